This is an optimization exercise on Yosys and OpenROAD, whose aim is small area, a short achievable clock period and few clock cycles per item, not a production implementation.
RTL that was checked went through simulation tests only; none was proved equivalent to the original.
The runs stand in the order in which they began. Some may have run side by side, so a run need not build on the results above it, and the first need not be the original design.
The series may have gaps, and a smaller design here may also do less where the tests do not look.
Only the layout flow was run in runs 2, 4, 5, 7 to 10 and 15 to 17; the RTL was not checked for function there.
Power is estimated from default activity; no workload was simulated.

$ cat flow/constraint.sdc
create_clock -name core_clock -period 15.0 [get_ports {clk}]
set_input_delay 3.0000 -clock core_clock [delete_from_list [all_inputs] [get_ports {clk}]]
set_output_delay 3.0000 -clock core_clock [all_outputs]
set_load 0.01 [all_outputs]
$ cat flow/run.sh
#!/bin/bash
# synth_recipe.tcl (not shown) runs the flow's synth.tcl, then flattens the netlist and writes it again
# the make line also repeats each setting of config.mk as NAME=value (left out here)
make -C /OpenROAD-flow-scripts/flow DESIGN_CONFIG=/design/flow/config.mk WORK_HOME=/design/flow/orfs CLKGATE_MAP_FILE= SYNTH_SCRIPT=/design/flow/synth_recipe.tcl finish
$ cat flow/beep_sin.hex
0000
0324
0648
096a
0c8c
0fab
12c8
15e2
18f9
1c0b
1f1a
2223
2528
2826
2b1f
2e11
30fb
33df
36ba
398c
3c56
3f17
41ce
447a
471c
49b4
4c3f
4ebf
5133
539b
55f5
5842
5a82
5cb3
5ed7
60eb
62f1
64e8
66cf
68a6
6a6d
6c23
6dc9
6f5e
70e2
7254
73b5
7504
7641
776b
7884
7989
7a7c
7b5c
7c29
7ce3
7d89
7e1d
7e9c
7f09
7f61
7fa6
7fd8
7ff5
7fff
7ff5
7fd8
7fa6
7f61
7f09
7e9c
7e1d
7d89
7ce3
7c29
7b5c
7a7c
7989
7884
776b
7641
7504
73b5
7254
70e2
6f5e
6dc9
6c23
6a6d
68a6
66cf
64e8
62f1
60eb
5ed7
5cb3
5a82
5842
55f5
539b
5133
4ebf
4c3f
49b4
471c
447a
41ce
3f17
3c56
398c
36ba
33df
30fb
2e11
2b1f
2826
2528
2223
1f1a
1c0b
18f9
15e2
12c8
0fab
0c8c
096a
0648
0324
0000
fcdc
f9b8
f696
f374
f055
ed38
ea1e
e707
e3f5
e0e6
dddd
dad8
d7da
d4e1
d1ef
cf05
cc21
c946
c674
c3aa
c0e9
be32
bb86
b8e4
b64c
b3c1
b141
aecd
ac65
aa0b
a7be
a57e
a34d
a129
9f15
9d0f
9b18
9931
975a
9593
93dd
9237
90a2
8f1e
8dac
8c4b
8afc
89bf
8895
877c
8677
8584
84a4
83d7
831d
8277
81e3
8164
80f7
809f
805a
8028
800b
8001
800b
8028
805a
809f
80f7
8164
81e3
8277
831d
83d7
84a4
8584
8677
877c
8895
89bf
8afc
8c4b
8dac
8f1e
90a2
9237
93dd
9593
975a
9931
9b18
9d0f
9f15
a129
a34d
a57e
a7be
aa0b
ac65
aecd
b141
b3c1
b64c
b8e4
bb86
be32
c0e9
c3aa
c674
c946
cc21
cf05
d1ef
d4e1
d7da
dad8
dddd
e0e6
e3f5
e707
ea1e
ed38
f055
f374
f696
f9b8
fcdc
$ cat flow/design.v
module beep_div #(
  parameter WN = 48,
  parameter WD = 34
) (
  input               clk,
  input               rst,
  input               start,
  input  [WN-1:0]     num,
  input  [WD-1:0]     den,
  output reg          done,
  output reg [WN-1:0] quo
);
  reg [WD-1:0]          rem;
  reg [WN-1:0]          nsh;
  reg [WD-1:0]          den_q;
  reg [7:0]             cnt;
  reg                   busy;
  wire [WD:0] rem_sh = {rem, nsh[WN-1]};
  wire [WD:0] diff   = rem_sh - {1'b0, den_q};
  wire        ge     = ~diff[WD];
  always @(posedge clk) begin
    if (rst) begin
      busy <= 1'b0;
      done <= 1'b0;
      cnt  <= 8'd0;
    end else begin
      done <= 1'b0;
      if (start) begin
        busy  <= 1'b1;
        rem   <= {WD{1'b0}};
        nsh   <= num;
        den_q <= den;
        quo   <= {WN{1'b0}};
        cnt   <= WN;
      end else if (busy) begin
        rem  <= ge ? diff[WD-1:0] : rem_sh[WD-1:0];
        nsh  <= {nsh[WN-2:0], 1'b0};
        quo  <= {quo[WN-2:0], ge};
        cnt  <= cnt - 8'd1;
        if (cnt == 8'd1) begin
          busy <= 1'b0;
          done <= 1'b1;
        end
      end
    end
  end
endmodule
module beep_filter (
  input                    clk,
  input                    rst,
  input                    start,
  input      [31:0]        sample_rate,
  input      [31:0]        cutoff,
  output     [7:0]         tan_addr,
  input      [15:0]        tan_data,
  output                   ready,
  output reg               done,
  output reg               err,
  output reg [7:0]         tidx,
  output reg [15:0]        wc,
  output reg signed [15:0] z1_re,
  output reg signed [15:0] z1_im,
  output reg signed [15:0] z2_re,
  output reg signed [15:0] z2_im,
  output reg signed [15:0] a1,
  output reg signed [15:0] a2,
  output reg signed [15:0] b0,
  output reg signed [15:0] b1,
  output reg signed [15:0] b2,
  output reg [31:0]        sum_a
);
  localparam [31:0] K_CORR = 32'd26214;
  localparam [3:0] S_IDLE   = 4'd0,
                   S_TIDX   = 4'd1,
                   S_TAN    = 4'd2,
                   S_POLE   = 4'd3,
                   S_BIL    = 4'd4,
                   S_BILW   = 4'd5,
                   S_EXP    = 4'd6,
                   S_NORM   = 4'd7;
  function signed [15:0] sat16;
    input signed [47:0] v;
    begin
      if (v > 48'sd32767)
        sat16 = 16'sd32767;
      else if (v < -48'sd32768)
        sat16 = -16'sd32768;
      else
        sat16 = v[15:0];
    end
  endfunction
  reg [15:0] sin_rom [0:255];
  initial $readmemh("beep_sin.hex", sin_rom);
  reg [3:0]  state;
  reg [31:0] sr_q;
  reg [7:0]  tidx_q;
  reg [15:0] wc_q;
  reg [1:0]  k;           
  reg        np;          
  reg        p;           
  reg        part;        
  reg signed [15:0] s_re [0:1];
  reg signed [15:0] s_im [0:1];
  reg signed [15:0] z_re [0:1];
  reg signed [15:0] z_im [0:1];
  reg signed [15:0] acc1_re, acc1_im, acc2_re, acc2_im;
  reg        q_neg;
  reg         div_go;
  reg  [47:0] div_num;
  reg  [33:0] div_den;
  wire        div_done;
  wire [47:0] div_quo;
  beep_div #(.WN(48), .WD(34)) u_div (
    .clk   (clk),
    .rst   (rst),
    .start (div_go),
    .num   (div_num),
    .den   (div_den),
    .done  (div_done),
    .quo   (div_quo)
  );
  assign ready    = (state == S_IDLE);
  assign tan_addr = tidx_q;
  wire [31:0] fmax = sample_rate >> 2;
  wire [31:0] fc   = (cutoff == 32'd0 || cutoff > fmax) ? fmax : cutoff;
  wire [7:0]         ang   = {k, 1'b1, 5'd0};           
  wire signed [15:0] sn    = sin_rom[ang];
  wire signed [15:0] cs    = sin_rom[ang + 8'd64];
  wire signed [32:0] pr_re = $signed({1'b0, wc_q}) * cs;
  wire signed [32:0] pr_im = $signed({1'b0, wc_q}) * sn;
  wire signed [15:0] pole_re = pr_re >>> 15;
  wire signed [15:0] pole_im = pr_im >>> 15;
  wire signed [15:0] bs_re = s_re[p];
  wire signed [15:0] bs_im = s_im[p];
  wire signed [33:0] re2   = bs_re * bs_re;
  wire signed [33:0] im2   = bs_im * bs_im;
  wire signed [17:0] omr   = 18'sd32768 - bs_re;
  wire signed [37:0] omr2  = omr * omr;
  wire signed [37:0] nr    = 38'sd1073741824 - (re2 + im2);
  wire signed [37:0] ni    = bs_im * 38'sd65536;
  wire signed [37:0] dd    = omr2 + im2;
  wire signed [37:0] nsel  = part ? ni : nr;
  wire [37:0]        nmag  = nsel[37] ? -nsel : nsel;
  wire signed [48:0] qs    = q_neg ? -$signed({1'b0, div_quo}) : $signed({1'b0, div_quo});
  wire signed [15:0] zq    = sat16(qs[47:0]);
  wire               ez    = k[1];                      
  wire               ehi   = ~k[0];                     
  wire signed [15:0] x_re  = ehi ? acc1_re : 16'sd16384;
  wire signed [15:0] x_im  = ehi ? acc1_im : 16'sd0;
  wire signed [15:0] y_re  = z_re[ez];
  wire signed [15:0] y_im  = z_im[ez];
  wire signed [32:0] cm_re = x_re * y_re - x_im * y_im;
  wire signed [32:0] cm_im = x_re * y_im + x_im * y_re;
  wire signed [32:0] ncm_re = -cm_re;
  wire signed [32:0] ncm_im = -cm_im;
  wire signed [15:0] mn_re = sat16(ncm_re >>> 15);
  wire signed [15:0] mn_im = sat16(ncm_im >>> 15);
  wire signed [15:0] t_re  = ehi ? acc2_re : acc1_re;
  wire signed [15:0] t_im  = ehi ? acc2_im : acc1_im;
  wire signed [16:0] ad_re = t_re + mn_re;
  wire signed [16:0] ad_im = t_im + mn_im;
  wire signed [17:0] suma  = 18'sd16384 + acc1_re + acc2_re;
  wire [17:0]        asuma = suma[17] ? -suma : suma;
  wire [31:0]        scale = {asuma, 16'd0} >> 2;
  wire [47:0]        cprod = scale * K_CORR;
  wire [31:0]        corr  = cprod >> 16;
  wire [47:0]        bq1   = {16'd0, corr} >> 16;
  wire [47:0]        bq2   = {15'd0, corr, 1'b0} >> 16;
  always @(posedge clk) begin
    if (rst) begin
      state  <= S_IDLE;
      done   <= 1'b0;
      err    <= 1'b0;
      div_go <= 1'b0;
      tidx_q <= 8'd0;
      tidx   <= 8'd0;
      wc     <= 16'd0;
      z1_re  <= 16'sd0;
      z1_im  <= 16'sd0;
      z2_re  <= 16'sd0;
      z2_im  <= 16'sd0;
      a1     <= 16'sd0;
      a2     <= 16'sd0;
      b0     <= 16'sd0;
      b1     <= 16'sd0;
      b2     <= 16'sd0;
      sum_a  <= 32'd0;
    end else begin
      done   <= 1'b0;
      div_go <= 1'b0;
      case (state)
        S_IDLE: begin
          if (start) begin
            if (sample_rate == 32'd0) begin
              done <= 1'b1;
              err  <= 1'b1;
            end else begin
              sr_q    <= sample_rate;
              div_num <= {6'd0, fc, 10'd0};
              div_den <= {2'd0, sample_rate};
              div_go  <= 1'b1;
              state   <= S_TIDX;
            end
          end
        end
        S_TIDX: begin
          if (div_done) begin
            tidx_q <= (div_quo > 48'd255) ? 8'd255 : div_quo[7:0];
            state  <= S_TAN;
          end
        end
        S_TAN: begin
          wc_q  <= tan_data;
          k     <= 2'd0;
          np    <= 1'b0;
          state <= S_POLE;
        end
        S_POLE: begin
          if (cs[15]) begin
            s_re[np] <= pole_re;
            s_im[np] <= pole_im;
            np       <= np + 1'b1;
          end
          k <= k + 2'd1;
          if (k == 2'd3) begin
            p     <= 1'b0;
            part  <= 1'b0;
            state <= S_BIL;
          end
        end
        S_BIL: begin
          div_num <= {nmag[32:0], 15'd0};
          div_den <= dd[33:0];
          q_neg   <= nsel[37];
          div_go  <= 1'b1;
          state   <= S_BILW;
        end
        S_BILW: begin
          if (div_done) begin
            if (part) begin
              z_im[p] <= zq;
              part    <= 1'b0;
              p       <= 1'b1;
              if (p) begin
                k       <= 2'd0;
                acc1_re <= 16'sd0;
                acc1_im <= 16'sd0;
                acc2_re <= 16'sd0;
                acc2_im <= 16'sd0;
                state   <= S_EXP;
              end else begin
                state   <= S_BIL;
              end
            end else begin
              z_re[p] <= zq;
              part    <= 1'b1;
              state   <= S_BIL;
            end
          end
        end
        S_EXP: begin
          if (ehi) begin
            acc2_re <= sat16(ad_re);
            acc2_im <= sat16(ad_im);
          end else begin
            acc1_re <= sat16(ad_re);
            acc1_im <= sat16(ad_im);
          end
          k <= k + 2'd1;
          if (k == 2'd3)
            state <= S_NORM;
        end
        S_NORM: begin
          tidx  <= tidx_q;
          wc    <= wc_q;
          z1_re <= z_re[0];
          z1_im <= z_im[0];
          z2_re <= z_re[1];
          z2_im <= z_im[1];
          a1    <= acc1_re;
          a2    <= acc2_re;
          b0    <= sat16(bq1);
          b1    <= sat16(bq2);
          b2    <= sat16(bq1);
          sum_a <= {{14{suma[17]}}, suma};
          err   <= 1'b0;
          done  <= 1'b1;
          state <= S_IDLE;
        end
        default: state <= S_IDLE;
      endcase
    end
  end
endmodule
$ cat flow/config.mk
export PLATFORM = sky130hd
export DESIGN_NAME = beep_filter
export DESIGN_NICKNAME = beep_filter
export VERILOG_FILES = /design/flow/design.v
export SDC_FILE = /design/flow/constraint.sdc
export NUM_CORES = 4
export LEC_CHECK = 0
export CAP_MARGIN = 20
export CORE_MARGIN = 2
export CORE_UTILIZATION = 40
export PLACE_DENSITY = 0.6
export SLEW_MARGIN = 20
==> summary.md, run 1 <==
| Metric | Value |
|---|---|
| Setup_tns | 0 ps |
| Crit path buf inv count | 10 |
| Die X-Extent | 544 um |
| Mapped Cells | 12300 |
| Routed vias/inst | 5.01 |
| R2R cell count | 42 |
| CTS resizes | 0 |
| Initial Utilization | 0.402 |
| Final setup vio count | 0 |
| Port Buffers | 291 |
| Final hold viol count | 0 |
| Mapped cell area | 0.117 mm^2 |
| Global Route Usage Sum | 0.228 |
| Post-synth ARST share | 0 |
| Critical path required time | 15430 ps |
| Root buf cell | clkbuf_16 |
| Routed WL | 328000 um |
| Worst-Margin Slew | 1190 ps |
| Crit path max-delay family | adder cells |
| Number of global-route vias before repair | 86600 |
| Die Y | 544 um |
| Synth area leader | fa_1 |
| DP Wirelength | 274000 um |
| Core Area | 0.291 mm^2 |
| CTS H-tree depth | 3 |
| Max-cap violation count | 0 |
| Vias after detailed routing | 82200 |
| Synth Warn # | 2 |
| Slowest CP cell | a2111oi_0 |
| Largest net degree at the start of global routing | 164 |
| Clock Path Buffers | 3 |
| CTS Hold Bufs | 0 |
| Worst setup path category | reg -> reg |
| GRT overflow | 0 |
| Nets | 16000 |
| Most numerous cell in the Yosys netlist | inv_1 |
| Commonest cells in the netlist | inv_1, fa_1, nand2_1, ha_1, nor2_1 |
| Endpoint class of the critical path | flip-flop |
| Tightest Hold Check Type | reg -> reg |
| Critical Path Max Stage Delay | 730 ps |
| Crit path depth | 42 |
| 1st-iter DRT viols | 5752 |
| Number of flops mapped to enable cells by yosys | 440 |
| IO Pins | 294 |
| CP most frequent cell | fa_1 |
| Routed wire per std cell | 20.0 um |
| Die ar. | 0.296 mm^2 |
| RSZ-0062 raised after global routing | no |
| Hold_sp | div_den[32]$_SDFFCE_PN0P_ |
| Sequential element share of the synthesized area | 0.147 |
| R2R Path End | div_num[25]$_DFFE_PP_ |
| Final Slew Violations | 0 |
| Initial antenna violation count | 5 |
| Post-synth top flop | edfxtp_1 |
| Clk latency of the worst-skew pair | 790 ps |
| Slew HR | 0.202 |
| Startpoint Class | flip-flop |
| Fin crit period | 14060 ps |
| Worst hold slack | 398 ps |
| Hold Crit Endpoint | u_div.den_q[32]$_DFFE_PP_ |
| Num rows | 198 |
| Crit path arrival time | 14480 ps |
| CP max FO | 20 |
| CTS tree | built |
| Fmax | 71.1 MHz |
| DRC | 0 |
| P&R area growth vs syn | 9.13% |
| FF+latch area | 0.0171 mm^2 |
| First-pass GRT wire length | 516000 um |
| Syn avg cell area | 9.50 um^2 |
| Netlist cell types | 90 |
| Synth area leaders | fa_1, ha_1, edfxtp_1 |
| Hold depth | 0 |
| Inserted Clock Buffers | 77 |
| Outcome | timing/DRC/antenna clean |
| CTS sink cnt | 636 |
| R2R Setup Slk | 940 ps |
| Tcrit/Tclk final | 0.937 |
| Reg clk slew, reported paths | 60 ps |
| Final Wtd Congestion | 0.942 |
| First-pass DRT Iterations | 6 |
| Post-CTS Setup Bufs | 0 |
| Flops & latches, synth | 636 |
| Fillers | 28100 |
| Share of cells above drive strength 1 | 0.0465 |
| Layout Skew | 95.5 ps |
| Final ANT Viol Nets | 0 |
| Area share of the largest cell type after synthesis | 0.400 |
| Area of the multi-input gates | 0.0869 mm^2 |
-- cell type report --
cell class,count,area share
Timing Repair Buffer,499,0.0354
Antenna cell,2,0.0000393
Multi-Input combinational cell,8195,0.682
Clock buffer,96,0.0161
Clock inverter,47,0.00440
Inverter,3039,0.0896
Tap cell,3900,0.0383
Sequential cell,636,0.135
-- through the flow --
step / utilization / area [um^2] / cells / setup slack, ps
after global routing: 0.439 / 127000 / 16400 / 201
after floorplan: - / 117000 / 12300 / 1510
after detailed placement: 0.429 / 125000 / 16300 / 601
final: 0.439 / 127000 / 16400 / 945
after global placement: 0.429 / 125000 / 16300 / 821
after CTS: 0.438 / 127000 / 16400 / 549
-- how the worst max path moves through the flow --
stage | start | to
floorplan | flip-flop | div_num[22]$_DFFE_PP_
global placement | flip-flop | div_num[30]$_DFFE_PP_
detailed placement | flip-flop | div_num[32]$_DFFE_PP_
CTS | flip-flop | div_num[32]$_DFFE_PP_
global route | flip-flop | div_num[26]$_DFFE_PP_
finish | flip-flop | div_num[25]$_DFFE_PP_
-- sequential cells by signal, indices dropped and copies added, names as in the netlist, 18 cells and up, named ones only --
signal / cells
z_im: 32
sum_a: 18
z_re: 32
u_div.nsh: 38
s_im: 32
s_re: 32
u_div.den_q: 34
div_den: 34
u_div.rem: 34
div_num: 38
u_div.quo: 48
-- layer usage --
metal / GRT usage / share of wire / wire length (um) / up-vias
met5: 0 / 0.000040 / 13 / -
met4: 0.0804 / 0.043 / 14000 / 2
met3: 0.0326 / 0.064 / 20900 / 503
met2: 0.383 / 0.48 / 157000 / 2441
met1: 0.300 / 0.42 / 137000 / 41500
li1: - / - / - / 37800
-- worst reg2reg max path, delay by kind of cell, from the launching register on --
| kind | cells | cell delay (ps) |
|---|---|---|
| buffers and inverters | 10 | 1560 |
| flip-flops | 1 | 680 |
| AO/OA/AOI/OAI | 11 | 3030 |
| adder cells (fa/ha/maj) | 14 | 6450 |
| multiplexers | 1 | 620 |
| AND/OR/NAND/NOR | 5 | 1210 |
| XOR/XNOR | 1 | 260 |
-- logic make-up (layout without fill, tap and decap cells) --
family	count (synthesis)	after routing	synth area share
buffers and inverters	3479	3681	0.113
adder cells (fa/ha/maj)	3458	3458	0.520
AND/OR/NAND/NOR	2957	2957	0.108
AO/OA/AOI/OAI	1147	1147	0.0620
flip-flops	636	636	0.147
XOR/XNOR	404	404	0.0303
multiplexers	211	211	0.0193
other	2	20	0.0000643
-- placed cells by master (no fill, tap or decap), types with 28 or more instances in the layout --
cell             netlist  routed
mux2_2               111     111
mux2i_1              100      72
clkdlybuf4s50_1        0     290
nor2b_1              117     104
ha_1                1125    1125
nor2_1               982     978
a21oi_1              387     384
fa_1                2333    2333
a211oi_1              35      33
and3_1                31      30
and2_1                28      28
o21a_1                54      54
nand4_1               32      32
clkbuf_16              0      77
dfxtp_1              196     193
xor2_1               140     139
inv_1               3020    3019
o21ai_0              243     243
edfxtp_1             440     440
o211ai_1              28      28
nand3_1               74      73
xnor2_1              264     262
nand2b_1              86      84
clkinv_1              19      30
a21o_1               125     125
o31ai_1               36      36
nand2_1             1342    1342
nor4_1                37      37
nor3_1               108     106
buf_4                 31     204
Testbench counts, summed over its fixed seeds: cycles 135,688, designs 512.
Power of run 1 is left out: the tool's default activity adds up to more than one toggle a clock period on the data nets, which glitch-free logic cannot reach.
==> inputs of run 2 (changes only) <==
==> flow/design.v (replaced) <==
module beep_div (
  input  [31:0] r,
  input  [31:0] d,
  output [31:0] r2,
  output [1:0]  q
);
  wire [32:0] s1  = {r, 1'b0};
  wire [33:0] t1  = {1'b0, s1} - {2'b0, d};
  wire        g1  = ~t1[33];
  wire [31:0] r1  = g1 ? t1[31:0] : s1[31:0];
  wire [32:0] s2  = {r1, 1'b0};
  wire [33:0] t2  = {1'b0, s2} - {2'b0, d};
  wire        g2  = ~t2[33];
  assign r2 = g2 ? t2[31:0] : s2[31:0];
  assign q  = {g1, g2};
endmodule
module beep_div1 (
  input  [31:0] r,
  input  [31:0] d,
  output [31:0] r1,
  output        q
);
  wire [32:0] s1 = {r, 1'b0};
  wire [33:0] t1 = {1'b0, s1} - {2'b0, d};
  assign q  = ~t1[33];
  assign r1 = q ? t1[31:0] : s1[31:0];
endmodule
module beep_filter (
  input                    clk,
  input                    rst,
  input                    start,
  input      [31:0]        sample_rate,
  input      [31:0]        cutoff,
  output     [7:0]         tan_addr,
  input      [15:0]        tan_data,
  output                   ready,
  output reg               done,
  output reg               err,
  output reg [7:0]         tidx,
  output reg [15:0]        wc,
  output reg signed [15:0] z1_re,
  output reg signed [15:0] z1_im,
  output reg signed [15:0] z2_re,
  output reg signed [15:0] z2_im,
  output reg signed [15:0] a1,
  output reg signed [15:0] a2,
  output reg signed [15:0] b0,
  output reg signed [15:0] b1,
  output reg signed [15:0] b2,
  output reg [31:0]        sum_a
);
  localparam [3:0] S_IDLE  = 4'd0,
                   S_CLAMP = 4'd1,
                   S_TDIV  = 4'd2,
                   S_WLD   = 4'd3,
                   S_Y1    = 4'd4,
                   S_SQ    = 4'd5,
                   S_LD1   = 4'd6,
                   S_Z1    = 4'd7,
                   S_Z2    = 4'd8,
                   S_PF    = 4'd9,
                   S_FIN   = 4'd10;
  reg [3:0]  state;
  reg        rdy;
  reg [2:0]  cnt;
  reg [31:0] dv;           
  reg [31:0] r0, r1;       
  reg [14:0] q0, q1;       
  reg        q8;           
  reg [7:0]  tq;           
  reg [15:0] w;            
  reg [14:0] y1;
  reg        nz;
  reg [14:0] u;
  reg [29:0] sq;           
  reg [14:0] h0, h1;       
  reg [29:0] pacc;         
  reg [15:0] a1q;
  assign ready    = rdy;
  assign tan_addr = tq;
  wire [31:0] fmax  = dv >> 2;
  wire        c_zero = (r0 == 32'd0);
  wire        c_big  = (r0 > fmax);
  wire [31:0] fc    = (c_zero || c_big) ? fmax : r0;
  wire [31:0] r0n, r1n;
  wire [1:0]  g0, g1;
  beep_div u_d0 (.r(r0), .d(dv), .r2(r0n), .q(g0));
  beep_div u_d1 (.r(r1), .d(dv), .r2(r1n), .q(g1));
  wire [29:0] t     = w[14:0] * 15'd23170;
  wire [15:0] tu    = {u, 1'b0} - 16'd1;                        
  wire [31:0] corr  = nz ? {16'd0, tu} : 32'd0;
  wire [31:0] d2c   = 32'h40000000 + {1'b0, u, 16'd0} + {1'b0, sq, 1'b0};
  wire [31:0] nr2c  = 32'h40000000 - {1'b0, sq, 1'b0};
  wire [31:0] d1c   = d2c - corr;
  wire [31:0] nr1c  = nr2c + corr;
  wire [31:0] ni1c  = {1'b0, y1, 16'd0};
  wire [31:0] ni2c  = {1'b0, u, 16'd0};
  wire [31:0] ldd   = (state == S_LD1) ? d1c  : d2c;
  wire [31:0] ldre  = (state == S_LD1) ? nr1c : nr2c;
  wire [31:0] ldim  = (state == S_LD1) ? ni1c : ni2c;
  wire [31:0] lr0, lr1;
  wire        lg0, lg1;
  beep_div1 u_l0 (.r(ldre), .d(ldd), .r1(lr0), .q(lg0));
  beep_div1 u_l1 (.r(ldim), .d(ldd), .r1(lr1), .q(lg1));
  wire [1:0]  e0    = q0[1:0];
  wire [1:0]  e1    = q1[1:0];
  wire [29:0] pnext = {pacc[27:0], 2'b00}
                    + e0 * h0 + (e0 & {2{h0[0]}})
                    + e1 * h1 + (e1 & {2{h1[0]}});
  wire [16:0] ac    = {2'b0, h0} + h0[0] + {2'b0, q0} + q0[0];
  wire [15:0] a1c   = -{1'b0, ac[16:1]};
  wire [14:0] a2c   = {1'b0, pacc[29:16]};
  wire [17:0] suma  = 18'sd16384 + {{2{a1q[15]}}, a1q} + {3'b0, a2c};
  wire [16:0] sabs  = suma[17] ? 17'd0 : suma[16:0];            
  wire [31:0] bm    = sabs * 15'd13107;
  wire [15:0] b1c   = bm[31:16];
  always @(posedge clk) begin
    if (rst) begin
      state <= S_IDLE;
      rdy   <= 1'b1;
      done  <= 1'b0;
      err   <= 1'b0;
      tq    <= 8'd0;
      tidx  <= 8'd0;
      wc    <= 16'd0;
      z1_re <= 16'sd0;
      z1_im <= 16'sd0;
      z2_re <= 16'sd0;
      z2_im <= 16'sd0;
      a1    <= 16'sd0;
      a2    <= 16'sd0;
      b0    <= 16'sd0;
      b1    <= 16'sd0;
      b2    <= 16'sd0;
      sum_a <= 32'd0;
    end else begin
      done <= 1'b0;
      case (state)
        S_IDLE: begin
          if (start) begin
            if (sample_rate == 32'd0) begin
              done <= 1'b1;
              err  <= 1'b1;
            end else begin
              dv    <= sample_rate;
              r0    <= cutoff;
              rdy   <= 1'b0;
              state <= S_CLAMP;
            end
          end
        end
        S_CLAMP: begin
          r0    <= {fc[29:0], 2'b00};
          q8    <= (dv[1:0] == 2'b00) && (c_zero || r0 >= fmax);
          q0    <= 15'd0;
          cnt   <= 3'd3;
          state <= S_TDIV;
        end
        S_TDIV: begin
          r0  <= r0n;
          q0  <= {q0[12:0], g0};
          cnt <= cnt - 3'd1;
          if (cnt == 3'd0) begin
            tq    <= q8 ? 8'hff : {q0[5:0], g0};
            state <= S_WLD;
          end
        end
        S_WLD: begin
          w     <= tan_data;
          state <= S_Y1;
        end
        S_Y1: begin
          y1    <= t[29:15];
          nz    <= (w[13:0] != 14'd0);
          state <= S_SQ;
        end
        S_SQ: begin
          u     <= y1 + nz;
          sq    <= y1 * y1 + (nz ? {14'd0, y1, 1'b1} : 30'd0);
          state <= S_LD1;
        end
        S_LD1: begin
          dv    <= ldd;
          r0    <= lr0;
          r1    <= lr1;
          q0    <= {14'd0, lg0};
          q1    <= {14'd0, lg1};
          cnt   <= 3'd6;
          state <= S_Z1;
        end
        S_Z1: begin
          r0  <= r0n;
          r1  <= r1n;
          q0  <= {q0[12:0], g0};
          q1  <= {q1[12:0], g1};
          cnt <= cnt - 3'd1;
          if (cnt == 3'd0) begin
            h0    <= {q0[12:0], g0};
            h1    <= {q1[12:0], g1};
            dv    <= ldd;
            r0    <= lr0;
            r1    <= lr1;
            q0    <= {14'd0, lg0};
            q1    <= {14'd0, lg1};
            pacc  <= 30'd0;
            cnt   <= 3'd6;
            state <= S_Z2;
          end
        end
        S_Z2: begin
          r0   <= r0n;
          r1   <= r1n;
          q0   <= {q0[12:0], g0};
          q1   <= {q1[12:0], g1};
          pacc <= pnext;
          cnt  <= cnt - 3'd1;
          if (cnt == 3'd0)
            state <= S_PF;
        end
        S_PF: begin
          pacc  <= pnext;
          a1q   <= a1c;
          state <= S_FIN;
        end
        S_FIN: begin
          tidx  <= tq;
          wc    <= w;
          z1_re <= {1'b0, h0};
          z1_im <= {1'b0, h1};
          z2_re <= {1'b0, q0};
          z2_im <= -{1'b0, q1};
          a1    <= a1q;
          a2    <= {1'b0, a2c};
          b0    <= {1'b0, b1c[15:1]};
          b1    <= b1c;
          b2    <= {1'b0, b1c[15:1]};
          sum_a <= {{14{suma[17]}}, suma};
          err   <= 1'b0;
          done  <= 1'b1;
          rdy   <= 1'b1;
          state <= S_IDLE;
        end
        default: state <= S_IDLE;
      endcase
    end
  end
endmodule
removed: flow/beep_sin.hex
==> run 2 against run 1 <==
Compared with the run above:
- highest routed layer unchanged
- final cell count decreased by 54%
- sequential share of layout area increased by 7.4 points
- register-to-register slack improved by 3800 ps
- first-iteration DRC count decreased by 44%
- flip-flop and latch count decreased by 193
- synthesized area decreased by 58%
- clock skew decreased by 48 ps
- die area decreased by 57%
- critical path depth decreased by 6
- critical endpoint is now b1[14]$_SDFFE_PP0P_
- synthesized cell count decreased by 54%
- worst hold slack improved by 53 ps
==> summary.md, run 2 <==
| Metric | Value |
|---|---|
| DP Wirelength | 121000 um |
| DRC | 0 |
| Mapped Cells | 5708 |
| Post-CTS Setup Bufs | 0 |
| Die ar. | 0.127 mm^2 |
| Simple-Gate Fraction of Synth Area | 0.166 |
| Number of global-route vias before repair | 40700 |
| Inserted Clock Buffers | 54 |
| RSZ-0062 raised after global routing | no |
| Fmax | 97.7 MHz |
| Root buf cell | clkbuf_16 |
| Mux cell area share after synthesis | 0.0149 |
| VDD IR max | 0.0866 mV |
| Synth area leader | edfxtp_1 |
| Commonest cells in the netlist | nand2_1, ha_1, inv_1, a21oi_1, nor2_1 |
| Most numerous cell in the Yosys netlist | nand2_1 |
| Fin crit period | 10230 ps |
| Fillers | 12000 |
| Post-synthesis xor/xnor area fraction | 0.0711 |
| Tightest Hold Check Type | reg -> reg |
| Nets | 6917 |
| Final Wtd Congestion | 0.922 |
| Routed WL | 152000 um |
| CTS sink cnt | 443 |
| IO Pins | 294 |
| CTS H-tree depth | 2 |
| CTS resizes | 0 |
| Placed Cells | 7462 |
| Clock Path Buffers | 3 |
| Largest net degree at the start of global routing | 92 |
| Hold_sp | z2_im[13]$_SDFFE_PP0P_ |
| Most common cell after layout, fill and taps aside | nand2_1 |
| Worst setup path category | reg -> reg |
| Slowest CP cell | a221oi_1 |
| Worst R2R Start | pacc[16]$_SDFFCE_PP0P_ |
| Startpoint Class | flip-flop |
| Largest family of logic cells by synthesized area | adder cells |
| Final hold viol count | 0 |
| Global Route Usage Sum | 0.235 |
| Slew HR | 0.270 |
| CP max FO | 23 |
| Crit path max-delay family | compound AO/OA/AOI/OAI gates |
| Sequential element share of the synthesized area | 0.235 |
| Most frequent cells in the layout | nand2_1, ha_1, inv_1 |
| Worst-Margin Slew | 1090 ps |
| Tcrit/Tclk final | 0.682 |
| Share of cells above drive strength 1 | 0.0423 |
| Setup_tns | 0 ps |
| Routed vias/inst | 5.48 |
| Worst Setup SP | pacc[16]$_SDFFCE_PP0P_ |
| Number of flops mapped to enable cells by yosys | 280 |
| Crit path arrival time | 10810 ps |
| Synth area leaders | edfxtp_1, ha_1, fa_1 |
| Initial Utilization | 0.402 |
| Reg clk slew, reported paths | 60 ps |
| Ratio of total power to cell area | 101 mW/mm^2 |
| Pre-CTS setup slack | 4690 ps |
| Die Y | 356 um |
| Layout Skew | 47.6 ps |
| P_leak | 24.2 nW |
| Flops & latches, synth | 443 |
| CTS tree | built |
| Critical path required time | 15570 ps |
| Post-synth ARST share | 0 |
| Area share of the largest cell type after synthesis | 0.169 |
| Die X-Extent | 356 um |
| Critical Path Max Stage Delay | 740 ps |
| First-pass GRT wire length | 234000 um |
| Final Slew Violations | 0 |
| Core Area | 0.123 mm^2 |
| Post-synth top flop | edfxtp_1 |
| Routed wire per std cell | 20.1 um |
| Netlist cell types | 104 |
| PnR worst setup slack | 4770 ps |
| Pwr Total | 5.63 mW |
| Largest regs | dv (32), r0 (32), r1 (32) |
| Mapped cell area | 0.0496 mm^2 |
| 1st-iter DRT viols | 3213 |
| Synth Warn # | 1 |
| Max-cap violation count | 0 |
| First-pass DRT Iterations | 8 |
| Vias after detailed routing | 41400 |
| GRT overflow | 0 |
| Outcome | timing/DRC/antenna clean |
| Final setup vio count | 0 |
| Post-synthesis compound-gate area fraction | 0.160 |
| Syn avg cell area | 8.69 um^2 |
| Num rows | 129 |
| P&R area growth vs syn | 12.7% |
| Crit path buf inv count | 3 |
| Initial antenna violation count | 2 |
| Endpoint class of the critical path | flip-flop |
| CTS Hold Bufs | 0 |
| Final ANT Viol Nets | 0 |
| Port Buffers | 283 |
| Adder-cell share of the synthesized area | 0.287 |
| Clk latency of the worst-skew pair | 670 ps |
| Non-Filler Instances | 7566 |
## run 2: cell types whose count changed after synthesis, moves of 33 or more
cell | previous run | this run
a21oi_1 | 387 | 461
and2_1 | 28 | 129
clkbuf_1 | 371 | 156
dfxtp_1 | 196 | 163
edfxtp_1 | 440 | 280
fa_1 | 2333 | 307
ha_1 | 1125 | 644
inv_1 | 3020 | 566
mux2_2 | 111 | 23
mux2i_1 | 100 | 32
nand2_1 | 1342 | 704
nor2_1 | 982 | 379
nor2b_1 | 117 | 48
## run 2: metal layers
layer	part of all wire	global-route usage	routed length, um	vias up
li1	-	-	-	20100
met2	0.47	0.396	71800	1089
met4	0.035	0.0792	5390	4
met3	0.051	0.0245	7770	218
met5	0.00018	0	28	-
met1	0.44	0.314	67200	20100
## run 2: stage by stage
stage | hold WS, ps | util | area (um^2)
finish | 451 | 0.453 | 55900
global route | 468 | 0.453 | 55900
CTS | 452 | 0.453 | 55900
detailed placement | 445 | 0.438 | 54000
global placement | 443 | 0.438 | 54000
floorplan | 424 | - | 49700
## run 2: area by class of cell
| cell class | count | area (um^2) | share of cell area |
|---|---|---|---|
| Tap cell | 1637 | 2050 | 0.0366 |
| Clock buffer | 83 | 1680 | 0.0300 |
| Inverter | 570 | 2140 | 0.0383 |
| Clock inverter | 18 | 160 | 0.00286 |
| Timing Repair Buffer | 345 | 3320 | 0.0593 |
| Sequential cell | 443 | 11700 | 0.209 |
| Antenna cell | 1 | 2.50 | 0.0000447 |
| Multi-Input combinational cell | 4469 | 34900 | 0.624 |
## run 2: power by group
| part | internal [mW] | switching (mW) |
|---|---|---|
| logic | 1.15 | 1.66 |
| clock network | 0.775 | 0.575 |
| registers | 1.41 | 0.0587 |
## run 2: logic make-up after synthesis
kind of cell	after synthesis
adder cells (fa/ha/maj)	953
other	1
buffers and inverters	806
AND/OR/NAND/NOR	1770
AO/OA/AOI/OAI	1267
XOR/XNOR	401
flip-flops	443
multiplexers	67
## run 2: path summary, 6_finish.rpt
kind	slack (ps)	endpoint	depth (start not counted)
worst min register to register	450	z2_im[13]$_SDFFE_PP0P_	2
worst max-delay path	4770	b1[14]$_SDFFE_PP0P_	36
worst min-delay path	450	z2_im[13]$_SDFFE_PP0P_	2
worst max register to register	4770	b1[14]$_SDFFE_PP0P_	36
## run 2: worst register-to-register path, delay by kind of cell, from the launching register on
family | cells | cell delay, ps
AOI/OAI and AO/OA | 17 | 4290
DFF | 1 | 560
adders and majority gates | 8 | 3430
and+or+nand+nor | 7 | 1300
xor gates and xnor gates | 1 | 190
buffers and inverters | 3 | 360
==> inputs of run 3 (changes only) <==
==> flow/design.v (replaced) <==
module beep_div (
  input  [31:0] r,
  input  [31:0] d,
  output [31:0] rn,
  output [1:0]  q
);
  wire [34:0] x   = {1'b0, r, 2'b00};
  wire [34:0] d1  = {3'b0, d};
  wire [34:0] d2  = {2'b0, d, 1'b0};
  wire [34:0] t1  = x - d1;
  wire [34:0] t2  = x - d2;
  wire [34:0] xa  = {1'b0, r, 2'b10};
  wire [34:0] na  = ~d1;
  wire [34:0] nb  = ~d2;
  wire [34:0] cs  = xa ^ na ^ nb;
  wire [34:0] cc  = (xa & na) | (xa & nb) | (na & nb);
  wire [34:0] t3  = cs + {cc[33:0], 1'b0};
  wire        s1  = ~t1[34];
  wire        s2  = ~t2[34];
  wire        s3  = ~t3[34];
  assign q  = s3 ? 2'd3 : s2 ? 2'd2 : s1 ? 2'd1 : 2'd0;
  assign rn = s3 ? t3[31:0] : s2 ? t2[31:0] : s1 ? t1[31:0] : x[31:0];
endmodule
module beep_filter (
  input                    clk,
  input                    rst,
  input                    start,
  input      [31:0]        sample_rate,
  input      [31:0]        cutoff,
  output     [7:0]         tan_addr,
  input      [15:0]        tan_data,
  output                   ready,
  output reg               done,
  output reg               err,
  output reg [7:0]         tidx,
  output reg [15:0]        wc,
  output reg signed [15:0] z1_re,
  output reg signed [15:0] z1_im,
  output reg signed [15:0] z2_re,
  output reg signed [15:0] z2_im,
  output reg signed [15:0] a1,
  output reg signed [15:0] a2,
  output reg signed [15:0] b0,
  output reg signed [15:0] b1,
  output reg signed [15:0] b2,
  output reg [31:0]        sum_a
);
  reg        ph_idle, ph_clamp, ph_tdiv, ph_wld, ph_y1, ph_sq, ph_ld1,
             ph_z1, ph_z2, ph_pf, ph_fin;
  reg [2:0]  cnt;
  reg        cz;           
  reg        pinit;        
  reg [31:0] dv;           
  reg [31:0] r0, r1;       
  reg [15:0] q0, q1;       
  reg        q8;           
  reg [7:0]  tq;           
  reg [15:0] w;            
  reg [14:0] y1;
  reg        nz;
  reg [14:0] u;
  reg [29:0] ss, sk;       
  reg [29:0] sq;           
  reg [14:0] h0, h1;       
  reg [15:0] abar;         
  reg [14:0] bp;           
  reg [33:0] pacc;         
  reg [15:0] a1q;
  assign ready    = ph_idle;
  assign tan_addr = tq;
  wire z1_end = ph_z1 & cz;
  wire start_ok = ph_idle & start & (sample_rate != 32'd0);
  wire [31:0] fmax   = dv >> 2;
  wire        c_zero = (r0 == 32'd0);
  wire        c_big  = (r0 > fmax);
  wire [31:0] fc     = (c_zero || c_big) ? fmax : r0;
  wire [31:0] r0n, r1n;
  wire [1:0]  g0, g1;
  beep_div u_d0 (.r(r0), .d(dv), .rn(r0n), .q(g0));
  beep_div u_d1 (.r(r1), .d(dv), .rn(r1n), .q(g1));
  wire [15:0] wl = {1'b0, w[14:0]};
  wire [30:0] t  = ({15'd0, wl} << 14) + ({15'd0, wl} << 12) + ({15'd0, wl} << 11)
                 + ({15'd0, wl} << 9)  + ({15'd0, wl} << 7)  + ({15'd0, wl} << 1);
  reg  [31:0] pp [0:15];
  integer i;
  always @* begin
    for (i = 0; i < 15; i = i + 1)
      pp[i] = y1[i] ? (((({17'd0, y1} >> (i + 1)) << 2) | 32'd1) << (2 * i)) : 32'd0;
    pp[15] = nz ? {16'd0, y1, 1'b1} : 32'd0;
  end
  function [63:0] csa;
    input [31:0] a, b, c;
    begin
      csa[31:0]  = a ^ b ^ c;
      csa[63:32] = ((a & b) | (a & c) | (b & c)) << 1;
    end
  endfunction
  wire [63:0] l1a = csa(pp[0],  pp[1],  pp[2]);
  wire [63:0] l1b = csa(pp[3],  pp[4],  pp[5]);
  wire [63:0] l1c = csa(pp[6],  pp[7],  pp[8]);
  wire [63:0] l1d = csa(pp[9],  pp[10], pp[11]);
  wire [63:0] l1e = csa(pp[12], pp[13], pp[14]);
  wire [63:0] l2a = csa(l1a[31:0], l1a[63:32], l1b[31:0]);
  wire [63:0] l2b = csa(l1b[63:32], l1c[31:0], l1c[63:32]);
  wire [63:0] l2c = csa(l1d[31:0], l1d[63:32], l1e[31:0]);
  wire [63:0] l2d = csa(l1e[63:32], pp[15], 32'd0);
  wire [63:0] l3a = csa(l2a[31:0], l2a[63:32], l2b[31:0]);
  wire [63:0] l3b = csa(l2b[63:32], l2c[31:0], l2c[63:32]);
  wire [63:0] l4a = csa(l3a[31:0], l3a[63:32], l3b[31:0]);
  wire [63:0] l4b = csa(l3b[63:32], l2d[31:0], l2d[63:32]);
  wire [63:0] l5a = csa(l4a[31:0], l4a[63:32], l4b[31:0]);
  wire [63:0] l6a = csa(l5a[31:0], l5a[63:32], l4b[63:32]);
  wire [15:0] tu    = {u, 1'b0} - 16'd1;                        
  wire [31:0] cor   = nz ? {16'd0, tu} : 32'd0;
  wire [31:0] d1c   = 32'h40000000 + {1'b0, u, 16'd0} + {1'b0, ss, 1'b0}
                    + {1'b0, sk, 1'b0} - cor;
  wire [31:0] nr1c  = 32'h40000000 - {1'b0, ss, 1'b0} - {1'b0, sk, 1'b0} + cor;
  wire [31:0] d2c   = 32'h40000000 + {1'b0, u, 16'd0} + {1'b0, sq, 1'b0};
  wire [31:0] nr2c  = 32'h40000000 - {1'b0, sq, 1'b0};
  wire [1:0]  e0    = q0[1:0];
  wire [1:0]  e1    = q1[1:0];
  wire        e0l   = e0[0] & ~ph_pf;
  wire        lb    = e0[1] & ph_pf;
  wire [33:0] pnext = {pacc[31:0], 2'b00}
                    - (e0l   ? {18'd0, abar} : 34'd0)
                    - (e0[1] ? {17'd0, abar, 1'b0} : 34'd0)
                    - (lb    ? 34'h10000 : 34'd0)
                    + (e1[0] ? {18'd0, bp, 1'b0} : 34'd0)
                    + (e1[1] ? {17'd0, bp, 2'b0} : 34'd0);
  wire [15:0] abarc = 16'h8000 - {1'b0, h0} - h0[0];
  wire [16:0] ac    = {1'b0, abar} - 17'h8000 - {2'b0, q0[15:1]} - q0[1];
  wire [15:0] a1c   = ac[16:1];
  wire [17:0] suma  = {pacc[33], pacc[33:17]};
  wire [14:0] sv    = suma[17] ? 15'd0 : suma[14:0];            
  wire [31:0] s32   = {17'd0, sv};
  wire [31:0] bm    = s32 + (s32 << 1) + (s32 << 4) + (s32 << 5)
                    + (s32 << 8) + (s32 << 9) + (s32 << 12) + (s32 << 13);
  wire [15:0] b1c   = bm[31:16];
  wire [15:0] a2c   = suma[15:0] - 16'd16384 - a1q;
  always @(posedge clk) begin
    y1   <= t[29:15];
    nz   <= (w[13:0] != 14'd0);
    u    <= y1 + nz;
    ss   <= l6a[29:0];
    sk   <= l6a[61:32];
    sq   <= ss + sk;
    abar <= abarc;
    bp   <= {1'b0, h1[13:0]} + h1[0];
    a1q  <= a1c;
    if (ph_idle)
      dv <= sample_rate;
    else if (ph_ld1)
      dv <= d1c;
    else if (z1_end)
      dv <= d2c;
    if (ph_idle)
      r0 <= cutoff;
    else if (ph_clamp)
      r0 <= {fc[29:0], 2'b00};
    else if (ph_ld1)
      r0 <= nr1c;
    else if (z1_end)
      r0 <= nr2c;
    else
      r0 <= r0n;
    if (ph_ld1)
      r1 <= {2'b0, y1, 15'd0};
    else if (z1_end)
      r1 <= {2'b0, u, 15'd0};
    else
      r1 <= r1n;
    if (!(ph_pf | ph_fin)) begin
      q0 <= {q0[13:0], g0};
      q1 <= {q1[13:0], g1};
    end
    if (ph_clamp)
      q8 <= (dv[1:0] == 2'b00) && (c_zero || r0 >= fmax);
    if (ph_wld)
      w <= tan_data;
    if (z1_end) begin
      h0 <= {q0[13:0], g0[1]};    
      h1 <= {q1[12:0], g1};
    end
    if (pinit)
      pacc <= {18'd0, abarc};
    else
      pacc <= pnext;
  end
  always @(posedge clk) begin
    cnt <= cnt - 3'd1;
    cz  <= (cnt == 3'd1);
    if (ph_clamp) begin
      cnt <= 3'd3;
      cz  <= 1'b0;
    end
    if (ph_ld1 | z1_end) begin
      cnt <= 3'd7;
      cz  <= 1'b0;
    end
    pinit <= z1_end;
    if (rst) begin
      ph_idle  <= 1'b1;
      ph_clamp <= 1'b0;
      ph_tdiv  <= 1'b0;
      ph_wld   <= 1'b0;
      ph_y1    <= 1'b0;
      ph_sq    <= 1'b0;
      ph_ld1   <= 1'b0;
      ph_z1    <= 1'b0;
      ph_z2    <= 1'b0;
      ph_pf    <= 1'b0;
      ph_fin   <= 1'b0;
      done     <= 1'b0;
      err      <= 1'b0;
      tq       <= 8'd0;
      tidx     <= 8'd0;
      wc       <= 16'd0;
      z1_re    <= 16'sd0;
      z1_im    <= 16'sd0;
      z2_re    <= 16'sd0;
      z2_im    <= 16'sd0;
      a1       <= 16'sd0;
      a2       <= 16'sd0;
      b0       <= 16'sd0;
      b1       <= 16'sd0;
      b2       <= 16'sd0;
      sum_a    <= 32'd0;
    end else begin
      ph_idle  <= (ph_idle & ~start_ok) | ph_fin;
      ph_clamp <= start_ok;
      ph_tdiv  <= ph_clamp | (ph_tdiv & ~cz);
      ph_wld   <= ph_tdiv & cz;
      ph_y1    <= ph_wld;
      ph_sq    <= ph_y1;
      ph_ld1   <= ph_sq;
      ph_z1    <= ph_ld1 | (ph_z1 & ~cz);
      ph_z2    <= z1_end | (ph_z2 & ~cz);
      ph_pf    <= ph_z2 & cz;
      ph_fin   <= ph_pf;
      done     <= ph_fin | (ph_idle & start & (sample_rate == 32'd0));
      if (ph_idle & start & (sample_rate == 32'd0))
        err <= 1'b1;
      if (ph_tdiv & cz)
        tq <= q8 ? 8'hff : {q0[5:0], g0};
      if (ph_fin) begin
        tidx  <= tq;
        wc    <= w;
        z1_re <= {1'b0, h0};
        z1_im <= {1'b0, h1};
        z2_re <= {1'b0, q0[15:1]};
        z2_im <= -q1;
        a1    <= a1q;
        a2    <= a2c;
        b0    <= {1'b0, b1c[15:1]};
        b1    <= b1c;
        b2    <= {1'b0, b1c[15:1]};
        sum_a <= {{14{suma[17]}}, suma};
        err   <= 1'b0;
      end
    end
  end
endmodule
==> run 3 against run 2 <==
Compared with the run above:
- critical path depth shrank 17
- synthesized cell count rose by 1.0%
- first-iteration DRC count grew 4.9%
- final cell count is 1.3% higher
- via count is 2.8% higher
- worst setup slack better by 3900 ps
- die area grew 2.9%
- critical path type unchanged
- highest routed layer is now met4
==> summary.md, run 3 <==
| Metric | Value |
|---|---|
| Outcome | timing/DRC/antenna clean |
| Critical path required time | 15430 ps |
| Worst setup path category | reg -> reg |
| Largest register by flop count | pacc |
| Nets | 7019 |
| Fmax | 158 MHz |
| Fin crit period | 6340 ps |
| Die Y | 361 um |
| Die X-Extent | 361 um |
| Tcrit/Tclk final | 0.423 |
| First-pass DRT Iterations | 7 |
| Clk latency of the worst-skew pair | 680 ps |
| DP Wirelength | 130000 um |
| CTS tree | built |
| CTS resizes | 0 |
| Initial Utilization | 0.402 |
| Worst-Margin Slew | 1170 ps |
| Layout Skew | 28.5 ps |
| Worst hold slack | 408 ps |
| First-pass GRT wire length | 247000 um |
| Mapped cell area | 0.0511 mm^2 |
| RSZ-0062 raised after global routing | no |
| Area share of the largest cell type after synthesis | 0.169 |
| Global Route Usage Sum | 0.245 |
| Post-synthesis xor/xnor area fraction | 0.0672 |
| Max reg flops | 33 |
| Final ANT Viol Nets | 0 |
| 1st-iter DRT viols | 3371 |
| Slew HR | 0.222 |
| GRT overflow | 0 |
| Die ar. | 0.131 mm^2 |
| Root buf cell | clkbuf_16 |
| Mapped Cells | 5765 |
| Max-cap violation count | 0 |
| Netlist cell types | 87 |
| Tightest Hold Check Type | reg -> reg |
| Routed wire per std cell | 21.4 um |
| Final Wtd Congestion | 0.971 |
| Commonest cells in the netlist | ha_1, inv_1, nor2_1, dfxtp_1, nand2_1 |
| Worst Setup SP | ss[0]$_DFF_P_ |
| Synth area leaders | ha_1, dfxtp_1, fa_1 |
| Crit path arrival time | 6770 ps |
| CP max FO | 10 |
| Slowest CP cell | a2111oi_0 |
| Setup_tns | 0 ps |
| Syn avg cell area | 8.86 um^2 |
| Most numerous cell in the Yosys netlist | ha_1 |
| Pre-CTS setup slack | 8810 ps |
| Reg clk slew, reported paths | 60 ps |
| Simple-Gate Fraction of Synth Area | 0.140 |
| Routed vias/inst | 5.56 |
| Cell-by-cell trace of the critical path | inv_1 > ha_1 > xor2_1 > and2_1 > fa_1 > inv_1 > ha_1 > ha_1 > a211o_1 > a2111oi_0 > o21ai_0 > a21oi_1 > o211ai_1 > o41ai_1 > o21ai_0 > xor2_1 > nand2_1 > o21ai_0 > mux2_2 |
| Setup crit end | dv[29]$_DFFE_PP_ |
| CTS H-tree depth | 3 |
| Crit path depth | 19 |
| PnR worst setup slack | 8660 ps |
| Synth Warn # | 2 |
| Worst R2R Start | ss[0]$_DFF_P_ |
| Sequential element share of the synthesized area | 0.234 |
| Vias after detailed routing | 42600 |
| Post-synth top flop | dfxtp_1 |
| Mux cell area share after synthesis | 0.0354 |
| Number of flops mapped to enable cells by yosys | 111 |
| Port Buffers | 279 |
| Fillers | 12400 |
| IO Pins | 294 |
| FF+latch area | 0.0120 mm^2 |
| Critical Path Max Stage Delay | 680 ps |
| R2R Path End | dv[29]$_DFFE_PP_ |
| Most frequent cells in the layout | ha_1, inv_1, nor2_1 |
| P&R area growth vs syn | 12.9% |
| Final setup vio count | 0 |
| Endpoint class of the critical path | flip-flop |
| Clock Path Buffers | 3 |
| Initial antenna violation count | 2 |
| Post-synth ARST share | 0 |
| Num rows | 131 |
| Adder-cell share of the synthesized area | 0.288 |
| Final hold viol count | 0 |
| R2R Setup Slk | 8660 ps |
| CTS Hold Bufs | 0 |
| Share of cells above drive strength 1 | 0.0385 |
| R2R cell count | 19 |
| Flops & latches, synth | 541 |
| Crit path buf inv count | 2 |
| Post-CTS Setup Bufs | 0 |
| Most common cell after layout, fill and taps aside | ha_1 |
| Number of global-route vias before repair | 40700 |
| Crit path max-delay family | compound AO/OA/AOI/OAI gates |
| Inserted Clock Buffers | 70 |
| Area of the multi-input gates | 0.0358 mm^2 |
| DRC | 0 |
| Post-synthesis compound-gate area fraction | 0.167 |
| Final Slew Violations | 0 |
| Routed WL | 164000 um |
| Synth area leader | ha_1 |
| Largest family of logic cells by synthesized area | adder cells |
| CTS sink cnt | 541 |
| Core Area | 0.127 mm^2 |
| Startpoint Class | flip-flop |
| Largest net degree at the start of global routing | 93 |
[run 3: stage by stage]
stage	cells	utilization	area [um^2]
final	7663	0.454	57700
after global routing	7661	0.454	57700
after CTS	7661	0.454	57700
after detailed placement	7532	0.435	55300
after global placement	7532	0.435	55300
after floorplan	5779	-	51100
[run 3: layout make-up]
| type | count | area share |
|---|---|---|
| multi-input cells | 4361 | 0.620 |
| flip-flops and latches | 541 | 0.207 |
| repair buffers | 319 | 0.0536 |
| inverters | 649 | 0.0422 |
| well taps | 1662 | 0.0360 |
| clock buffers | 95 | 0.0343 |
| clock inverters | 34 | 0.00648 |
| diodes | 2 | 0.0000867 |
[run 3: cells by family (layout without fill, tap and decap cells)]
logic type,count (synthesis),after routing
compound gates,1288,1288
xor+xnor,392,392
fa+ha+maj,994,994
buf+inv,877,1097
flops,541,541
mux,180,180
other cells,2,18
simple gates,1491,1491
[run 3: worst min-delay path by stage]
stage | startpoint | to | slack (ps) | depth (start not counted)
after floorplan | ss[0]$_DFF_P_ | sq[0]$_DFF_P_ | 350 | 0
final | cnt[0]$_SDFF_PP1_ | cnt[0]$_SDFF_PP1_ | 410 | 1
after CTS | cnt[0]$_SDFF_PP1_ | cnt[0]$_SDFF_PP1_ | 410 | 1
after global placement | cnt[0]$_SDFF_PP1_ | cnt[0]$_SDFF_PP1_ | 380 | 1
after detailed placement | cnt[0]$_SDFF_PP1_ | cnt[0]$_SDFF_PP1_ | 400 | 1
after global routing | cnt[0]$_SDFF_PP1_ | cnt[0]$_SDFF_PP1_ | 430 | 1
[run 3: metal layers]
layer  routed length [um]  GRT usage
met3                10300     0.0345
met4                 6490     0.0929
met5                    0          0
met2                74300      0.391
met1                72700      0.335
Testbench counts for the RTL of run 3, summed over its fixed seeds: cycles 14,344, designs 512.
Power of run 3 is not shown: default switching activity piles up to over one toggle a cycle in this logic, so the estimate is an artifact.
==> inputs of run 4 (changes only) <==
--- a/flow/design.v
+++ b/flow/design.v
@@ -46,7 +46,7 @@
   output reg [31:0]        sum_a
 );
   reg        ph_idle, ph_clamp, ph_tdiv, ph_wld, ph_y1, ph_sq, ph_ld1,
-             ph_z1, ph_z2, ph_pf, ph_fin;
+             ph_z1, ph_z2, ph_pf, ph_bm, ph_fin;
   reg [2:0]  cnt;
   reg        cz;           
   reg        pinit;        
@@ -63,7 +63,11 @@
   reg [29:0] sq;           
   reg [14:0] h0, h1;       
   reg [15:0] abar;         
-  reg [14:0] bp;           
+  reg [17:0] abar3;        
+  reg [17:0] abarl;        
+  reg [15:0] bq;           
+  reg [17:0] bq3;          
+  reg [30:0] bs, bc;       
   reg [33:0] pacc;         
   reg [15:0] a1q;
   assign ready    = ph_idle;
@@ -74,13 +78,23 @@
   wire        c_zero = (r0 == 32'd0);
   wire        c_big  = (r0 > fmax);
   wire [31:0] fc     = (c_zero || c_big) ? fmax : r0;
+  function [63:0] csa;
+    input [31:0] a, b, c;
+    begin
+      csa[31:0]  = a ^ b ^ c;
+      csa[63:32] = ((a & b) | (a & c) | (b & c)) << 1;
+    end
+  endfunction
   wire [31:0] r0n, r1n;
   wire [1:0]  g0, g1;
   beep_div u_d0 (.r(r0), .d(dv), .rn(r0n), .q(g0));
   beep_div u_d1 (.r(r1), .d(dv), .rn(r1n), .q(g1));
-  wire [15:0] wl = {1'b0, w[14:0]};
-  wire [30:0] t  = ({15'd0, wl} << 14) + ({15'd0, wl} << 12) + ({15'd0, wl} << 11)
-                 + ({15'd0, wl} << 9)  + ({15'd0, wl} << 7)  + ({15'd0, wl} << 1);
+  wire [31:0] wl = {17'd0, w[14:0]};
+  wire [63:0] ta = csa(wl << 14, wl << 12, wl << 11);
+  wire [63:0] tb = csa(wl << 9,  wl << 7,  wl << 1);
+  wire [63:0] tc = csa(ta[31:0], ta[63:32], tb[31:0]);
+  wire [63:0] td = csa(tc[31:0], tc[63:32], tb[63:32]);
+  wire [31:0] t  = td[31:0] + td[63:32];
   reg  [31:0] pp [0:15];
   integer i;
   always @* begin
@@ -88,13 +102,6 @@
       pp[i] = y1[i] ? (((({17'd0, y1} >> (i + 1)) << 2) | 32'd1) << (2 * i)) : 32'd0;
     pp[15] = nz ? {16'd0, y1, 1'b1} : 32'd0;
   end
-  function [63:0] csa;
-    input [31:0] a, b, c;
-    begin
-      csa[31:0]  = a ^ b ^ c;
-      csa[63:32] = ((a & b) | (a & c) | (b & c)) << 1;
-    end
-  endfunction
   wire [63:0] l1a = csa(pp[0],  pp[1],  pp[2]);
   wire [63:0] l1b = csa(pp[3],  pp[4],  pp[5]);
   wire [63:0] l1c = csa(pp[6],  pp[7],  pp[8]);
@@ -110,31 +117,50 @@
   wire [63:0] l4b = csa(l3b[63:32], l2d[31:0], l2d[63:32]);
   wire [63:0] l5a = csa(l4a[31:0], l4a[63:32], l4b[31:0]);
   wire [63:0] l6a = csa(l5a[31:0], l5a[63:32], l4b[63:32]);
-  wire [15:0] tu    = {u, 1'b0} - 16'd1;                        
-  wire [31:0] cor   = nz ? {16'd0, tu} : 32'd0;
-  wire [31:0] d1c   = 32'h40000000 + {1'b0, u, 16'd0} + {1'b0, ss, 1'b0}
-                    + {1'b0, sk, 1'b0} - cor;
-  wire [31:0] nr1c  = 32'h40000000 - {1'b0, ss, 1'b0} - {1'b0, sk, 1'b0} + cor;
-  wire [31:0] d2c   = 32'h40000000 + {1'b0, u, 16'd0} + {1'b0, sq, 1'b0};
-  wire [31:0] nr2c  = 32'h40000000 - {1'b0, sq, 1'b0};
+  wire        p1    = ph_ld1;
+  wire        c1    = p1 & nz;
+  wire [31:0] kd    = c1 ? {2'b00, 14'h3fff, ~y1, 1'b1} : 32'h40000000;   
+  wire [31:0] kn    = c1 ? {2'b01, 14'h0000,  y1, 1'b1} : 32'h40000000;   
+  wire [29:0] opx   = p1 ? ss : sq;
+  wire [29:0] opy   = p1 ? sk : 30'd0;
+  wire [63:0] da    = csa(kd, {1'b0, u, 16'd0}, {1'b0, opx, 1'b0});
+  wire [63:0] db    = csa(da[31:0], da[63:32], {1'b0, opy, 1'b0});
+  wire [31:0] dc    = db[31:0] + db[63:32];
+  wire [31:0] nrc   = kn - {1'b0, opx, 1'b0} - {1'b0, opy, 1'b0};
   wire [1:0]  e0    = q0[1:0];
   wire [1:0]  e1    = q1[1:0];
-  wire        e0l   = e0[0] & ~ph_pf;
-  wire        lb    = e0[1] & ph_pf;
-  wire [33:0] pnext = {pacc[31:0], 2'b00}
-                    - (e0l   ? {18'd0, abar} : 34'd0)
-                    - (e0[1] ? {17'd0, abar, 1'b0} : 34'd0)
-                    - (lb    ? 34'h10000 : 34'd0)
-                    + (e1[0] ? {18'd0, bp, 1'b0} : 34'd0)
-                    + (e1[1] ? {17'd0, bp, 2'b0} : 34'd0);
+  reg  [17:0] ra, rb;
+  always @* begin
+    if (ph_pf)
+      ra = e0[1] ? abarl : 18'd0;
+    else
+      case (e0)
+        2'd0: ra = 18'd0;
+        2'd1: ra = {2'b0, abar};
+        2'd2: ra = {1'b0, abar, 1'b0};
+        default: ra = abar3;
+      endcase
+    case (e1)
+      2'd0: rb = 18'd0;
+      2'd1: rb = {2'b0, bq};
+      2'd2: rb = {1'b0, bq, 1'b0};
+      default: rb = bq3;
+    endcase
+  end
+  wire [33:0] pnext = {pacc[31:0], 2'b01} + ~{16'd0, ra} + {16'd0, rb};
   wire [15:0] abarc = 16'h8000 - {1'b0, h0} - h0[0];
   wire [16:0] ac    = {1'b0, abar} - 17'h8000 - {2'b0, q0[15:1]} - q0[1];
   wire [15:0] a1c   = ac[16:1];
   wire [17:0] suma  = {pacc[33], pacc[33:17]};
   wire [14:0] sv    = suma[17] ? 15'd0 : suma[14:0];            
   wire [31:0] s32   = {17'd0, sv};
-  wire [31:0] bm    = s32 + (s32 << 1) + (s32 << 4) + (s32 << 5)
-                    + (s32 << 8) + (s32 << 9) + (s32 << 12) + (s32 << 13);
+  wire [63:0] ma    = csa(s32, s32 << 1, s32 << 4);
+  wire [63:0] mb    = csa(s32 << 5, s32 << 8, s32 << 9);
+  wire [63:0] mc    = csa(ma[31:0], ma[63:32], mb[31:0]);
+  wire [63:0] md    = csa(mb[63:32], s32 << 12, s32 << 13);
+  wire [63:0] me    = csa(mc[31:0], mc[63:32], md[31:0]);
+  wire [63:0] mf    = csa(me[31:0], me[63:32], md[63:32]);
+  wire [31:0] bm    = {1'b0, bs} + {1'b0, bc};
   wire [15:0] b1c   = bm[31:16];
   wire [15:0] a2c   = suma[15:0] - 16'd16384 - a1q;
   always @(posedge clk) begin
@@ -144,23 +170,24 @@
     ss   <= l6a[29:0];
     sk   <= l6a[61:32];
     sq   <= ss + sk;
-    abar <= abarc;
-    bp   <= {1'b0, h1[13:0]} + h1[0];
-    a1q  <= a1c;
+    abar  <= abarc;
+    abar3 <= {2'b0, abarc} + {1'b0, abarc, 1'b0};
+    abarl <= {1'b0, abarc, 1'b0} + 18'h10000;
+    bq    <= {h1[13:0], 1'b0} + {h1[0], 1'b0};
+    bq3   <= ({2'b0, h1[13:0], 1'b0} + {h1[0], 1'b0}) * 3;
+    a1q   <= a1c;
+    bs    <= mf[30:0];
+    bc    <= mf[62:32];
     if (ph_idle)
       dv <= sample_rate;
-    else if (ph_ld1)
-      dv <= d1c;
-    else if (z1_end)
-      dv <= d2c;
+    else if (ph_ld1 | z1_end)
+      dv <= dc;
     if (ph_idle)
       r0 <= cutoff;
     else if (ph_clamp)
       r0 <= {fc[29:0], 2'b00};
-    else if (ph_ld1)
-      r0 <= nr1c;
-    else if (z1_end)
-      r0 <= nr2c;
+    else if (ph_ld1 | z1_end)
+      r0 <= nrc;
     else
       r0 <= r0n;
     if (ph_ld1)
@@ -169,7 +196,7 @@
       r1 <= {2'b0, u, 15'd0};
     else
       r1 <= r1n;
-    if (!(ph_pf | ph_fin)) begin
+    if (!(ph_pf | ph_bm | ph_fin)) begin
       q0 <= {q0[13:0], g0};
       q1 <= {q1[13:0], g1};
     end
@@ -183,7 +210,7 @@
     end
     if (pinit)
       pacc <= {18'd0, abarc};
-    else
+    else if (!ph_bm)
       pacc <= pnext;
   end
   always @(posedge clk) begin
@@ -209,6 +236,7 @@
       ph_z1    <= 1'b0;
       ph_z2    <= 1'b0;
       ph_pf    <= 1'b0;
+      ph_bm    <= 1'b0;
       ph_fin   <= 1'b0;
       done     <= 1'b0;
       err      <= 1'b0;
@@ -236,7 +264,8 @@
       ph_z1    <= ph_ld1 | (ph_z1 & ~cz);
       ph_z2    <= z1_end | (ph_z2 & ~cz);
       ph_pf    <= ph_z2 & cz;
-      ph_fin   <= ph_pf;
+      ph_bm    <= ph_pf;
+      ph_fin   <= ph_bm;
       done     <= ph_fin | (ph_idle & start & (sample_rate == 32'd0));
       if (ph_idle & start & (sample_rate == 32'd0))
         err <= 1'b1;
==> run 4 against run 3 <==
Compared with the run above:
- sequential share of layout area grew 2.0 points
- utilization is essentially flat
- die area increased by 4.9%
- non-clock buffer count grew 9
- worst hold slack worse by 1.2 ps
- critical path type unchanged
- clock skew is 9.6 ps higher
- fmax up 2.0%
- routed wire length rose by 1.5%
==> summary.md, run 4 <==
| Metric | Value |
|---|---|
| Number of global-route vias before repair | 42900 |
| Fillers | 12900 |
| Busiest grt layer | met2 |
| Routed WL | 166000 um |
| Largest net degree at the start of global routing | 119 |
| Global routing usage on met3 | 0.0320 |
| Setup_tns | 0 ps |
| Adder-cell share of the synthesized area | 0.271 |
| Fin crit period | 6220 ps |
| Simple-Gate Fraction of Synth Area | 0.130 |
| Synth area leaders | dfxtp_1, ha_1, fa_1 |
| Initial Utilization | 0.402 |
| Synth Warn # | 2 |
| CTS tree | built |
| Port Buffers | 282 |
| R2R cell count | 16 |
| Worst R2R Start | ph_ld1$_SDFF_PP0_ |
| Post-synth top flop | dfxtp_1 |
| Share of cells above drive strength 1 | 0.0458 |
| Most frequent cells in the layout | ha_1, inv_1, dfxtp_1 |
| Grt met2 use | 0.387 |
| Worst setup path category | reg -> reg |
| First-pass GRT wire length | 255000 um |
| Most common cell after layout, fill and taps aside | ha_1 |
| Root buf cell | clkbuf_16 |
| Max-cap violation count | 0 |
| Area share of the largest cell type after synthesis | 0.185 |
| Critical path required time | 15400 ps |
| Commonest cells in the netlist | ha_1, inv_1, dfxtp_1, nor2_1, nand2_1 |
| Nets | 7194 |
| Sequential element share of the synthesized area | 0.256 |
| Core Area | 0.133 mm^2 |
| Syn avg cell area | 8.98 um^2 |
| Final ANT Viol Nets | 0 |
| P&R area growth vs syn | 12.7% |
| CTS H-tree depth | 3 |
| Crit path arrival time | 6620 ps |
| Crit path buf inv count | 1 |
| Num rows | 134 |
| Final setup vio count | 0 |
| Tightest Hold Check Type | reg -> reg |
| Die X-Extent | 370 um |
| Crit path depth | 16 |
| Synth area leader | dfxtp_1 |
| Met1 Use GR | 0.322 |
| Inserted Clock Buffers | 75 |
| Clk latency of the worst-skew pair | 690 ps |
| Diodes inserted | 0 |
| Netlist cell types | 107 |
| Critical Path Max Stage Delay | 830 ps |
| RSZ-0062 raised after global routing | no |
| Worst-Margin Slew | 1170 ps |
| Hold_sp | cnt[0]$_SDFF_PP1_ |
| Slowest CP cell | and2_2 |
| Reg clk slew, reported paths | 60 ps |
| Startpoint Class | flip-flop |
| CTS resizes | 0 |
| DRC | 0 |
| CP max FO | 35 |
| Post-synthesis compound-gate area fraction | 0.174 |
| Routed vias/inst | 5.53 |
| Final Slew Violations | 0 |
| GRT overflow | 0 |
| Max reg flops | 33 |
| Mux cell area share after synthesis | 0.0425 |
| Hold depth | 1 |
| Tcrit/Tclk final | 0.415 |
| CTS Hold Bufs | 0 |
| IO Pins | 294 |
| Endpoint class of the critical path | flip-flop |
| Outcome | timing/DRC/antenna clean |
| 1st-iter DRT viols | 3232 |
| Final hold viol count | 0 |
| CTS sink cnt | 622 |
| Post-synthesis xor/xnor area fraction | 0.0608 |
| Worst Setup SP | ph_ld1$_SDFF_PP0_ |
| Number of flops mapped to enable cells by yosys | 126 |
| Vias after detailed routing | 44000 |
| Clock Path Buffers | 3 |
| Cell-by-cell trace of the critical path | and2_2 > clkinv_1 > nor2_1 > ha_1 > ha_1 > ha_1 > fa_1 > a21o_1 > a21oi_1 > o21ai_0 > nand3_1 > a41oi_1 > a41oi_1 > o21ai_0 > a311oi_1 > o21ai_0 |
| Global Route Usage Sum | 0.238 |
| Largest family of logic cells by synthesized area | adder cells |
| Worst hold slack | 406 ps |
| Routed wire per std cell | 20.8 um |
| Final Wtd Congestion | 0.963 |
| Largest register by flop count | pacc |
| Mapped Cells | 5975 |
| Initial antenna violation count | 7 |
| Flops & latches, synth | 622 |
| Post-synth ARST share | 0 |
| Layout Skew | 38.1 ps |
| Slew HR | 0.217 |
| Fmax | 161 MHz |
| Mapped cell area | 0.0536 mm^2 |
| Crit path max-delay family | compound AO/OA/AOI/OAI gates |
| Die Y | 370 um |
| DP Wirelength | 132000 um |
| Post-CTS Setup Bufs | 0 |
| Die ar. | 0.137 mm^2 |
| Most numerous cell in the Yosys netlist | ha_1 |
| First-pass DRT Iterations | 6 |
[run 4: worst register-to-register path, stage by stage (launching register included)]
cell      delay (ps)
dfxtp_4          570
and2_2           840
clkinv_1         780
nor2_1           260
ha_1             260
ha_1             290
ha_1             220
fa_1             430
a21o_1           180
a21oi_1          260
o21ai_0          170
nand3_1          190
a41oi_1          260
a41oi_1          620
o21ai_0          240
a311oi_1         290
o21ai_0          110
[run 4: cell type report]
cell class                 count  area (um^2)  area share
timing repair buffer         328         3180      0.0526
clock inverter                33          370     0.00613
inverter                     618         2320      0.0384
multi-input combinational   4496        36500       0.604
tap                         1768         2210      0.0366
clock buffer                 106         2150      0.0355
sequential                   622        13700       0.227
[run 4: final timing paths]
| check | endpoint | slack, ps |
|---|---|---|
| worst max-delay path | dv[27]$_DFFE_PP_ | 8780 |
| worst min-delay path | cnt[0]$_SDFF_PP1_ | 410 |
| worst max register to register | dv[27]$_DFFE_PP_ | 8780 |
| worst min register to register | cnt[0]$_SDFF_PP1_ | 410 |
[run 4: cell families after synthesis]
group	Yosys count
compound gates	1429
xor+xnor	372
fa+ha+maj	970
buf+inv	867
flops	622
mux	223
other cells	2
simple gates	1490
[run 4: through the flow]
stage	utilization	std cells	instance area [um^2]	setup slack, ps
final	0.453	7971	60400	8780
after global routing	0.453	7971	60400	8100
after CTS	0.453	7971	60400	8780
after detailed placement	0.435	7832	57900	8810
after global placement	0.435	7832	57900	8870
after floorplan	-	5985	53700	10140
[run 4: routing by layer]
layer,wire (um),vias to the layer above,share of wire
met1,75200,21400,0.45
met2,75800,1236,0.46
met4,6190,4,0.037
met5,21,-,0.00013
li1,-,21100,-
met3,9010,242,0.054
Power of run 4 is not shown: the default activity estimate is doubtful for this run.
==> inputs of run 5 (changes only) <==
--- a/flow/design.v
+++ b/flow/design.v
@@ -21,6 +21,37 @@
   assign q  = s3 ? 2'd3 : s2 ? 2'd2 : s1 ? 2'd1 : 2'd0;
   assign rn = s3 ? t3[31:0] : s2 ? t2[31:0] : s1 ? t1[31:0] : x[31:0];
 endmodule
+module beep_add #(
+  parameter N = 32
+) (
+  input  [N-1:0] a,
+  input  [N-1:0] b,
+  input          ci,
+  output [N-1:0] s,
+  output         co
+);
+  localparam integer P2 = 2 ** $clog2(N);
+  reg [N-1:0] g, p, pg;
+  integer l, i;
+  always @* begin
+    p  = a ^ b;
+    g  = a & b;
+    g[0] = g[0] | (p[0] & ci);
+    pg = p;
+    for (l = 1; l < N; l = l * 2)
+      for (i = 2 * l - 1; i < N; i = i + 2 * l) begin
+        g[i]  = g[i] | (pg[i] & g[i - l]);
+        pg[i] = pg[i] & pg[i - l];
+      end
+    for (l = P2 / 4; l >= 1; l = l / 2)
+      for (i = 3 * l - 1; i < N; i = i + 2 * l) begin
+        g[i]  = g[i] | (pg[i] & g[i - l]);
+        pg[i] = pg[i] & pg[i - l];
+      end
+  end
+  assign s  = p ^ {g[N-2:0], ci};
+  assign co = g[N-1];
+endmodule
 module beep_filter (
   input                    clk,
   input                    rst,
@@ -60,14 +91,15 @@
   reg        nz;
   reg [14:0] u;
   reg [29:0] ss, sk;       
-  reg [29:0] sq;           
+  reg [31:0] d2r, nr2r;    
   reg [14:0] h0, h1;       
   reg [15:0] abar;         
   reg [17:0] abar3;        
   reg [17:0] abarl;        
   reg [15:0] bq;           
   reg [17:0] bq3;          
-  reg [30:0] bs, bc;       
+  reg [14:0] bs, bc;       
+  reg        bcy;          
   reg [33:0] pacc;         
   reg [15:0] a1q;
   assign ready    = ph_idle;
@@ -76,7 +108,11 @@
   wire start_ok = ph_idle & start & (sample_rate != 32'd0);
   wire [31:0] fmax   = dv >> 2;
   wire        c_zero = (r0 == 32'd0);
-  wire        c_big  = (r0 > fmax);
+  wire [31:0] fdif;
+  wire        fnb;                                    
+  beep_add #(32) u_cmp (.a(fmax), .b(~r0), .ci(1'b1), .s(fdif), .co(fnb));
+  wire        c_eq   = (r0 == fmax);
+  wire        c_big  = ~fnb;
   wire [31:0] fc     = (c_zero || c_big) ? fmax : r0;
   function [63:0] csa;
     input [31:0] a, b, c;
@@ -94,7 +130,9 @@
   wire [63:0] tb = csa(wl << 9,  wl << 7,  wl << 1);
   wire [63:0] tc = csa(ta[31:0], ta[63:32], tb[31:0]);
   wire [63:0] td = csa(tc[31:0], tc[63:32], tb[63:32]);
-  wire [31:0] t  = td[31:0] + td[63:32];
+  wire [31:0] t;
+  wire        t_co;
+  beep_add #(32) u_t (.a(td[31:0]), .b(td[63:32]), .ci(1'b0), .s(t), .co(t_co));
   reg  [31:0] pp [0:15];
   integer i;
   always @* begin
@@ -117,16 +155,24 @@
   wire [63:0] l4b = csa(l3b[63:32], l2d[31:0], l2d[63:32]);
   wire [63:0] l5a = csa(l4a[31:0], l4a[63:32], l4b[31:0]);
   wire [63:0] l6a = csa(l5a[31:0], l5a[63:32], l4b[63:32]);
-  wire        p1    = ph_ld1;
-  wire        c1    = p1 & nz;
-  wire [31:0] kd    = c1 ? {2'b00, 14'h3fff, ~y1, 1'b1} : 32'h40000000;   
-  wire [31:0] kn    = c1 ? {2'b01, 14'h0000,  y1, 1'b1} : 32'h40000000;   
-  wire [29:0] opx   = p1 ? ss : sq;
-  wire [29:0] opy   = p1 ? sk : 30'd0;
+  wire [31:0] kd    = nz ? {2'b00, 14'h3fff, ~y1, 1'b1} : 32'h40000000;   
+  wire [31:0] kn    = nz ? {2'b01, 14'h0000,  y1, 1'b1} : 32'h40000000;   
+  wire [29:0] opx   = ss;
+  wire [29:0] opy   = sk;
   wire [63:0] da    = csa(kd, {1'b0, u, 16'd0}, {1'b0, opx, 1'b0});
   wire [63:0] db    = csa(da[31:0], da[63:32], {1'b0, opy, 1'b0});
-  wire [31:0] dc    = db[31:0] + db[63:32];
-  wire [31:0] nrc   = kn - {1'b0, opx, 1'b0} - {1'b0, opy, 1'b0};
+  wire [31:0] dc, nrc;
+  wire        dc_co, nr_co;
+  beep_add #(32) u_dc (.a(db[31:0]), .b(db[63:32]), .ci(1'b0), .s(dc), .co(dc_co));
+  wire [63:0] na_   = csa(kn, ~{1'b0, opx, 1'b0}, ~{1'b0, opy, 1'b0});
+  beep_add #(32) u_nr (.a(na_[31:0]), .b({na_[63:33], 1'b1}), .ci(1'b1), .s(nrc), .co(nr_co));
+  wire [63:0] d2a   = csa(32'h40000000, {1'b0, u, 16'd0}, {1'b0, opx, 1'b0});
+  wire [63:0] d2b   = csa(d2a[31:0], d2a[63:32], {1'b0, opy, 1'b0});
+  wire [31:0] d2c, nr2c;
+  wire        d2_co, n2_co;
+  beep_add #(32) u_d2 (.a(d2b[31:0]), .b(d2b[63:32]), .ci(1'b0), .s(d2c), .co(d2_co));
+  wire [63:0] n2a   = csa(32'h40000000, ~{1'b0, opx, 1'b0}, ~{1'b0, opy, 1'b0});
+  beep_add #(32) u_n2 (.a(n2a[31:0]), .b({n2a[63:33], 1'b1}), .ci(1'b1), .s(nr2c), .co(n2_co));
   wire [1:0]  e0    = q0[1:0];
   wire [1:0]  e1    = q1[1:0];
   reg  [17:0] ra, rb;
@@ -147,9 +193,29 @@
       default: rb = bq3;
     endcase
   end
-  wire [33:0] pnext = {pacc[31:0], 2'b01} + ~{16'd0, ra} + {16'd0, rb};
-  wire [15:0] abarc = 16'h8000 - {1'b0, h0} - h0[0];
-  wire [16:0] ac    = {1'b0, abar} - 17'h8000 - {2'b0, q0[15:1]} - q0[1];
+  wire [33:0] pa    = {pacc[31:0], 2'b01};
+  wire [33:0] pb    = ~{16'd0, ra};
+  wire [33:0] pc    = {16'd0, rb};
+  wire [33:0] ps    = pa ^ pb ^ pc;
+  wire [33:0] pk    = (pa & pb) | (pa & pc) | (pb & pc);
+  wire [33:0] pnext;
+  wire        pn_co;
+  beep_add #(34) u_pn (.a(ps), .b({pk[32:0], 1'b0}), .ci(1'b0), .s(pnext), .co(pn_co));
+  wire [15:0] abarc;
+  wire        ab_co;
+  beep_add #(16) u_ab (.a(16'h8000), .b(~{1'b0, h0}), .ci(~h0[0]), .s(abarc), .co(ab_co));
+  wire [17:0] abar3c;
+  wire        a3_co;
+  beep_add #(18) u_a3 (.a({2'b0, abarc}), .b({1'b0, abarc, 1'b0}), .ci(1'b0), .s(abar3c), .co(a3_co));
+  wire [14:0] bpc;
+  wire        bp_co;
+  beep_add #(15) u_bp (.a({1'b0, h1[13:0]}), .b(15'd0), .ci(h1[0]), .s(bpc), .co(bp_co));
+  wire [17:0] bq3c;
+  wire        b3_co;
+  beep_add #(18) u_b3 (.a({2'b0, bpc, 1'b0}), .b({1'b0, bpc, 2'b0}), .ci(1'b0), .s(bq3c), .co(b3_co));
+  wire [16:0] ac;
+  wire        ac_co;
+  beep_add #(17) u_ac (.a({1'b0, abar} + 17'h18000), .b(~{2'b0, q0[15:1]}), .ci(~q0[1]), .s(ac), .co(ac_co));
   wire [15:0] a1c   = ac[16:1];
   wire [17:0] suma  = {pacc[33], pacc[33:17]};
   wire [14:0] sv    = suma[17] ? 15'd0 : suma[14:0];            
@@ -160,34 +226,46 @@
   wire [63:0] md    = csa(mb[63:32], s32 << 12, s32 << 13);
   wire [63:0] me    = csa(mc[31:0], mc[63:32], md[31:0]);
   wire [63:0] mf    = csa(me[31:0], me[63:32], md[63:32]);
-  wire [31:0] bm    = {1'b0, bs} + {1'b0, bc};
-  wire [15:0] b1c   = bm[31:16];
-  wire [15:0] a2c   = suma[15:0] - 16'd16384 - a1q;
+  wire [15:0] bl;
+  wire        bl_co;
+  beep_add #(16) u_bl (.a(mf[15:0]), .b(mf[47:32]), .ci(1'b0), .s(bl), .co(bl_co));
+  wire [15:0] b1c;
+  wire        bh_co;
+  beep_add #(16) u_bh (.a({1'b0, bs}), .b({1'b0, bc}), .ci(bcy), .s(b1c), .co(bh_co));
+  wire [15:0] a2c;
+  wire        a2_co;
+  beep_add #(16) u_a2 (.a({suma[15:14] + 2'b11, suma[13:0]}), .b(~a1q), .ci(1'b1), .s(a2c), .co(a2_co));
   always @(posedge clk) begin
     y1   <= t[29:15];
     nz   <= (w[13:0] != 14'd0);
     u    <= y1 + nz;
     ss   <= l6a[29:0];
     sk   <= l6a[61:32];
-    sq   <= ss + sk;
+    d2r  <= d2c;
+    nr2r <= nr2c;
     abar  <= abarc;
-    abar3 <= {2'b0, abarc} + {1'b0, abarc, 1'b0};
-    abarl <= {1'b0, abarc, 1'b0} + 18'h10000;
-    bq    <= {h1[13:0], 1'b0} + {h1[0], 1'b0};
-    bq3   <= ({2'b0, h1[13:0], 1'b0} + {h1[0], 1'b0}) * 3;
+    abar3 <= abar3c;
+    abarl <= {abarc[15], ~abarc[15], abarc[14:0], 1'b0};    
+    bq    <= {bpc, 1'b0};
+    bq3   <= bq3c;
     a1q   <= a1c;
-    bs    <= mf[30:0];
-    bc    <= mf[62:32];
+    bs    <= mf[30:16];
+    bc    <= mf[62:48];
+    bcy   <= bl_co;
     if (ph_idle)
       dv <= sample_rate;
-    else if (ph_ld1 | z1_end)
+    else if (ph_ld1)
       dv <= dc;
+    else if (z1_end)
+      dv <= d2r;
     if (ph_idle)
       r0 <= cutoff;
     else if (ph_clamp)
       r0 <= {fc[29:0], 2'b00};
-    else if (ph_ld1 | z1_end)
+    else if (ph_ld1)
       r0 <= nrc;
+    else if (z1_end)
+      r0 <= nr2r;
     else
       r0 <= r0n;
     if (ph_ld1)
@@ -201,7 +279,7 @@
       q1 <= {q1[13:0], g1};
     end
     if (ph_clamp)
-      q8 <= (dv[1:0] == 2'b00) && (c_zero || r0 >= fmax);
+      q8 <= (dv[1:0] == 2'b00) && (c_zero || c_big || c_eq);
     if (ph_wld)
       w <= tan_data;
     if (z1_end) begin
==> run 5 against run 4 <==
Compared with the run above:
- register-to-register slack worse by 610 ps
- largest cell class unchanged
- routed wire length up 0.77%
- synthesized area up 0.81%
- clock skew up 16 ps
- utilization up 0.31 points
- via count down 4.2%
- still clean
- global-route usage up 0.25 points
- die area up 0.80%
- final cell count down 2.6%
==> summary.md, run 5 <==
| Metric | Value |
|---|---|
| Outcome | timing/DRC/antenna clean |
| Dpl cell area | 0.0584 mm^2 |
| Largest register by flop count | pacc |
| Inserted Clock Buffers | 77 |
| Mapped Cells | 5768 |
| Clock Path Buffers | 3 |
| Setup_tns | 0 ps |
| CTS resizes | 0 |
| Routed vias/inst | 5.43 |
| Most frequent cells in the layout | inv_1, ha_1, dfxtp_1 |
| Critical Path Max Stage Delay | 730 ps |
| 1st-iter DRT viols | 3317 |
| Hold depth | 1 |
| Area of the multi-input gates | 0.0363 mm^2 |
| Share of cells above drive strength 1 | 0.0414 |
| Fmax | 147 MHz |
| Commonest cells in the netlist | inv_1, ha_1, dfxtp_1, nor2_1, fa_1 |
| Startpoint Class | flip-flop |
| PnR worst setup slack | 8180 ps |
| Crit path arrival time | 7390 ps |
| CTS Hold Bufs | 0 |
| CTS H-tree depth | 3 |
| Synth area leader | dfxtp_1 |
| Most numerous cell in the Yosys netlist | inv_1 |
| Num rows | 134 |
| CTS tree | built |
| Sequential element share of the synthesized area | 0.258 |
| DP Wirelength | 134000 um |
| IO Pins | 294 |
| First-pass GRT wire length | 256000 um |
| Die ar. | 0.138 mm^2 |
| Initial Utilization | 0.404 |
| Nets | 7139 |
| First-pass DRT Iterations | 6 |
| Grt met2 use | 0.388 |
| Global routing usage on met3 | 0.0333 |
| Syn avg cell area | 9.37 um^2 |
| Netlist cell types | 91 |
| Final Slew Violations | 0 |
| Routed wire per std cell | 21.6 um |
| Global Route Usage Sum | 0.241 |
| Largest net degree at the start of global routing | 82 |
| Final hold viol count | 0 |
| Final ANT Viol Nets | 0 |
| Max reg flops | 34 |
| Vias after detailed routing | 42200 |
| Fin crit period | 6820 ps |
| Met1 Use GR | 0.334 |
| GRT overflow | 0 |
| Initial antenna violation count | 1 |
| CTS sink cnt | 632 |
| Number of flops mapped to enable cells by yosys | 127 |
| Die Y | 372 um |
| Port Buffers | 282 |
| Post-synth ARST share | 0 |
| Final Wtd Congestion | 0.968 |
| DRC | 0 |
| Tightest Hold Check Type | reg -> reg |
| P&R area growth vs syn | 13.0% |
| Area share of the largest cell type after synthesis | 0.187 |
| Slew HR | 0.232 |
| Endpoint class of the critical path | flip-flop |
| Post-synth top flop | dfxtp_1 |
| R2R cell count | 25 |
| Post-CTS Setup Bufs | 0 |
| Reg clk slew, reported paths | 60 ps |
| Core Area | 0.134 mm^2 |
| Die X-Extent | 372 um |
| Flops & latches, synth | 632 |
| Fillers | 12900 |
| CP max FO | 31 |
| Worst setup path category | reg -> reg |
| Pre-CTS setup slack | 8190 ps |
| Routed WL | 167000 um |
| Mapped cell area | 0.0541 mm^2 |
| Synth area leaders | dfxtp_1, fa_1, ha_1 |
| Worst-Margin Slew | 1140 ps |
| Layout Skew | 54.6 ps |
| Number of global-route vias before repair | 41900 |
| Busiest grt layer | met2 |
| Critical path required time | 15570 ps |
| Max-cap violation count | 0 |
| Most common cell after layout, fill and taps aside | inv_1 |
| Final setup vio count | 0 |
| RSZ-0062 raised after global routing | no |
| Synth Warn # | 8 |
| Clk latency of the worst-skew pair | 720 ps |
| FF+latch area | 0.0139 mm^2 |
| Root buf cell | clkbuf_16 |
| Finished Cell Area | 0.0611 mm^2 |
| Tcrit/Tclk final | 0.455 |
| Slowest CP cell | clkinv_1 |
run 5: cell types whose count changed after synthesis, sizes merged, moves of 15 or more:
cell,delta
nor3,-15
fa,+122
nand2,-92
nand3,-44
ha,+33
mux2,-30
inv,+107
xnor2,-71
o21ai,-48
a21o,-30
o21a,-17
a21oi,-88
run 5: final timing paths:
path | start | endpoint | slack, ps
max | nz$_DFF_P_ | r0[29]$_DFF_P_ | 8180
min | cnt[0]$_SDFF_PP1_ | cnt[0]$_SDFF_PP1_ | 410
max reg2reg | nz$_DFF_P_ | r0[29]$_DFF_P_ | 8180
min reg2reg | cnt[0]$_SDFF_PP1_ | cnt[0]$_SDFF_PP1_ | 410
run 5: cell type report:
type | count | share of cell area
Antenna cell | 1 | 0.0000410
Clock buffer | 107 | 0.0374
Clock inverter | 37 | 0.00715
Inverter | 722 | 0.0444
Multi-Input combinational cell | 4165 | 0.594
Sequential cell | 632 | 0.228
Tap cell | 1768 | 0.0362
Timing Repair Buffer | 333 | 0.0525
run 5: kinds of logic after synthesis:
family | after synthesis | synth area share
xor gates and xnor gates | 312 | 0.0505
and+or+nand+nor | 1323 | 0.114
DFF | 632 | 0.258
AOI/OAI and AO/OA | 1200 | 0.147
other | 2 | 0.000139
buffers and inverters | 983 | 0.0730
muxes | 191 | 0.0355
adders and majority gates | 1125 | 0.322
run 5: per-layer routing:
| layer | up-vias | part of all wire |
|---|---|---|
| li1 | 19900 | - |
| met3 | 244 | 0.064 |
| met4 | 2 | 0.031 |
| met2 | 1315 | 0.46 |
| met1 | 20700 | 0.45 |
| met5 | - | 0.000066 |
run 5: worst max-delay path: cells and delay by family, from the launching register on:
kind	cells	cell delay (ps)
AOI/OAI and AO/OA	13	3410
buffers and inverters	4	1330
adders and majority gates	3	890
and+or+nand+nor	4	580
DFF	1	310
xor gates and xnor gates	1	150
run 5: per-stage QoR:
stage	utilization	hold WS, ps	cells
after global placement	0.436	383	7620
after detailed placement	0.436	404	7620
after CTS	0.457	417	7764
after floorplan	-	375	5780
final	0.457	406	7765
after global routing	0.457	435	7764
Power of run 5 is not shown: the default activity estimate is doubtful for this run.
==> inputs of run 6 (changes only) <==
--- a/flow/design.v
+++ b/flow/design.v
@@ -30,7 +30,16 @@
   output [N-1:0] s,
   output         co
 );
-  localparam integer P2 = 2 ** $clog2(N);
+  function integer pow2ceil;
+    input integer n;
+    integer k;
+    begin
+      k = 1;
+      for (k = 1; k < n; k = k * 2)
+        pow2ceil = k * 2;
+    end
+  endfunction
+  localparam integer P2 = pow2ceil(N);
   reg [N-1:0] g, p, pg;
   integer l, i;
   always @* begin
@@ -76,8 +85,8 @@
   output reg signed [15:0] b2,
   output reg [31:0]        sum_a
 );
-  reg        ph_idle, ph_clamp, ph_tdiv, ph_wld, ph_y1, ph_sq, ph_ld1,
-             ph_z1, ph_z2, ph_pf, ph_bm, ph_fin;
+  reg        ph_idle, ph_t0, ph_tdiv, ph_wld, ph_y1, ph_sq, ph_ld1,
+             ph_z1, ph_z2, ph_pf, ph_fin;
   reg [2:0]  cnt;
   reg        cz;           
   reg        pinit;        
@@ -85,6 +94,8 @@
   reg [31:0] r0, r1;       
   reg [15:0] q0, q1;       
   reg        q8;           
+  reg        clp;          
+  reg [1:0]  chi;          
   reg [7:0]  tq;           
   reg [15:0] w;            
   reg [14:0] y1;
@@ -98,8 +109,6 @@
   reg [17:0] abarl;        
   reg [15:0] bq;           
   reg [17:0] bq3;          
-  reg [14:0] bs, bc;       
-  reg        bcy;          
   reg [33:0] pacc;         
   reg [15:0] a1q;
   assign ready    = ph_idle;
@@ -107,13 +116,13 @@
   wire z1_end = ph_z1 & cz;
   wire start_ok = ph_idle & start & (sample_rate != 32'd0);
   wire [31:0] fmax   = dv >> 2;
-  wire        c_zero = (r0 == 32'd0);
+  wire [31:0] cut    = {chi, r0[31:2]};
+  wire        c_zero = (cut == 32'd0);
   wire [31:0] fdif;
   wire        fnb;                                    
-  beep_add #(32) u_cmp (.a(fmax), .b(~r0), .ci(1'b1), .s(fdif), .co(fnb));
-  wire        c_eq   = (r0 == fmax);
+  beep_add #(32) u_cmp (.a(fmax), .b(~cut), .ci(1'b1), .s(fdif), .co(fnb));
+  wire        c_eq   = (cut == fmax);
   wire        c_big  = ~fnb;
-  wire [31:0] fc     = (c_zero || c_big) ? fmax : r0;
   function [63:0] csa;
     input [31:0] a, b, c;
     begin
@@ -226,12 +235,10 @@
   wire [63:0] md    = csa(mb[63:32], s32 << 12, s32 << 13);
   wire [63:0] me    = csa(mc[31:0], mc[63:32], md[31:0]);
   wire [63:0] mf    = csa(me[31:0], me[63:32], md[63:32]);
-  wire [15:0] bl;
-  wire        bl_co;
-  beep_add #(16) u_bl (.a(mf[15:0]), .b(mf[47:32]), .ci(1'b0), .s(bl), .co(bl_co));
-  wire [15:0] b1c;
-  wire        bh_co;
-  beep_add #(16) u_bh (.a({1'b0, bs}), .b({1'b0, bc}), .ci(bcy), .s(b1c), .co(bh_co));
+  wire [31:0] bm;
+  wire        bm_co;
+  beep_add #(32) u_bm (.a(mf[31:0]), .b(mf[63:32]), .ci(1'b0), .s(bm), .co(bm_co));
+  wire [15:0] b1c    = bm[31:16];
   wire [15:0] a2c;
   wire        a2_co;
   beep_add #(16) u_a2 (.a({suma[15:14] + 2'b11, suma[13:0]}), .b(~a1q), .ci(1'b1), .s(a2c), .co(a2_co));
@@ -249,9 +256,6 @@
     bq    <= {bpc, 1'b0};
     bq3   <= bq3c;
     a1q   <= a1c;
-    bs    <= mf[30:16];
-    bc    <= mf[62:48];
-    bcy   <= bl_co;
     if (ph_idle)
       dv <= sample_rate;
     else if (ph_ld1)
@@ -259,27 +263,31 @@
     else if (z1_end)
       dv <= d2r;
     if (ph_idle)
-      r0 <= cutoff;
-    else if (ph_clamp)
-      r0 <= {fc[29:0], 2'b00};
+      r0 <= {cutoff[29:0], 2'b00};
     else if (ph_ld1)
       r0 <= nrc;
     else if (z1_end)
       r0 <= nr2r;
     else
       r0 <= r0n;
-    if (ph_ld1)
+    if (ph_idle)
+      r1 <= {sample_rate[31:2], 2'b00};
+    else if (ph_ld1)
       r1 <= {2'b0, y1, 15'd0};
     else if (z1_end)
       r1 <= {2'b0, u, 15'd0};
     else
       r1 <= r1n;
-    if (!(ph_pf | ph_bm | ph_fin)) begin
+    if (!(ph_pf | ph_fin)) begin
       q0 <= {q0[13:0], g0};
       q1 <= {q1[13:0], g1};
     end
-    if (ph_clamp)
-      q8 <= (dv[1:0] == 2'b00) && (c_zero || c_big || c_eq);
+    if (ph_idle)
+      chi <= cutoff[31:30];
+    if (ph_t0) begin
+      q8  <= (dv[1:0] == 2'b00) && (c_zero || c_big || c_eq);
+      clp <= c_zero || c_big;
+    end
     if (ph_wld)
       w <= tan_data;
     if (z1_end) begin
@@ -288,13 +296,13 @@
     end
     if (pinit)
       pacc <= {18'd0, abarc};
-    else if (!ph_bm)
+    else
       pacc <= pnext;
   end
   always @(posedge clk) begin
     cnt <= cnt - 3'd1;
     cz  <= (cnt == 3'd1);
-    if (ph_clamp) begin
+    if (ph_idle) begin
       cnt <= 3'd3;
       cz  <= 1'b0;
     end
@@ -305,7 +313,7 @@
     pinit <= z1_end;
     if (rst) begin
       ph_idle  <= 1'b1;
-      ph_clamp <= 1'b0;
+      ph_t0    <= 1'b0;
       ph_tdiv  <= 1'b0;
       ph_wld   <= 1'b0;
       ph_y1    <= 1'b0;
@@ -314,7 +322,6 @@
       ph_z1    <= 1'b0;
       ph_z2    <= 1'b0;
       ph_pf    <= 1'b0;
-      ph_bm    <= 1'b0;
       ph_fin   <= 1'b0;
       done     <= 1'b0;
       err      <= 1'b0;
@@ -333,8 +340,8 @@
       sum_a    <= 32'd0;
     end else begin
       ph_idle  <= (ph_idle & ~start_ok) | ph_fin;
-      ph_clamp <= start_ok;
-      ph_tdiv  <= ph_clamp | (ph_tdiv & ~cz);
+      ph_t0    <= start_ok;
+      ph_tdiv  <= start_ok | (ph_tdiv & ~cz);
       ph_wld   <= ph_tdiv & cz;
       ph_y1    <= ph_wld;
       ph_sq    <= ph_y1;
@@ -342,13 +349,12 @@
       ph_z1    <= ph_ld1 | (ph_z1 & ~cz);
       ph_z2    <= z1_end | (ph_z2 & ~cz);
       ph_pf    <= ph_z2 & cz;
-      ph_bm    <= ph_pf;
-      ph_fin   <= ph_bm;
+      ph_fin   <= ph_pf;
       done     <= ph_fin | (ph_idle & start & (sample_rate == 32'd0));
       if (ph_idle & start & (sample_rate == 32'd0))
         err <= 1'b1;
       if (ph_tdiv & cz)
-        tq <= q8 ? 8'hff : {q0[5:0], g0};
+        tq <= q8 ? 8'hff : clp ? {q1[5:0], g1} : {q0[5:0], g0};
       if (ph_fin) begin
         tidx  <= tq;
         wc    <= w;
==> run 6 against run 5 <==
Compared with the run above:
- die area fell by 1.1%
- synthesized area fell by 1.1%
- fmax rose by 4.6%
- via count rose by 0.55%
- flip-flop and latch count fell by 24
- final cell count fell by 0.21%
- routed wire length rose by 2.8%
- register-to-register slack improved by 300 ps
- final area fell by 1.4%
- critical endpoint is now r0[28]$_DFF_P_
==> summary.md, run 6 <==
| Metric | Value |
|---|---|
| Outcome | timing/DRC/antenna clean |
| Tcrit/Tclk final | 0.435 |
| Flops & latches, synth | 608 |
| CP most frequent cell | a21oi_1 |
| Max reg flops | 34 |
| Setup_tns | 0 ps |
| Num rows | 134 |
| P&R area growth vs syn | 12.7% |
| Nets | 7097 |
| Global Route Usage Sum | 0.251 |
| RSZ-0062 raised after global routing | no |
| Synth area leaders | dfxtp_1, ha_1, fa_1 |
| DP Wirelength | 138000 um |
| Largest register by flop count | pacc |
| Post-synth top flop | dfxtp_1 |
| Final ANT Viol Nets | 0 |
| Port Buffers | 282 |
| Critical path required time | 15600 ps |
| Final hold viol count | 0 |
| Post-CTS Setup Bufs | 0 |
| Final Wtd Congestion | 0.953 |
| Final Slew Violations | 0 |
| DRC | 0 |
| Share of cells above drive strength 1 | 0.0406 |
| Max-cap violation count | 0 |
| GRT overflow | 0 |
| Routed WL | 172000 um |
| CP max FO | 31 |
| Layout Skew | 38.5 ps |
| Area share of the largest cell type after synthesis | 0.185 |
| Number of global-route vias before repair | 42100 |
| 1st-iter DRT viols | 3370 |
| Critical Path Max Stage Delay | 710 ps |
| Clock Path Buffers | 3 |
| Worst-Margin Slew | 1180 ps |
| Tightest Hold Check Type | reg -> reg |
| Netlist cell types | 106 |
| Endpoint class of the critical path | flip-flop |
| Core Area | 0.133 mm^2 |
| Commonest cells in the netlist | ha_1, inv_1, dfxtp_1, nor2_1, fa_1 |
| Mapped cell area | 0.0534 mm^2 |
| Initial Utilization | 0.402 |
| Routed vias/inst | 5.47 |
| Inserted Clock Buffers | 73 |
| Routed wire per std cell | 22.2 um |
| Worst setup path category | reg -> reg |
| Clk latency of the worst-skew pair | 680 ps |
| Reg clk slew, reported paths | 60 ps |
| Vias after detailed routing | 42400 |
| CTS tree | built |
| Mapped Cells | 5768 |
| Highest metal used | met5 |
| Startpoint Class | flip-flop |
| CTS sink cnt | 608 |
| Syn avg cell area | 9.27 um^2 |
| CTS Hold Bufs | 0 |
| IO Pins | 294 |
| Slew HR | 0.202 |
| Initial antenna violation count | 9 |
| Most frequent cells in the layout | ha_1, inv_1, dfxtp_1 |
| Synth Warn # | 8 |
| CTS resizes | 0 |
| Fillers | 12800 |
| First-pass DRT Iterations | 6 |
| Fmax | 153 MHz |
| Fin crit period | 6520 ps |
| Routed wire length on met3 | 11100 um |
| Largest net degree at the start of global routing | 94 |
| Sequential element share of the synthesized area | 0.249 |
| Met1 WL | 76200 um |
| Area of the multi-input gates | 0.0365 mm^2 |
| Slowest CP cell | clkinv_1 |
| FF+latch area | 0.0133 mm^2 |
| Root buf cell | clkbuf_16 |
| Number of flops mapped to enable cells by yosys | 114 |
| First-pass GRT wire length | 261000 um |
| Final setup vio count | 0 |
| Die Y | 370 um |
| Die ar. | 0.137 mm^2 |
| Most common cell after layout, fill and taps aside | ha_1 |
| Cell-by-cell trace of the critical path | buf_4 > clkinv_1 > nor2_1 > fa_1 > ha_1 > nor3_1 > nand2_1 > a21oi_1 > nor3_1 > o31a_1 > a31oi_1 > o21bai_1 > a21oi_1 > o21ai_1 > a21oi_1 > fa_1 > a21oi_1 > o31ai_1 > nand2_1 > nand3_1 > mux2_2 > a21oi_1 |
| Die X-Extent | 370 um |
| Synth area leader | dfxtp_1 |
| Post-synth ARST share | 0 |
| Most numerous cell in the Yosys netlist | ha_1 |
| Crit path arrival time | 7120 ps |
| CTS H-tree depth | 3 |
| Met2 Wirelength | 79100 um |
## run 6: layer usage
metal / GRT usage / up-vias
li1: - / 20000
met4: 0.0820 / 8
met5: 0 / -
met1: 0.341 / 20900
met3: 0.0404 / 259
met2: 0.405 / 1253
## run 6: worst max-delay path, delay by kind of cell (launching register included)
family	cells	cell delay (ps)
AOI/OAI and AO/OA	10	2470
adders and majority gates	3	1150
buffers and inverters	2	1190
DFF	1	310
muxes	1	270
and+or+nand+nor	6	1010
## run 6: metrics by stage
stage                     cell area, um^2  hold WS (ps)  cells  setup slack (ps)  utilization
after floorplan                     53500           375   5780              9350            -
after global placement              57600           386   7610              8720        0.433
after detailed placement            57600           396   7610              8530        0.433
after CTS                           60200           410   7746              8470        0.453
after global routing                60200           428   7747              7910        0.453
final                               60200           404   7749              8480        0.453
## run 6: cell families after synthesis
logic type | Yosys count | share of synthesized area
AOI/OAI and AO/OA | 1234 | 0.154
xor gates and xnor gates | 363 | 0.0595
adders and majority gates | 1097 | 0.314
buffers and inverters | 922 | 0.0700
DFF | 608 | 0.249
muxes | 181 | 0.0341
other | 2 | 0.000141
and+or+nand+nor | 1361 | 0.119
## run 6: cell type report
class,instances,share of cell area
diodes,2,0.0000831
clock inverters,21,0.00507
flip-flops and latches,608,0.221
clock buffers,115,0.0379
multi-input cells,4250,0.605
well taps,1768,0.0367
inverters,657,0.0409
repair buffers,328,0.0530
## run 6: final timing paths
| check | start | to | slack [ps] | depth (start not counted) |
|---|---|---|---|---|
| max | nz$_DFF_P_ | r0[28]$_DFF_P_ | 8480 | 22 |
| min | cnt[0]$_SDFF_PP1_ | cnt[0]$_SDFF_PP1_ | 400 | 1 |
| max reg2reg | nz$_DFF_P_ | r0[28]$_DFF_P_ | 8480 | 22 |
| min reg2reg | cnt[0]$_SDFF_PP1_ | cnt[0]$_SDFF_PP1_ | 400 | 1 |
Testbench counts for the RTL of run 6, summed over its fixed seeds: cycles 13,832, designs 512.
Power of run 6 is not shown: the default activity estimate is doubtful for this run.
==> inputs of run 7 (changes only) <==
--- a/flow/design.v
+++ b/flow/design.v
@@ -30,36 +30,7 @@
   output [N-1:0] s,
   output         co
 );
-  function integer pow2ceil;
-    input integer n;
-    integer k;
-    begin
-      k = 1;
-      for (k = 1; k < n; k = k * 2)
-        pow2ceil = k * 2;
-    end
-  endfunction
-  localparam integer P2 = pow2ceil(N);
-  reg [N-1:0] g, p, pg;
-  integer l, i;
-  always @* begin
-    p  = a ^ b;
-    g  = a & b;
-    g[0] = g[0] | (p[0] & ci);
-    pg = p;
-    for (l = 1; l < N; l = l * 2)
-      for (i = 2 * l - 1; i < N; i = i + 2 * l) begin
-        g[i]  = g[i] | (pg[i] & g[i - l]);
-        pg[i] = pg[i] & pg[i - l];
-      end
-    for (l = P2 / 4; l >= 1; l = l / 2)
-      for (i = 3 * l - 1; i < N; i = i + 2 * l) begin
-        g[i]  = g[i] | (pg[i] & g[i - l]);
-        pg[i] = pg[i] & pg[i - l];
-      end
-  end
-  assign s  = p ^ {g[N-2:0], ci};
-  assign co = g[N-1];
+  assign {co, s} = {1'b0, a} + {1'b0, b} + {{N{1'b0}}, ci};
 endmodule
 module beep_filter (
   input                    clk,
@@ -101,7 +72,8 @@
   reg [14:0] y1;
   reg        nz;
   reg [14:0] u;
-  reg [29:0] ss, sk;       
+  reg [15:0] u2;           
+  reg [30:0] ss, sk;       
   reg [31:0] d2r, nr2r;    
   reg [14:0] h0, h1;       
   reg [15:0] abar;         
@@ -141,12 +113,12 @@
   wire [63:0] td = csa(tc[31:0], tc[63:32], tb[63:32]);
   wire [31:0] t;
   wire        t_co;
-  beep_add #(32) u_t (.a(td[31:0]), .b(td[63:32]), .ci(1'b0), .s(t), .co(t_co));
+  assign {t_co, t} = {1'b0, td[31:0]} + {1'b0, td[63:32]};
   reg  [31:0] pp [0:15];
   integer i;
   always @* begin
     for (i = 0; i < 15; i = i + 1)
-      pp[i] = y1[i] ? (((({17'd0, y1} >> (i + 1)) << 2) | 32'd1) << (2 * i)) : 32'd0;
+      pp[i] = y1[i] ? (((({17'd0, y1} >> (i + 1)) << 2) | 32'd1) << (2 * i + 1)) : 32'd0;
     pp[15] = nz ? {16'd0, y1, 1'b1} : 32'd0;
   end
   wire [63:0] l1a = csa(pp[0],  pp[1],  pp[2]);
@@ -164,24 +136,21 @@
   wire [63:0] l4b = csa(l3b[63:32], l2d[31:0], l2d[63:32]);
   wire [63:0] l5a = csa(l4a[31:0], l4a[63:32], l4b[31:0]);
   wire [63:0] l6a = csa(l5a[31:0], l5a[63:32], l4b[63:32]);
-  wire [31:0] kd    = nz ? {2'b00, 14'h3fff, ~y1, 1'b1} : 32'h40000000;   
-  wire [31:0] kn    = nz ? {2'b01, 14'h0000,  y1, 1'b1} : 32'h40000000;   
-  wire [29:0] opx   = ss;
-  wire [29:0] opy   = sk;
-  wire [63:0] da    = csa(kd, {1'b0, u, 16'd0}, {1'b0, opx, 1'b0});
-  wire [63:0] db    = csa(da[31:0], da[63:32], {1'b0, opy, 1'b0});
+  wire [15:0] cor   = nz ? {y1, 1'b1} : 16'd0;
+  wire [63:0] da    = csa({u2, 16'd0}, {1'b0, ss}, {1'b0, sk});
   wire [31:0] dc, nrc;
   wire        dc_co, nr_co;
-  beep_add #(32) u_dc (.a(db[31:0]), .b(db[63:32]), .ci(1'b0), .s(dc), .co(dc_co));
-  wire [63:0] na_   = csa(kn, ~{1'b0, opx, 1'b0}, ~{1'b0, opy, 1'b0});
-  beep_add #(32) u_nr (.a(na_[31:0]), .b({na_[63:33], 1'b1}), .ci(1'b1), .s(nrc), .co(nr_co));
-  wire [63:0] d2a   = csa(32'h40000000, {1'b0, u, 16'd0}, {1'b0, opx, 1'b0});
-  wire [63:0] d2b   = csa(d2a[31:0], d2a[63:32], {1'b0, opy, 1'b0});
+  assign {dc_co, dc} = {1'b0, da[31:0]} + {1'b0, da[63:32]};
+  wire [63:0] na_   = csa(32'h40000002, ~{1'b0, ss}, ~{1'b0, sk});
+  assign {nr_co, nrc} = {1'b0, na_[31:0]} + {1'b0, na_[63:32]};
+  wire [63:0] d2a   = csa({u2, 16'd0}, {1'b0, ss}, {1'b0, sk});
+  wire [63:0] d2b   = csa(d2a[31:0], d2a[63:32], {16'd0, cor});
   wire [31:0] d2c, nr2c;
   wire        d2_co, n2_co;
-  beep_add #(32) u_d2 (.a(d2b[31:0]), .b(d2b[63:32]), .ci(1'b0), .s(d2c), .co(d2_co));
-  wire [63:0] n2a   = csa(32'h40000000, ~{1'b0, opx, 1'b0}, ~{1'b0, opy, 1'b0});
-  beep_add #(32) u_n2 (.a(n2a[31:0]), .b({n2a[63:33], 1'b1}), .ci(1'b1), .s(nr2c), .co(n2_co));
+  assign {d2_co, d2c} = {1'b0, d2b[31:0]} + {1'b0, d2b[63:32]};
+  wire [63:0] n2a   = csa(32'h40000003, ~{1'b0, ss}, ~{1'b0, sk});
+  wire [63:0] n2b   = csa(n2a[31:0], n2a[63:32], ~{16'd0, cor});
+  assign {n2_co, nr2c} = {1'b0, n2b[31:0]} + {1'b0, n2b[63:32]};
   wire [1:0]  e0    = q0[1:0];
   wire [1:0]  e1    = q1[1:0];
   reg  [17:0] ra, rb;
@@ -209,7 +178,7 @@
   wire [33:0] pk    = (pa & pb) | (pa & pc) | (pb & pc);
   wire [33:0] pnext;
   wire        pn_co;
-  beep_add #(34) u_pn (.a(ps), .b({pk[32:0], 1'b0}), .ci(1'b0), .s(pnext), .co(pn_co));
+  assign {pn_co, pnext} = {1'b0, ps} + {1'b0, pk[32:0], 1'b0};
   wire [15:0] abarc;
   wire        ab_co;
   beep_add #(16) u_ab (.a(16'h8000), .b(~{1'b0, h0}), .ci(~h0[0]), .s(abarc), .co(ab_co));
@@ -246,8 +215,9 @@
     y1   <= t[29:15];
     nz   <= (w[13:0] != 14'd0);
     u    <= y1 + nz;
-    ss   <= l6a[29:0];
-    sk   <= l6a[61:32];
+    u2   <= {1'b0, y1} + {2'b01, 13'd0, nz};
+    ss   <= l6a[30:0];
+    sk   <= l6a[62:32];
     d2r  <= d2c;
     nr2r <= nr2c;
     abar  <= abarc;
==> run 7 against run 6 <==
Compared with the run above:
- synthesized area is 0.16% higher
- register-to-register slack better by 660 ps
- clock skew is 14 ps higher
- worst setup slack better by 660 ps
- final cell count is 3.5% higher
- fmax is 11% higher
- worst hold slack better by 9.4 ps
- critical path depth stayed put
- largest cell class unchanged
==> summary.md, run 7 <==
| Metric | Value |
|---|---|
| Most frequent cells in the layout | ha_1, inv_1, nor2_1 |
| Initial antenna violation count | 5 |
| Reg clk slew, reported paths | 70 ps |
| Largest net degree at the start of global routing | 109 |
| Endpoint class of the critical path | flip-flop |
| Die Y | 370 um |
| Mapped Cells | 6009 |
| CTS H-tree depth | 3 |
| Synth area leader | dfxtp_1 |
| Routed WL | 171000 um |
| Final Slew Violations | 0 |
| P&R area growth vs syn | 13.2% |
| Fillers | 13000 |
| First-pass GRT wire length | 260000 um |
| GRT overflow | 0 |
| CP max FO | 19 |
| Initial Utilization | 0.402 |
| Flops & latches, synth | 616 |
| Number of flops mapped to enable cells by yosys | 114 |
| Startpoint Class | flip-flop |
| CTS tree | built |
| Root buf cell | clkbuf_16 |
| Routed wire per std cell | 21.3 um |
| Crit path arrival time | 6400 ps |
| Post-synthesis xor/xnor area fraction | 0.0743 |
| CTS resizes | 0 |
| Largest register by flop count | pacc |
| Cell-by-cell trace of the critical path | xor2_1 > xnor2_1 > nand2b_1 > fa_1 > inv_1 > fa_1 > inv_1 > fa_1 > inv_1 > ha_1 > a21o_1 > a21o_1 > a21oi_1 > nand2b_1 > a21oi_1 > o31ai_1 > a211oi_1 > o21ai_1 > o211a_1 > o41a_1 > nand3b_1 > o221ai_1 |
| CTS Hold Bufs | 0 |
| Critical path required time | 15540 ps |
| DP Wirelength | 135000 um |
| Critical Path Max Stage Delay | 810 ps |
| Setup_tns | 0 ps |
| Vias after detailed routing | 44100 |
| 1st-iter DRT viols | 3412 |
| Slew HR | 0.194 |
| Max reg flops | 33 |
| Adder-cell share of the synthesized area | 0.270 |
| Die ar. | 0.137 mm^2 |
| Number of global-route vias before repair | 43200 |
| Share of cells above drive strength 1 | 0.0408 |
| Slowest CP cell | dfxtp_1 |
| Layout Skew | 52.4 ps |
| Clock Path Buffers | 3 |
| Tightest Hold Check Type | reg -> reg |
| Num rows | 134 |
| Inserted Clock Buffers | 77 |
| Netlist cell types | 101 |
| Syn avg cell area | 8.91 um^2 |
| Area share of the largest cell type after synthesis | 0.188 |
| Global Route Usage Sum | 0.246 |
| Fmax | 171 MHz |
| Post-synth top flop | dfxtp_1 |
| Largest family of logic cells by synthesized area | adder cells |
| CTS sink cnt | 616 |
| Final hold viol count | 0 |
| Simple-Gate Fraction of Synth Area | 0.131 |
| Mapped cell area | 0.0535 mm^2 |
| Post-synthesis compound-gate area fraction | 0.174 |
| Final ANT Viol Nets | 0 |
| Max-cap violation count | 0 |
| Commonest cells in the netlist | ha_1, inv_1, nor2_1, dfxtp_1, a21oi_1 |
| Most numerous cell in the Yosys netlist | ha_1 |
| Die X-Extent | 370 um |
| Fin crit period | 5860 ps |
| RSZ-0062 raised after global routing | no |
| Finished Cell Area | 0.0606 mm^2 |
| Post-synth ARST share | 0 |
| Final Wtd Congestion | 0.965 |
| Port Buffers | 282 |
| Synth Warn # | 2 |
| Worst-Margin Slew | 1200 ps |
| Dpl cell area | 0.0578 mm^2 |
| DRC | 0 |
| Synth area leaders | dfxtp_1, ha_1, fa_1 |
| Clk latency of the worst-skew pair | 710 ps |
| Tcrit/Tclk final | 0.391 |
| IO Pins | 294 |
| Worst setup path category | reg -> reg |
| Routed vias/inst | 5.49 |
| Post-CTS Setup Bufs | 0 |
| Core Area | 0.133 mm^2 |
| Final setup vio count | 0 |
| Crit path max-delay family | compound AO/OA/AOI/OAI gates |
| Outcome | timing/DRC/antenna clean |
| Nets | 7252 |
| Most common cell after layout, fill and taps aside | ha_1 |
| Mux cell area share after synthesis | 0.0350 |
| Crit path buf inv count | 3 |
| First-pass DRT Iterations | 6 |
| Sequential element share of the synthesized area | 0.252 |
==> run 7: changes by cell type after synthesis, sizes merged, moves of 19 or more <==
cell    change
fa        -121
a21oi     +110
xnor2      +85
nor2       +54
inv        -53
o21ai      +36
o21bai     +30
nor2b      +26
a21o       +24
nand3      +24
nor3       +20
o21a       +19
==> run 7: cell type report <==
class                   count  area, um^2  share of cell area
clock buffers             106        2190              0.0362
diodes                      2        5.00           0.0000826
inverters                 603        2260              0.0374
multi-input cells        4562       36700               0.606
clock inverters            38         507             0.00837
repair buffers            329        3200              0.0528
well taps                1768        2210              0.0365
flip-flops and latches    616       13500               0.223
==> run 7: worst register-to-register path: stages, from the launching register on <==
cell and delay, ps:
dfxtp_1 810, xor2_1 300, xnor2_1 150, nand2b_1 100, fa_1 530, inv_1 50, fa_1 500, inv_1 60
fa_1 500, inv_1 50, ha_1 290, a21o_1 170, a21o_1 170, a21oi_1 170, nand2b_1 70, a21oi_1 210
o31ai_1 170, a211oi_1 530, o21ai_1 140, o211a_1 190, o41a_1 350, nand3b_1 100, o221ai_1 100
==> run 7: routing by layer <==
| metal | vias up | wire (um) | share of wire | GRT usage |
|---|---|---|---|---|
| met5 | - | 13 | 0.000076 | 0 |
| met4 | 2 | 5240 | 0.031 | 0.0778 |
| met3 | 228 | 9700 | 0.057 | 0.0339 |
| met2 | 1200 | 77300 | 0.45 | 0.396 |
| met1 | 21500 | 78500 | 0.46 | 0.340 |
| li1 | 21100 | - | - | - |
==> run 7: final timing paths <==
| check | from | endpoint | slack, ps | depth (start not counted) |
|---|---|---|---|---|
| max | pacc[21]$_SDFF_PP0_ | b2[11]$_SDFFE_PP0P_ | 9140 | 22 |
| max reg2reg | pacc[21]$_SDFF_PP0_ | b2[11]$_SDFFE_PP0P_ | 9140 | 22 |
| min reg2reg | cnt[0]$_SDFF_PP1_ | cnt[0]$_SDFF_PP1_ | 410 | 1 |
| min | cnt[0]$_SDFF_PP1_ | cnt[0]$_SDFF_PP1_ | 410 | 1 |
==> run 7: kinds of logic after synthesis <==
logic type	Yosys count
xor gates and xnor gates	454
DFF	616
other	1
and+or+nand+nor	1494
AOI/OAI and AO/OA	1436
buffers and inverters	841
muxes	185
adders and majority gates	982
==> run 7: metrics by stage <==
stage               worst slack [ps]   util  hold WS [ps]  cells
detailed placement              9160  0.434           394   7877
floorplan                       9890      -           375   6019
global route                    8780  0.455           434   8022
global placement                9320  0.434           385   7877
CTS                             9100  0.455           410   8021
finish                          9140  0.455           414   8024
Power of run 7 is not shown: the default activity estimate is doubtful for this run.
==> inputs of run 8 (changes only) <==
--- a/flow/design.v
+++ b/flow/design.v
@@ -83,6 +83,8 @@
   reg [17:0] bq3;          
   reg [33:0] pacc;         
   reg [15:0] a1q;
+  reg [31:0] m0s, m0c;     
+  reg [1:0]  s0r;          
   assign ready    = ph_idle;
   assign tan_addr = tq;
   wire z1_end = ph_z1 & cz;
@@ -196,7 +198,7 @@
   beep_add #(17) u_ac (.a({1'b0, abar} + 17'h18000), .b(~{2'b0, q0[15:1]}), .ci(~q0[1]), .s(ac), .co(ac_co));
   wire [15:0] a1c   = ac[16:1];
   wire [17:0] suma  = {pacc[33], pacc[33:17]};
-  wire [14:0] sv    = suma[17] ? 15'd0 : suma[14:0];            
+  wire [14:0] sv    = pacc[29:15];
   wire [31:0] s32   = {17'd0, sv};
   wire [63:0] ma    = csa(s32, s32 << 1, s32 << 4);
   wire [63:0] mb    = csa(s32 << 5, s32 << 8, s32 << 9);
@@ -206,8 +208,12 @@
   wire [63:0] mf    = csa(me[31:0], me[63:32], md[63:32]);
   wire [31:0] bm;
   wire        bm_co;
-  beep_add #(32) u_bm (.a(mf[31:0]), .b(mf[63:32]), .ci(1'b0), .s(bm), .co(bm_co));
-  wire [15:0] b1c    = bm[31:16];
+  wire [1:0]  dl    = suma[1:0] - s0r;
+  wire [31:0] drow  = dl == 2'd1 ? 32'd13107 : dl == 2'd3 ? ~32'd13107 : 32'd0;
+  wire [63:0] mg    = csa(m0s, {m0c[31:1], dl == 2'd3}, drow);
+  beep_add #(32) u_bm (.a(mg[31:0]), .b(mg[63:32]), .ci(1'b0), .s(bm), .co(bm_co));
+  wire        bz    = suma[17] | (suma[16:3] == 14'd0 && suma[2:0] <= 3'd5);
+  wire [15:0] b1c   = bz ? 16'd0 : bm[31:16];
   wire [15:0] a2c;
   wire        a2_co;
   beep_add #(16) u_a2 (.a({suma[15:14] + 2'b11, suma[13:0]}), .b(~a1q), .ci(1'b1), .s(a2c), .co(a2_co));
@@ -226,6 +232,9 @@
     bq    <= {bpc, 1'b0};
     bq3   <= bq3c;
     a1q   <= a1c;
+    m0s   <= mf[31:0];
+    m0c   <= mf[63:32];
+    s0r   <= pacc[16:15];
     if (ph_idle)
       dv <= sample_rate;
     else if (ph_ld1)
==> run 8 against run 7 <==
Compared with the run above:
- via count up 3.3%
- routed wire length up 4.5%
- worst hold slack worse by 2.9 ps
- critical endpoint is now b1[10]$_SDFFE_PP0P_
- critical path depth down 2
==> summary.md, run 8 <==
| Metric | Value |
|---|---|
| Diodes inserted | 0 |
| Post-synth ARST share | 0 |
| DRC | 0 |
| Clock Path Buffers | 3 |
| 1st-iter DRT viols | 3219 |
| Worst-Margin Slew | 1080 ps |
| Clk latency of the worst-skew pair | 720 ps |
| Tightest Hold Check Type | reg -> reg |
| Grt met2 use | 0.406 |
| Routed WL | 178000 um |
| Final setup vio count | 0 |
| Crit path buf inv count | 4 |
| Mapped cell area | 0.0561 mm^2 |
| Routed vias/inst | 5.40 |
| Vias after detailed routing | 45500 |
| Synth area leaders | dfxtp_1, ha_1, fa_1 |
| Num rows | 137 |
| Placed Cells | 8279 |
| Max reg flops | 33 |
| Busiest grt layer | met2 |
| Die X-Extent | 379 um |
| First-pass GRT wire length | 270000 um |
| Slew HR | 0.275 |
| Met1 Use GR | 0.336 |
| Global Route Usage Sum | 0.246 |
| Mapped Cells | 6291 |
| Largest register by flop count | pacc |
| Slowest CP cell | dfxtp_1 |
| First-pass DRT Iterations | 5 |
| Most common cell after layout, fill and taps aside | inv_1 |
| CTS H-tree depth | 3 |
| Non-Filler Instances | 8432 |
| Core Area | 0.139 mm^2 |
| CP max FO | 15 |
| Pre-CTS setup slack | 9650 ps |
| CTS Hold Bufs | 0 |
| Mux cell area share after synthesis | 0.0278 |
| Fmax | 186 MHz |
| Port Buffers | 288 |
| Number of global-route vias before repair | 45300 |
| Tcrit/Tclk final | 0.359 |
| Largest family of logic cells by synthesized area | adder cells |
| Simple-Gate Fraction of Synth Area | 0.123 |
| Setup_tns | 0 ps |
| Syn avg cell area | 8.92 um^2 |
| Die ar. | 0.143 mm^2 |
| Critical Path Max Stage Delay | 630 ps |
| Sequential element share of the synthesized area | 0.260 |
| Layout Skew | 55.2 ps |
| Netlist cell types | 91 |
| Cell-by-cell trace of the critical path | inv_1 > ha_1 > xnor2_1 > xnor2_1 > nor2_1 > buf_4 > inv_1 > fa_1 > inv_1 > ha_1 > a21o_1 > a21o_1 > a21oi_1 > o21ai_0 > a31o_2 > a22o_1 > or2_2 > o21a_1 > or3_1 > a32o_1 |
| IO Pins | 294 |
| Nets | 7632 |
| Reg clk slew, reported paths | 60 ps |
| Adder-cell share of the synthesized area | 0.283 |
| CTS tree | built |
| CTS resizes | 0 |
| Inserted Clock Buffers | 82 |
| Final hold viol count | 0 |
| Flops & latches, synth | 671 |
| Root buf cell | clkbuf_16 |
| Global routing usage on met3 | 0.0303 |
| Outcome | timing/DRC/antenna clean |
| Area share of the largest cell type after synthesis | 0.199 |
| Max-cap violation count | 0 |
| Number of flops mapped to enable cells by yosys | 114 |
| Endpoint class of the critical path | flip-flop |
| Share of cells above drive strength 1 | 0.0394 |
| Largest net degree at the start of global routing | 77 |
| Post-synth top flop | dfxtp_1 |
| Post-CTS Setup Bufs | 0 |
| P&R area growth vs syn | 13.5% |
| Commonest cells in the netlist | inv_1, ha_1, dfxtp_1, nor2_1, nand2_1 |
| Crit path arrival time | 5970 ps |
| Crit path max-delay family | compound AO/OA/AOI/OAI gates |
| Most frequent cells in the layout | inv_1, ha_1, dfxtp_1 |
| Final Wtd Congestion | 0.976 |
| DP Wirelength | 142000 um |
| CP most frequent cell | inv_1 |
| PnR worst setup slack | 9610 ps |
| Post-synthesis xor/xnor area fraction | 0.0635 |
| Critical path required time | 15580 ps |
| Fin crit period | 5390 ps |
| GRT overflow | 0 |
| Startpoint Class | flip-flop |
| Die Y | 379 um |
| CTS sink cnt | 671 |
| Synth Warn # | 2 |
| Worst setup path category | reg -> reg |
| RSZ-0062 raised after global routing | no |
| Fillers | 13400 |
| Synth area leader | dfxtp_1 |
| Final ANT Viol Nets | 0 |
| Initial antenna violation count | 6 |
| Post-synthesis compound-gate area fraction | 0.169 |
| Initial Utilization | 0.403 |
| Routed wire per std cell | 21.2 um |
| Most numerous cell in the Yosys netlist | inv_1 |
| Final Slew Violations | 0 |
[run 8: layer usage]
layer,routed length [um],share of wire
met1,80600,0.45
met2,82700,0.46
met3,9950,0.056
met4,5130,0.029
met5,0,0
[run 8: per-stage QoR]
stage	hold slack [ps]	utilization	cell area, um^2
finish	411	0.457	63700
global route	420	0.457	63700
CTS	411	0.457	63700
detailed placement	396	0.435	60700
global placement	386	0.435	60700
floorplan	375	-	56100
[run 8: cell type report]
type                    count  area, um^2  share of cell area
flip-flops and latches    671       14600               0.229
inverters                 818        3070              0.0482
well taps                1876        2350              0.0368
repair buffers            333        3230              0.0507
clock buffers             104        2290              0.0359
clock inverters            49         753              0.0118
multi-input cells        4581       37400               0.588
[run 8: cell families (layout without fill, tap and decap cells)]
logic type,count (synthesis),count (layout)
fa+ha+maj,1062,1062
compound gates,1458,1458
flops,671,671
other cells,1,5
mux,155,155
simple gates,1494,1494
xor+xnor,407,407
buf+inv,1043,1304
[run 8: worst reg2reg max path, cell delays in order (launching register included)]
cell	delay, ps
dfxtp_1	630
inv_1	280
ha_1	270
xnor2_1	170
xnor2_1	150
nor2_1	60
buf_4	190
inv_1	530
fa_1	530
inv_1	70
ha_1	280
a21o_1	190
a21o_1	170
a21oi_1	130
o21ai_0	90
a31o_2	260
a22o_1	200
or2_2	290
o21a_1	200
or3_1	300
a32o_1	250
[run 8: path summary, 6_finish.rpt]
path / to / slack, ps / from / depth (start not counted)
setup / recovery: b1[10]$_SDFFE_PP0P_ / 9610 / pacc[17]$_SDFF_PP0_ / 20
hold / removal: cnt[0]$_SDFF_PP1_ / 410 / cnt[0]$_SDFF_PP1_ / 1
setup reg to reg: b1[10]$_SDFFE_PP0P_ / 9610 / pacc[17]$_SDFF_PP0_ / 20
hold reg to reg: cnt[0]$_SDFF_PP1_ / 410 / cnt[0]$_SDFF_PP1_ / 1
Power of run 8 is not shown: the default activity estimate is doubtful for this run.
==> inputs of run 9 (changes only) <==
--- a/flow/design.v
+++ b/flow/design.v
@@ -71,18 +71,14 @@
   reg [15:0] w;            
   reg [14:0] y1;
   reg        nz;
-  reg [14:0] u;
   reg [15:0] u2;           
   reg [30:0] ss, sk;       
-  reg [31:0] d2r, nr2r;    
   reg [14:0] h0, h1;       
   reg [15:0] abar;         
   reg [17:0] abar3;        
-  reg [17:0] abarl;        
   reg [15:0] bq;           
   reg [17:0] bq3;          
   reg [33:0] pacc;         
-  reg [15:0] a1q;
   reg [31:0] m0s, m0c;     
   reg [1:0]  s0r;          
   assign ready    = ph_idle;
@@ -138,6 +134,7 @@
   wire [63:0] l4b = csa(l3b[63:32], l2d[31:0], l2d[63:32]);
   wire [63:0] l5a = csa(l4a[31:0], l4a[63:32], l4b[31:0]);
   wire [63:0] l6a = csa(l5a[31:0], l5a[63:32], l4b[63:32]);
+  wire [14:0] u     = {u2[15], u2[13:0]};
   wire [15:0] cor   = nz ? {y1, 1'b1} : 16'd0;
   wire [63:0] da    = csa({u2, 16'd0}, {1'b0, ss}, {1'b0, sk});
   wire [31:0] dc, nrc;
@@ -145,20 +142,17 @@
   assign {dc_co, dc} = {1'b0, da[31:0]} + {1'b0, da[63:32]};
   wire [63:0] na_   = csa(32'h40000002, ~{1'b0, ss}, ~{1'b0, sk});
   assign {nr_co, nrc} = {1'b0, na_[31:0]} + {1'b0, na_[63:32]};
-  wire [63:0] d2a   = csa({u2, 16'd0}, {1'b0, ss}, {1'b0, sk});
-  wire [63:0] d2b   = csa(d2a[31:0], d2a[63:32], {16'd0, cor});
   wire [31:0] d2c, nr2c;
   wire        d2_co, n2_co;
-  assign {d2_co, d2c} = {1'b0, d2b[31:0]} + {1'b0, d2b[63:32]};
-  wire [63:0] n2a   = csa(32'h40000003, ~{1'b0, ss}, ~{1'b0, sk});
-  wire [63:0] n2b   = csa(n2a[31:0], n2a[63:32], ~{16'd0, cor});
-  assign {n2_co, nr2c} = {1'b0, n2b[31:0]} + {1'b0, n2b[63:32]};
+  assign {d2_co, d2c} = {1'b0, dv} + {17'd0, cor};
+  wire [63:0] n2a   = csa({1'b1, u, 16'd0}, ~dv, ~{16'd0, cor});
+  assign {n2_co, nr2c} = {1'b0, n2a[31:0]} + {1'b0, n2a[63:33], 1'b1} + 33'd1;
   wire [1:0]  e0    = q0[1:0];
   wire [1:0]  e1    = q1[1:0];
   reg  [17:0] ra, rb;
   always @* begin
     if (ph_pf)
-      ra = e0[1] ? abarl : 18'd0;
+      ra = e0[1] ? {abar[15], ~abar[15], abar[14:0], 1'b0} : 18'd0;    
     else
       case (e0)
         2'd0: ra = 18'd0;
@@ -216,22 +210,17 @@
   wire [15:0] b1c   = bz ? 16'd0 : bm[31:16];
   wire [15:0] a2c;
   wire        a2_co;
-  beep_add #(16) u_a2 (.a({suma[15:14] + 2'b11, suma[13:0]}), .b(~a1q), .ci(1'b1), .s(a2c), .co(a2_co));
+  beep_add #(16) u_a2 (.a({suma[15:14] + 2'b11, suma[13:0]}), .b(~a1c), .ci(1'b1), .s(a2c), .co(a2_co));
   always @(posedge clk) begin
     y1   <= t[29:15];
     nz   <= (w[13:0] != 14'd0);
-    u    <= y1 + nz;
     u2   <= {1'b0, y1} + {2'b01, 13'd0, nz};
     ss   <= l6a[30:0];
     sk   <= l6a[62:32];
-    d2r  <= d2c;
-    nr2r <= nr2c;
     abar  <= abarc;
     abar3 <= abar3c;
-    abarl <= {abarc[15], ~abarc[15], abarc[14:0], 1'b0};    
     bq    <= {bpc, 1'b0};
     bq3   <= bq3c;
-    a1q   <= a1c;
     m0s   <= mf[31:0];
     m0c   <= mf[63:32];
     s0r   <= pacc[16:15];
@@ -240,13 +229,13 @@
     else if (ph_ld1)
       dv <= dc;
     else if (z1_end)
-      dv <= d2r;
+      dv <= d2c;
     if (ph_idle)
       r0 <= {cutoff[29:0], 2'b00};
     else if (ph_ld1)
       r0 <= nrc;
     else if (z1_end)
-      r0 <= nr2r;
+      r0 <= nr2c;
     else
       r0 <= r0n;
     if (ph_idle)
@@ -341,7 +330,7 @@
         z1_im <= {1'b0, h1};
         z2_re <= {1'b0, q0[15:1]};
         z2_im <= -q1;
-        a1    <= a1q;
+        a1    <= a1c;
         a2    <= a2c;
         b0    <= {1'b0, b1c[15:1]};
         b1    <= b1c;
==> run 9 against run 8 <==
Compared with the run above:
- synthesized cell count down 3.7%
- count of clock-buffer cells in the layout down 1
- utilization down 0.15 points
- worst setup slack worse by 350 ps
- non-clock buffer count up 7
- sequential share of layout area down 1.5 points
- global-route usage up 1.8 points
- first-iteration DRC count up 2.8%
- flip-flop and latch count down 81
- critical path type unchanged
- highest routed layer is now met5
==> summary.md, run 9 <==
| Metric | Value |
|---|---|
| Final Wtd Congestion | 0.998 |
| Area share of the largest cell type after synthesis | 0.178 |
| Clk latency of the worst-skew pair | 700 ps |
| Mapped Cells | 6056 |
| Post-synth top flop | dfxtp_1 |
| Pre-CTS setup slack | 9200 ps |
| Vias after detailed routing | 45500 |
| Core Area | 0.133 mm^2 |
| DRC | 0 |
| Most common cell after layout, fill and taps aside | ha_1 |
| Final Slew Violations | 0 |
| Routed wire per std cell | 22.8 um |
| Port Buffers | 288 |
| Layout Skew | 47.2 ps |
| Worst setup path category | reg -> reg |
| Max-cap violation count | 0 |
| Global routing usage on met3 | 0.0469 |
| Hold depth | 1 |
| Setup_tns | 0 ps |
| Nets | 7358 |
| Most frequent cells in the layout | ha_1, inv_1, dfxtp_1 |
| FF+latch area | 0.0130 mm^2 |
| Fin util | 0.456 |
| Root buf cell | clkbuf_16 |
| Final hold viol count | 0 |
| Number of flops mapped to enable cells by yosys | 114 |
| Grt met2 use | 0.435 |
| Largest net degree at the start of global routing | 67 |
| Share of cells above drive strength 1 | 0.0372 |
| P&R area growth vs syn | 13.4% |
| Initial Utilization | 0.402 |
| Number of global-route vias before repair | 44700 |
| Post-synth ARST share | 0 |
| First-pass DRT Iterations | 6 |
| Fin crit period | 5740 ps |
| Met1 Use GR | 0.340 |
| Final setup vio count | 0 |
| Inserted Clock Buffers | 78 |
| RSZ-0062 raised after global routing | no |
| Global Route Usage Sum | 0.265 |
| CTS resizes | 0 |
| CTS Hold Bufs | 0 |
| Die ar. | 0.137 mm^2 |
| CTS sink cnt | 590 |
| Num rows | 134 |
| CP max FO | 17 |
| Tcrit/Tclk final | 0.383 |
| CTS H-tree depth | 3 |
| Flops & latches, synth | 590 |
| Final ANT Viol Nets | 0 |
| Most numerous cell in the Yosys netlist | ha_1 |
| Area of the multi-input gates | 0.0369 mm^2 |
| Mapped cell area | 0.0535 mm^2 |
| First-pass GRT wire length | 276000 um |
| Clock Path Buffers | 3 |
| Synth area leaders | dfxtp_1, ha_1, fa_1 |
| Routed WL | 185000 um |
| Endpoint class of the critical path | flip-flop |
| 1st-iter DRT viols | 3310 |
| Slew HR | 0.260 |
| Startpoint Class | flip-flop |
| Crit path arrival time | 6310 ps |
| Outcome | timing/DRC/antenna clean |
| Synth Warn # | 2 |
| Busiest grt layer | met2 |
| Sequential element share of the synthesized area | 0.242 |
| Commonest cells in the netlist | ha_1, inv_1, dfxtp_1, nor2_1, a21oi_1 |
| Die Y | 370 um |
| IO Pins | 294 |
| Initial antenna violation count | 13 |
| Worst-Margin Slew | 1110 ps |
| Max reg flops | 33 |
| Fillers | 13000 |
| Critical path required time | 15570 ps |
| Reg clk slew, reported paths | 60 ps |
| Synth area leader | dfxtp_1 |
| R2R cell count | 21 |
| Largest register by flop count | pacc |
| DP Wirelength | 147000 um |
| Routed vias/inst | 5.62 |
| Fmax | 174 MHz |
| CTS tree | built |
| Die X-Extent | 370 um |
| GRT overflow | 0 |
| PnR worst setup slack | 9260 ps |
| Syn avg cell area | 8.83 um^2 |
| Tightest Hold Check Type | reg -> reg |
| Netlist cell types | 94 |
| Post-CTS Setup Bufs | 0 |
[run 9: per-stage QoR]
step,area [um^2],std cells,hold slack [ps]
2_1_floorplan,53500,6060,375
3_3_place_gp,58000,7947,388
3_5_place_dp,58000,7947,396
4_1_cts,60600,8091,410
5_1_grt,60600,8091,427
6_report,60700,8101,407
[run 9: path summary, 6_finish.rpt]
| check | startpoint | endpoint | slack [ps] |
|---|---|---|---|
| max | pacc[17]$_SDFF_PP0_ | b1[14]$_SDFFE_PP0P_ | 9260 |
| min | cnt[0]$_SDFF_PP1_ | cnt[0]$_SDFF_PP1_ | 410 |
| min reg2reg | cnt[0]$_SDFF_PP1_ | cnt[0]$_SDFF_PP1_ | 410 |
| max reg2reg | pacc[17]$_SDFF_PP0_ | b1[14]$_SDFFE_PP0P_ | 9260 |
[run 9: cells by family (layout without fill, tap and decap cells)]
kind of cell             Yosys count  in the layout  share of synthesized area
AND/OR/NAND/NOR                 1446           1446                      0.128
other                              1             15                  0.0000701
multiplexers                     167            167                     0.0316
adder cells (fa/ha/maj)         1016           1016                      0.280
flip-flops                       590            590                      0.242
buffers and inverters            916           1179                     0.0683
XOR/XNOR                         403            403                     0.0660
AO/OA/AOI/OAI                   1517           1517                      0.184
[run 9: worst max-delay path, stage by stage, from the launching register on]
cell and delay [ps]:
dfxtp_1 570, inv_1 250, ha_1 250, xnor2_1 170
xnor2_1 150, nor2_1 60, buf_4 180, inv_1 620
fa_1 540, inv_1 70, ha_1 250, o2111ai_1 110
a21oi_1 70, o31ai_1 330, a21oi_1 180, a31oi_1 350
nor2_1 140, o2111a_1 300, o31ai_1 450, a21oi_1 160
xnor2_1 150, a22o_1 260
[run 9: layer usage]
layer	up-vias	routed length (um)
met1	22100	78900
met2	1479	85200
met3	352	11700
met4	8	8740
li1	21500	-
met5	-	37
[run 9: area by class of cell]
cell class | instances | share of cell area
clock inverters | 41 | 0.00776
repair buffers | 340 | 0.0540
flip-flops and latches | 590 | 0.214
inverters | 695 | 0.0430
diodes | 10 | 0.000413
clock buffers | 103 | 0.0354
well taps | 1768 | 0.0365
multi-input cells | 4554 | 0.609
Power of run 9 is not shown: the default activity estimate is doubtful for this run.
==> inputs of run 10 (changes only) <==
--- a/flow/design.v
+++ b/flow/design.v
@@ -76,14 +76,17 @@
   reg [14:0] h0, h1;       
   reg [15:0] abar;         
   reg [17:0] abar3;        
-  reg [15:0] bq;           
+  reg [14:0] bq;           
   reg [17:0] bq3;          
+  reg        sa1, sa2, sa3, sl1, sl3, sb1, sb2, sb3;
   reg [33:0] pacc;         
   reg [31:0] m0s, m0c;     
-  reg [1:0]  s0r;          
+  reg [2:0]  s0r;          
+  reg        b1f, b2f;     
   assign ready    = ph_idle;
   assign tan_addr = tq;
   wire z1_end = ph_z1 & cz;
+  wire z2_end = ph_z2 & cz;
   wire start_ok = ph_idle & start & (sample_rate != 32'd0);
   wire [31:0] fmax   = dv >> 2;
   wire [31:0] cut    = {chi, r0[31:2]};
@@ -137,36 +140,36 @@
   wire [14:0] u     = {u2[15], u2[13:0]};
   wire [15:0] cor   = nz ? {y1, 1'b1} : 16'd0;
   wire [63:0] da    = csa({u2, 16'd0}, {1'b0, ss}, {1'b0, sk});
-  wire [31:0] dc, nrc;
-  wire        dc_co, nr_co;
+  wire [31:0] dc;
+  wire        dc_co;
   assign {dc_co, dc} = {1'b0, da[31:0]} + {1'b0, da[63:32]};
-  wire [63:0] na_   = csa(32'h40000002, ~{1'b0, ss}, ~{1'b0, sk});
-  assign {nr_co, nrc} = {1'b0, na_[31:0]} + {1'b0, na_[63:32]};
-  wire [31:0] d2c, nr2c;
-  wire        d2_co, n2_co;
+  wire [31:0] k1    = b1f ? 32'h80000005 : 32'h80000002;
+  wire [63:0] ra1   = csa({~ss, 1'b1}, {~sk, 1'b1}, b1f ? ~{u2, 16'd0} : 32'd0);
+  wire [63:0] ra2   = csa(b1f ? ~{1'b0, ss} : 32'd0, b1f ? ~{1'b0, sk} : 32'd0, k1);
+  wire [63:0] ra3   = csa(ra1[31:0], ra1[63:32], ra2[31:0]);
+  wire [63:0] ra4   = csa(ra3[31:0], ra3[63:32], ra2[63:32]);
+  wire [31:0] nrc;
+  wire        nr_co;
+  assign {nr_co, nrc} = {1'b0, ra4[31:0]} + {1'b0, ra4[63:32]};
+  wire [31:0] d2c;
+  wire        d2_co;
   assign {d2_co, d2c} = {1'b0, dv} + {17'd0, cor};
-  wire [63:0] n2a   = csa({1'b1, u, 16'd0}, ~dv, ~{16'd0, cor});
-  assign {n2_co, nr2c} = {1'b0, n2a[31:0]} + {1'b0, n2a[63:33], 1'b1} + 33'd1;
-  wire [1:0]  e0    = q0[1:0];
-  wire [1:0]  e1    = q1[1:0];
-  reg  [17:0] ra, rb;
-  always @* begin
-    if (ph_pf)
-      ra = e0[1] ? {abar[15], ~abar[15], abar[14:0], 1'b0} : 18'd0;    
-    else
-      case (e0)
-        2'd0: ra = 18'd0;
-        2'd1: ra = {2'b0, abar};
-        2'd2: ra = {1'b0, abar, 1'b0};
-        default: ra = abar3;
-      endcase
-    case (e1)
-      2'd0: rb = 18'd0;
-      2'd1: rb = {2'b0, bq};
-      2'd2: rb = {1'b0, bq, 1'b0};
-      default: rb = bq3;
-    endcase
-  end
+  wire [31:0] k2    = b2f ? 32'd4 : 32'd2;
+  wire [63:0] rb1   = csa({u, 17'd0}, {~dv[30:0], 1'b1}, {15'h7fff, ~cor, 1'b1});
+  wire [63:0] rb2   = csa(b2f ? ~dv : 32'd0, b2f ? ~{16'd0, cor} : 32'd0, k2);
+  wire [63:0] rb3   = csa(rb1[31:0], rb1[63:32], rb2[31:0]);
+  wire [63:0] rb4   = csa(rb3[31:0], rb3[63:32], rb2[63:32]);
+  wire [31:0] nr2c;
+  wire        n2_co;
+  assign {n2_co, nr2c} = {1'b0, rb4[31:0]} + {1'b0, rb4[63:32]};
+  wire [17:0] ra    = ({18{sa1}} & {2'b0, abar})
+                    | ({18{sa2}} & {1'b0, abar, 1'b0})
+                    | ({18{sa3}} & abar3)
+                    | ({18{sl1}} & {1'b0, abar[15], ~abar[15], abar[14:0]})    
+                    | ({18{sl3}} & {abar3[17:15] + 3'd1, abar3[14:0]});        
+  wire [17:0] rb    = ({18{sb1}} & {3'b0, bq})
+                    | ({18{sb2}} & {2'b0, bq, 1'b0})
+                    | ({18{sb3}} & bq3);
   wire [33:0] pa    = {pacc[31:0], 2'b01};
   wire [33:0] pb    = ~{16'd0, ra};
   wire [33:0] pc    = {16'd0, rb};
@@ -186,13 +189,13 @@
   beep_add #(15) u_bp (.a({1'b0, h1[13:0]}), .b(15'd0), .ci(h1[0]), .s(bpc), .co(bp_co));
   wire [17:0] bq3c;
   wire        b3_co;
-  beep_add #(18) u_b3 (.a({2'b0, bpc, 1'b0}), .b({1'b0, bpc, 2'b0}), .ci(1'b0), .s(bq3c), .co(b3_co));
+  beep_add #(18) u_b3 (.a({3'b0, bpc}), .b({2'b0, bpc, 1'b0}), .ci(1'b0), .s(bq3c), .co(b3_co));
   wire [16:0] ac;
   wire        ac_co;
-  beep_add #(17) u_ac (.a({1'b0, abar} + 17'h18000), .b(~{2'b0, q0[15:1]}), .ci(~q0[1]), .s(ac), .co(ac_co));
+  beep_add #(17) u_ac (.a({1'b0, abar} + 17'h18000), .b(~{2'b0, b2f, q0[13:0]}), .ci(~q0[0]), .s(ac), .co(ac_co));
   wire [15:0] a1c   = ac[16:1];
-  wire [17:0] suma  = {pacc[33], pacc[33:17]};
-  wire [14:0] sv    = pacc[29:15];
+  wire [17:0] suma  = pacc[33:16];
+  wire [14:0] sv    = pacc[28:14];
   wire [31:0] s32   = {17'd0, sv};
   wire [63:0] ma    = csa(s32, s32 << 1, s32 << 4);
   wire [63:0] mb    = csa(s32 << 5, s32 << 8, s32 << 9);
@@ -202,9 +205,10 @@
   wire [63:0] mf    = csa(me[31:0], me[63:32], md[63:32]);
   wire [31:0] bm;
   wire        bm_co;
-  wire [1:0]  dl    = suma[1:0] - s0r;
-  wire [31:0] drow  = dl == 2'd1 ? 32'd13107 : dl == 2'd3 ? ~32'd13107 : 32'd0;
-  wire [63:0] mg    = csa(m0s, {m0c[31:1], dl == 2'd3}, drow);
+  wire [2:0]  dl    = suma[2:0] - s0r;
+  wire [31:0] drow  = dl == 3'd1 ? 32'd13107 : dl == 3'd7 ? ~32'd13107 :
+                      dl == 3'd6 ? ~32'd26214 : 32'd0;
+  wire [63:0] mg    = csa(m0s, {m0c[31:1], dl[2]}, drow);
   beep_add #(32) u_bm (.a(mg[31:0]), .b(mg[63:32]), .ci(1'b0), .s(bm), .co(bm_co));
   wire        bz    = suma[17] | (suma[16:3] == 14'd0 && suma[2:0] <= 3'd5);
   wire [15:0] b1c   = bz ? 16'd0 : bm[31:16];
@@ -219,11 +223,13 @@
     sk   <= l6a[62:32];
     abar  <= abarc;
     abar3 <= abar3c;
-    bq    <= {bpc, 1'b0};
+    bq    <= bpc;
     bq3   <= bq3c;
     m0s   <= mf[31:0];
     m0c   <= mf[63:32];
-    s0r   <= pacc[16:15];
+    s0r   <= pacc[16:14];
+    b1f   <= (w[14:0] <= 15'd12711);
+    b2f   <= (w[14:0] <= 15'd12709);
     if (ph_idle)
       dv <= sample_rate;
     else if (ph_ld1)
@@ -241,14 +247,22 @@
     if (ph_idle)
       r1 <= {sample_rate[31:2], 2'b00};
     else if (ph_ld1)
-      r1 <= {2'b0, y1, 15'd0};
+      r1 <= {y1, 17'd0};
     else if (z1_end)
-      r1 <= {2'b0, u, 15'd0};
+      r1 <= {u, 17'd0};
     else
       r1 <= r1n;
     if (!(ph_pf | ph_fin)) begin
       q0 <= {q0[13:0], g0};
       q1 <= {q1[13:0], g1};
+      sa1 <= (g0 == 2'd1) & ~z2_end;
+      sa2 <= (g0 == 2'd2);
+      sa3 <= (g0 == 2'd3) & ~z2_end;
+      sl1 <= (g0 == 2'd1) & z2_end;
+      sl3 <= (g0 == 2'd3) & z2_end;
+      sb1 <= (g1 == 2'd1);
+      sb2 <= (g1 == 2'd2);
+      sb3 <= (g1 == 2'd3);
     end
     if (ph_idle)
       chi <= cutoff[31:30];
@@ -259,11 +273,11 @@
     if (ph_wld)
       w <= tan_data;
     if (z1_end) begin
-      h0 <= {q0[13:0], g0[1]};    
-      h1 <= {q1[12:0], g1};
+      h0 <= {b1f, q0[11:0], g0};
+      h1 <= {1'b0, q1[11:0], g1};
     end
     if (pinit)
-      pacc <= {18'd0, abarc};
+      pacc <= b2f ? {18'd0, abarc} : {17'd0, abarc, 1'b0};
     else
       pacc <= pnext;
   end
@@ -275,7 +289,7 @@
       cz  <= 1'b0;
     end
     if (ph_ld1 | z1_end) begin
-      cnt <= 3'd7;
+      cnt <= 3'd6;
       cz  <= 1'b0;
     end
     pinit <= z1_end;
@@ -328,8 +342,8 @@
         wc    <= w;
         z1_re <= {1'b0, h0};
         z1_im <= {1'b0, h1};
-        z2_re <= {1'b0, q0[15:1]};
-        z2_im <= -q1;
+        z2_re <= {1'b0, b2f, q0[13:0]};
+        z2_im <= -{2'b0, q1[13:0]};
         a1    <= a1c;
         a2    <= a2c;
         b0    <= {1'b0, b1c[15:1]};
==> run 10 against run 9 <==
Compared with the run above:
- critical path depth down 2
- first-iteration DRC count increased by 11%
- final area grew 7.9%
- routed wire length grew 6.7%
- final cell count rose by 6.9%
- count of clock-buffer cells in the layout down 7
- global-route usage fell by 0.15 points
- synthesized area is 8.5% higher
- non-clock buffer count up 7
==> summary.md, run 10 <==
| Metric | Value |
|---|---|
| Outcome | timing/DRC/antenna clean |
| Worst setup path category | reg -> reg |
| Fmax | 153 MHz |
| Final Slew Violations | 0 |
| Vias after detailed routing | 48400 |
| Mapped cell area | 0.0580 mm^2 |
| Hold_sp | ph_y1$_SDFF_PP0_ |
| Fin util | 0.455 |
| Slew HR | 0.227 |
| Core Area | 0.144 mm^2 |
| First-pass DRT Iterations | 6 |
| Sequential element share of the synthesized area | 0.226 |
| Mapped Cells | 6489 |
| IO Pins | 294 |
| Final Wtd Congestion | 0.991 |
| Most common cell after layout, fill and taps aside | inv_1 |
| Endpoint class of the critical path | flip-flop |
| Placed Cells | 8516 |
| Worst R2R Start | b1f$_DFF_P_ |
| 1st-iter DRT viols | 3684 |
| Commonest cells in the netlist | inv_1, ha_1, nor2_1, dfxtp_1, fa_1 |
| Routed WL | 197000 um |
| DP Wirelength | 156000 um |
| Setup_tns | 0 ps |
| Post-synth top flop | dfxtp_1 |
| Number of flops mapped to enable cells by yosys | 117 |
| Inserted Clock Buffers | 76 |
| Number of global-route vias before repair | 47900 |
| Non-Filler Instances | 8661 |
| Largest net degree at the start of global routing | 90 |
| Synth area leader | dfxtp_1 |
| Die X-Extent | 385 um |
| Post-CTS Setup Bufs | 0 |
| Clk latency of the worst-skew pair | 710 ps |
| Tcrit/Tclk final | 0.437 |
| Initial Utilization | 0.404 |
| Syn avg cell area | 8.95 um^2 |
| Final ANT Viol Nets | 0 |
| Startpoint Class | flip-flop |
| CTS H-tree depth | 3 |
| GRT overflow | 0 |
| Num rows | 139 |
| Most frequent cells in the layout | inv_1, ha_1, nor2_1 |
| Cell-by-cell trace of the critical path | inv_2 > buf_4 > nor2_1 > ha_1 > fa_1 > inv_1 > fa_1 > inv_1 > ha_1 > a2111oi_0 > o21ai_0 > a211oi_1 > o211ai_1 > a211oi_1 > nor2_1 > o21ai_0 > o21ai_0 > xnor2_1 > a211oi_1 |
| Die Y | 385 um |
| Root buf cell | clkbuf_16 |
| Share of cells above drive strength 1 | 0.0379 |
| Port Buffers | 287 |
| P&R area growth vs syn | 12.7% |
| Worst-Margin Slew | 1160 ps |
| Max reg flops | 33 |
| Fin crit period | 6550 ps |
| Crit path arrival time | 7150 ps |
| Global Route Usage Sum | 0.263 |
| Critical path required time | 15600 ps |
| Routed wire per std cell | 22.7 um |
| Critical Path Max Stage Delay | 880 ps |
| CP max FO | 72 |
| CTS sink cnt | 596 |
| Max-cap violation count | 0 |
| Crit path max-delay family | compound AO/OA/AOI/OAI gates |
| Area share of the largest cell type after synthesis | 0.165 |
| Crit path buf inv count | 4 |
| First-pass GRT wire length | 297000 um |
| Nets | 7973 |
| Synth Warn # | 2 |
| Layout Skew | 40.3 ps |
| Slowest CP cell | a211oi_1 |
| Die ar. | 0.148 mm^2 |
| Reg clk slew, reported paths | 60 ps |
| Worst hold slack | 438 ps |
| Final setup vio count | 0 |
| Most numerous cell in the Yosys netlist | inv_1 |
| Post-synth ARST share | 0 |
| CTS resizes | 0 |
| Routed vias/inst | 5.59 |
| RSZ-0062 raised after global routing | no |
| Worst Setup SP | b1f$_DFF_P_ |
| Tightest Hold Check Type | reg -> reg |
| DRC | 0 |
| CTS Hold Bufs | 0 |
| Fillers | 13800 |
| Netlist cell types | 95 |
| Synth area leaders | dfxtp_1, ha_1, fa_1 |
| Clock Path Buffers | 3 |
| Largest register by flop count | pacc |
| Initial antenna violation count | 6 |
| Final hold viol count | 0 |
| CTS tree | built |
| Flops & latches, synth | 596 |
## run 10: changes by cell type in the layout (fill, tap and decap cells not counted), sizes merged, moves of 14 or more
cell | previous run | this run
fa | 303 | 448
a21oi | 435 | 414
ha | 713 | 751
and2 | 71 | 108
o211ai | 71 | 42
a222oi | 3 | 26
a21o | 163 | 137
xnor2 | 262 | 288
nand2b | 59 | 45
inv | 700 | 864
a22oi | 34 | 19
nor2 | 473 | 566
nand3 | 102 | 84
## run 10: through the flow
stage | area, um^2 | setup WS, ps
detailed placement | 62700 | 8500
global route | 65400 | 8090
floorplan | 58100 | 8940
finish | 65400 | 8450
CTS | 65400 | 8440
global placement | 62700 | 8680
## run 10: worst paths after layout
path,to,slack [ps],depth (start not counted)
setup / recovery,r0[31]$_DFF_P_,8450,19
hold / removal,ph_sq$_SDFF_PP0_,440,1
setup reg to reg,r0[31]$_DFF_P_,8450,19
hold reg to reg,ph_sq$_SDFF_PP0_,440,1
## run 10: area by class of cell
class / count / area [um^2] / share of cell area
Multi-Input combinational cell: 4813 / 40700 / 0.622
Sequential cell: 596 / 13100 / 0.200
Timing Repair Buffer: 347 / 3320 / 0.0508
Inverter: 857 / 3220 / 0.0492
Tap cell: 1903 / 2380 / 0.0364
Clock buffer: 96 / 2060 / 0.0315
Clock inverter: 46 / 609 / 0.00931
Antenna cell: 3 / 7.51 / 0.000115
## run 10: metal layers
layer  share of wire  vias up  global-route usage  wire length, um
li1                -    22600                   -                -
met1            0.42    23800               0.336            82100
met2            0.47     1628               0.442            93400
met4           0.046        0               0.111             9110
met3           0.063      404              0.0399            12300
met5               0        -                   0                0
## run 10: cells by family after synthesis
logic type	share of synthesized area
multiplexers	0.0269
buffers and inverters	0.0737
AO/OA/AOI/OAI	0.170
adder cells (fa/ha/maj)	0.316
flip-flops	0.226
other	0.0000646
XOR/XNOR	0.0629
AND/OR/NAND/NOR	0.125
Power of run 10 is not shown: the default activity estimate is doubtful for this run.
==> inputs of run 11 (changes only) <==
--- a/flow/design.v
+++ b/flow/design.v
@@ -76,13 +76,12 @@
   reg [14:0] h0, h1;       
   reg [15:0] abar;         
   reg [17:0] abar3;        
-  reg [14:0] bq;           
+  reg [15:0] bq;           
   reg [17:0] bq3;          
-  reg        sa1, sa2, sa3, sl1, sl3, sb1, sb2, sb3;
+  reg        sa1, sa2, sa3, sal, sb1, sb2, sb3;
   reg [33:0] pacc;         
   reg [31:0] m0s, m0c;     
-  reg [2:0]  s0r;          
-  reg        b1f, b2f;     
+  reg [1:0]  s0r;          
   assign ready    = ph_idle;
   assign tan_addr = tq;
   wire z1_end = ph_z1 & cz;
@@ -140,35 +139,22 @@
   wire [14:0] u     = {u2[15], u2[13:0]};
   wire [15:0] cor   = nz ? {y1, 1'b1} : 16'd0;
   wire [63:0] da    = csa({u2, 16'd0}, {1'b0, ss}, {1'b0, sk});
-  wire [31:0] dc;
-  wire        dc_co;
+  wire [31:0] dc, nrc;
+  wire        dc_co, nr_co;
   assign {dc_co, dc} = {1'b0, da[31:0]} + {1'b0, da[63:32]};
-  wire [31:0] k1    = b1f ? 32'h80000005 : 32'h80000002;
-  wire [63:0] ra1   = csa({~ss, 1'b1}, {~sk, 1'b1}, b1f ? ~{u2, 16'd0} : 32'd0);
-  wire [63:0] ra2   = csa(b1f ? ~{1'b0, ss} : 32'd0, b1f ? ~{1'b0, sk} : 32'd0, k1);
-  wire [63:0] ra3   = csa(ra1[31:0], ra1[63:32], ra2[31:0]);
-  wire [63:0] ra4   = csa(ra3[31:0], ra3[63:32], ra2[63:32]);
-  wire [31:0] nrc;
-  wire        nr_co;
-  assign {nr_co, nrc} = {1'b0, ra4[31:0]} + {1'b0, ra4[63:32]};
-  wire [31:0] d2c;
-  wire        d2_co;
+  wire [63:0] na_   = csa(32'h40000002, ~{1'b0, ss}, ~{1'b0, sk});
+  assign {nr_co, nrc} = {1'b0, na_[31:0]} + {1'b0, na_[63:32]};
+  wire [31:0] d2c, nr2c;
+  wire        d2_co, n2_co;
   assign {d2_co, d2c} = {1'b0, dv} + {17'd0, cor};
-  wire [31:0] k2    = b2f ? 32'd4 : 32'd2;
-  wire [63:0] rb1   = csa({u, 17'd0}, {~dv[30:0], 1'b1}, {15'h7fff, ~cor, 1'b1});
-  wire [63:0] rb2   = csa(b2f ? ~dv : 32'd0, b2f ? ~{16'd0, cor} : 32'd0, k2);
-  wire [63:0] rb3   = csa(rb1[31:0], rb1[63:32], rb2[31:0]);
-  wire [63:0] rb4   = csa(rb3[31:0], rb3[63:32], rb2[63:32]);
-  wire [31:0] nr2c;
-  wire        n2_co;
-  assign {n2_co, nr2c} = {1'b0, rb4[31:0]} + {1'b0, rb4[63:32]};
+  wire [63:0] n2a   = csa({1'b1, u, 16'd0}, ~dv, ~{16'd0, cor});
+  assign {n2_co, nr2c} = {1'b0, n2a[31:0]} + {1'b0, n2a[63:33], 1'b1} + 33'd1;
   wire [17:0] ra    = ({18{sa1}} & {2'b0, abar})
                     | ({18{sa2}} & {1'b0, abar, 1'b0})
                     | ({18{sa3}} & abar3)
-                    | ({18{sl1}} & {1'b0, abar[15], ~abar[15], abar[14:0]})    
-                    | ({18{sl3}} & {abar3[17:15] + 3'd1, abar3[14:0]});        
-  wire [17:0] rb    = ({18{sb1}} & {3'b0, bq})
-                    | ({18{sb2}} & {2'b0, bq, 1'b0})
+                    | ({18{sal}} & {abar[15], ~abar[15], abar[14:0], 1'b0});   
+  wire [17:0] rb    = ({18{sb1}} & {2'b0, bq})
+                    | ({18{sb2}} & {1'b0, bq, 1'b0})
                     | ({18{sb3}} & bq3);
   wire [33:0] pa    = {pacc[31:0], 2'b01};
   wire [33:0] pb    = ~{16'd0, ra};
@@ -189,13 +175,13 @@
   beep_add #(15) u_bp (.a({1'b0, h1[13:0]}), .b(15'd0), .ci(h1[0]), .s(bpc), .co(bp_co));
   wire [17:0] bq3c;
   wire        b3_co;
-  beep_add #(18) u_b3 (.a({3'b0, bpc}), .b({2'b0, bpc, 1'b0}), .ci(1'b0), .s(bq3c), .co(b3_co));
+  beep_add #(18) u_b3 (.a({2'b0, bpc, 1'b0}), .b({1'b0, bpc, 2'b0}), .ci(1'b0), .s(bq3c), .co(b3_co));
   wire [16:0] ac;
   wire        ac_co;
-  beep_add #(17) u_ac (.a({1'b0, abar} + 17'h18000), .b(~{2'b0, b2f, q0[13:0]}), .ci(~q0[0]), .s(ac), .co(ac_co));
+  beep_add #(17) u_ac (.a({1'b0, abar} + 17'h18000), .b(~{2'b0, q0[15:1]}), .ci(~q0[1]), .s(ac), .co(ac_co));
   wire [15:0] a1c   = ac[16:1];
-  wire [17:0] suma  = pacc[33:16];
-  wire [14:0] sv    = pacc[28:14];
+  wire [17:0] suma  = {pacc[33], pacc[33:17]};
+  wire [14:0] sv    = pacc[29:15];
   wire [31:0] s32   = {17'd0, sv};
   wire [63:0] ma    = csa(s32, s32 << 1, s32 << 4);
   wire [63:0] mb    = csa(s32 << 5, s32 << 8, s32 << 9);
@@ -205,10 +191,9 @@
   wire [63:0] mf    = csa(me[31:0], me[63:32], md[63:32]);
   wire [31:0] bm;
   wire        bm_co;
-  wire [2:0]  dl    = suma[2:0] - s0r;
-  wire [31:0] drow  = dl == 3'd1 ? 32'd13107 : dl == 3'd7 ? ~32'd13107 :
-                      dl == 3'd6 ? ~32'd26214 : 32'd0;
-  wire [63:0] mg    = csa(m0s, {m0c[31:1], dl[2]}, drow);
+  wire [1:0]  dl    = suma[1:0] - s0r;
+  wire [31:0] drow  = dl == 2'd1 ? 32'd13107 : dl == 2'd3 ? ~32'd13107 : 32'd0;
+  wire [63:0] mg    = csa(m0s, {m0c[31:1], dl == 2'd3}, drow);
   beep_add #(32) u_bm (.a(mg[31:0]), .b(mg[63:32]), .ci(1'b0), .s(bm), .co(bm_co));
   wire        bz    = suma[17] | (suma[16:3] == 14'd0 && suma[2:0] <= 3'd5);
   wire [15:0] b1c   = bz ? 16'd0 : bm[31:16];
@@ -223,13 +208,11 @@
     sk   <= l6a[62:32];
     abar  <= abarc;
     abar3 <= abar3c;
-    bq    <= bpc;
+    bq    <= {bpc, 1'b0};
     bq3   <= bq3c;
     m0s   <= mf[31:0];
     m0c   <= mf[63:32];
-    s0r   <= pacc[16:14];
-    b1f   <= (w[14:0] <= 15'd12711);
-    b2f   <= (w[14:0] <= 15'd12709);
+    s0r   <= pacc[16:15];
     if (ph_idle)
       dv <= sample_rate;
     else if (ph_ld1)
@@ -247,19 +230,18 @@
     if (ph_idle)
       r1 <= {sample_rate[31:2], 2'b00};
     else if (ph_ld1)
-      r1 <= {y1, 17'd0};
+      r1 <= {2'b0, y1, 15'd0};
     else if (z1_end)
-      r1 <= {u, 17'd0};
+      r1 <= {2'b0, u, 15'd0};
     else
       r1 <= r1n;
     if (!(ph_pf | ph_fin)) begin
       q0 <= {q0[13:0], g0};
       q1 <= {q1[13:0], g1};
       sa1 <= (g0 == 2'd1) & ~z2_end;
-      sa2 <= (g0 == 2'd2);
+      sa2 <= (g0 == 2'd2) & ~z2_end;
       sa3 <= (g0 == 2'd3) & ~z2_end;
-      sl1 <= (g0 == 2'd1) & z2_end;
-      sl3 <= (g0 == 2'd3) & z2_end;
+      sal <= g0[1] & z2_end;
       sb1 <= (g1 == 2'd1);
       sb2 <= (g1 == 2'd2);
       sb3 <= (g1 == 2'd3);
@@ -273,11 +255,11 @@
     if (ph_wld)
       w <= tan_data;
     if (z1_end) begin
-      h0 <= {b1f, q0[11:0], g0};
-      h1 <= {1'b0, q1[11:0], g1};
+      h0 <= {q0[13:0], g0[1]};    
+      h1 <= {q1[12:0], g1};
     end
     if (pinit)
-      pacc <= b2f ? {18'd0, abarc} : {17'd0, abarc, 1'b0};
+      pacc <= {18'd0, abarc};
     else
       pacc <= pnext;
   end
@@ -289,7 +271,7 @@
       cz  <= 1'b0;
     end
     if (ph_ld1 | z1_end) begin
-      cnt <= 3'd6;
+      cnt <= 3'd7;
       cz  <= 1'b0;
     end
     pinit <= z1_end;
@@ -342,8 +324,8 @@
         wc    <= w;
         z1_re <= {1'b0, h0};
         z1_im <= {1'b0, h1};
-        z2_re <= {1'b0, b2f, q0[13:0]};
-        z2_im <= -{2'b0, q1[13:0]};
+        z2_re <= {1'b0, q0[15:1]};
+        z2_im <= -q1;
         a1    <= a1c;
         a2    <= a2c;
         b0    <= {1'b0, b1c[15:1]};
==> run 11 against run 10 <==
Compared with the run above:
- still clean
- first-iteration DRC count down 12%
- final cell count down 7.8%
- worst setup slack better by 880 ps
- global-route usage down 2.0 points
- non-clock buffer count down 9
- flip-flop and latch count up 1
- synthesized area down 8.2%
- die area down 8.2%
- via count down 9.2%
- fmax up 16%
- count of clock-buffer cells in the layout down 2
- utilization up 0.35 points
- critical path type unchanged
- critical endpoint is now r0[1]$_SDFF_PP0_
- highest routed layer is now met5
==> summary.md, run 11 <==
| Metric | Value |
|---|---|
| Worst setup path category | reg -> reg |
| CP most frequent cell | a21oi_1 |
| Post-synth ARST share | 0 |
| Routed WL | 169000 um |
| First-pass GRT wire length | 257000 um |
| DP Wirelength | 134000 um |
| Flops & latches, synth | 597 |
| CP max FO | 31 |
| Synth area leaders | dfxtp_1, ha_1, fa_1 |
| Initial antenna violation count | 10 |
| Inserted Clock Buffers | 74 |
| Post-synth top flop | dfxtp_1 |
| Core Area | 0.132 mm^2 |
| RSZ-0062 raised after global routing | no |
| Setup_tns | 0 ps |
| Critical Path Max Stage Delay | 790 ps |
| DRC | 0 |
| Initial Utilization | 0.404 |
| Area share of the largest cell type after synthesis | 0.179 |
| P&R area growth vs syn | 13.4% |
| Root buf cell | clkbuf_16 |
| Final ANT Viol Nets | 0 |
| Max-cap violation count | 0 |
| Crit path arrival time | 6180 ps |
| Routed wire per std cell | 21.1 um |
| Startpoint Class | flip-flop |
| Slew HR | 0.217 |
| Tcrit/Tclk final | 0.378 |
| Nets | 7265 |
| Largest net degree at the start of global routing | 89 |
| GRT overflow | 0 |
| Global routing usage on met3 | 0.0306 |
| Most frequent cells in the layout | ha_1, inv_1, dfxtp_1 |
| Mapped Cells | 5975 |
| Synth Warn # | 2 |
| Num rows | 133 |
| Fin crit period | 5670 ps |
| Fmax | 176 MHz |
| Global Route Usage Sum | 0.243 |
| Commonest cells in the netlist | ha_1, inv_1, dfxtp_1, nor2_1, a21oi_1 |
| Port Buffers | 288 |
| Share of cells above drive strength 1 | 0.0387 |
| Syn avg cell area | 8.92 um^2 |
| Mapped cell area | 0.0533 mm^2 |
| Grt met2 use | 0.403 |
| Outcome | timing/DRC/antenna clean |
| CTS H-tree depth | 3 |
| Netlist cell types | 96 |
| Clock Path Buffers | 3 |
| Largest register by flop count | pacc |
| Critical path required time | 15510 ps |
| Final Wtd Congestion | 0.981 |
| Sequential element share of the synthesized area | 0.247 |
| Final Slew Violations | 0 |
| Layout Skew | 38.2 ps |
| Final hold viol count | 0 |
| Tightest Hold Check Type | reg -> reg |
| Synth area leader | dfxtp_1 |
| Vias after detailed routing | 44000 |
| Cell-by-cell trace of the critical path | inv_1 > fa_1 > ha_1 > a21o_1 > a221oi_2 > o21ai_1 > a21oi_1 > o21ai_1 > a221oi_2 > o31ai_4 > buf_4 > a21oi_1 > o21ai_0 > a21oi_1 > a221oi_1 |
| Endpoint class of the critical path | flip-flop |
| Clk latency of the worst-skew pair | 680 ps |
| First-pass DRT Iterations | 8 |
| CTS resizes | 0 |
| CTS sink cnt | 597 |
| Routed vias/inst | 5.51 |
| Max reg flops | 33 |
| Post-CTS Setup Bufs | 0 |
| Met1 Use GR | 0.320 |
| Slowest CP cell | a21oi_1 |
| IO Pins | 294 |
| CTS tree | built |
| Final setup vio count | 0 |
| Die ar. | 0.136 mm^2 |
| Most common cell after layout, fill and taps aside | ha_1 |
| Worst-Margin Slew | 1180 ps |
| Reg clk slew, reported paths | 70 ps |
| Busiest grt layer | met2 |
| Die Y | 369 um |
| 1st-iter DRT viols | 3260 |
| Number of global-route vias before repair | 43800 |
| Die X-Extent | 369 um |
| Number of flops mapped to enable cells by yosys | 121 |
| CTS Hold Bufs | 0 |
## run 11: path summary, 6_finish.rpt
| path | startpoint | slack, ps | to | depth (start not counted) |
|---|---|---|---|---|
| min reg2reg | cnt[0]$_SDFF_PP1_ | 400 | cnt[0]$_SDFF_PP1_ | 1 |
| min | cnt[0]$_SDFF_PP1_ | 400 | cnt[0]$_SDFF_PP1_ | 1 |
| max reg2reg | dv[1]$_DFFE_PP_ | 9330 | r0[1]$_SDFF_PP0_ | 15 |
| max | dv[1]$_DFFE_PP_ | 9330 | r0[1]$_SDFF_PP0_ | 15 |
## run 11: cell families (layout without fill, tap and decap cells)
logic type	Yosys count	in the layout	share of synthesized area
AO/OA/AOI/OAI	1491	1491	0.186
XOR/XNOR	397	397	0.0653
adder cells (fa/ha/maj)	1013	1013	0.281
buffers and inverters	938	1189	0.0702
flip-flops	597	597	0.247
multiplexers	133	133	0.0252
other	1	8	0.0000704
AND/OR/NAND/NOR	1405	1405	0.126
## run 11: final cells by class
class | instances | area [um^2]
inverter | 714 | 2680
tap | 1755 | 2200
multi-input combinational | 4444 | 36400
clock inverter | 43 | 598
sequential | 597 | 13200
fill | 12800 | 71400
clock buffer | 94 | 2060
timing repair buffer | 338 | 3260
antenna | 3 | 7.51
## run 11: per-stage QoR
stage	utilization	setup WS [ps]	std cells	cell area, um^2	hold WS [ps]
after detailed placement	0.438	9420	7848	57700	392
after floorplan	-	10030	5979	53300	375
after global routing	0.458	9020	7985	60400	426
after CTS	0.458	9410	7985	60400	405
final	0.458	9330	7988	60400	404
after global placement	0.438	9490	7847	57700	388
## run 11: layer usage
| layer | wire length [um] | part of all wire |
|---|---|---|
| met1 | 74200 | 0.44 |
| met2 | 77800 | 0.46 |
| met3 | 9340 | 0.055 |
| met4 | 7220 | 0.043 |
| met5 | 27 | 0.00016 |
## run 11: worst max-delay path, delay by kind of cell, from the launching register on
| kind | cells | cell delay [ps] |
|---|---|---|
| fa+ha+maj | 2 | 820 |
| buf+inv | 2 | 730 |
| compound gates | 11 | 3420 |
| flops | 1 | 520 |
Testbench counts for the RTL of run 11, summed over its fixed seeds: cycles 13,832, designs 512.
Power of run 11 is not shown: the default activity estimate is doubtful for this run.
==> inputs of run 12 (changes only) <==
--- a/flow/config.mk
+++ b/flow/config.mk
@@ -7,6 +7,6 @@
 export LEC_CHECK = 0
 export CAP_MARGIN = 20
 export CORE_MARGIN = 2
-export CORE_UTILIZATION = 40
-export PLACE_DENSITY = 0.6
+export CORE_UTILIZATION = 65
+export PLACE_DENSITY = 0.8
 export SLEW_MARGIN = 20
==> run 12 against run 11 <==
Compared with the run above:
- global-route usage increased by 14 points
- register-to-register slack got worse by 140 ps
- synthesized cell count unchanged
- largest cell class unchanged
- highest routed layer unchanged
==> summary.md, run 12 <==
| Metric | Value |
|---|---|
| CTS resizes | 0 |
| Reg clk slew, reported paths | 60 ps |
| Syn avg cell area | 8.92 um^2 |
| DRC | 0 |
| Final ANT Viol Nets | 0 |
| CTS tree | built |
| CTS H-tree depth | 3 |
| Netlist cell types | 96 |
| Core Area | 0.0808 mm^2 |
| Initial antenna violation count | 3 |
| Routed wire per std cell | 22.2 um |
| Clock Path Buffers | 3 |
| DP Wirelength | 127000 um |
| Die X-Extent | 290 um |
| Critical path required time | 15550 ps |
| Post-synth ARST share | 0 |
| Final Slew Violations | 0 |
| Most frequent cells in the layout | ha_1, inv_1, dfxtp_1 |
| Synth Warn # | 2 |
| Fillers | 6146 |
| Setup_tns | 0 ps |
| Flops & latches, synth | 597 |
| Synth area leaders | dfxtp_1, ha_1, fa_1 |
| Routed WL | 162000 um |
| Number of global-route vias before repair | 45100 |
| Sequential element share of the synthesized area | 0.247 |
| Placed Cells | 7153 |
| Root buf cell | clkbuf_16 |
| Global Route Usage Sum | 0.379 |
| Inserted Clock Buffers | 72 |
| Max reg flops | 33 |
| Largest register by flop count | pacc |
| Nets | 7263 |
| Worst-Margin Slew | 1240 ps |
| Fmax | 172 MHz |
| Vias after detailed routing | 45400 |
| First-pass DRT Iterations | 6 |
| Simple-Gate Fraction of Synth Area | 0.126 |
| RSZ-0062 raised after global routing | no |
| Adder-cell share of the synthesized area | 0.281 |
| CTS Hold Bufs | 0 |
| Layout Skew | 59.9 ps |
| First-pass GRT wire length | 251000 um |
| Endpoint class of the critical path | flip-flop |
| Share of cells above drive strength 1 | 0.0365 |
| PnR worst setup slack | 9190 ps |
| Post-synthesis compound-gate area fraction | 0.186 |
| Post-CTS Setup Bufs | 0 |
| 1st-iter DRT viols | 3548 |
| Crit path arrival time | 6360 ps |
| Number of flops mapped to enable cells by yosys | 121 |
| Max-cap violation count | 0 |
| P&R area growth vs syn | 11.5% |
| GRT overflow | 0 |
| Worst setup path category | reg -> reg |
| Area share of the largest cell type after synthesis | 0.179 |
| Final hold viol count | 0 |
| Mapped cell area | 0.0533 mm^2 |
| Die Y | 290 um |
| Mux cell area share after synthesis | 0.0252 |
| Tightest Hold Check Type | reg -> reg |
| IO Pins | 294 |
| Clk latency of the worst-skew pair | 670 ps |
| Most common cell after layout, fill and taps aside | ha_1 |
| Non-Filler Instances | 7288 |
| Synth area leader | dfxtp_1 |
| CP max FO | 17 |
| Tcrit/Tclk final | 0.388 |
| Largest net degree at the start of global routing | 76 |
| Num rows | 104 |
| Post-synthesis xor/xnor area fraction | 0.0653 |
| Pre-CTS setup slack | 9150 ps |
| Port Buffers | 288 |
| Post-synth top flop | dfxtp_1 |
| Commonest cells in the netlist | ha_1, inv_1, dfxtp_1, nor2_1, a21oi_1 |
| Final Wtd Congestion | 0.993 |
| Final setup vio count | 0 |
| Routed vias/inst | 6.23 |
| Die ar. | 0.0843 mm^2 |
| Mapped Cells | 5975 |
| Largest family of logic cells by synthesized area | adder cells |
| Startpoint Class | flip-flop |
| Initial Utilization | 0.659 |
| Fin crit period | 5810 ps |
| CTS sink cnt | 597 |
| Slew HR | 0.165 |
| Outcome | timing/DRC/antenna clean |
-- run 12: cell counts after synthesis --
No cell type changed its count.
-- run 12: logic make-up (layout without fill, tap and decap cells) --
group                    count (synthesis)  count (layout)
AO/OA/AOI/OAI                         1491            1491
AND/OR/NAND/NOR                       1405            1405
adder cells (fa/ha/maj)               1013            1013
buffers and inverters                  938            1186
flip-flops                             597             597
XOR/XNOR                               397             397
multiplexers                           133             133
other                                    1               6
-- run 12: per-stage QoR --
step                 util  area [um^2]  hold slack [ps]
detailed placement  0.704        56900              392
floorplan               -        53300              375
global route        0.735        59400              396
CTS                 0.735        59400              401
global placement    0.704        56900              383
finish              0.735        59400              402
-- run 12: worst max-delay path: stages, from the launching register on --
cell	delay [ps]
dfxtp_1	590
inv_1	280
ha_1	270
xnor2_1	140
xnor2_1	140
nor2_1	610
inv_1	650
fa_1	680
inv_1	40
ha_1	180
or4_1	520
a221o_1	280
o21ai_0	120
o2111ai_1	260
nand3_1	160
nand3_1	80
o211ai_1	190
o21ai_0	180
xnor2_1	150
a22o_1	220
-- run 12: cell type report --
type	instances	area [um^2]	share of cell area
sequential	597	13200	0.222
multi-input combinational	4444	36400	0.613
clock buffer	105	2100	0.0353
tap	1060	1330	0.0223
inverter	714	2680	0.0451
antenna	1	2.50	0.0000421
timing repair buffer	338	3260	0.0548
clock inverter	29	438	0.00737
-- run 12: layer usage --
metal	up-vias	GRT usage	wire length, um
met5	-	0	14
met4	2	0.169	8130
met3	389	0.0542	12300
met2	1782	0.639	76200
met1	22000	0.483	64900
li1	21200	-	-
-- run 12: final timing paths --
| path | to | depth (start not counted) | start | slack [ps] |
|---|---|---|---|---|
| setup reg to reg | b1[15]$_SDFFE_PP0P_ | 19 | pacc[17]$_SDFF_PP0_ | 9190 |
| hold / removal | ph_ld1$_SDFF_PP0_ | 1 | ph_sq$_SDFF_PP0_ | 400 |
| setup / recovery | b1[15]$_SDFFE_PP0P_ | 19 | pacc[17]$_SDFF_PP0_ | 9190 |
| hold reg to reg | ph_ld1$_SDFF_PP0_ | 1 | ph_sq$_SDFF_PP0_ | 400 |
Power of run 12 is not shown: the default activity estimate is doubtful for this run.
==> inputs of run 13 (changes only) <==
--- a/flow/design.v
+++ b/flow/design.v
@@ -81,7 +81,7 @@
   reg        sa1, sa2, sa3, sal, sb1, sb2, sb3;
   reg [33:0] pacc;         
   reg [31:0] m0s, m0c;     
-  reg [1:0]  s0r;          
+  reg        dp, dm;       
   assign ready    = ph_idle;
   assign tan_addr = tq;
   wire z1_end = ph_z1 & cz;
@@ -191,9 +191,8 @@
   wire [63:0] mf    = csa(me[31:0], me[63:32], md[63:32]);
   wire [31:0] bm;
   wire        bm_co;
-  wire [1:0]  dl    = suma[1:0] - s0r;
-  wire [31:0] drow  = dl == 2'd1 ? 32'd13107 : dl == 2'd3 ? ~32'd13107 : 32'd0;
-  wire [63:0] mg    = csa(m0s, {m0c[31:1], dl == 2'd3}, drow);
+  wire [31:0] drow  = ({32{dp}} & 32'd13107) | ({32{dm}} & ~32'd13107);
+  wire [63:0] mg    = csa(m0s, {m0c[31:1], dm}, drow);
   beep_add #(32) u_bm (.a(mg[31:0]), .b(mg[63:32]), .ci(1'b0), .s(bm), .co(bm_co));
   wire        bz    = suma[17] | (suma[16:3] == 14'd0 && suma[2:0] <= 3'd5);
   wire [15:0] b1c   = bz ? 16'd0 : bm[31:16];
@@ -212,7 +211,8 @@
     bq3   <= bq3c;
     m0s   <= mf[31:0];
     m0c   <= mf[63:32];
-    s0r   <= pacc[16:15];
+    dp    <= (pnext[18:17] - pacc[16:15]) == 2'd1;
+    dm    <= (pnext[18:17] - pacc[16:15]) == 2'd3;
     if (ph_idle)
       dv <= sample_rate;
     else if (ph_ld1)
--- a/flow/config.mk
+++ b/flow/config.mk
@@ -7,6 +7,6 @@
 export LEC_CHECK = 0
 export CAP_MARGIN = 20
 export CORE_MARGIN = 2
-export CORE_UTILIZATION = 65
-export PLACE_DENSITY = 0.8
+export CORE_UTILIZATION = 40
+export PLACE_DENSITY = 0.6
 export SLEW_MARGIN = 20
==> run 13 against run 12 <==
Compared with the run above:
- utilization down 28 points
- sequential share of layout area about the same
- synthesized cell count down 3.5%
- final area about the same
- final cell count up 6.8%
- highest routed layer is now met4
- worst hold slack better by 5.7 ps
- register-to-register slack better by 500 ps
- first-iteration DRC count down 0.28%
- fmax up 9.4%
- die area up 59%
- synthesized area down 1.3%
==> summary.md, run 13 <==
| Metric | Value |
|---|---|
| CTS sink cnt | 598 |
| Core Area | 0.131 mm^2 |
| Post-synth ARST share | 0 |
| Mapped cell area | 0.0526 mm^2 |
| Routed wire per std cell | 21.6 um |
| Busiest grt layer | met2 |
| CTS tree | built |
| P&R area growth vs syn | 12.9% |
| Routed WL | 168000 um |
| Outcome | timing/DRC/antenna clean |
| Clk latency of the worst-skew pair | 700 ps |
| CTS resizes | 0 |
| Flops & latches, synth | 598 |
| Max reg flops | 33 |
| GRT overflow | 0 |
| Cell-by-cell trace of the critical path | inv_1 > fa_1 > ha_1 > and3_1 > a221oi_4 > a2111oi_2 > a2111oi_4 > a21oi_2 > o2111ai_2 > a31o_2 > inv_2 > nor2_2 > inv_2 > o21ai_1 > a211oi_1 > o21ai_1 |
| Pre-CTS setup slack | 9580 ps |
| Fmax | 188 MHz |
| First-pass GRT wire length | 254000 um |
| Global Route Usage Sum | 0.245 |
| Number of flops mapped to enable cells by yosys | 121 |
| Largest register by flop count | pacc |
| Adder-cell share of the synthesized area | 0.284 |
| Vias after detailed routing | 43100 |
| Critical path required time | 15600 ps |
| Final Wtd Congestion | 0.941 |
| Simple-Gate Fraction of Synth Area | 0.119 |
| Synth area leaders | dfxtp_1, ha_1, fa_1 |
| Reg clk slew, reported paths | 60 ps |
| Setup_tns | 0 ps |
| Layout Skew | 37.7 ps |
| PnR worst setup slack | 9690 ps |
| Root buf cell | clkbuf_16 |
| Number of global-route vias before repair | 42400 |
| First-pass DRT Iterations | 8 |
| Die Y | 367 um |
| Final setup vio count | 0 |
| 1st-iter DRT viols | 3538 |
| Final ANT Viol Nets | 0 |
| Initial antenna violation count | 3 |
| Grt met2 use | 0.392 |
| Slowest CP cell | nor2_2 |
| Fin crit period | 5310 ps |
| Die X-Extent | 367 um |
| Mux cell area share after synthesis | 0.0301 |
| CP max FO | 32 |
| Most numerous cell in the Yosys netlist | ha_1 |
| Post-synthesis compound-gate area fraction | 0.181 |
| Critical Path Max Stage Delay | 640 ps |
| Crit path arrival time | 5910 ps |
| CTS H-tree depth | 3 |
| Mapped Cells | 5765 |
| Largest family of logic cells by synthesized area | adder cells |
| Endpoint class of the critical path | flip-flop |
| Tightest Hold Check Type | reg -> reg |
| Share of cells above drive strength 1 | 0.0410 |
| IO Pins | 294 |
| Port Buffers | 288 |
| Netlist cell types | 107 |
| Final hold viol count | 0 |
| Clock Path Buffers | 3 |
| CTS Hold Bufs | 0 |
| Finished Cell Area | 0.0593 mm^2 |
| RSZ-0062 raised after global routing | no |
| Synth area leader | dfxtp_1 |
| Slew HR | 0.247 |
| Startpoint Class | flip-flop |
| Area share of the largest cell type after synthesis | 0.182 |
| Inserted Clock Buffers | 73 |
| Syn avg cell area | 9.12 um^2 |
| Synth Warn # | 2 |
| Num rows | 133 |
| Worst setup path category | reg -> reg |
| Tcrit/Tclk final | 0.354 |
| Non-Filler Instances | 7784 |
| Routed vias/inst | 5.54 |
| Post-synth top flop | dfxtp_1 |
| Placed Cells | 7645 |
| Initial Utilization | 0.401 |
| Most common cell after layout, fill and taps aside | ha_1 |
| Global routing usage on met3 | 0.0341 |
| Dpl cell area | 0.0570 mm^2 |
| Sequential element share of the synthesized area | 0.251 |
| Crit path buf inv count | 3 |
| Final Slew Violations | 0 |
| Post-synthesis xor/xnor area fraction | 0.0705 |
| Worst-Margin Slew | 1130 ps |
| Post-CTS Setup Bufs | 0 |
| Largest net degree at the start of global routing | 69 |
| Crit path max-delay family | compound AO/OA/AOI/OAI gates |
| Met1 Use GR | 0.335 |
| DP Wirelength | 134000 um |
| DRC | 0 |
| Commonest cells in the netlist | ha_1, inv_1, dfxtp_1, nor2_1, a21oi_1 |
| Nets | 7060 |
| Most frequent cells in the layout | ha_1, inv_1, dfxtp_1 |
| Die ar. | 0.134 mm^2 |
| Max-cap violation count | 0 |
==> run 13: changes by cell type in the layout (fill, tap and decap cells not counted), moves of 16 or more <==
cell / before / now
mux2i_1: 126 / 150
a21oi_1: 381 / 398
a21o_1: 184 / 144
xnor2_1: 249 / 275
a211oi_1: 74 / 58
o21ai_1: 16 / 49
nand2_1: 360 / 335
and3_1: 51 / 23
nor2b_1: 64 / 80
and2_1: 89 / 70
o21ai_0: 286 / 230
inv_1: 709 / 609
==> run 13: per-stage QoR <==
| step | hold WS [ps] | utilization |
|---|---|---|
| 2_1_floorplan | 375 | - |
| 3_3_place_gp | 386 | 0.435 |
| 3_5_place_dp | 396 | 0.435 |
| 4_1_cts | 412 | 0.453 |
| 5_1_grt | 449 | 0.453 |
| 6_report | 407 | 0.453 |
==> run 13: path summary, 6_finish.rpt <==
check	start	end	slack [ps]	cells past startpoint
worst min-delay path	cnt[0]$_SDFF_PP1_	cnt[0]$_SDFF_PP1_	410	1
worst min register to register	cnt[0]$_SDFF_PP1_	cnt[0]$_SDFF_PP1_	410	1
worst max-delay path	dv[4]$_DFFE_PP_	r1[24]$_DFF_P_	9690	16
worst max register to register	dv[4]$_DFFE_PP_	r1[24]$_DFF_P_	9690	16
==> run 13: kinds of logic (layout without fill, tap and decap cells) <==
kind of cell	after synthesis	after routing
AO/OA/AOI/OAI	1419	1419
XOR/XNOR	423	423
adder cells (fa/ha/maj)	1013	1013
buffers and inverters	830	1085
flip-flops	598	598
multiplexers	157	157
other	1	10
AND/OR/NAND/NOR	1324	1324
==> run 13: layout make-up <==
class                      instances  area [um^2]
antenna                            5         12.5
clock buffer                     105         2070
clock inverter                    29          273
fill                           12700        71600
inverter                         618         2320
multi-input combinational       4341        36100
sequential                       598        13200
tap                             1755         2200
timing repair buffer             333         3220
==> run 13: per-layer routing <==
metal | part of all wire | vias up
met1 | 0.46 | 21000
met4 | 0.038 | 0
met5 | 0 | -
li1 | - | 20600
met2 | 0.45 | 1288
met3 | 0.060 | 238
==> run 13: worst reg2reg max path, cell delays in order, from the launching register on <==
cell and delay [ps]:
edfxtp_1 470, inv_1 400, fa_1 520, ha_1 360
and3_1 240, a221oi_4 330, a2111oi_2 170, a2111oi_4 430
a21oi_2 150, o2111ai_2 170, a31o_2 410, inv_2 370
nor2_2 650, inv_2 160, o21ai_1 160, a211oi_1 70
o21ai_1 160
Testbench counts for the RTL of run 13, summed over its fixed seeds: cycles 13,832, designs 512.
Power of run 13 is not shown: the default activity estimate is doubtful for this run.
==> inputs of run 14 (changes only) <==
--- a/flow/config.mk
+++ b/flow/config.mk
@@ -8,5 +8,6 @@
 export CAP_MARGIN = 20
 export CORE_MARGIN = 2
 export CORE_UTILIZATION = 40
+export CTS_BUF_LIST = sky130_fd_sc_hd__clkbuf_4 sky130_fd_sc_hd__clkbuf_8
 export PLACE_DENSITY = 0.6
 export SLEW_MARGIN = 20
==> run 14 against run 13 <==
Compared with the run above:
- still clean
- fmax decreased by 0.55%
- worst setup slack got worse by 29 ps
- final cell count increased by 0.90%
- final area increased by 0.28%
- critical path type unchanged
- critical endpoint unchanged
==> summary.md, run 14 <==
| Metric | Value |
|---|---|
| Core Area | 0.131 mm^2 |
| Port Buffers | 288 |
| Mapped Cells | 5765 |
| Post-synth ARST share | 0 |
| Slew HR | 0.231 |
| Global routing usage on met3 | 0.0326 |
| Post-synth top flop | dfxtp_1 |
| Clk latency of the worst-skew pair | 850 ps |
| Number of flops mapped to enable cells by yosys | 121 |
| Initial Utilization | 0.401 |
| Mapped cell area | 0.0526 mm^2 |
| Flops & latches, synth | 598 |
| Initial antenna violation count | 6 |
| CP max FO | 32 |
| CTS resizes | 0 |
| Clock Path Buffers | 3 |
| Die ar. | 0.134 mm^2 |
| Die Y | 367 um |
| Layout Skew | 66.2 ps |
| Busiest grt layer | met2 |
| Routed vias/inst | 5.52 |
| Startpoint Class | flip-flop |
| Fin util | 0.454 |
| Root buf cell | clkbuf_8 |
| Netlist cell types | 107 |
| Max-cap violation count | 0 |
| Vias after detailed routing | 43400 |
| GRT overflow | 0 |
| Worst-Margin Slew | 1150 ps |
| Final ANT Viol Nets | 0 |
| Area share of the largest cell type after synthesis | 0.182 |
| Num rows | 133 |
| First-pass DRT Iterations | 8 |
| Crit path arrival time | 6060 ps |
| Post-CTS Setup Bufs | 0 |
| CTS H-tree depth | 3 |
| Number of global-route vias before repair | 42700 |
| Largest register by flop count | pacc |
| Hold depth | 1 |
| Largest net degree at the start of global routing | 69 |
| Nets | 7096 |
| Met1 Use GR | 0.336 |
| CTS Hold Bufs | 0 |
| Endpoint class of the critical path | flip-flop |
| Synth area leaders | dfxtp_1, ha_1, fa_1 |
| Synth Warn # | 2 |
| Die X-Extent | 367 um |
| Reg clk slew, reported paths | 60 ps |
| Worst setup path category | reg -> reg |
| Critical path required time | 15720 ps |
| Final Slew Violations | 0 |
| Most frequent cells in the layout | ha_1, inv_1, dfxtp_1 |
| Grt met2 use | 0.392 |
| Fillers | 12700 |
| P&R area growth vs syn | 13.2% |
| IO Pins | 294 |
| Routed WL | 168000 um |
| R2R cell count | 16 |
| DRC | 0 |
| Final hold viol count | 0 |
| CTS tree | built |
| Fmax | 187 MHz |
| Tightest Hold Check Type | reg -> reg |
| Outcome | timing/DRC/antenna clean |
| Fin crit period | 5340 ps |
| Tcrit/Tclk final | 0.356 |
| Final setup vio count | 0 |
| Commonest cells in the netlist | ha_1, inv_1, dfxtp_1, nor2_1, a21oi_1 |
| Setup_tns | 0 ps |
| RSZ-0062 raised after global routing | no |
| Sequential element share of the synthesized area | 0.251 |
| Most common cell after layout, fill and taps aside | ha_1 |
| R2R Setup Slk | 9660 ps |
| Routed wire per std cell | 21.4 um |
| DP Wirelength | 134000 um |
| Share of cells above drive strength 1 | 0.0550 |
| Most numerous cell in the Yosys netlist | ha_1 |
| Final Wtd Congestion | 0.941 |
| Inserted Clock Buffers | 109 |
| 1st-iter DRT viols | 3043 |
| Synth area leader | dfxtp_1 |
| Max reg flops | 33 |
| CTS sink cnt | 598 |
| First-pass GRT wire length | 255000 um |
| Syn avg cell area | 9.12 um^2 |
| Global Route Usage Sum | 0.245 |
-- run 14: routing by layer --
metal,share of wire,vias up
met5,0,-
met4,0.039,0
met3,0.060,250
met2,0.45,1383
met1,0.46,21000
li1,-,20700
-- run 14: logic make-up (layout without fill, tap and decap cells) --
| logic type | count (synthesis) | in the layout | synth area share |
|---|---|---|---|
| compound gates | 1419 | 1419 | 0.181 |
| xor+xnor | 423 | 423 | 0.0705 |
| fa+ha+maj | 1013 | 1013 | 0.284 |
| buf+inv | 830 | 1154 | 0.0643 |
| flops | 598 | 598 | 0.251 |
| mux | 157 | 157 | 0.0301 |
| other cells | 1 | 11 | 0.0000713 |
| simple gates | 1324 | 1324 | 0.119 |
-- run 14: metrics by stage --
stage	cells	hold WS, ps	instance area [um^2]	setup WS, ps
floorplan	5769	375	52600	10480
global placement	7645	386	57000	9610
detailed placement	7645	396	57000	9580
CTS	7848	411	59500	9680
global route	7851	412	59500	9410
finish	7854	408	59500	9660
-- run 14: final timing paths --
kind / end / from
setup / recovery: r1[24]$_DFF_P_ / dv[4]$_DFFE_PP_
hold / removal: cnt[0]$_SDFF_PP1_ / cnt[0]$_SDFF_PP1_
setup reg to reg: r1[24]$_DFF_P_ / dv[4]$_DFFE_PP_
hold reg to reg: cnt[0]$_SDFF_PP1_ / cnt[0]$_SDFF_PP1_
-- run 14: area by class of cell --
type                            instances  area, um^2  area share
Tap cell                             1755        2200      0.0369
Timing Repair Buffer                  333        3220      0.0541
Sequential cell                       598       13200       0.222
Multi-Input combinational cell       4341       36100       0.606
Clock inverter                         40         445     0.00749
Antenna cell                            6        15.0    0.000252
Inverter                              618        2320      0.0390
Clock buffer                          163        2060      0.0347
-- run 14: critical path, cell delays in order, from the launching register on --
cell and delay (ps):
edfxtp_1 470, inv_1 420, fa_1 490, ha_1 380, and3_1 240, a221oi_4 330, a2111oi_2 170, a2111oi_4 440
a21oi_2 150, o2111ai_2 170, a31o_2 400, inv_2 360, nor2_2 640, inv_2 160, o21ai_1 160, a211oi_1 70
o21ai_1 160
Power of run 14 is not shown: the default activity estimate is doubtful for this run.
==> inputs of run 15 (changes only) <==
--- a/flow/design.v
+++ b/flow/design.v
@@ -1,17 +1,15 @@
 module beep_div (
   input  [31:0] r,
-  input  [31:0] d,
+  input  [31:0] dn,
   output [31:0] rn,
   output [1:0]  q
 );
   wire [34:0] x   = {1'b0, r, 2'b00};
-  wire [34:0] d1  = {3'b0, d};
-  wire [34:0] d2  = {2'b0, d, 1'b0};
-  wire [34:0] t1  = x - d1;
-  wire [34:0] t2  = x - d2;
+  wire [34:0] na  = {3'b111, dn};           
+  wire [34:0] nb  = {2'b11, dn, 1'b1};       
+  wire [34:0] t1  = x + na + 35'd1;
+  wire [34:0] t2  = x + nb + 35'd1;
   wire [34:0] xa  = {1'b0, r, 2'b10};
-  wire [34:0] na  = ~d1;
-  wire [34:0] nb  = ~d2;
   wire [34:0] cs  = xa ^ na ^ nb;
   wire [34:0] cc  = (xa & na) | (xa & nb) | (na & nb);
   wire [34:0] t3  = cs + {cc[33:0], 1'b0};
@@ -61,7 +59,8 @@
   reg [2:0]  cnt;
   reg        cz;           
   reg        pinit;        
-  reg [31:0] dv;           
+  reg [31:0] dvn;          
+  wire [31:0] dv = ~dvn;
   reg [31:0] r0, r1;       
   reg [15:0] q0, q1;       
   reg        q8;           
@@ -104,8 +103,8 @@
   endfunction
   wire [31:0] r0n, r1n;
   wire [1:0]  g0, g1;
-  beep_div u_d0 (.r(r0), .d(dv), .rn(r0n), .q(g0));
-  beep_div u_d1 (.r(r1), .d(dv), .rn(r1n), .q(g1));
+  beep_div u_d0 (.r(r0), .dn(dvn), .rn(r0n), .q(g0));
+  beep_div u_d1 (.r(r1), .dn(dvn), .rn(r1n), .q(g1));
   wire [31:0] wl = {17'd0, w[14:0]};
   wire [63:0] ta = csa(wl << 14, wl << 12, wl << 11);
   wire [63:0] tb = csa(wl << 9,  wl << 7,  wl << 1);
@@ -147,7 +146,7 @@
   wire [31:0] d2c, nr2c;
   wire        d2_co, n2_co;
   assign {d2_co, d2c} = {1'b0, dv} + {17'd0, cor};
-  wire [63:0] n2a   = csa({1'b1, u, 16'd0}, ~dv, ~{16'd0, cor});
+  wire [63:0] n2a   = csa({1'b1, u, 16'd0}, dvn, ~{16'd0, cor});
   assign {n2_co, nr2c} = {1'b0, n2a[31:0]} + {1'b0, n2a[63:33], 1'b1} + 33'd1;
   wire [17:0] ra    = ({18{sa1}} & {2'b0, abar})
                     | ({18{sa2}} & {1'b0, abar, 1'b0})
@@ -214,11 +213,11 @@
     dp    <= (pnext[18:17] - pacc[16:15]) == 2'd1;
     dm    <= (pnext[18:17] - pacc[16:15]) == 2'd3;
     if (ph_idle)
-      dv <= sample_rate;
+      dvn <= ~sample_rate;
     else if (ph_ld1)
-      dv <= dc;
+      dvn <= ~dc;
     else if (z1_end)
-      dv <= d2c;
+      dvn <= ~d2c;
     if (ph_idle)
       r0 <= {cutoff[29:0], 2'b00};
     else if (ph_ld1)
--- a/flow/config.mk
+++ b/flow/config.mk
@@ -8,6 +8,5 @@
 export CAP_MARGIN = 20
 export CORE_MARGIN = 2
 export CORE_UTILIZATION = 40
-export CTS_BUF_LIST = sky130_fd_sc_hd__clkbuf_4 sky130_fd_sc_hd__clkbuf_8
 export PLACE_DENSITY = 0.6
 export SLEW_MARGIN = 20
==> run 15 against run 14 <==
Compared with the run above:
- final area rose by 0.78%
- worst hold slack got worse by 1.1 ps
- still clean on timing, DRC and antenna
- die area rose by 0.47%
- critical endpoint is now r1[19]$_DFF_P_
- synthesized area rose by 0.48%
- non-clock buffer count rose by 11
- via count rose by 0.65%
- first-iteration DRC count rose by 9.4%
- worst setup slack got worse by 760 ps
- synthesized cell count rose by 1.5%
- fmax fell by 12%
- clock skew fell by 21 ps
==> summary.md, run 15 <==
| Metric | Value |
|---|---|
| Most numerous cell in the Yosys netlist | ha_1 |
| Tcrit/Tclk final | 0.407 |
| Outcome | timing/DRC/antenna clean |
| Most frequent cells in the layout | ha_1, inv_1, dfxtp_1 |
| Largest net degree at the start of global routing | 62 |
| CP max FO | 25 |
| Slew HR | 0.210 |
| Post-synth top flop | dfxtp_1 |
| Fin crit period | 6110 ps |
| Routed wire per std cell | 21.6 um |
| R2R Setup Slk | 8890 ps |
| Num rows | 133 |
| Die X-Extent | 367 um |
| Vias after detailed routing | 43600 |
| CTS sink cnt | 598 |
| Startpoint Class | flip-flop |
| DRC | 0 |
| 1st-iter DRT viols | 3330 |
| Largest register by flop count | pacc |
| Tightest Hold Check Type | reg -> reg |
| Initial antenna violation count | 13 |
| Nets | 7156 |
| Synth Warn # | 2 |
| Core Area | 0.131 mm^2 |
| Share of cells above drive strength 1 | 0.0389 |
| Critical path required time | 15560 ps |
| Final setup vio count | 0 |
| IO Pins | 294 |
| First-pass DRT Iterations | 6 |
| Fmax | 164 MHz |
| Inserted Clock Buffers | 74 |
| CTS tree | built |
| Commonest cells in the netlist | ha_1, inv_1, dfxtp_1, nor2_1, nand2_1 |
| Synth area leader | dfxtp_1 |
| Final hold viol count | 0 |
| Sequential element share of the synthesized area | 0.250 |
| Flops & latches, synth | 598 |
| Die Y | 367 um |
| CTS Hold Bufs | 0 |
| Die ar. | 0.135 mm^2 |
| First-pass GRT wire length | 256000 um |
| Most common cell after layout, fill and taps aside | ha_1 |
| Root buf cell | clkbuf_16 |
| Synth area leaders | dfxtp_1, ha_1, fa_1 |
| Reg clk slew, reported paths | 60 ps |
| Worst-Margin Slew | 1180 ps |
| Worst setup path category | reg -> reg |
| Max reg flops | 33 |
| Global Route Usage Sum | 0.247 |
| Clock Path Buffers | 3 |
| Setup_tns | 0 ps |
| P&R area growth vs syn | 13.5% |
| GRT overflow | 0 |
| Routed WL | 170000 um |
| Routed vias/inst | 5.54 |
| CTS resizes | 0 |
| Layout Skew | 44.8 ps |
| Final Slew Violations | 0 |
| Area share of the largest cell type after synthesis | 0.181 |
| Post-synth ARST share | 0 |
| Fillers | 12600 |
| DP Wirelength | 135000 um |
| Final ANT Viol Nets | 0 |
| CTS H-tree depth | 3 |
| Mapped cell area | 0.0528 mm^2 |
| Netlist cell types | 93 |
| Initial Utilization | 0.402 |
| Max-cap violation count | 0 |
| Syn avg cell area | 9.03 um^2 |
| Number of global-route vias before repair | 42300 |
| Clk latency of the worst-skew pair | 700 ps |
| Endpoint class of the critical path | flip-flop |
| RSZ-0062 raised after global routing | no |
| Post-CTS Setup Bufs | 0 |
| Final Wtd Congestion | 0.974 |
| Port Buffers | 288 |
| Mapped Cells | 5850 |
| Number of flops mapped to enable cells by yosys | 121 |
| Crit path arrival time | 6660 ps |
-- run 15: critical path, stage by stage (launching register included) --
cell	delay (ps)
edfxtp_1	840
inv_1	270
ha_1	270
inv_1	100
ha_1	260
a21oi_1	280
o2111ai_1	300
a221oi_2	510
a211oi_1	190
nor3_2	370
a31oi_2	200
o221ai_4	730
inv_2	460
nor2_2	200
buf_4	270
inv_2	190
a211oi_1	250
a211oi_1	80
o22a_1	180
-- run 15: cells by family after synthesis --
group,share of synthesized area
flops,0.250
simple gates,0.121
compound gates,0.184
xor+xnor,0.0690
other cells,0.0000710
mux,0.0284
fa+ha+maj,0.283
buf+inv,0.0641
-- run 15: through the flow --
| stage | setup WS [ps] | cell area, um^2 | hold slack (ps) | cells | util |
|---|---|---|---|---|---|
| detailed placement | 9050 | 57400 | 394 | 7740 | 0.437 |
| global placement | 9150 | 57400 | 388 | 7740 | 0.437 |
| CTS | 8970 | 60000 | 406 | 7877 | 0.457 |
| floorplan | 10610 | 52800 | 375 | 5854 | - |
| finish | 8890 | 60000 | 407 | 7880 | 0.457 |
| global route | 8600 | 60000 | 449 | 7877 | 0.457 |
-- run 15: final timing paths --
path,start,to,cells past startpoint
min reg2reg,cnt[0]$_SDFF_PP1_,cnt[0]$_SDFF_PP1_,1
max,dvn[0]$_DFFE_PP_,r1[19]$_DFF_P_,18
min,cnt[0]$_SDFF_PP1_,cnt[0]$_SDFF_PP1_,1
max reg2reg,dvn[0]$_DFFE_PP_,r1[19]$_DFF_P_,18
-- run 15: final cells by class --
| type | count | area, um^2 | share of cell area |
|---|---|---|---|
| multi-input combinational | 4414 | 36300 | 0.605 |
| sequential | 598 | 13200 | 0.220 |
| timing repair buffer | 344 | 3300 | 0.0550 |
| inverter | 629 | 2360 | 0.0394 |
| tap | 1755 | 2200 | 0.0366 |
| clock buffer | 102 | 2150 | 0.0359 |
| clock inverter | 35 | 464 | 0.00774 |
| antenna | 3 | 7.51 | 0.000125 |
-- run 15: per-layer routing --
metal / up-vias / wire [um] / global-route usage
li1: 20900 / - / -
met1: 21000 / 73200 / 0.320
met2: 1396 / 77400 / 0.398
met3: 328 / 10900 / 0.0424
met4: 14 / 8510 / 0.115
met5: - / 96 / 0
Power of run 15 is not shown: the default activity estimate is doubtful for this run.
==> inputs of run 16 (changes only) <==
--- a/flow/design.v
+++ b/flow/design.v
@@ -160,6 +160,7 @@
   wire [33:0] pc    = {16'd0, rb};
   wire [33:0] ps    = pa ^ pb ^ pc;
   wire [33:0] pk    = (pa & pb) | (pa & pc) | (pb & pc);
+  wire [19:0] dsum  = {3'b0, pacc[14:0], 2'b01} + pb[19:0] + pc[19:0];
   wire [33:0] pnext;
   wire        pn_co;
   assign {pn_co, pnext} = {1'b0, ps} + {1'b0, pk[32:0], 1'b0};
@@ -210,8 +211,8 @@
     bq3   <= bq3c;
     m0s   <= mf[31:0];
     m0c   <= mf[63:32];
-    dp    <= (pnext[18:17] - pacc[16:15]) == 2'd1;
-    dm    <= (pnext[18:17] - pacc[16:15]) == 2'd3;
+    dp    <= ~dsum[19] & dsum[17];
+    dm    <= dsum[19];
     if (ph_idle)
       dvn <= ~sample_rate;
     else if (ph_ld1)
==> run 16 against run 15 <==
Compared with the run above:
- synthesized cell count up 2.1%
- register-to-register slack better by 560 ps
- die area up 1.0%
- critical path type unchanged
- worst hold slack better by 4.1 ps
==> summary.md, run 16 <==
| Metric | Value |
|---|---|
| Slew HR | 0.256 |
| Post-CTS Setup Bufs | 0 |
| Number of flops mapped to enable cells by yosys | 121 |
| P&R area growth vs syn | 13.4% |
| Synth area leaders | dfxtp_1, ha_1, fa_1 |
| Inserted Clock Buffers | 75 |
| CTS H-tree depth | 3 |
| Most frequent cells in the layout | ha_1, inv_1, dfxtp_1 |
| Layout Skew | 60.5 ps |
| Die ar. | 0.136 mm^2 |
| Final setup vio count | 0 |
| Most common cell after layout, fill and taps aside | ha_1 |
| FF+latch area | 0.0132 mm^2 |
| Max-cap violation count | 0 |
| Synth Warn # | 2 |
| Max reg flops | 33 |
| Reg clk slew, reported paths | 70 ps |
| CTS Hold Bufs | 0 |
| Clock Path Buffers | 3 |
| Worst hold slack | 411 ps |
| DP Wirelength | 138000 um |
| Num rows | 134 |
| Setup_tns | 0 ps |
| Pre-CTS setup slack | 9540 ps |
| Most numerous cell in the Yosys netlist | ha_1 |
| Die X-Extent | 369 um |
| Netlist cell types | 90 |
| Root buf cell | clkbuf_16 |
| Crit path max-delay family | compound AO/OA/AOI/OAI gates |
| CTS sink cnt | 598 |
| Flops & latches, synth | 598 |
| Clk latency of the worst-skew pair | 710 ps |
| Routed vias/inst | 5.59 |
| First-pass DRT Iterations | 10 |
| Largest net degree at the start of global routing | 92 |
| Commonest cells in the netlist | ha_1, inv_1, dfxtp_1, nor2_1, a21oi_1 |
| Share of cells above drive strength 1 | 0.0383 |
| 1st-iter DRT viols | 3650 |
| CTS resizes | 0 |
| Fillers | 12800 |
| CTS tree | built |
| Fmax | 180 MHz |
| Tightest Hold Check Type | reg -> reg |
| Cell-by-cell trace of the critical path | fa_1 > ha_1 > a21o_1 > a221oi_2 > o21ai_1 > a21bo_2 > a2111oi_4 > o31ai_2 > a31oi_1 > or2_1 > buf_4 > inv_4 > nor2_1 > inv_1 > nor3_1 > o41ai_1 |
| Slowest CP cell | edfxtp_1 |
| Final Slew Violations | 0 |
| Worst setup path category | reg -> reg |
| Initial Utilization | 0.401 |
| Nets | 7287 |
| Initial antenna violation count | 8 |
| Critical path required time | 15520 ps |
| Final hold viol count | 0 |
| Sequential element share of the synthesized area | 0.247 |
| Routed WL | 174000 um |
| Startpoint Class | flip-flop |
| Routed wire per std cell | 21.7 um |
| Vias after detailed routing | 44800 |
| PnR worst setup slack | 9450 ps |
| Post-synth top flop | dfxtp_1 |
| GRT overflow | 0 |
| Outcome | timing/DRC/antenna clean |
| Crit path arrival time | 6070 ps |
| Area share of the largest cell type after synthesis | 0.179 |
| Area of the multi-input gates | 0.0368 mm^2 |
| Crit path buf inv count | 3 |
| Tcrit/Tclk final | 0.370 |
| Syn avg cell area | 8.94 um^2 |
| Synth area leader | dfxtp_1 |
| Final ANT Viol Nets | 0 |
| Critical Path Max Stage Delay | 830 ps |
| Global Route Usage Sum | 0.250 |
| IO Pins | 294 |
| Port Buffers | 288 |
| Fin crit period | 5550 ps |
| Number of global-route vias before repair | 44300 |
| CP max FO | 33 |
| Mapped Cells | 5971 |
| Post-synth ARST share | 0 |
| RSZ-0062 raised after global routing | no |
| Endpoint class of the critical path | flip-flop |
| Largest register by flop count | pacc |
| Core Area | 0.133 mm^2 |
| DRC | 0 |
| Mapped cell area | 0.0534 mm^2 |
| Die Y | 369 um |
| First-pass GRT wire length | 262000 um |
| Worst-Margin Slew | 1090 ps |
| Final Wtd Congestion | 0.955 |
## run 16: cell count changes after synthesis, sizes merged, moves of 25 or more
cell	before	now
nor2	432	467
nor2b	79	54
a21o	185	157
nor3	78	129
o211ai	74	44
xor2	173	139
## run 16: cell type report
type / instances / share of cell area
well taps: 1768 / 0.0365
clock buffers: 95 / 0.0343
clock inverters: 44 / 0.00928
flip-flops and latches: 598 / 0.218
repair buffers: 345 / 0.0546
multi-input cells: 4522 / 0.608
diodes: 3 / 0.000124
inverters: 634 / 0.0394
## run 16: routing by layer
| metal | routed length, um | up-vias | track usage |
|---|---|---|---|
| met1 | 77000 | 21800 | 0.332 |
| li1 | - | 21400 | - |
| met3 | 9020 | 266 | 0.0269 |
| met4 | 6270 | 2 | 0.0926 |
| met5 | 13 | - | 0 |
| met2 | 81400 | 1285 | 0.418 |
## run 16: worst paths after layout
path,endpoint,depth (start not counted),from,slack (ps)
worst min register to register,ph_ld1$_SDFF_PP0_,1,ph_sq$_SDFF_PP0_,410
worst max-delay path,r1[31]$_DFF_P_,16,dvn[2]$_DFFE_PP_,9450
worst min-delay path,ph_ld1$_SDFF_PP0_,1,ph_sq$_SDFF_PP0_,410
worst max register to register,r1[31]$_DFF_P_,16,dvn[2]$_DFFE_PP_,9450
## run 16: worst reg2reg max path, delay by kind of cell (launching register included)
family | cells | cell delay [ps]
buffers and inverters | 3 | 840
AOI/OAI and AO/OA | 8 | 2000
DFF | 1 | 830
and+or+nand+nor | 3 | 790
adders and majority gates | 2 | 890
## run 16: per-stage QoR
| stage | area (um^2) | utilization | cells |
|---|---|---|---|
| after CTS | 60500 | 0.455 | 8006 |
| final | 60500 | 0.455 | 8009 |
| after floorplan | 53400 | - | 5975 |
| after detailed placement | 57900 | 0.435 | 7867 |
| after global routing | 60500 | 0.455 | 8008 |
| after global placement | 57900 | 0.435 | 7867 |
## run 16: cells by family (layout without fill, tap and decap cells)
family,Yosys count,count (layout),share of synthesized area
multiplexers,151,151,0.0284
flip-flops,598,598,0.247
XOR/XNOR,401,401,0.0658
buffers and inverters,855,1118,0.0645
adder cells (fa/ha/maj),1029,1029,0.284
other,1,8,0.0000703
AO/OA/AOI/OAI,1458,1458,0.180
AND/OR/NAND/NOR,1478,1478,0.130
Power of run 16 is not shown: the default activity estimate is doubtful for this run.
==> inputs of run 17 (changes only) <==
--- a/flow/design.v
+++ b/flow/design.v
@@ -1,15 +1,17 @@
 module beep_div (
   input  [31:0] r,
-  input  [31:0] dn,
+  input  [31:0] d,
   output [31:0] rn,
   output [1:0]  q
 );
   wire [34:0] x   = {1'b0, r, 2'b00};
-  wire [34:0] na  = {3'b111, dn};           
-  wire [34:0] nb  = {2'b11, dn, 1'b1};       
-  wire [34:0] t1  = x + na + 35'd1;
-  wire [34:0] t2  = x + nb + 35'd1;
+  wire [34:0] d1  = {3'b0, d};
+  wire [34:0] d2  = {2'b0, d, 1'b0};
+  wire [34:0] t1  = x - d1;
+  wire [34:0] t2  = x - d2;
   wire [34:0] xa  = {1'b0, r, 2'b10};
+  wire [34:0] na  = ~d1;
+  wire [34:0] nb  = ~d2;
   wire [34:0] cs  = xa ^ na ^ nb;
   wire [34:0] cc  = (xa & na) | (xa & nb) | (na & nb);
   wire [34:0] t3  = cs + {cc[33:0], 1'b0};
@@ -59,8 +61,7 @@
   reg [2:0]  cnt;
   reg        cz;           
   reg        pinit;        
-  reg [31:0] dvn;          
-  wire [31:0] dv = ~dvn;
+  reg [31:0] dv;           
   reg [31:0] r0, r1;       
   reg [15:0] q0, q1;       
   reg        q8;           
@@ -92,7 +93,7 @@
   wire [31:0] fdif;
   wire        fnb;                                    
   beep_add #(32) u_cmp (.a(fmax), .b(~cut), .ci(1'b1), .s(fdif), .co(fnb));
-  wire        c_eq   = (cut == fmax);
+  wire        c_eq   = (fdif == 32'd0);
   wire        c_big  = ~fnb;
   function [63:0] csa;
     input [31:0] a, b, c;
@@ -103,8 +104,8 @@
   endfunction
   wire [31:0] r0n, r1n;
   wire [1:0]  g0, g1;
-  beep_div u_d0 (.r(r0), .dn(dvn), .rn(r0n), .q(g0));
-  beep_div u_d1 (.r(r1), .dn(dvn), .rn(r1n), .q(g1));
+  beep_div u_d0 (.r(r0), .d(dv), .rn(r0n), .q(g0));
+  beep_div u_d1 (.r(r1), .d(dv), .rn(r1n), .q(g1));
   wire [31:0] wl = {17'd0, w[14:0]};
   wire [63:0] ta = csa(wl << 14, wl << 12, wl << 11);
   wire [63:0] tb = csa(wl << 9,  wl << 7,  wl << 1);
@@ -146,7 +147,7 @@
   wire [31:0] d2c, nr2c;
   wire        d2_co, n2_co;
   assign {d2_co, d2c} = {1'b0, dv} + {17'd0, cor};
-  wire [63:0] n2a   = csa({1'b1, u, 16'd0}, dvn, ~{16'd0, cor});
+  wire [63:0] n2a   = csa({1'b1, u, 16'd0}, ~dv, ~{16'd0, cor});
   assign {n2_co, nr2c} = {1'b0, n2a[31:0]} + {1'b0, n2a[63:33], 1'b1} + 33'd1;
   wire [17:0] ra    = ({18{sa1}} & {2'b0, abar})
                     | ({18{sa2}} & {1'b0, abar, 1'b0})
@@ -160,7 +161,6 @@
   wire [33:0] pc    = {16'd0, rb};
   wire [33:0] ps    = pa ^ pb ^ pc;
   wire [33:0] pk    = (pa & pb) | (pa & pc) | (pb & pc);
-  wire [19:0] dsum  = {3'b0, pacc[14:0], 2'b01} + pb[19:0] + pc[19:0];
   wire [33:0] pnext;
   wire        pn_co;
   assign {pn_co, pnext} = {1'b0, ps} + {1'b0, pk[32:0], 1'b0};
@@ -211,14 +211,14 @@
     bq3   <= bq3c;
     m0s   <= mf[31:0];
     m0c   <= mf[63:32];
-    dp    <= ~dsum[19] & dsum[17];
-    dm    <= dsum[19];
+    dp    <= (pnext[18:17] - pacc[16:15]) == 2'd1;
+    dm    <= (pnext[18:17] - pacc[16:15]) == 2'd3;
     if (ph_idle)
-      dvn <= ~sample_rate;
+      dv <= sample_rate;
     else if (ph_ld1)
-      dvn <= ~dc;
+      dv <= dc;
     else if (z1_end)
-      dvn <= ~d2c;
+      dv <= d2c;
     if (ph_idle)
       r0 <= {cutoff[29:0], 2'b00};
     else if (ph_ld1)
@@ -327,11 +327,11 @@
         z2_re <= {1'b0, q0[15:1]};
         z2_im <= -q1;
         a1    <= a1c;
-        a2    <= a2c;
-        b0    <= {1'b0, b1c[15:1]};
-        b1    <= b1c;
-        b2    <= {1'b0, b1c[15:1]};
-        sum_a <= {{14{suma[17]}}, suma};
+        a2    <= {2'b0, a2c[13:0]};                  
+        b0    <= {5'b0, b1c[11:1]};                  
+        b1    <= {4'b0, b1c[11:0]};
+        b2    <= {5'b0, b1c[11:1]};
+        sum_a <= {{17{suma[17]}}, suma[14:0]};       
         err   <= 1'b0;
       end
     end
==> run 17 against run 16 <==
Compared with the run above:
- still clean on timing, DRC and antenna
- fmax shrank 2.3%
- synthesized cell count is 1.3% higher
- via count is 2.5% higher
- routed wire length is 9.0% higher
- final area up 0.32%
- sequential share of layout area fell by 0.33 points
- count of clock-buffer cells in the layout up 12
- synthesized area up 0.83%
- critical endpoint unchanged
- largest cell class unchanged
- highest routed layer unchanged
==> summary.md, run 17 <==
| Metric | Value |
|---|---|
| Endpoint class of the critical path | flip-flop |
| Largest net degree at the start of global routing | 89 |
| CTS tree | built |
| Dpl cell area | 0.0582 mm^2 |
| Clk latency of the worst-skew pair | 710 ps |
| Hold depth | 1 |
| Placed Cells | 7935 |
| Commonest cells in the netlist | ha_1, inv_1, nor2_1, dfxtp_1, a21oi_1 |
| CP max FO | 25 |
| Area share of the largest cell type after synthesis | 0.174 |
| Worst-Margin Slew | 1200 ps |
| Non-Filler Instances | 8074 |
| Synth Warn # | 2 |
| CTS sink cnt | 590 |
| First-pass DRT Iterations | 7 |
| Tightest Hold Check Type | reg -> reg |
| Crit path arrival time | 6270 ps |
| Layout Skew | 61.8 ps |
| Outcome | timing/DRC/antenna clean |
| Crit path max-delay family | compound AO/OA/AOI/OAI gates |
| RSZ-0062 raised after global routing | no |
| Routed vias/inst | 5.68 |
| Number of global-route vias before repair | 45300 |
| Reg clk slew, reported paths | 60 ps |
| IO Pins | 294 |
| Finished Cell Area | 0.0607 mm^2 |
| DRC | 0 |
| PnR worst setup slack | 9320 ps |
| Max-cap violation count | 0 |
| R2R Path End | r1[31]$_DFF_P_ |
| Tcrit/Tclk final | 0.379 |
| Cell-by-cell trace of the critical path | inv_1 > fa_1 > ha_1 > a21o_1 > a211oi_1 > nand4bb_1 > a41oi_2 > o21bai_1 > o221ai_1 > a21o_1 > buf_4 > clkinv_1 > buf_4 > nor2_1 > inv_1 > a211o_1 > a32o_1 |
| Flops & latches, synth | 590 |
| Initial Utilization | 0.403 |
| Final hold viol count | 0 |
| Critical Path Max Stage Delay | 520 ps |
| Setup_tns | 0 ps |
| Mapped Cells | 6046 |
| Routed WL | 189000 um |
| R2R Setup Slk | 9320 ps |
| Slowest CP cell | nor2_1 |
| Nets | 7331 |
| Mapped cell area | 0.0538 mm^2 |
| Crit path buf inv count | 5 |
| Root buf cell | clkbuf_16 |
| Core Area | 0.133 mm^2 |
| Die Y | 371 um |
| Vias after detailed routing | 45900 |
| Fin crit period | 5680 ps |
| P&R area growth vs syn | 12.9% |
| Pre-CTS setup slack | 9320 ps |
| Startpoint Class | flip-flop |
| Most common cell after layout, fill and taps aside | ha_1 |
| Final Wtd Congestion | 1.01 |
| Netlist cell types | 99 |
| Die X-Extent | 371 um |
| Final ANT Viol Nets | 0 |
| Post-CTS Setup Bufs | 0 |
| Fmax | 176 MHz |
| DP Wirelength | 152000 um |
| Fillers | 13100 |
| Post-synth ARST share | 0 |
| Initial antenna violation count | 7 |
| Worst R2R Start | dv[3]$_DFFE_PP_ |
| Slew HR | 0.190 |
| Sequential element share of the synthesized area | 0.242 |
| Most frequent cells in the layout | ha_1, inv_1, nor2_1 |
| Largest register by flop count | pacc |
| R2R cell count | 17 |
| Synth area leader | dfxtp_1 |
| Final Slew Violations | 0 |
| Met2 Wirelength | 86300 um |
| Global Route Usage Sum | 0.271 |
| CTS Hold Bufs | 0 |
| Syn avg cell area | 8.90 um^2 |
| Num rows | 134 |
| Post-synth top flop | dfxtp_1 |
| Port Buffers | 274 |
| 1st-iter DRT viols | 4155 |
| Die ar. | 0.137 mm^2 |
| Highest metal used | met5 |
| Critical path required time | 15590 ps |
| Clock Path Buffers | 3 |
| Number of flops mapped to enable cells by yosys | 121 |
| Max reg flops | 33 |
| Most numerous cell in the Yosys netlist | ha_1 |
| Crit path depth | 17 |
| Setup crit end | r1[31]$_DFF_P_ |
| First-pass GRT wire length | 282000 um |
| GRT overflow | 0 |
| Worst Setup SP | dv[3]$_DFFE_PP_ |
| Worst setup path category | reg -> reg |
| Synth area leaders | dfxtp_1, ha_1, fa_1 |
| Met1 WL | 80800 um |
| Routed wire length on met3 | 12800 um |
| Inserted Clock Buffers | 73 |
| CTS resizes | 0 |
| CTS H-tree depth | 3 |
| Share of cells above drive strength 1 | 0.0417 |
| Final setup vio count | 0 |
| Routed wire per std cell | 23.5 um |
run 17: changes by cell type in the layout (fill, tap and decap cells not counted), moves of 14 or more:
cell,previous run,this run
clkdlybuf4s50_1,287,273
a31oi_1,43,67
a21oi_1,388,406
nand4_1,49,35
xor2_1,139,153
nor2b_1,54,70
conb_1,5,19
ha_1,724,703
nor3_1,129,94
nand3_1,80,101
run 17: kinds of logic after synthesis:
group	synth area share
other	0.0000697
buffers and inverters	0.0651
adders and majority gates	0.276
DFF	0.242
muxes	0.0317
and+or+nand+nor	0.130
xor gates and xnor gates	0.0687
AOI/OAI and AO/OA	0.187
run 17: worst register-to-register path: cells and delay by family (launching register included):
family	cells	cell delay [ps]
buf+inv	5	1310
fa+ha+maj	2	880
compound gates	8	2150
simple gates	2	770
flops	1	470
run 17: layout make-up:
type | instances | area (um^2) | area share
Antenna cell | 4 | 10.0 | 0.000165
Clock buffer | 107 | 2150 | 0.0354
Clock inverter | 28 | 337 | 0.00554
Inverter | 636 | 2390 | 0.0393
Multi-Input combinational cell | 4609 | 37400 | 0.616
Sequential cell | 590 | 13000 | 0.215
Tap cell | 1768 | 2210 | 0.0364
Timing Repair Buffer | 332 | 3200 | 0.0526
run 17: worst min-delay path by stage:
stage	startpoint	end
floorplan	cnt[0]$_SDFF_PP1_	cnt[0]$_SDFF_PP1_
global placement	cnt[0]$_SDFF_PP1_	cnt[0]$_SDFF_PP1_
detailed placement	cnt[0]$_SDFF_PP1_	cnt[0]$_SDFF_PP1_
CTS	cnt[0]$_SDFF_PP1_	cnt[0]$_SDFF_PP1_
global route	cnt[0]$_SDFF_PP1_	cnt[0]$_SDFF_PP1_
finish	cnt[0]$_SDFF_PP1_	cnt[0]$_SDFF_PP1_
run 17: layer usage:
metal	track usage	vias up
met3	0.0403	354
li1	-	21600
met4	0.122	8
met5	0	-
met2	0.441	1641
met1	0.355	22300
run 17: stage by stage:
step / util / hold WS, ps
detailed placement: 0.436 / 401
global placement: 0.436 / 385
finish: 0.455 / 407
floorplan: - / 375
global route: 0.455 / 441
CTS: 0.455 / 414
Power of run 17 is not shown: the default activity estimate is doubtful for this run.

## port drivers added, routing unchanged
No port has a modelled driver above. Below, the same layouts with a new extraction and two added sets of constraints.
Step 1, drivers: a clkbuf_16 drives clk and a buf_2 each remaining input, both assumed.
Step 2, shift: input delay + t, output delay - t, t = (earliest + latest rising clock arrival at the registers) / 2. This alone moves slack from input paths to output paths.
Slacks: ideal ports / drivers / drivers and shift; pairs: ideal ports / drivers.
| run | shift t [ns] | slack for setup (ns) | worst hold slack (ns) | clock arrival spread, ns |
|---|---|---|---|---|
| run 1 | 0.811 | 0.945 / 0.945 / 0.945 | 0.398 / 0.398 / 0.398 | 0.103 / 0.104 |
| run 2 | 0.703 | 4.766 / 4.766 / 4.766 | 0.451 / 0.451 / 0.451 | 0.048 / 0.047 |
| run 3 | 0.751 | 8.656 / 8.656 / 8.656 | 0.408 / 0.408 / 0.408 | 0.029 / 0.030 |
| run 4 | 0.748 | 8.781 / 8.781 / 8.781 | 0.406 / 0.406 / 0.406 | 0.040 / 0.040 |
| run 5 | 0.768 | 8.175 / 8.175 / 8.175 | 0.406 / 0.406 / 0.406 | 0.054 / 0.055 |
| run 6 | 0.744 | 8.479 / 8.479 / 8.479 | 0.404 / 0.404 / 0.404 | 0.042 / 0.041 |
| run 7 | 0.750 | 9.142 / 9.142 / 9.142 | 0.414 / 0.414 / 0.414 | 0.055 / 0.054 |
| run 8 | 0.773 | 9.610 / 9.610 / 9.610 | 0.411 / 0.411 / 0.411 | 0.055 / 0.056 |
| run 9 | 0.759 | 9.258 / 9.258 / 9.258 | 0.407 / 0.407 / 0.407 | 0.050 / 0.050 |
| run 10 | 0.768 | 8.447 / 8.447 / 8.447 | 0.438 / 0.438 / 0.438 | 0.045 / 0.045 |
| run 11 | 0.734 | 9.330 / 9.330 / 9.330 | 0.404 / 0.404 / 0.404 | 0.041 / 0.041 |
| run 12 | 0.715 | 9.186 / 9.186 / 9.186 | 0.402 / 0.402 / 0.402 | 0.062 / 0.062 |
| run 13 | 0.760 | 9.686 / 9.686 / 9.546 | 0.407 / 0.407 / 0.407 | 0.040 / 0.041 |
| run 14 | 0.889 | 9.657 / 9.657 / 9.544 | 0.408 / 0.408 / 0.408 | 0.070 / 0.071 |
| run 15 | 0.754 | 8.894 / 8.894 / 8.894 | 0.407 / 0.407 / 0.407 | 0.047 / 0.047 |
| run 16 | 0.755 | 9.452 / 9.452 / 9.352 | 0.411 / 0.411 / 0.411 | 0.069 / 0.068 |
| run 17 | 0.756 | 9.319 / 9.319 / 9.238 | 0.407 / 0.407 / 0.407 | 0.063 / 0.063 |
After both steps every run listed still meets setup and hold. The setup slack of run 13, which loses most, moves by 0.000 ns with the drivers and by -0.140 ns with both steps.
